Source: an optimization exercise on an open RTL-to-GDS flow (aim: small area, a short achievable clock period and few clock cycles). Production flows keep margins and buffers that such runs may drop.
In this exercise RTL edits were held to simulation tests only and were not proved equivalent to the original.
The runs stand in the order in which they began. Some may have run side by side, so a run need not build on the results above it, and the first need not be the original design.
The series may have gaps, and a smaller design here may also do less where the tests do not look.
No activity file was given, so power comes from the tool's default toggle rates.

$ cat design.v
module lt_core (
    input  wire         clk,
    input  wire         rst,           
    input  wire [31:0]  cal_scale,     
    input  wire [47:0]  cal_offset,    
    input  wire         cmd_valid,
    output wire         cmd_ready,
    input  wire [3:0]   cmd_op,        
    input  wire [7:0]   cmd_len,       
    input  wire [63:0]  cmd_now,       
    input  wire         dat_valid,
    output wire         dat_ready,
    input  wire [7:0]   dat_byte,
    output wire         res_valid,
    input  wire         res_ready,
    output wire [2:0]   res_tag,       
    output wire [2:0]   res_kind,      
    output wire [7:0]   res_addr,
    output wire [7:0]   res_cmd,
    output wire [7:0]   res_len,
    output wire [7:0]   res_chk,
    output wire [127:0] res_payload,   
    output wire [63:0]  res_value,
    output wire [15:0]  res_raw,
    output wire [7:0]   res_status,
    output wire [63:0]  res_seq,
    output wire [63:0]  res_info0,
    output wire [63:0]  res_info1
);
    localparam [7:0] START_MARKER = 8'h02;
    localparam [7:0] CHANNEL_ADDR = 8'h01;
    localparam [7:0] CMD_RAW_REQ  = 8'h01;
    localparam [7:0] CMD_RAW_RESP = 8'h81;
    localparam [7:0] CMD_SOSM3    = 8'h03;
    localparam [7:0] MAX_PAYLOAD  = 8'd16;
    localparam [7:0] HEADER_LEN   = 8'd4;
    localparam [7:0] SOSM3_LEN    = 8'd3;       
    localparam [8:0] BUF_CAP      = 9'd128;
    localparam [7:0] FAULT_MASK   = 8'hFB;
    localparam [63:0] REQ_TIMEOUT = 64'd1000;
    localparam [3:0] OP_FEED  = 4'd1;
    localparam [3:0] OP_RESET = 4'd2;
    localparam [3:0] OP_SEND  = 4'd3;
    localparam [3:0] OP_POLL  = 4'd4;
    localparam [2:0] TAG_TELEGRAM = 3'd1;
    localparam [2:0] TAG_MEAS     = 3'd2;
    localparam [2:0] TAG_RESP     = 3'd3;
    localparam [2:0] TAG_ERR      = 3'd4;
    localparam [2:0] TAG_WARN     = 3'd5;
    localparam [2:0] TAG_TX       = 3'd6;
    localparam [2:0] E_CHECKSUM   = 3'd1;
    localparam [2:0] E_LENGTH     = 3'd2;
    localparam [2:0] E_OVERFLOW   = 3'd3;
    localparam [2:0] E_STATUS     = 3'd4;
    localparam [2:0] E_TIMEOUT    = 3'd5;
    localparam [2:0] E_INFLIGHT   = 3'd6;
    localparam [2:0] E_SEQGAP     = 3'd7;
    localparam [1:0] F_SEEK = 2'd0;
    localparam [1:0] F_ACC  = 2'd1;
    localparam [1:0] F_VAL  = 2'd2;
    localparam [2:0] S_IDLE   = 3'd0;
    localparam [2:0] S_APPEND = 3'd1;
    localparam [2:0] S_STEP   = 3'd2;
    localparam [2:0] S_VAL    = 3'd3;
    localparam [2:0] S_ROUTE  = 3'd4;
    localparam [2:0] S_DEC    = 3'd5;
    localparam [2:0] S_OUT    = 3'd6;
    reg [2:0] state;
    reg [2:0] ret_state;               
    reg [7:0] mem [0:127];
    reg [6:0] head;
    reg [7:0] fill;                    
    reg [7:0] remaining;               
    reg [7:0] skip;                    
    reg [1:0]  fstate;
    reg [4:0]  cand_total;             
    reg [15:0] resync_count;
    reg [63:0] stream_tseq;
    reg [63:0] last_tseq;
    reg [63:0] mseq;
    reg        cstate;                 
    reg [63:0] deadline;
    reg [4:0]   idx;
    reg [7:0]   sum;
    reg [7:0]   t_addr;
    reg [7:0]   t_cmd;
    reg [7:0]   t_len;
    reg [7:0]   t_chk;
    reg [127:0] t_payload;
    reg         r_valid;
    reg [2:0]   r_tag;
    reg [2:0]   r_kind;
    reg [63:0]  r_value;
    reg [15:0]  r_raw;
    reg [7:0]   r_status;
    reg [63:0]  r_seq;
    reg [63:0]  r_info0;
    reg [63:0]  r_info1;
    reg  [4:0] rd_off;
    wire [6:0] rd_addr = head + {2'b00, rd_off};
    wire [7:0] rd_byte = mem[rd_addr];
    always @(*) begin
        case (state)
            S_VAL:   rd_off = idx;
            S_STEP:  rd_off = (fstate == F_ACC) ? 5'd3 : 5'd0;
            default: rd_off = 5'd0;
        endcase
    end
    wire [8:0] feed_total    = {1'b0, fill} + {1'b0, cmd_len};
    wire       feed_overflow = feed_total > BUF_CAP;
    wire [7:0] feed_dropped  = feed_total[7:0] - BUF_CAP[7:0];
    wire [15:0] dec_raw    = {t_payload[7:0], t_payload[15:8]};
    wire [7:0]  dec_status = t_payload[23:16];
    wire signed [63:0] dec_prod  = $signed(dec_raw) * $signed(cal_scale);
    wire signed [63:0] dec_value = dec_prod + {{16{cal_offset[47]}}, cal_offset};
    wire        dec_fault  = (dec_status & FAULT_MASK) != 8'd0;
    wire resp_match = cstate && (t_addr == CHANNEL_ADDR) && (t_cmd == CMD_RAW_RESP) &&
                      (t_len == SOSM3_LEN);
    wire is_sosm3   = (t_cmd == CMD_SOSM3) && (t_addr == CHANNEL_ADDR) && (t_len == SOSM3_LEN);
    wire [63:0] next_tseq = stream_tseq + 64'd1;
    wire [63:0] next_mseq = mseq + 64'd1;
    wire [64:0] dl_sum = {1'b0, cmd_now} + {1'b0, REQ_TIMEOUT};
    wire [63:0] dl_sat = dl_sum[64] ? {64{1'b1}} : dl_sum[63:0];
    wire [7:0] len_byte = rd_byte;
    wire [4:0] len_total = len_byte[4:0] + 5'd5;    
    always @(posedge clk) begin
        if (rst) begin
            state        <= S_IDLE;
            ret_state    <= S_IDLE;
            head         <= 7'd0;
            fill         <= 8'd0;
            remaining    <= 8'd0;
            skip         <= 8'd0;
            fstate       <= F_SEEK;
            cand_total   <= 5'd0;
            resync_count <= 16'd0;
            stream_tseq  <= 64'd0;
            last_tseq    <= 64'd0;
            mseq         <= 64'd0;
            cstate       <= 1'b0;
            r_valid      <= 1'b0;
        end else begin
            case (state)
            S_IDLE: if (cmd_valid) begin
                case (cmd_op)
                OP_FEED: begin
                    remaining <= cmd_len;
                    if (feed_overflow) begin
                        if (feed_dropped <= fill) begin
                            head <= head + feed_dropped[6:0];
                            fill <= fill - feed_dropped;
                            skip <= 8'd0;
                        end else begin
                            head <= head + fill[6:0];
                            fill <= 8'd0;
                            skip <= feed_dropped - fill;
                        end
                        fstate     <= F_SEEK;
                        cand_total <= 5'd0;
                        r_tag   <= TAG_ERR;
                        r_kind  <= E_OVERFLOW;
                        r_info0 <= {56'd0, feed_dropped};
                        r_info1 <= 64'd0;
                        r_valid <= 1'b1;
                        ret_state <= S_APPEND;
                        state   <= S_OUT;
                    end else begin
                        skip  <= 8'd0;
                        state <= (cmd_len == 8'd0) ? S_IDLE : S_APPEND;
                    end
                end
                OP_RESET: begin
                    head         <= head + fill[6:0];
                    fill         <= 8'd0;
                    fstate       <= F_SEEK;
                    cand_total   <= 5'd0;
                    resync_count <= 16'd0;
                end
                OP_SEND: begin
                    if (cstate) begin
                        r_tag   <= TAG_ERR;
                        r_kind  <= E_INFLIGHT;
                        r_info0 <= 64'd0;
                        r_info1 <= 64'd0;
                    end else begin
                        deadline <= dl_sat;
                        cstate   <= 1'b1;
                        r_tag    <= TAG_TX;
                        r_kind   <= 3'd0;
                        r_info0  <= 64'd0;
                        r_info1  <= 64'd0;
                    end
                    r_valid   <= 1'b1;
                    ret_state <= S_IDLE;
                    state     <= S_OUT;
                end
                OP_POLL: begin
                    if (cstate && (cmd_now > deadline)) begin
                        cstate    <= 1'b0;
                        r_tag     <= TAG_ERR;
                        r_kind    <= E_TIMEOUT;
                        r_info0   <= 64'd0;
                        r_info1   <= 64'd0;
                        r_valid   <= 1'b1;
                        ret_state <= S_IDLE;
                        state     <= S_OUT;
                    end
                end
                default: ;   
                endcase
            end
            S_APPEND: if (dat_valid) begin
                if (skip != 8'd0) begin
                    skip <= skip - 8'd1;
                end else begin
                    mem[head + fill[6:0]] <= dat_byte;
                    fill <= fill + 8'd1;
                end
                remaining <= remaining - 8'd1;
                if (remaining == 8'd1)
                    state <= S_STEP;
            end
            S_STEP: begin
                case (fstate)
                F_ACC: begin
                    if (len_byte > MAX_PAYLOAD) begin
                        head         <= head + 7'd1;
                        fill         <= fill - 8'd1;
                        fstate       <= F_SEEK;
                        cand_total   <= 5'd0;
                        if (resync_count != 16'hFFFF)
                            resync_count <= resync_count + 16'd1;
                        r_tag     <= TAG_ERR;
                        r_kind    <= E_LENGTH;
                        r_info0   <= {56'd0, len_byte};
                        r_info1   <= 64'd0;
                        r_valid   <= 1'b1;
                        ret_state <= S_STEP;
                        state     <= S_OUT;
                    end else begin
                        cand_total <= len_total;
                        if (fill < {3'b000, len_total}) begin
                            state <= S_IDLE;                 
                        end else begin
                            fstate <= F_VAL;
                            idx    <= 5'd0;
                            sum    <= 8'd0;
                            state  <= S_VAL;
                        end
                    end
                end
                default: begin   
                    if (fill == 8'd0) begin
                        state <= S_IDLE;                     
                    end else if (rd_byte != START_MARKER) begin
                        head <= head + 7'd1;
                        fill <= fill - 8'd1;
                    end else if (fill < HEADER_LEN) begin
                        state <= S_IDLE;                     
                    end else begin
                        fstate <= F_ACC;
                    end
                end
                endcase
            end
            S_VAL: begin
                if (idx == cand_total - 5'd1) begin
                    fstate     <= F_SEEK;
                    cand_total <= 5'd0;
                    if (sum == rd_byte) begin
                        t_chk        <= rd_byte;
                        head         <= head + {2'b00, cand_total};
                        fill         <= fill - {3'b000, cand_total};
                        resync_count <= 16'd0;
                        state        <= S_ROUTE;
                    end else begin
                        head <= head + 7'd1;
                        fill <= fill - 8'd1;
                        if (resync_count != 16'hFFFF)
                            resync_count <= resync_count + 16'd1;
                        r_tag     <= TAG_ERR;
                        r_kind    <= E_CHECKSUM;
                        r_info0   <= {56'd0, sum};
                        r_info1   <= {56'd0, rd_byte};
                        r_valid   <= 1'b1;
                        ret_state <= S_STEP;
                        state     <= S_OUT;
                    end
                end else begin
                    sum <= sum + rd_byte;
                    case (idx)
                        5'd0: ;
                        5'd1: t_addr <= rd_byte;
                        5'd2: t_cmd  <= rd_byte;
                        5'd3: t_len  <= rd_byte;
                        default: t_payload[(idx - 5'd4) * 8 +: 8] <= rd_byte;
                    endcase
                    idx <= idx + 5'd1;
                end
            end
            S_ROUTE: begin
                if (resp_match) begin
                    mseq      <= next_mseq;
                    cstate    <= 1'b0;
                    r_tag     <= dec_fault ? TAG_ERR : TAG_RESP;
                    r_kind    <= dec_fault ? E_STATUS : 3'd0;
                    r_value   <= dec_value;
                    r_raw     <= dec_raw;
                    r_status  <= dec_status;
                    r_seq     <= next_mseq;
                    r_info0   <= 64'd0;
                    r_info1   <= 64'd0;
                    r_valid   <= 1'b1;
                    ret_state <= S_STEP;
                    state     <= S_OUT;
                end else if (is_sosm3) begin
                    stream_tseq <= next_tseq;
                    last_tseq   <= next_tseq;
                    if (next_tseq != last_tseq + 64'd1) begin
                        r_tag     <= TAG_WARN;
                        r_kind    <= E_SEQGAP;
                        r_info0   <= last_tseq;
                        r_info1   <= next_tseq;
                        r_valid   <= 1'b1;
                        ret_state <= S_DEC;
                        state     <= S_OUT;
                    end else begin
                        state <= S_DEC;
                    end
                end else begin
                    r_tag     <= TAG_TELEGRAM;
                    r_kind    <= 3'd0;
                    r_info0   <= 64'd0;
                    r_info1   <= 64'd0;
                    r_valid   <= 1'b1;
                    ret_state <= S_STEP;
                    state     <= S_OUT;
                end
            end
            S_DEC: begin
                mseq      <= next_mseq;
                r_tag     <= dec_fault ? TAG_ERR : TAG_MEAS;
                r_kind    <= dec_fault ? E_STATUS : 3'd0;
                r_value   <= dec_value;
                r_raw     <= dec_raw;
                r_status  <= dec_status;
                r_seq     <= next_mseq;
                r_info0   <= 64'd0;
                r_info1   <= 64'd0;
                r_valid   <= 1'b1;
                ret_state <= S_STEP;
                state     <= S_OUT;
            end
            S_OUT: if (res_ready) begin
                r_valid <= 1'b0;
                state   <= ret_state;
            end
            default: state <= S_IDLE;
            endcase
        end
    end
    assign cmd_ready   = (state == S_IDLE);
    assign dat_ready   = (state == S_APPEND);
    wire is_tx = (r_tag == TAG_TX);
    assign res_valid   = r_valid;
    assign res_tag     = r_tag;
    assign res_kind    = r_kind;
    assign res_addr    = t_addr;
    assign res_cmd     = t_cmd;
    assign res_len     = is_tx ? 8'd5 : t_len;
    assign res_chk     = t_chk;
    assign res_payload = is_tx ? {88'd0, 8'h04, 8'h00, CMD_RAW_REQ, CHANNEL_ADDR, START_MARKER}
                               : t_payload;
    assign res_value   = r_value;
    assign res_raw     = r_raw;
    assign res_status  = r_status;
    assign res_seq     = r_seq;
    assign res_info0   = r_info0;
    assign res_info1   = r_info1;
endmodule
$ cat run.sh
#!/bin/bash
# synth_recipe.tcl (not shown) runs the flow's synth.tcl, then flattens the netlist and writes it again
# the make line also repeats each setting of config.mk as NAME=value (left out here)
make -C /OpenROAD-flow-scripts/flow DESIGN_CONFIG=/design/flow/config.mk WORK_HOME=/design/flow/orfs CLKGATE_MAP_FILE= SYNTH_SCRIPT=/design/flow/synth_recipe.tcl finish
$ cat config.mk
export PLATFORM = sky130hd
export DESIGN_NAME = lt_core
export DESIGN_NICKNAME = lt_core
export VERILOG_FILES = /design/flow/design.v
export SDC_FILE = /design/flow/constraint.sdc
export NUM_CORES = 4
export LEC_CHECK = 0
export CAP_MARGIN = 20
export CORE_MARGIN = 2
export CORE_UTILIZATION = 40
export SLEW_MARGIN = 20
$ cat constraint.sdc
create_clock -name core_clock -period 11.0 [get_ports {clk}]
set_input_delay 2.2000 -clock core_clock [delete_from_list [all_inputs] [get_ports {clk}]]
set_output_delay 2.2000 -clock core_clock [all_outputs]
set_load 0.01 [all_outputs]
==> impl_metrics.py, run 1 <==
metrics = {
    "place": {
        "hpwlAfterDp_um": 177000,
        "globalplace.congestion": 0.938,
        "dp_cells": 9876,
        "portBuffers": 505,
        "placed_cell_area_um2": 95700,
    },
    "sta": {
        "skew_ns": 0.0743,
        "tightest_slew_ns": 1.16,
        "period_share": 0.851,
        "slew_viol_final": 0,
        "hold_violations": 0,
        "max_slew_margin": 0.220,
        "max_freq_ghz": 0.107,
        "finalSetupViolCount": 0,
        "finalCriticalPeriod_ns": 9.36,
        "tns_ns": 0,
        "hold_slack_ns": 0.482,
        "rsz0062_at_grt": "no",
    },
    "floorplan": {
        "die-height_um": 472,
        "core_um2": 218000,
        "die_w_um": 472,
        "start_util": 0.403,
        "num_io_pins": 618,
        "rows": 171,
        "die_area_um2": 223000,
    },
    "cts": {
        "cts_buffer_depth": 3,
        "postCtsSetupBuffers": 0,
        "holdBufCountCts": 0,
        "tritoncts": "built",
        "clkSinkCount": 1529,
        "clk-insertion-delay-late_ns": 0.85,
        "clk_pin_slew_ns": 0.06,
        "htree_levels": 4,
        "cts_root_buffer": "clkbuf_16",
        "cts_buffers": 164,
        "cts_resized": 0,
    },
    "synth": {
        "ys_seq_elements": 1529,
        "synth_most_common_cell": "edfxtp_1",
        "yosysSeqAreaShare": 0.511,
        "synth_edf_count": 1420,
        "synthArstFlopShare": 0,
        "ys_types": 99,
        "syn_avg_cell_area_um2": 13.1,
        "netlist_instances": 6720,
        "synth_area_um2": 87700,
        "ys.flop_type": "edfxtp_1",
        "synth_top_area_share": 0.486,
        "yosys-top-cells-count": "1420 x edfxtp_1, 664 x inv_1, 578 x nand2_1, 548 x fa_1, 438 x nor2_1",
        "yosysWarnings": 1,
        "synth_area_leaders": "edfxtp_1 49%, fa_1 13%, mux4_2 7.6%",
        "synth_largest_area_cell": "edfxtp_1",
    },
    "global_route": {
        "grt_max_degree": 96,
        "antenna_found_initial": 14,
        "grt_pass1_vias": 56200,
        "grt.overflow.total": 0,
        "grt_pass1_wl_um": 372000,
        "grt_use_total": 0.223,
    },
    "setup_path": {
        "arrival_ns": 9.97,
        "required_ns": 11.61,
        "cp-start-kind": "primary input",
        "setup.reg_to_reg.worst_slack_ns": 1.66,
        "worstPathMaxFanout": 16,
        "r2r_cells": 22,
        "cp-end-kind": "flip-flop",
        "critPathKind": "primary input to flip-flop",
    },
    "detailed_routing": {
        "ant_nets": 0,
        "num_vias": 55500,
        "drt_pass1_iterations": 6,
        "vias_per_cell": 5.45,
        "wl_um": 249000,
        "drcViolationCount": 0,
        "drt_iter0_drc": 5426,
        "routedWlPerCell_um": 24.4,
    },
    "status": {
        "outcome": "finished clean",
    },
    "power_and_ir_drop": {
        "pwr_density_cell_nw_per_um2": 270,
        "power_mw": 27.3,
        "peakVddDrop_uv": 468,
        "p_leak_nw": 36.9,
    },
    "cells_and_area": {
        "seq_area_um2": 44800,
        "final_nets": 8195,
        "area_growth_pct": 15.3,
        "multiInputGateArea_um2": 38700,
        "drive_above_1_share": 0.102,
        "fillers": 19200,
        "fin_cells": 10200,
        "stdcell_area_um2": 101000,
    },
    "worst_hold_path": {
        "hold_depth": 2,
        "holdCritPathClass": "flip-flop to flip-flop",
    },
    "run": {
        "cap_violations": 0,
    },
}
stage by stage:
| step | setup WS [ns] | utilization |
|---|---|---|
| after floorplan | 1.88 | - |
| after global placement | 0.932 | 0.440 |
| after detailed placement | 0.936 | 0.440 |
| after CTS | 1.75 | 0.465 |
| after global routing | 1.15 | 0.465 |
| final | 1.64 | 0.465 |
area by class of cell:
type / instances / share of cell area
Antenna cell: 7 / 0.000173
Clock buffer: 192 / 0.0418
Clock inverter: 107 / 0.0118
Inverter: 667 / 0.0248
Multi-Input combinational cell: 4197 / 0.383
Sequential cell: 1529 / 0.443
Tap cell: 2854 / 0.0353
Timing Repair Buffer: 629 / 0.0602
placed cells by master, fill, tap and decap left out, types with 152 or more instances in the layout:
| cell | instances |
|---|---|
| xnor2_1 | 154 |
| clkdlybuf4s50_1 | 496 |
| inv_1 | 664 |
| mux4_2 | 295 |
| and2_1 | 336 |
| nand2_1 | 578 |
| edfxtp_1 | 1420 |
| clkbuf_16 | 164 |
| nor2_1 | 432 |
| a21oi_1 | 253 |
| ha_1 | 289 |
| o21ai_0 | 152 |
| fa_1 | 546 |
sequential cells by signal, indices dropped and copies added (netlist names), 16 cells and up:
register and cells:
mem 1024, t_payload 128, deadline 64, mseq 64, r_seq 64, r_value 49
r_raw 16
logic make-up after synthesis:
group,Yosys count,synth area share
and+or+nand+nor,1890,0.104
DFF,1529,0.511
buffers and inverters,1105,0.0553
adders and majority gates,838,0.166
AOI/OAI and AO/OA,750,0.0555
muxes,328,0.0799
xor gates and xnor gates,279,0.0278
other,1,0.0000427
critical path, stage by stage:
cell             delay [ns]
clkdlybuf4s50_1        0.92
nand2_1                0.21
fa_1                   0.58
inv_1                  0.05
fa_1                   0.51
inv_1                  0.07
fa_1                   0.51
inv_1                  0.05
fa_1                   0.47
inv_1                  0.06
fa_1                   0.58
inv_1                  0.07
fa_1                   0.48
ha_1                   0.40
nand4_1                0.16
nor3b_1                0.21
nand4_1                0.17
a2111oi_0              0.64
buf_4                  0.24
o211ai_1               0.18
a21oi_1                0.37
o311ai_0               0.31
a21o_1                 0.26
o311ai_0               0.29
where the power goes:
group / internal, mW / total, mW / switching, mW
clock network: 3.14 / 5.58 / 2.43
registers: 6.98 / 7.12 / 0.142
logic: 5.45 / 14.6 / 9.18
worst paths after layout:
kind,start,end
min reg2reg,mseq[1],mseq[1]
min,mseq[1],mseq[1]
max,cal_scale[10],r_value[42]
max reg2reg,state[2],head[4]
layer usage:
layer | vias to the layer above | share of wire | global-route usage
met1 | 28500 | 0.42 | 0.308
met3 | 362 | 0.074 | 0.0403
met4 | 14 | 0.029 | 0.0663
met2 | 2082 | 0.47 | 0.357
li1 | 24500 | - | -
met5 | - | 0.0011 | 0
Testbench counts, summed over its fixed seeds: cycles 56,584.
==> inputs of run 2 (changes only) <==
==> design.v (replaced) <==
module lt_core (
    input  wire         clk,
    input  wire         rst,           
    input  wire [31:0]  cal_scale,     
    input  wire [47:0]  cal_offset,    
    input  wire         cmd_valid,
    output wire         cmd_ready,
    input  wire [3:0]   cmd_op,
    input  wire [7:0]   cmd_len,
    input  wire [63:0]  cmd_now,
    input  wire         dat_valid,
    output wire         dat_ready,
    input  wire [7:0]   dat_byte,
    output wire         res_valid,
    input  wire         res_ready,
    output wire [2:0]   res_tag,
    output wire [2:0]   res_kind,
    output wire [7:0]   res_addr,
    output wire [7:0]   res_cmd,
    output wire [7:0]   res_len,
    output wire [7:0]   res_chk,
    output wire [127:0] res_payload,
    output wire [63:0]  res_value,
    output wire [15:0]  res_raw,
    output wire [7:0]   res_status,
    output wire [63:0]  res_seq,
    output wire [63:0]  res_info0,
    output wire [63:0]  res_info1
);
    localparam [7:0] START_MARKER = 8'h02;
    localparam [7:0] CHANNEL_ADDR = 8'h01;
    localparam [7:0] CMD_RAW_REQ  = 8'h01;
    localparam [7:0] CMD_RAW_RESP = 8'h81;
    localparam [7:0] CMD_SOSM3    = 8'h03;
    localparam [7:0] MAX_PAYLOAD  = 8'd16;
    localparam [7:0] SOSM3_LEN    = 8'd3;
    localparam [7:0] FAULT_MASK   = 8'hFB;
    localparam [63:0] REQ_TIMEOUT = 64'd1000;
    localparam [7:0] SMALL_FEED   = 8'd108;    
    localparam [3:0] OP_FEED  = 4'd1;
    localparam [3:0] OP_RESET = 4'd2;
    localparam [3:0] OP_SEND  = 4'd3;
    localparam [3:0] OP_POLL  = 4'd4;
    localparam [2:0] TAG_TELEGRAM = 3'd1;
    localparam [2:0] TAG_MEAS     = 3'd2;
    localparam [2:0] TAG_RESP     = 3'd3;
    localparam [2:0] TAG_ERR      = 3'd4;
    localparam [2:0] TAG_TX       = 3'd6;
    localparam [2:0] E_CHECKSUM   = 3'd1;
    localparam [2:0] E_LENGTH     = 3'd2;
    localparam [2:0] E_OVERFLOW   = 3'd3;
    localparam [2:0] E_STATUS     = 3'd4;
    localparam [2:0] E_TIMEOUT    = 3'd5;
    localparam [2:0] E_INFLIGHT   = 3'd6;
    localparam [2:0] F_SEEK = 3'd0;
    localparam [2:0] F_H1   = 3'd1;
    localparam [2:0] F_H2   = 3'd2;
    localparam [2:0] F_H3   = 3'd3;
    localparam [2:0] F_PAY  = 3'd4;
    localparam [2:0] F_CHK  = 3'd5;
    reg [31:0]  scale_q;
    reg [47:0]  offset_q;
    reg [7:0]   mem [0:31];
    reg [4:0]   head, rp, wp;
    reg [7:0]   rem, skip;
    reg         bq_v;
    reg [7:0]   b_q;
    reg [4:0]   bpos;                  
    reg         fm_v;                  
    reg [4:0]   fm_pos;                
    reg         seen;
    reg [3:0]   op_q;
    reg [7:0]   len_q;
    reg         big_q;
    reg         x_small, x_big, x_send, x_poll, x_reset;
    reg         cmd_ready_q, dat_ready_q;
    reg [2:0]   fs;
    reg [3:0]   pidx, plast;
    reg [7:0]   sum;
    reg [7:0]   t_addr, t_cmd, t_len, t_chk;
    reg [127:0] t_payload;
    reg [7:0]   o_len;
    reg [39:0]  o_pay;
    reg         cstate;
    reg [63:0]  t_send;
    reg [7:0]   tgt, teq;
    reg [63:0]  mseq;
    reg         r_valid;
    reg [2:0]   r_tag, r_kind;
    reg [7:0]   r_info0;
    reg [63:0]  r_value;
    wire [15:0] raw = {t_payload[7:0], t_payload[15:8]};
    wire [33:0] s1  = {{2{scale_q[31]}}, scale_q};
    wire [33:0] s2  = {scale_q[31], scale_q, 1'b0};
    wire [49:0] pp [0:8];
    genvar gj;
    generate
        for (gj = 0; gj < 8; gj = gj + 1) begin : g_booth
            wire x2 = raw[2*gj+1];
            wire x1 = raw[2*gj];
            wire x0 = (gj == 0) ? 1'b0 : raw[2*gj-1];
            wire one = x1 ^ x0;
            wire two = (x2 & ~x1 & ~x0) | (~x2 & x1 & x0);
            wire neg = x2;
            wire [33:0] m   = ({34{one}} & s1) | ({34{two}} & s2);
            wire [33:0] row = m ^ {34{neg}};
            assign pp[gj] = {16'd0, ~row[33], row[32:0]} << (2*gj);
        end
    endgenerate
    assign pp[8] = {34'd0, raw[15], 1'b0, raw[13], 1'b0, raw[11], 1'b0, raw[9], 1'b0,
                    raw[7], 1'b0, raw[5], 1'b0, raw[3], 1'b0, raw[1]};
    function [99:0] csa;
        input [49:0] a, b, c;
        begin
            csa[49:0]  = a ^ b ^ c;
            csa[99:50] = {(a[48:0] & b[48:0]) | (a[48:0] & c[48:0]) | (b[48:0] & c[48:0]), 1'b0};
        end
    endfunction
    wire [99:0] l1a = csa(pp[0], pp[1], pp[2]);
    wire [99:0] l1b = csa(pp[3], pp[4], pp[5]);
    wire [99:0] l1c = csa(pp[6], pp[7], pp[8]);
    wire [99:0] l2a = csa(l1a[49:0], l1a[99:50], l1b[49:0]);
    wire [99:0] l2b = csa(l1b[99:50], l1c[49:0], l1c[99:50]);
    wire [99:0] l3  = csa(l2a[49:0], l2a[99:50], l2b[49:0]);
    wire [99:0] l4  = csa(l3[49:0], l3[99:50], l2b[99:50]);
    reg [49:0] m_s, m_c;
    always @(posedge clk) begin
        m_s <= l4[49:0];
        m_c <= l4[99:50];
    end
    localparam [63:0] K_NEG = 64'd0 - (64'd21845 << 33);
    wire [63:0] f_a = {14'd0, m_s};
    wire [63:0] f_b = {14'd0, m_c};
    wire [63:0] f_c = {{16{offset_q[47]}}, offset_q};
    wire [63:0] f1s = f_a ^ f_b ^ f_c;
    wire [63:0] f1c = {(f_a[62:0] & f_b[62:0]) | (f_a[62:0] & f_c[62:0]) | (f_b[62:0] & f_c[62:0]), 1'b0};
    wire [63:0] f2s = f1s ^ f1c ^ K_NEG;
    wire [63:0] f2c = {(f1s[62:0] & f1c[62:0]) | (f1s[62:0] & K_NEG[62:0]) | (f1c[62:0] & K_NEG[62:0]), 1'b0};
    wire [63:0] dec_value = f2s + f2c;
    wire [7:0] dec_status = t_payload[23:16];
    wire       dec_fault  = (dec_status & FAULT_MASK) != 8'd0;
    wire a_ok   = (t_addr == CHANNEL_ADDR) && (t_len == SOSM3_LEN);
    wire is_rsp = cstate && a_ok && (t_cmd == CMD_RAW_RESP);
    wire is_sm3 = a_ok && (t_cmd == CMD_SOSM3);
    wire [64:0] dl_sum = {1'b0, t_send} + {1'b0, REQ_TIMEOUT};
    wire        dl_sat = dl_sum[64];
    wire [63:0] dl     = dl_sum[63:0];
    wire now_gt = tgt[7] | teq[7] & (tgt[6] | teq[6] & (tgt[5] | teq[5] & (tgt[4] |
                  teq[4] & (tgt[3] | teq[3] & (tgt[2] | teq[2] & (tgt[1] | teq[1] & tgt[0]))))));
    wire timed_out = cstate & !dl_sat & now_gt;
    wire       cmd_take = cmd_valid & cmd_ready_q;
    wire       dat_take = dat_valid & dat_ready_q;
    wire [4:0] fill     = wp - head;
    wire [7:0] rd_byte  = mem[rp];
    wire [8:0] ov_total   = {4'd0, fill} + {1'b0, len_q};
    reg        ov, ov_inwin, x_big_arm;
    reg  [7:0] ov_dropped, ov_skip;
    reg  [4:0] ov_head;
    always @(posedge clk) begin
        ov         <= ov_total > 9'd128;
        ov_dropped <= ov_total[7:0] - 8'd128;
        ov_inwin   <= ov_total[7:0] - 8'd128 <= {3'd0, fill};
        ov_skip    <= ov_total[7:0] - 8'd128 - {3'd0, fill};
        ov_head    <= head + ov_total[4:0];
        x_big_arm  <= x_big & !rst;
    end
    wire x_big_go = x_big && x_big_arm && !r_valid;
    reg  [4:0]   head_n, rp_n, wp_n;
    reg  [7:0]   rem_n, skip_n;
    reg          bqv_n;
    reg  [7:0]   bq_n;
    reg  [4:0]   bpos_n;
    reg          fm_v_n;
    reg  [4:0]   fm_pos_n;
    reg          fail;
    reg          x_small_n, x_big_n, x_send_n, x_poll_n, x_reset_n;
    reg  [2:0]   fs_n;
    reg  [3:0]   pidx_n, plast_n;
    reg  [7:0]   sum_n;
    reg  [7:0]   t_addr_n, t_cmd_n, t_len_n, t_chk_n;
    reg  [127:0] t_payload_n;
    reg          cstate_n;
    reg          inc_seq;
    reg          load;
    reg          load_tx;
    reg  [2:0]   tag_n, kind_n;
    reg  [7:0]   info0_n;
    reg          e_go, flush;
    always @(*) begin
        head_n = head;  rp_n = rp;  wp_n = wp;
        rem_n = rem;    skip_n = skip;
        bqv_n = bq_v;   bq_n = b_q;  bpos_n = bpos;
        fm_v_n = fm_v;  fm_pos_n = fm_pos;
        fail = 1'b0;
        fs_n = fs;      pidx_n = pidx;  plast_n = plast;  sum_n = sum;
        t_addr_n = t_addr;  t_cmd_n = t_cmd;  t_len_n = t_len;  t_chk_n = t_chk;
        t_payload_n = t_payload;
        cstate_n = cstate;
        inc_seq = 1'b0;
        load = 1'b0;  load_tx = 1'b0;
        tag_n = r_tag;  kind_n = r_kind;  info0_n = r_info0;
        flush = 1'b0;
        x_small_n = cmd_take && cmd_op == OP_FEED && cmd_len <= SMALL_FEED;
        x_big_n   = cmd_take ? (cmd_op == OP_FEED && cmd_len > SMALL_FEED) : (x_big && !x_big_go);
        x_send_n  = cmd_take ? (cmd_op == OP_SEND)  : (x_send && r_valid);
        x_poll_n  = cmd_take ? (cmd_op == OP_POLL)  : (x_poll && r_valid);
        x_reset_n = cmd_take && cmd_op == OP_RESET;
        if (x_small)
            rem_n = rem + len_q;
        if (dat_take) begin
            rem_n = rem_n - 8'd1;
            if (skip != 8'd0)
                skip_n = skip - 8'd1;
            else
                wp_n = wp + 5'd1;
        end
        e_go = bq_v && !(r_valid && fs != F_SEEK);
        if (e_go) begin
            if (fs != F_SEEK && b_q == START_MARKER && !fm_v) begin
                fm_v_n   = 1'b1;
                fm_pos_n = bpos;
            end
            case (fs)
            F_SEEK: begin
                if (b_q == START_MARKER) begin
                    fs_n   = F_H1;
                    sum_n  = b_q;
                    fm_v_n = 1'b0;
                end else begin
                    head_n = rp;
                end
            end
            F_H1: begin
                t_addr_n = b_q;
                sum_n    = sum + b_q;
                fs_n     = F_H2;
            end
            F_H2: begin
                t_cmd_n = b_q;
                sum_n   = sum + b_q;
                fs_n    = F_H3;
            end
            F_H3: begin
                if (b_q > MAX_PAYLOAD) begin
                    fail    = 1'b1;
                    load    = 1'b1;
                    tag_n   = TAG_ERR;
                    kind_n  = E_LENGTH;
                    info0_n = b_q;
                end else begin
                    t_len_n = b_q;
                    sum_n   = sum + b_q;
                    plast_n = b_q[3:0] - 4'd1;
                    pidx_n  = 4'd0;
                    fs_n    = (b_q == 8'd0) ? F_CHK : F_PAY;
                end
            end
            F_PAY: begin
                t_payload_n[pidx*8 +: 8] = b_q;
                sum_n  = sum + b_q;
                pidx_n = pidx + 4'd1;
                if (pidx == plast)
                    fs_n = F_CHK;
            end
            default: begin   
                t_chk_n = b_q;
                load    = 1'b1;
                if (sum == b_q) begin
                    fs_n   = F_SEEK;
                    head_n = rp;
                    if (is_rsp || is_sm3) begin
                        if (is_rsp) cstate_n = 1'b0;
                        inc_seq = 1'b1;
                        tag_n   = dec_fault ? TAG_ERR : (is_rsp ? TAG_RESP : TAG_MEAS);
                        kind_n  = dec_fault ? E_STATUS : 3'd0;
                    end else begin
                        tag_n  = TAG_TELEGRAM;
                        kind_n = 3'd0;
                    end
                end else begin
                    fail    = 1'b1;
                    tag_n   = TAG_ERR;
                    kind_n  = E_CHECKSUM;
                    info0_n = sum;
                end
            end
            endcase
            if (fail) begin
                fm_v_n = 1'b0;
                if (fm_v) begin
                    head_n = fm_pos;
                    fs_n   = F_H1;
                    sum_n  = START_MARKER;
                    flush  = 1'b1;
                end else if (b_q == START_MARKER) begin
                    head_n = bpos;
                    fs_n   = F_H1;
                    sum_n  = START_MARKER;
                end else begin
                    head_n = rp;
                    fs_n   = F_SEEK;
                end
            end
        end
        if (flush) begin
            bqv_n = 1'b0;
            rp_n  = fm_pos + 5'd1;
        end else if (!bq_v || e_go) begin
            if (rp != wp) begin
                bq_n   = rd_byte;
                bpos_n = rp;
                rp_n   = rp + 5'd1;
                bqv_n  = 1'b1;
            end else if (dat_take && skip == 8'd0) begin
                bq_n   = dat_byte;
                bpos_n = rp;
                rp_n   = rp + 5'd1;
                bqv_n  = 1'b1;
            end else begin
                bqv_n = 1'b0;
            end
        end
        if (x_reset) begin
            head_n = wp;
            rp_n   = wp;
            fs_n   = F_SEEK;
            fm_v_n = 1'b0;
        end
        if (x_big_go) begin
            rem_n = len_q;
            if (ov) begin
                fs_n   = F_SEEK;
                fm_v_n = 1'b0;
                if (ov_inwin) begin
                    head_n = ov_head;
                    rp_n   = ov_head;
                    skip_n = 8'd0;
                end else begin
                    head_n = wp;
                    rp_n   = wp;
                    skip_n = ov_skip;
                end
                load    = 1'b1;
                tag_n   = TAG_ERR;
                kind_n  = E_OVERFLOW;
                info0_n = ov_dropped;
            end else begin
                skip_n = 8'd0;
            end
        end
        if (x_send && !r_valid) begin
            load = 1'b1;
            if (cstate) begin
                tag_n  = TAG_ERR;
                kind_n = E_INFLIGHT;
            end else begin
                cstate_n = 1'b1;
                load_tx  = 1'b1;
                tag_n    = TAG_TX;
                kind_n   = 3'd0;
            end
        end
        if (x_poll && !r_valid && timed_out) begin
            cstate_n = 1'b0;
            load     = 1'b1;
            tag_n    = TAG_ERR;
            kind_n   = E_TIMEOUT;
        end
    end
    wire x_wait_n = x_big_n | x_send_n | x_poll_n | x_reset_n;
    wire rem_end  = (rem == 8'd0) || (rem == 8'd1 && dat_take && skip != 8'd0);
    wire idle_n   = rem_end && !x_small && !x_big && !x_small_n && !x_wait_n && (rp == wp) &&
                    (!bq_v || (e_go && !flush));
    wire seen_n   = cmd_valid & !cmd_take;
    wire path2_n  = seen_n && (cmd_op == OP_FEED) && (cmd_len <= SMALL_FEED) &&
                    (rem[7:5] == 3'd0) && !x_big && !x_wait_n;
    wire room_n   = fill <= 5'd29;
    wire cmd_ready_n = idle_n | path2_n;
    wire dat_ready_n = ((rem_n != 8'd0) | x_small_n) & room_n;
    integer g;
    always @(posedge clk) begin
        scale_q  <= cal_scale;
        offset_q <= cal_offset;
        mem[wp]  <= dat_byte;
        seen     <= seen_n;
        op_q     <= cmd_op;
        if (!x_big)
            len_q <= cmd_len;
        big_q    <= cmd_len > SMALL_FEED;
        if (!x_poll)
            for (g = 0; g < 8; g = g + 1) begin
                tgt[g] <= cmd_now[8*g +: 8] >  dl[8*g +: 8];
                teq[g] <= cmd_now[8*g +: 8] == dl[8*g +: 8];
            end
        if (cmd_take && cmd_op == OP_SEND && !cstate)
            t_send <= cmd_now;
        b_q       <= bq_n;
        bpos      <= bpos_n;
        fm_pos    <= fm_pos_n;
        fm_v      <= fm_v_n;
        pidx      <= pidx_n;
        plast     <= plast_n;
        sum       <= sum_n;
        t_addr    <= t_addr_n;
        t_cmd     <= t_cmd_n;
        t_len     <= t_len_n;
        t_chk     <= t_chk_n;
        t_payload <= t_payload_n;
        r_tag     <= tag_n;
        r_kind    <= kind_n;
        r_info0   <= info0_n;
        if ((e_go && fs == F_CHK) || load_tx) begin
            o_len <= load_tx ? 8'd5 : t_len;
            o_pay <= load_tx ? {8'h04, 8'h00, CMD_RAW_REQ, CHANNEL_ADDR, START_MARKER}
                             : t_payload[39:0];
        end
        if (!r_valid)
            r_value <= dec_value;
        if (rst) begin
            head        <= 5'd0;
            rp          <= 5'd0;
            wp          <= 5'd0;
            rem         <= 8'd0;
            skip        <= 8'd0;
            bq_v        <= 1'b0;
            fs          <= F_SEEK;
            x_small     <= 1'b0;
            x_big       <= 1'b0;
            x_send      <= 1'b0;
            x_poll      <= 1'b0;
            x_reset     <= 1'b0;
            cmd_ready_q <= 1'b0;
            dat_ready_q <= 1'b0;
            cstate      <= 1'b0;
            mseq        <= 64'd0;
            r_valid     <= 1'b0;
            seen        <= 1'b0;
        end else begin
            head        <= head_n;
            rp          <= rp_n;
            wp          <= wp_n;
            rem         <= rem_n;
            skip        <= skip_n;
            bq_v        <= bqv_n;
            fs          <= fs_n;
            x_small     <= x_small_n;
            x_big       <= x_big_n;
            x_send      <= x_send_n;
            x_poll      <= x_poll_n;
            x_reset     <= x_reset_n;
            cmd_ready_q <= cmd_ready_n;
            dat_ready_q <= dat_ready_n;
            cstate      <= cstate_n;
            if (inc_seq)
                mseq <= mseq + 64'd1;
            r_valid     <= load | (r_valid & !res_ready);
        end
    end
    assign cmd_ready   = cmd_ready_q;
    assign dat_ready   = dat_ready_q;
    assign res_valid   = r_valid;
    assign res_tag     = r_tag;
    assign res_kind    = r_kind;
    assign res_addr    = t_addr;
    assign res_cmd     = t_cmd;
    assign res_len     = o_len;
    assign res_chk     = t_chk;
    assign res_payload = {t_payload[127:40], o_pay};
    assign res_value   = r_value;
    assign res_raw     = raw;
    assign res_status  = t_payload[23:16];
    assign res_seq     = mseq;
    assign res_info0   = {56'd0, r_info0};
    assign res_info1   = {56'd0, t_chk};
endmodule
==> flow/run.sh (new file) <==
#!/bin/bash
set -euo pipefail
bash standard.sh synth > synth.log 2>&1
bash standard.sh SETUP_SLACK_MARGIN=7.0 finish > layout.log 2>&1
==> standard.sh (new file) <==
#!/bin/bash
# synth_recipe.tcl (not shown) runs the flow's synth.tcl, then flattens the netlist and writes it again
# the make line also repeats each setting of config.mk as NAME=value (left out here)
make -C /OpenROAD-flow-scripts/flow DESIGN_CONFIG=/design/flow/config.mk WORK_HOME=/design/flow/orfs CLKGATE_MAP_FILE= SYNTH_SCRIPT=/design/flow/synth_recipe.tcl "${@:-finish}"
removed: run.sh
==> run 2 against run 1 <==
- still clean
- via count decreased by 19%
- die area decreased by 32%
- clock power decreased by 28%
- register-to-register slack improved by 5.3 ns
- synthesized cell count decreased by 15%
- sequential power decreased by 33%
- sequential cell count decreased by 560
- critical path type is now flip-flop to flip-flop
- largest power group unchanged
==> impl_metrics.py, run 2 <==
metrics = {
    "cts": {
        "cts_root_buffer": "clkbuf_16",
        "htree_levels": 3,
        "clk-insertion-delay-late_ns": 0.79,
        "cts_buffer_depth": 3,
        "tritoncts": "built",
        "holdBufCountCts": 0,
        "cts_buffers": 110,
        "clk_pin_slew_ns": 0.06,
        "clkSinkCount": 969,
    },
    "global_route": {
        "grt_use_total": 0.229,
        "grt_max_degree": 81,
        "grt_pass1_wl_um": 267000,
        "grt.overflow.total": 0,
        "grt_pass1_vias": 43000,
        "antenna_found_initial": 7,
    },
    "cells_and_area": {
        "drive_above_1_share": 0.131,
        "largest_reg_flops": 256,
        "final_nets": 6667,
        "final_common_cell": "edfxtp_1",
        "final_cell_mix": "649 x edfxtp_1, 627 x nor2_1, 446 x inv_1, 423 x clkdlybuf4s50_1, 379 x a21oi_1",
        "area_growth_pct": 21.2,
    },
    "sta": {
        "max_slew_margin": 0.284,
        "slew_viol_final": 0,
        "finalSetupViolCount": 0,
        "max_freq_ghz": 0.245,
        "worst_slack_ns": 6.93,
        "skew_ns": 0.0967,
        "hold_violations": 0,
        "hold_slack_ns": 0.451,
        "period_share": 0.370,
        "rsz0062_at_grt": "yes",
        "tightest_slew_ns": 1.07,
        "tns_ns": 0,
        "finalCriticalPeriod_ns": 4.07,
    },
    "detailed_routing": {
        "drt_pass1_iterations": 6,
        "routedWlPerCell_um": 22.9,
        "ant_nets": 0,
        "drcViolationCount": 0,
        "drt_iter0_drc": 4304,
        "num_vias": 44900,
        "vias_per_cell": 5.60,
        "wl_um": 184000,
    },
    "floorplan": {
        "rows": 141,
        "die_w_um": 389,
        "start_util": 0.402,
        "die-height_um": 389,
        "die_area_um2": 151000,
        "core_um2": 147000,
        "num_io_pins": 618,
    },
    "power_and_ir_drop": {
        "comb_power_share": 0.401,
        "peakVddDrop_uv": 173,
        "pwr_density_cell_nw_per_um2": 204,
        "p_clk_frac": 0.273,
        "p_leak_nw": 27.9,
        "internal_power_mw": 9.35,
        "seqPwrFrac": 0.326,
        "power_switching_mw": 5.27,
        "p_sw_frac": 0.360,
    },
    "worst_hold_path": {
        "whs_endpoint": "fm_pos[2]",
        "hold_start": "bpos[2]",
        "holdCritPathClass": "flip-flop to flip-flop",
        "hold_depth": 0,
    },
    "synth": {
        "synth_top_area_share": 0.329,
        "synth_area_leaders": "edfxtp_1 33%, dfxtp_1 11%, fa_1 8.1%",
        "yosys-top-cells-count": "649 x edfxtp_1, 645 x nor2_1, 450 x inv_1, 383 x a21oi_1, 364 x clkbuf_1",
        "synth_largest_area_cell": "edfxtp_1",
        "yosysWarnings": 1,
        "synth_edf_count": 649,
        "netlist_instances": 5692,
        "ys_seq_elements": 969,
        "synthArstFlopShare": 0,
        "syn_avg_cell_area_um2": 10.4,
        "synth_most_common_cell": "edfxtp_1",
        "synth_area_um2": 59200,
        "yosysSeqAreaShare": 0.438,
        "ys.flop_type": "edfxtp_1",
        "ys_types": 87,
    },
    "place": {
        "globalplace.congestion": 0.860,
        "hpwlAfterDp_um": 117000,
        "portBuffers": 505,
        "pre_cts_slack_ns": 6.06,
    },
    "setup_path": {
        "required_ns": 11.46,
        "worstPathMaxFanout": 3,
        "setup.reg_to_reg.worst_slack_ns": 6.93,
        "critPathKind": "flip-flop to flip-flop",
        "cp-end-kind": "flip-flop",
        "r2r_cells": 17,
        "worstReg2RegStart": "m_s[2]",
        "arrival_ns": 4.54,
        "r2r_end": "r_value[48]",
        "cp-start-kind": "flip-flop",
    },
    "status": {
        "outcome": "finished clean",
    },
    "run": {
        "cap_violations": 0,
    },
}
run 2: final cells by class:
type	instances	area [um^2]
Antenna cell	2	5.00
Clock buffer	139	2970
Clock inverter	70	985
Fill cell	13400	75600
Inverter	452	1710
Multi-Input combinational cell	3729	30000
Sequential cell	969	25900
Tap cell	1930	2410
Timing Repair Buffer	717	7690
run 2: worst max path at each step:
| stage | start | to | slack [ns] |
|---|---|---|---|
| detailed placement | t_payload[1] | m_s[16] | 6.06 |
| CTS | t_payload[15] | res_raw[7] | 6.73 |
| floorplan | cmd_valid | t_send[0] | 7.01 |
| global route | m_s[2] | r_value[48] | 6.81 |
| global placement | dat_valid | b_q[6] | 6.13 |
| finish | m_s[2] | r_value[48] | 6.93 |
run 2: power groups by stage:
stage          registers (mW)  logic, mW  clock network [mW]
6_report                 4.76       5.87                3.99
5_1_grt                  4.80       6.42                4.22
4_1_cts                  4.77       5.58                4.09
3_5_place_dp             4.84       5.32                   0
3_3_place_gp             4.84       5.25                   0
2_1_floorplan            4.82       3.56                   0
run 2: worst max-delay path: stages (launching register included):
cell,delay [ns]
dfxtp_2,0.32
fa_1,0.53
ha_4,0.30
ha_4,0.13
inv_2,0.04
fa_2,0.36
nor2b_4,0.16
o2111ai_4,0.13
a21boi_2,0.22
a311oi_2,0.13
buf_4,0.20
o31a_1,0.26
buf_6,0.15
o21a_4,0.22
buf_12,0.12
o311ai_4,0.20
o211ai_1,0.14
xnor2_1,0.15
run 2: kinds of logic (layout without fill, tap and decap cells):
kind of cell / count (synthesis) / in the layout / share of synthesized area
xor gates and xnor gates: 235 / 235 / 0.0348
other: 1 / 114 / 0.0000634
muxes: 195 / 195 / 0.0517
AOI/OAI and AO/OA: 1203 / 1203 / 0.133
buffers and inverters: 1115 / 1378 / 0.0860
adders and majority gates: 549 / 549 / 0.145
DFF: 969 / 969 / 0.438
and+or+nand+nor: 1425 / 1435 / 0.112
run 2: through the flow:
stage | total power, mW | cell area [um^2] | util | std cells
final | 14.6 | 71700 | 0.487 | 8008
after global routing | 15.4 | 71700 | 0.486 | 8007
after CTS | 14.4 | 69800 | 0.474 | 7938
after detailed placement | 10.2 | 64500 | 0.438 | 7671
after global placement | 10.1 | 64500 | 0.438 | 7671
after floorplan | 8.39 | 59600 | - | 5803
run 2: repair_timing:
| item | in CTS | in global routing |
|---|---|---|
| endpoints found under the setup margin | 219 | 160 |
| gates cloned | 17 | 20 |
| gates resized for setup | 228 | 186 |
| pin swaps | 33 | 43 |
| setup buffers | 41 | 48 |
run 2: per-layer routing:
metal	part of all wire	vias to the layer above	global-route usage	wire [um]
met5	0.00021	-	0	39
met4	0.038	6	0.0702	7000
met3	0.089	421	0.0507	16300
met2	0.48	2051	0.381	87400
met1	0.40	21900	0.297	73000
li1	-	20400	-	-
Testbench counts for the RTL of run 2, summed over its fixed seeds: cycles 21,934.
==> inputs of run 3 (changes only) <==
--- a/design.v
+++ b/design.v
@@ -59,19 +59,18 @@
     localparam [2:0] F_PAY  = 3'd4;
     localparam [2:0] F_CHK  = 3'd5;
     reg [31:0]  scale_q;
-    reg [47:0]  offset_q;
-    reg [7:0]   mem [0:31];
+    reg [63:0]  offk_q;                
+    reg [7:0]   mem [0:23];
     reg [4:0]   head, rp, wp;
     reg [7:0]   rem, skip;
+    reg [7:0]   rem2;                  
+    reg         x_small2;
     reg         bq_v;
     reg [7:0]   b_q;
     reg [4:0]   bpos;                  
     reg         fm_v;                  
     reg [4:0]   fm_pos;                
-    reg         seen;
-    reg [3:0]   op_q;
     reg [7:0]   len_q;
-    reg         big_q;
     reg         x_small, x_big, x_send, x_poll, x_reset;
     reg         cmd_ready_q, dat_ready_q;
     reg [2:0]   fs;
@@ -82,33 +81,31 @@
     reg [7:0]   o_len;
     reg [39:0]  o_pay;
     reg         cstate;
-    reg [63:0]  t_send;
+    reg [63:0]  dl;                    
+    reg         dl_sat;                
     reg [7:0]   tgt, teq;
     reg [63:0]  mseq;
     reg         r_valid;
     reg [2:0]   r_tag, r_kind;
+    reg         pend_v, pend_tx;       
+    reg [2:0]   pend_tag, pend_kind;
     reg [7:0]   r_info0;
     reg [63:0]  r_value;
     wire [15:0] raw = {t_payload[7:0], t_payload[15:8]};
+    reg  [7:0] bc_one, bc_two, bc_neg;
     wire [33:0] s1  = {{2{scale_q[31]}}, scale_q};
     wire [33:0] s2  = {scale_q[31], scale_q, 1'b0};
     wire [49:0] pp [0:8];
     genvar gj;
     generate
         for (gj = 0; gj < 8; gj = gj + 1) begin : g_booth
-            wire x2 = raw[2*gj+1];
-            wire x1 = raw[2*gj];
-            wire x0 = (gj == 0) ? 1'b0 : raw[2*gj-1];
-            wire one = x1 ^ x0;
-            wire two = (x2 & ~x1 & ~x0) | (~x2 & x1 & x0);
-            wire neg = x2;
-            wire [33:0] m   = ({34{one}} & s1) | ({34{two}} & s2);
-            wire [33:0] row = m ^ {34{neg}};
+            wire [33:0] m   = ({34{bc_one[gj]}} & s1) | ({34{bc_two[gj]}} & s2);
+            wire [33:0] row = m ^ {34{bc_neg[gj]}};
             assign pp[gj] = {16'd0, ~row[33], row[32:0]} << (2*gj);
         end
     endgenerate
-    assign pp[8] = {34'd0, raw[15], 1'b0, raw[13], 1'b0, raw[11], 1'b0, raw[9], 1'b0,
-                    raw[7], 1'b0, raw[5], 1'b0, raw[3], 1'b0, raw[1]};
+    assign pp[8] = {34'd0, bc_neg[7], 1'b0, bc_neg[6], 1'b0, bc_neg[5], 1'b0, bc_neg[4], 1'b0,
+                    bc_neg[3], 1'b0, bc_neg[2], 1'b0, bc_neg[1], 1'b0, bc_neg[0]};
     function [99:0] csa;
         input [49:0] a, b, c;
         begin
@@ -128,29 +125,29 @@
         m_s <= l4[49:0];
         m_c <= l4[99:50];
     end
-    localparam [63:0] K_NEG = 64'd0 - (64'd21845 << 33);
     wire [63:0] f_a = {14'd0, m_s};
     wire [63:0] f_b = {14'd0, m_c};
-    wire [63:0] f_c = {{16{offset_q[47]}}, offset_q};
+    wire [63:0] f_c = offk_q;
     wire [63:0] f1s = f_a ^ f_b ^ f_c;
     wire [63:0] f1c = {(f_a[62:0] & f_b[62:0]) | (f_a[62:0] & f_c[62:0]) | (f_b[62:0] & f_c[62:0]), 1'b0};
-    wire [63:0] f2s = f1s ^ f1c ^ K_NEG;
-    wire [63:0] f2c = {(f1s[62:0] & f1c[62:0]) | (f1s[62:0] & K_NEG[62:0]) | (f1c[62:0] & K_NEG[62:0]), 1'b0};
-    wire [63:0] dec_value = f2s + f2c;
-    wire [7:0] dec_status = t_payload[23:16];
-    wire       dec_fault  = (dec_status & FAULT_MASK) != 8'd0;
-    wire a_ok   = (t_addr == CHANNEL_ADDR) && (t_len == SOSM3_LEN);
-    wire is_rsp = cstate && a_ok && (t_cmd == CMD_RAW_RESP);
-    wire is_sm3 = a_ok && (t_cmd == CMD_SOSM3);
-    wire [64:0] dl_sum = {1'b0, t_send} + {1'b0, REQ_TIMEOUT};
-    wire        dl_sat = dl_sum[64];
-    wire [63:0] dl     = dl_sum[63:0];
+    wire [63:0] dec_value = f1s + f1c;
+    reg  k_addr, k_resp, k_sm3, k_len3, dec_fault;
+    wire is_rsp = cstate && k_addr && k_len3 && k_resp;
+    wire is_sm3 = k_addr && k_len3 && k_sm3;
     wire now_gt = tgt[7] | teq[7] & (tgt[6] | teq[6] & (tgt[5] | teq[5] & (tgt[4] |
                   teq[4] & (tgt[3] | teq[3] & (tgt[2] | teq[2] & (tgt[1] | teq[1] & tgt[0]))))));
-    wire timed_out = cstate & !dl_sat & now_gt;
     wire       cmd_take = cmd_valid & cmd_ready_q;
     wire       dat_take = dat_valid & dat_ready_q;
-    wire [4:0] fill     = wp - head;
+    function [4:0] wrap;
+        input [5:0] v;             
+        wrap = (v >= 6'd24) ? v[4:0] - 5'd24 : v[4:0];
+    endfunction
+    function [4:0] inc;
+        input [4:0] v;
+        inc = (v == 5'd23) ? 5'd0 : v + 5'd1;
+    endfunction
+    wire [5:0] fill_d   = {1'b0, wp} - {1'b0, head};
+    wire [4:0] fill     = fill_d[5] ? fill_d[4:0] + 5'd24 : fill_d[4:0];
     wire [7:0] rd_byte  = mem[rp];
     wire [8:0] ov_total   = {4'd0, fill} + {1'b0, len_q};
     reg        ov, ov_inwin, x_big_arm;
@@ -161,12 +158,24 @@
         ov_dropped <= ov_total[7:0] - 8'd128;
         ov_inwin   <= ov_total[7:0] - 8'd128 <= {3'd0, fill};
         ov_skip    <= ov_total[7:0] - 8'd128 - {3'd0, fill};
-        ov_head    <= head + ov_total[4:0];
-        x_big_arm  <= x_big & !rst;
+        ov_head    <= wrap({1'b0, head} + {1'b0, ov_total[4:0]});
+        x_big_arm  <= x_big && fr_idle && !rst;
     end
-    wire x_big_go = x_big && x_big_arm && !r_valid;
+    wire fr_idle  = (rem == 8'd0) && !x_small && !bq_v && (rp == wp);
+    wire main_free = !r_valid || res_ready;
+    wire fr_stop;
+    wire x_big_go   = x_big && x_big_arm && fr_idle && main_free && !pend_v;
+    wire x_send_go  = x_send && fr_stop && !pend_v;
+    wire x_poll_go  = x_poll && fr_stop && !pend_v;
+    wire x_reset_go = x_reset && fr_stop;
+    wire x_go_any   = x_send_go | x_poll_go | x_reset_go;
+    wire x_keep     = (x_send && !x_send_go) | (x_poll && !x_poll_go) | (x_reset && !x_reset_go);
+    wire feed_s     = (cmd_op == OP_FEED) && (cmd_len <= SMALL_FEED);
+    wire [7:0] rem_base  = x_small ? rem + len_q : rem;
+    wire [7:0] rem2_base = x_small2 ? rem2 + len_q : rem2;
     reg  [4:0]   head_n, rp_n, wp_n;
-    reg  [7:0]   rem_n, skip_n;
+    reg  [7:0]   rem_n, skip_n, rem2_n;
+    reg          x_small2_n;
     reg          bqv_n;
     reg  [7:0]   bq_n;
     reg  [4:0]   bpos_n;
@@ -181,8 +190,10 @@
     reg  [127:0] t_payload_n;
     reg          cstate_n;
     reg          inc_seq;
-    reg          load;
-    reg          load_tx;
+    reg          load_e;                
+    reg          load_x;                
+    reg          x_tx;
+    reg  [2:0]   x_tag, x_kind;
     reg  [2:0]   tag_n, kind_n;
     reg  [7:0]   info0_n;
     reg          e_go, flush;
@@ -197,24 +208,31 @@
         t_payload_n = t_payload;
         cstate_n = cstate;
         inc_seq = 1'b0;
-        load = 1'b0;  load_tx = 1'b0;
+        load_e = 1'b0;  load_x = 1'b0;  x_tx = 1'b0;
+        x_tag = TAG_ERR;  x_kind = E_INFLIGHT;
         tag_n = r_tag;  kind_n = r_kind;  info0_n = r_info0;
         flush = 1'b0;
-        x_small_n = cmd_take && cmd_op == OP_FEED && cmd_len <= SMALL_FEED;
-        x_big_n   = cmd_take ? (cmd_op == OP_FEED && cmd_len > SMALL_FEED) : (x_big && !x_big_go);
-        x_send_n  = cmd_take ? (cmd_op == OP_SEND)  : (x_send && r_valid);
-        x_poll_n  = cmd_take ? (cmd_op == OP_POLL)  : (x_poll && r_valid);
-        x_reset_n = cmd_take && cmd_op == OP_RESET;
-        if (x_small)
-            rem_n = rem + len_q;
+        x_small_n  = cmd_take && feed_s && !x_keep;
+        x_small2_n = cmd_take && feed_s && x_keep;
+        x_big_n   = (cmd_take && cmd_op == OP_FEED && !feed_s) | (x_big && !x_big_go);
+        x_send_n  = (cmd_take && cmd_op == OP_SEND)  | (x_send && !x_send_go);
+        x_poll_n  = (cmd_take && cmd_op == OP_POLL)  | (x_poll && !x_poll_go);
+        x_reset_n = (cmd_take && cmd_op == OP_RESET) | (x_reset && !x_reset_go);
+        if (x_go_any) begin
+            rem_n  = rem2_base;
+            rem2_n = 8'd0;
+        end else begin
+            rem_n  = rem_base;
+            rem2_n = rem2_base;
+        end
         if (dat_take) begin
             rem_n = rem_n - 8'd1;
             if (skip != 8'd0)
                 skip_n = skip - 8'd1;
             else
-                wp_n = wp + 5'd1;
+                wp_n = inc(wp);
         end
-        e_go = bq_v && !(r_valid && fs != F_SEEK);
+        e_go = bq_v && !((r_valid || pend_v) && fs != F_SEEK);
         if (e_go) begin
             if (fs != F_SEEK && b_q == START_MARKER && !fm_v) begin
                 fm_v_n   = 1'b1;
@@ -243,7 +261,7 @@
             F_H3: begin
                 if (b_q > MAX_PAYLOAD) begin
                     fail    = 1'b1;
-                    load    = 1'b1;
+                    load_e  = 1'b1;
                     tag_n   = TAG_ERR;
                     kind_n  = E_LENGTH;
                     info0_n = b_q;
@@ -264,7 +282,7 @@
             end
             default: begin   
                 t_chk_n = b_q;
-                load    = 1'b1;
+                load_e  = 1'b1;
                 if (sum == b_q) begin
                     fs_n   = F_SEEK;
                     head_n = rp;
@@ -304,25 +322,26 @@
         end
         if (flush) begin
             bqv_n = 1'b0;
-            rp_n  = fm_pos + 5'd1;
+            rp_n  = inc(fm_pos);
         end else if (!bq_v || e_go) begin
             if (rp != wp) begin
                 bq_n   = rd_byte;
                 bpos_n = rp;
-                rp_n   = rp + 5'd1;
+                rp_n   = inc(rp);
                 bqv_n  = 1'b1;
             end else if (dat_take && skip == 8'd0) begin
                 bq_n   = dat_byte;
                 bpos_n = rp;
-                rp_n   = rp + 5'd1;
+                rp_n   = inc(rp);
                 bqv_n  = 1'b1;
             end else begin
                 bqv_n = 1'b0;
             end
         end
-        if (x_reset) begin
+        if (x_reset_go) begin
             head_n = wp;
             rp_n   = wp;
+            bqv_n  = 1'b0;
             fs_n   = F_SEEK;
             fm_v_n = 1'b0;
         end
@@ -340,7 +359,7 @@
                     rp_n   = wp;
                     skip_n = ov_skip;
                 end
-                load    = 1'b1;
+                load_e  = 1'b1;
                 tag_n   = TAG_ERR;
                 kind_n  = E_OVERFLOW;
                 info0_n = ov_dropped;
@@ -348,53 +367,81 @@
                 skip_n = 8'd0;
             end
         end
-        if (x_send && !r_valid) begin
-            load = 1'b1;
-            if (cstate) begin
-                tag_n  = TAG_ERR;
-                kind_n = E_INFLIGHT;
-            end else begin
+        if (x_send_go) begin
+            load_x = 1'b1;
+            if (!cstate_n) begin
                 cstate_n = 1'b1;
-                load_tx  = 1'b1;
-                tag_n    = TAG_TX;
-                kind_n   = 3'd0;
+                x_tx     = 1'b1;
+                x_tag    = TAG_TX;
+                x_kind   = 3'd0;
             end
         end
-        if (x_poll && !r_valid && timed_out) begin
+        if (x_poll_go && cstate_n && !dl_sat && now_gt) begin
             cstate_n = 1'b0;
-            load     = 1'b1;
-            tag_n    = TAG_ERR;
-            kind_n   = E_TIMEOUT;
+            load_x   = 1'b1;
+            x_kind   = E_TIMEOUT;
         end
     end
-    wire x_wait_n = x_big_n | x_send_n | x_poll_n | x_reset_n;
-    wire rem_end  = (rem == 8'd0) || (rem == 8'd1 && dat_take && skip != 8'd0);
-    wire idle_n   = rem_end && !x_small && !x_big && !x_small_n && !x_wait_n && (rp == wp) &&
-                    (!bq_v || (e_go && !flush));
-    wire seen_n   = cmd_valid & !cmd_take;
-    wire path2_n  = seen_n && (cmd_op == OP_FEED) && (cmd_len <= SMALL_FEED) &&
-                    (rem[7:5] == 3'd0) && !x_big && !x_wait_n;
-    wire room_n   = fill <= 5'd29;
-    wire cmd_ready_n = idle_n | path2_n;
-    wire dat_ready_n = ((rem_n != 8'd0) | x_small_n) & room_n;
+    wire to_main = !load_e && main_free;
+    wire move_p  = pend_v && main_free;
+    wire load_m  = load_e | (load_x & to_main) | move_p;
+    wire load_tx = (load_x & to_main & x_tx) | (move_p & pend_tx);
+    wire [2:0] m_tag  = move_p ? pend_tag  : load_x & to_main ? x_tag  : tag_n;
+    wire [2:0] m_kind = move_p ? pend_kind : load_x & to_main ? x_kind : kind_n;
+    wire pend_v_n = (pend_v & !move_p) | (load_x & !to_main);
+    wire r_valid_n = load_m | (r_valid & !res_ready);
+    assign fr_stop = (rem == 8'd0) && !x_small && (rp == wp) && (!bq_v || (e_go && !flush));
+    wire r_free    = !bq_v || e_go;
+    wire [4:0] rp_nt = flush ? inc(fm_pos) : (r_free && rp != wp) ? inc(rp) : rp;
+    wire bqv_nt    = flush ? 1'b0 : r_free ? (rp != wp) : bq_v;
+    wire e_sure    = !((r_valid | load_e | load_x | pend_v) && fs_n != F_SEEK) &&
+                     !(fm_v_n && (fs_n == F_H3 || fs_n == F_CHK));
+    wire stop_take   = (rem == 8'd1) && (skip == 8'd0) && !flush && r_free && (rp == wp) && e_sure;
+    wire stop_notake = (rem == 8'd0) && (rp_nt == wp) && (!bqv_nt || e_sure);
+    wire x_new     = cmd_take && !feed_s && (cmd_op == OP_FEED || cmd_op == OP_SEND ||
+                                             cmd_op == OP_POLL || cmd_op == OP_RESET);
+    wire stop_n    = (dat_take ? stop_take : stop_notake) && !x_small && !x_big &&
+                     !(cmd_take && cmd_op == OP_FEED && !feed_s) && !(cmd_take && feed_s && !x_keep) &&
+                     !(x_go_any && (rem2 != 8'd0 || x_small2));
+    wire stop_all_n = stop_n && !(cmd_take && feed_s) && (rem2 == 8'd0) && !x_small2;
+    wire go_pred_n = (x_keep | x_new) && stop_n && !(pend_v | load_x);
+    wire x_free_n  = !(x_keep | x_new) || go_pred_n;
+    wire nosend_n = cmd_valid && !cmd_take && (cmd_op != OP_SEND);
+    wire feedseen_n = cmd_valid && !cmd_take && feed_s;
+    wire rem_ok   = (rem[7:5] == 3'd0) && (rem2[7:5] == 3'd0) && !x_big;
+    wire cmd_ready_n = rem_ok && (
+        (x_free_n && !(cmd_take && cmd_op == OP_FEED && !feed_s) &&
+         (!(cstate_n | x_send_n) || stop_all_n || nosend_n)) ||
+        feedseen_n);
+    wire [7:0] rem_nb = x_go_any ? rem2_base : rem_base;
+    wire rem_nz = x_big_go ? (len_q != 8'd0) : dat_take ? (rem_nb != 8'd1) : (rem_nb != 8'd0);
+    wire room_n   = fill <= 5'd21;
+    wire dat_ready_n = (rem_nz | x_small_n |
+                        ((rem2_base != 8'd0 || x_small2_n) && go_pred_n && !x_go_any)) & room_n;
     integer g;
+    wire [15:0] braw    = {t_payload[7:0], b_q};    
+    wire [7:0]  braw_m1 = {braw[13], braw[11], braw[9], braw[7], braw[5], braw[3], braw[1], 1'b0};
     always @(posedge clk) begin
         scale_q  <= cal_scale;
-        offset_q <= cal_offset;
+        offk_q   <= {{{16{cal_offset[47]}}, cal_offset[47:33]} - 31'd21845, cal_offset[32:0]};
         mem[wp]  <= dat_byte;
-        seen     <= seen_n;
-        op_q     <= cmd_op;
-        if (!x_big)
+        if (!(x_big && !x_big_go))
             len_q <= cmd_len;
-        big_q    <= cmd_len > SMALL_FEED;
-        if (!x_poll)
+        if (!(x_poll && !x_poll_go))
             for (g = 0; g < 8; g = g + 1) begin
                 tgt[g] <= cmd_now[8*g +: 8] >  dl[8*g +: 8];
                 teq[g] <= cmd_now[8*g +: 8] == dl[8*g +: 8];
             end
-        if (cmd_take && cmd_op == OP_SEND && !cstate)
-            t_send <= cmd_now;
+        if (!cstate_n && !x_send)
+            {dl_sat, dl} <= {1'b0, cmd_now} + {1'b0, REQ_TIMEOUT};
         b_q       <= bq_n;
+        if (e_go && fs == F_PAY && pidx == 4'd1)
+            for (g = 0; g < 8; g = g + 1) begin
+                bc_one[g] <= braw[2*g] ^ braw_m1[g];
+                bc_two[g] <= (braw[2*g+1] & ~braw[2*g] & ~braw_m1[g]) |
+                             (~braw[2*g+1] & braw[2*g] & braw_m1[g]);
+                bc_neg[g] <= braw[2*g+1];
+            end
         bpos      <= bpos_n;
         fm_pos    <= fm_pos_n;
         fm_v      <= fm_v_n;
@@ -406,16 +453,32 @@
         t_len     <= t_len_n;
         t_chk     <= t_chk_n;
         t_payload <= t_payload_n;
-        r_tag     <= tag_n;
-        r_kind    <= kind_n;
+        r_tag     <= load_m ? m_tag : r_tag;
+        r_kind    <= load_m ? m_kind : r_kind;
         r_info0   <= info0_n;
+        if (load_x) begin
+            pend_tx   <= x_tx;
+            pend_tag  <= x_tag;
+            pend_kind <= x_kind;
+        end
         if ((e_go && fs == F_CHK) || load_tx) begin
             o_len <= load_tx ? 8'd5 : t_len;
             o_pay <= load_tx ? {8'h04, 8'h00, CMD_RAW_REQ, CHANNEL_ADDR, START_MARKER}
                              : t_payload[39:0];
         end
-        if (!r_valid)
-            r_value <= dec_value;
+        r_value <= dec_value;
+        if (e_go) begin
+            if (fs == F_H1)
+                k_addr <= b_q == CHANNEL_ADDR;
+            if (fs == F_H2) begin
+                k_resp <= b_q == CMD_RAW_RESP;
+                k_sm3  <= b_q == CMD_SOSM3;
+            end
+            if (fs == F_H3)
+                k_len3 <= b_q == SOSM3_LEN;
+            if (fs == F_PAY && pidx == 4'd2)
+                dec_fault <= (b_q & FAULT_MASK) != 8'd0;
+        end
         if (rst) begin
             head        <= 5'd0;
             rp          <= 5'd0;
@@ -425,6 +488,8 @@
             bq_v        <= 1'b0;
             fs          <= F_SEEK;
             x_small     <= 1'b0;
+            x_small2    <= 1'b0;
+            rem2        <= 8'd0;
             x_big       <= 1'b0;
             x_send      <= 1'b0;
             x_poll      <= 1'b0;
@@ -434,7 +499,7 @@
             cstate      <= 1'b0;
             mseq        <= 64'd0;
             r_valid     <= 1'b0;
-            seen        <= 1'b0;
+            pend_v      <= 1'b0;
         end else begin
             head        <= head_n;
             rp          <= rp_n;
@@ -444,6 +509,8 @@
             bq_v        <= bqv_n;
             fs          <= fs_n;
             x_small     <= x_small_n;
+            x_small2    <= x_small2_n;
+            rem2        <= rem2_n;
             x_big       <= x_big_n;
             x_send      <= x_send_n;
             x_poll      <= x_poll_n;
@@ -453,7 +520,8 @@
             cstate      <= cstate_n;
             if (inc_seq)
                 mseq <= mseq + 64'd1;
-            r_valid     <= load | (r_valid & !res_ready);
+            r_valid     <= r_valid_n;
+            pend_v      <= pend_v_n;
         end
     end
     assign cmd_ready   = cmd_ready_q;
==> flow/run.sh (replaced) <==
#!/bin/bash
# The standard synthesis and layout (standard.sh), with timing repair
# aimed below the design's clock period, buf_4 port buffers, a denser
# floorplan and larger clock-tree sink clusters.  Each step's full log is
# under orfs/logs; make's output goes to synth.log and layout.log here.
set -euo pipefail
bash standard.sh synth > synth.log 2>&1
bash standard.sh \
    SETUP_SLACK_MARGIN=7.5 \
    CORE_UTILIZATION=65 PLACE_DENSITY=0.75 \
    "BUFFER_PORTS_ARGS=-buffer_cell sky130_fd_sc_hd__buf_4" \
    CTS_CLUSTER_SIZE=26 CTS_CLUSTER_DIAMETER=90 \
    finish > layout.log 2>&1
==> run 3 against run 2 <==
- still clean
- sequential share of layout area increased by 3.3 points
- total power fell by 15%
- sequential power down 3%
- clock power shrank 49%
- sequential cell count decreased by 19
- non-clock buffer count up 25
- first-iteration DRC count down 15%
- synthesized cell count decreased by 15%
- critical path type unchanged
- highest routed layer unchanged
==> impl_metrics.py, run 3 <==
metrics = {
    "floorplan": {
        "die-height_um": 292,
        "start_util": 0.658,
        "num_io_pins": 618,
        "die_area_um2": 85500,
        "core_um2": 82200,
        "die_w_um": 292,
        "rows": 105,
    },
    "global_route": {
        "grt_max_degree": 70,
        "grt_pass1_wl_um": 214000,
        "grt_pass1_vias": 37400,
        "antenna_found_initial": 6,
        "grt_use_total": 0.320,
        "grt.overflow.total": 0,
    },
    "synth": {
        "synth_area_um2": 54100,
        "ys.flop_type": "edfxtp_1",
        "netlist_instances": 4840,
        "synth_edf_count": 561,
        "yosys-top-cells-count": "561 x edfxtp_1, 389 x dfxtp_1, 340 x inv_1, 319 x xnor2_1, 291 x nand2_1",
        "synth_area_leaders": "edfxtp_1 31%, dfxtp_1 14%, fa_1 8.8%",
        "synth_largest_area_cell": "edfxtp_1",
        "yosysSeqAreaShare": 0.455,
        "synthArstFlopShare": 0,
        "ys_types": 83,
        "ys_seq_elements": 950,
        "yosysWarnings": 1,
        "synth_most_common_cell": "edfxtp_1",
        "synth_top_area_share": 0.311,
        "syn_avg_cell_area_um2": 11.2,
    },
    "sta": {
        "skew_ns": 0.0439,
        "max_freq_ghz": 0.261,
        "tightest_slew_ns": 1.03,
        "tns_ns": 0,
        "slew_viol_final": 0,
        "period_share": 0.348,
        "rsz0062_at_grt": "yes",
        "finalCriticalPeriod_ns": 3.83,
        "finalSetupViolCount": 0,
        "max_slew_margin": 0.309,
        "hold_violations": 0,
    },
    "setup_path": {
        "worstPathMaxFanout": 8,
        "critPathMostFrequentCell": "fa_2",
        "critPathKind": "flip-flop to flip-flop",
        "cp-start-kind": "flip-flop",
        "cp-end-kind": "flip-flop",
        "max_stage_delay_ns": 0.50,
        "worstReg2RegStart": "m_c[2]",
        "setup.reg_to_reg.worst_slack_ns": 7.17,
        "required_ns": 11.52,
        "crit_slowest_cell": "fa_2",
        "critPathTopFamily": "compound AO/OA/AOI/OAI gates",
        "critPathBufInv": 0,
        "r2r_cells": 12,
        "crit_chain": "fa_2 -> fa_2 -> a211oi_2 -> o21a_1 -> o31ai_4 -> a311o_2 -> a2111oi_4 -> o31ai_2 -> a31o_2 -> a31o_4 -> a41o_4 -> xnor2_2",
        "arrival_ns": 4.35,
        "r2r_end": "r_value[49]",
    },
    "power_and_ir_drop": {
        "peakVddDrop_uv": 204,
        "p_leak_nw": 25.2,
        "comb_power_share": 0.468,
        "pwr_density_cell_nw_per_um2": 199,
        "seqPwrFrac": 0.370,
        "p_clk_frac": 0.162,
        "power_switching_mw": 4.68,
        "p_sw_frac": 0.375,
        "internal_power_mw": 7.80,
    },
    "worst_hold_path": {
        "whs_endpoint": "r_info0[2]",
        "hold_start": "ov_dropped[2]",
        "hold_depth": 2,
        "holdCritPathClass": "flip-flop to flip-flop",
    },
    "detailed_routing": {
        "routedWlPerCell_um": 22.5,
        "ant_nets": 0,
        "drcViolationCount": 0,
        "num_vias": 38700,
        "drt_iter0_drc": 3641,
        "wl_um": 143000,
        "vias_per_cell": 6.09,
        "drt_pass1_iterations": 8,
    },
    "cells_and_area": {
        "largest_reg_flops": 192,
        "area_growth_pct": 15.8,
        "drive_above_1_share": 0.225,
        "final_cell_mix": "664 x buf_4, 561 x edfxtp_1, 336 x dfxtp_1, 331 x inv_1, 312 x xnor2_1",
        "final_nets": 5902,
        "final_common_cell": "buf_4",
        "utilization": 0.761,
        "fin_cells": 6345,
        "fillers": 5476,
    },
    "cts": {
        "cts_buffer_depth": 3,
        "clk_pin_slew_ns": 0.11,
        "clkSinkCount": 950,
        "tritoncts": "built",
        "cts_buffers": 46,
        "htree_levels": 2,
        "cts_root_buffer": "clkbuf_16",
        "clk-insertion-delay-late_ns": 0.66,
    },
    "status": {
        "outcome": "finished clean",
    },
    "place": {
        "dp_cells": 6080,
        "hpwlAfterDp_um": 95900,
        "portBuffers": 505,
        "globalplace.congestion": 0.929,
    },
    "run": {
        "cap_violations": 0,
    },
}
-- run 3: changes by cell type in the layout (fill, tap and decap cells not counted), sizes merged, moves of 212 or more --
cell / previous run / this run
a21oi: 383 / 170
o22ai: 217 / 5
nor2: 654 / 251
buf: 188 / 738
clkdlybuf4s50: 423 / 0
a22oi: 26 / 268
xnor2: 102 / 319
-- run 3: worst max-delay path by stage --
| stage | start | end | depth (start not counted) |
|---|---|---|---|
| floorplan | res_ready | o_len[0] | 9 |
| global placement | res_ready | o_pay[18] | 10 |
| CTS | m_s[2] | r_value[49] | 12 |
| global route | m_c[2] | r_value[45] | 14 |
| detailed placement | res_ready | o_pay[18] | 10 |
| finish | m_c[2] | r_value[49] | 12 |
-- run 3: kinds of logic after synthesis --
family | synth area share
AND/OR/NAND/NOR | 0.0915
AO/OA/AOI/OAI | 0.122
flip-flops | 0.455
buffers and inverters | 0.0751
adder cells (fa/ha/maj) | 0.147
XOR/XNOR | 0.0782
multiplexers | 0.0303
other | 0.0000693
-- run 3: what timing repair did --
item,CTS,global route
hold buffers,0,0
gates resized for setup,248,174
cloned,9,1
setup buffers,109,62
setup endpoints to repair,415,256
pin swaps,84,92
-- run 3: through the flow --
step	setup slack, ns	hold WS (ns)	total power [mW]	instance area (um^2)
after floorplan	6.79	0.406	7.94	55000
after global placement	6.03	0.431	9.24	57700
after detailed placement	5.98	0.444	9.34	57700
after CTS	7.01	0.451	12.1	61300
after global routing	7.09	0.468	13.1	62600
final	7.17	0.461	12.5	62600
-- run 3: final cells by class --
cell class              count  area (um^2)  area share
flip-flops and latches    950        24700       0.395
inverters                 342         1320      0.0210
clock buffers              69         1270      0.0203
clock inverters            13          175     0.00280
multi-input cells        3157        27600       0.441
diodes                      2         5.00   0.0000799
well taps                1070         1340      0.0214
repair buffers            742         6190      0.0989
-- run 3: tightest hold or removal path, stage by stage, from the launching register on --
cell     delay [ns]
dfxtp_1        0.31
nor2_1         0.09
a21oi_1        0.04
-- run 3: routing by layer --
| metal | global-route usage | vias up | routed length, um |
|---|---|---|---|
| met5 | 0 | - | 34 |
| met3 | 0.0443 | 314 | 10800 |
| met2 | 0.538 | 1853 | 70200 |
| met1 | 0.428 | 19000 | 56400 |
| met4 | 0.114 | 6 | 5460 |
| li1 | - | 17500 | - |
-- run 3: power groups by stage --
| stage | sequential [mW] | clock [mW] | combinational, mW |
|---|---|---|---|
| 3_3_place_gp | 4.66 | 0 | 4.58 |
| 2_1_floorplan | 4.65 | 0 | 3.29 |
| 6_report | 4.61 | 2.03 | 5.84 |
| 4_1_cts | 4.60 | 2.05 | 5.40 |
| 5_1_grt | 4.66 | 2.17 | 6.30 |
| 3_5_place_dp | 4.67 | 0 | 4.67 |
Testbench counts for the RTL of run 3, summed over its fixed seeds: cycles 20,335.
==> inputs of run 4 (changes only) <==
--- a/design.v
+++ b/design.v
@@ -83,7 +83,7 @@
     reg         cstate;
     reg [63:0]  dl;                    
     reg         dl_sat;                
-    reg [7:0]   tgt, teq;
+    reg         now_gt;                
     reg [63:0]  mseq;
     reg         r_valid;
     reg [2:0]   r_tag, r_kind;
@@ -130,12 +130,15 @@
     wire [63:0] f_c = offk_q;
     wire [63:0] f1s = f_a ^ f_b ^ f_c;
     wire [63:0] f1c = {(f_a[62:0] & f_b[62:0]) | (f_a[62:0] & f_c[62:0]) | (f_b[62:0] & f_c[62:0]), 1'b0};
-    wire [63:0] dec_value = f1s + f1c;
+    wire [32:0] dec_lo = {1'b0, f1s[31:0]} + {1'b0, f1c[31:0]};
+    wire [31:0] dec_hi = f1s[63:32] + f1c[63:32] + {31'd0, dec_c32};
+    reg         dec_c32;
     reg  k_addr, k_resp, k_sm3, k_len3, dec_fault;
+    reg  [1:0] bc_age;
+    reg        bc_early;
+    wire       dec_wait = (fs == F_CHK) && k_addr && k_len3 && (k_sm3 || k_resp) && (bc_age < 2'd2);
     wire is_rsp = cstate && k_addr && k_len3 && k_resp;
     wire is_sm3 = k_addr && k_len3 && k_sm3;
-    wire now_gt = tgt[7] | teq[7] & (tgt[6] | teq[6] & (tgt[5] | teq[5] & (tgt[4] |
-                  teq[4] & (tgt[3] | teq[3] & (tgt[2] | teq[2] & (tgt[1] | teq[1] & tgt[0]))))));
     wire       cmd_take = cmd_valid & cmd_ready_q;
     wire       dat_take = dat_valid & dat_ready_q;
     function [4:0] wrap;
@@ -150,6 +153,7 @@
     wire [4:0] fill     = fill_d[5] ? fill_d[4:0] + 5'd24 : fill_d[4:0];
     wire [7:0] rd_byte  = mem[rp];
     wire [8:0] ov_total   = {4'd0, fill} + {1'b0, len_q};
+    wire [7:0] ov_back    = 8'd128 - len_q;
     reg        ov, ov_inwin, x_big_arm;
     reg  [7:0] ov_dropped, ov_skip;
     reg  [4:0] ov_head;
@@ -158,7 +162,7 @@
         ov_dropped <= ov_total[7:0] - 8'd128;
         ov_inwin   <= ov_total[7:0] - 8'd128 <= {3'd0, fill};
         ov_skip    <= ov_total[7:0] - 8'd128 - {3'd0, fill};
-        ov_head    <= wrap({1'b0, head} + {1'b0, ov_total[4:0]});
+        ov_head    <= wrap({1'b0, wp} + 6'd24 - {1'b0, ov_back[4:0]});
         x_big_arm  <= x_big && fr_idle && !rst;
     end
     wire fr_idle  = (rem == 8'd0) && !x_small && !bq_v && (rp == wp);
@@ -232,7 +236,7 @@
             else
                 wp_n = inc(wp);
         end
-        e_go = bq_v && !((r_valid || pend_v) && fs != F_SEEK);
+        e_go = bq_v && !((r_valid || pend_v) && fs != F_SEEK) && !dec_wait;
         if (e_go) begin
             if (fs != F_SEEK && b_q == START_MARKER && !fm_v) begin
                 fm_v_n   = 1'b1;
@@ -376,7 +380,7 @@
                 x_kind   = 3'd0;
             end
         end
-        if (x_poll_go && cstate_n && !dl_sat && now_gt) begin
+        if (x_poll_go && cstate_n && now_gt) begin
             cstate_n = 1'b0;
             load_x   = 1'b1;
             x_kind   = E_TIMEOUT;
@@ -395,6 +399,7 @@
     wire [4:0] rp_nt = flush ? inc(fm_pos) : (r_free && rp != wp) ? inc(rp) : rp;
     wire bqv_nt    = flush ? 1'b0 : r_free ? (rp != wp) : bq_v;
     wire e_sure    = !((r_valid | load_e | load_x | pend_v) && fs_n != F_SEEK) &&
+                     !((fs_n == F_CHK) && (bc_age_n < 2'd2)) &&
                      !(fm_v_n && (fs_n == F_H3 || fs_n == F_CHK));
     wire stop_take   = (rem == 8'd1) && (skip == 8'd0) && !flush && r_free && (rp == wp) && e_sure;
     wire stop_notake = (rem == 8'd0) && (rp_nt == wp) && (!bqv_nt || e_sure);
@@ -419,8 +424,12 @@
     wire dat_ready_n = (rem_nz | x_small_n |
                         ((rem2_base != 8'd0 || x_small2_n) && go_pred_n && !x_go_any)) & room_n;
     integer g;
-    wire [15:0] braw    = {t_payload[7:0], b_q};    
+    wire bq_load = !flush && (!bq_v || e_go) && ((rp != wp) || (dat_take && skip == 8'd0));
+    wire bc_a    = e_go && fs == F_PAY && pidx == 4'd0 && bq_load;
+    wire bc_b    = e_go && fs == F_PAY && pidx == 4'd1 && !bc_early;
+    wire [15:0] braw    = bc_a ? {b_q, bq_n} : {t_payload[7:0], b_q};
     wire [7:0]  braw_m1 = {braw[13], braw[11], braw[9], braw[7], braw[5], braw[3], braw[1], 1'b0};
+    wire [1:0]  bc_age_n = (bc_a || bc_b) ? 2'd0 : (bc_age == 2'd3) ? 2'd3 : bc_age + 2'd1;
     always @(posedge clk) begin
         scale_q  <= cal_scale;
         offk_q   <= {{{16{cal_offset[47]}}, cal_offset[47:33]} - 31'd21845, cal_offset[32:0]};
@@ -428,14 +437,14 @@
         if (!(x_big && !x_big_go))
             len_q <= cmd_len;
         if (!(x_poll && !x_poll_go))
-            for (g = 0; g < 8; g = g + 1) begin
-                tgt[g] <= cmd_now[8*g +: 8] >  dl[8*g +: 8];
-                teq[g] <= cmd_now[8*g +: 8] == dl[8*g +: 8];
-            end
+            now_gt <= !dl_sat && (cmd_now > dl);
         if (!cstate_n && !x_send)
             {dl_sat, dl} <= {1'b0, cmd_now} + {1'b0, REQ_TIMEOUT};
         b_q       <= bq_n;
-        if (e_go && fs == F_PAY && pidx == 4'd1)
+        bc_age <= bc_age_n;
+        if (e_go && fs == F_PAY && pidx == 4'd0)
+            bc_early <= bq_load;
+        if (bc_a || bc_b)
             for (g = 0; g < 8; g = g + 1) begin
                 bc_one[g] <= braw[2*g] ^ braw_m1[g];
                 bc_two[g] <= (braw[2*g+1] & ~braw[2*g] & ~braw_m1[g]) |
@@ -466,7 +475,8 @@
             o_pay <= load_tx ? {8'h04, 8'h00, CMD_RAW_REQ, CHANNEL_ADDR, START_MARKER}
                              : t_payload[39:0];
         end
-        r_value <= dec_value;
+        r_value <= {dec_hi, dec_lo[31:0]};
+        dec_c32 <= dec_lo[32];
         if (e_go) begin
             if (fs == F_H1)
                 k_addr <= b_q == CHANNEL_ADDR;
==> flow/run.sh (replaced) <==
#!/bin/bash
# The standard synthesis and layout (standard.sh), with timing repair
# aimed below the design's clock period, buf_2 port buffers, a denser
# floorplan and larger clock-tree sink clusters.  Each step's full log is
# under orfs/logs; make's output goes to synth.log and layout.log here.
set -euo pipefail
bash standard.sh synth > synth.log 2>&1
bash standard.sh \
    SETUP_SLACK_MARGIN=7.5 \
    CORE_UTILIZATION=65 PLACE_DENSITY=0.75 \
    "BUFFER_PORTS_ARGS=-buffer_cell sky130_fd_sc_hd__buf_2" \
    CTS_CLUSTER_SIZE=26 CTS_CLUSTER_DIAMETER=90 \
    finish > layout.log 2>&1
==> run 4 against run 3 <==
- design area fell by 3.1%
- sequential power barely moved
- total power fell by 7.4%
- critical path type is now primary input to flip-flop
- critical endpoint is now dat_ready_q
- largest cell class unchanged
- largest power group unchanged
==> impl_metrics.py, run 4 <==
metrics = {
    "status": {
        "outcome": "finished clean",
    },
    "sta": {
        "max_freq_ghz": 0.241,
        "slew_viol_final": 0,
        "tightest_slew_ns": 1.02,
        "finalCriticalPeriod_ns": 4.15,
        "period_share": 0.377,
        "finalSetupViolCount": 0,
        "hold_violations": 0,
        "rsz0062_at_grt": "yes",
        "skew_ns": 0.0335,
        "worst_slack_ns": 6.85,
        "tns_ns": 0,
        "max_slew_margin": 0.316,
    },
    "synth": {
        "ys_seq_elements": 940,
        "synth_comb_area_leader": "adder cells",
        "synth-simple-area-share": 0.0922,
        "yosysWarnings": 1,
        "yosys-top-cells-count": "540 x edfxtp_1, 400 x dfxtp_1, 351 x inv_1, 326 x xnor2_1, 285 x nor2_1",
        "synth_compound_area_frac": 0.106,
        "synth_xor_area_frac": 0.0792,
        "synth_area_um2": 53700,
        "synth_mux_area_frac": 0.0473,
        "yosysSeqAreaShare": 0.451,
        "netlist_instances": 4783,
        "synth_edf_count": 540,
        "synth_area_leaders": "edfxtp_1 30%, dfxtp_1 15%, fa_1 9.0%",
        "ys_types": 90,
        "synthArstFlopShare": 0,
        "ys.flop_type": "edfxtp_1",
        "syn_avg_cell_area_um2": 11.2,
        "synth_top_area_share": 0.302,
        "synth_largest_area_cell": "edfxtp_1",
        "synth_most_common_cell": "edfxtp_1",
        "synth_fa_ha_area_frac": 0.149,
    },
    "detailed_routing": {
        "num_vias": 38400,
        "wl_um": 143000,
        "vias_per_cell": 6.10,
        "drt_pass1_iterations": 7,
        "drt_iter0_drc": 3633,
        "routedWlPerCell_um": 22.7,
        "ant_nets": 0,
        "drcViolationCount": 0,
    },
    "cts": {
        "cts_buffers": 45,
        "tritoncts": "built",
        "clk-insertion-delay-late_ns": 0.64,
        "cts_root_buffer": "clkbuf_16",
        "holdBufCountCts": 0,
        "cts_buffer_depth": 3,
        "clk_pin_slew_ns": 0.10,
        "htree_levels": 2,
        "clkSinkCount": 940,
    },
    "setup_path": {
        "max_stage_delay_ns": 0.43,
        "startpoint": "cmd_op[3]",
        "crit_slowest_cell": "or4_4",
        "cp-end-kind": "flip-flop",
        "arrival_ns": 4.71,
        "critPathCapture": "dat_ready_q",
        "worstReg2RegStart": "b_q[1]",
        "critPathMostFrequentCell": "or3_4",
        "r2r_end": "dat_ready_q",
        "crit_chain": "buf_6 -> nand2b_4 -> or3_4 -> a311oi_4 -> or3_4 -> nor3b_4 -> o2111ai_2 -> a311o_1 -> or4_4 -> a311oi_2",
        "required_ns": 11.55,
        "cp-start-kind": "primary input",
        "critPathKind": "primary input to flip-flop",
        "r2r_cells": 12,
        "setup.reg_to_reg.worst_slack_ns": 7.13,
        "worstPathMaxFanout": 2,
    },
    "cells_and_area": {
        "area_growth_pct": 12.9,
        "stdcell_area_um2": 60700,
        "final_cell_mix": "540 x edfxtp_1, 475 x buf_2, 342 x inv_1, 339 x dfxtp_1, 322 x xnor2_1",
        "final_nets": 5854,
        "utilization": 0.740,
        "final_common_cell": "edfxtp_1",
        "fillers": 5704,
        "drive_above_1_share": 0.234,
        "largest_reg_flops": 192,
    },
    "run": {
        "cap_violations": 0,
    },
    "floorplan": {
        "num_io_pins": 618,
        "rows": 105,
        "die_area_um2": 85000,
        "core_um2": 82000,
        "die_w_um": 292,
        "start_util": 0.655,
        "die-height_um": 292,
    },
    "global_route": {
        "antenna_found_initial": 12,
        "grt_pass1_wl_um": 216000,
        "grt_max_degree": 92,
        "grt.overflow.total": 0,
        "grt_pass1_vias": 37600,
        "grt_use_total": 0.326,
    },
    "worst_hold_path": {
        "holdCritPathClass": "flip-flop to flip-flop",
    },
    "place": {
        "portBuffers": 505,
        "pre_cts_slack_ns": 5.86,
        "placed_cell_area_um2": 56100,
        "hpwlAfterDp_um": 97800,
        "globalplace.congestion": 0.921,
    },
    "power_and_ir_drop": {
        "p_leak_nw": 24.4,
        "pwr_density_cell_nw_per_um2": 190,
        "peakVddDrop_uv": 167,
    },
}
## run 4: final cells by class
cell class                      instances  area [um^2]  share of cell area
Antenna cell                            7         17.5            0.000289
Clock buffer                           68         1260              0.0208
Clock inverter                         14          174             0.00287
Inverter                              356         1360              0.0224
Multi-Input combinational cell       3112        27200               0.449
Sequential cell                       940        24300               0.401
Tap cell                             1070         1340              0.0221
Timing Repair Buffer                  734         4980              0.0821
## run 4: where the power goes
part	total [mW]	internal [mW]	switching, mW	leakage [nW]
clock network	2.00	0.854	1.15	0.698
registers	4.58	4.25	0.335	8.14
logic	4.97	2.16	2.81	15.5
## run 4: layer usage
metal / wire, um / vias up / share of wire / track usage
li1: - / 17200 / - / -
met1: 54700 / 19000 / 0.38 / 0.422
met2: 70900 / 1912 / 0.50 / 0.552
met3: 11700 / 357 / 0.081 / 0.0506
met4: 5980 / 4 / 0.042 / 0.129
met5: 26 / - / 0.00018 / 0
## run 4: timing repair
action / CTS / global route
cloned: 11 / 0
setup buffers: 90 / 76
setup endpoints to repair: 540 / 413
pin swaps: 55 / 75
resized for setup: 231 / 186
## run 4: logic make-up after synthesis
kind of cell / Yosys count
other: 1
multiplexers: 173
XOR/XNOR: 486
AO/OA/AOI/OAI: 832
buffers and inverters: 844
flip-flops: 940
adder cells (fa/ha/maj): 496
AND/OR/NAND/NOR: 1011
## run 4: how the worst min path moves through the flow
stage,start,endpoint,slack (ns),depth (start not counted)
3_5_place_dp,bc_age[0],bc_age[0],0.43,1
2_1_floorplan,rp[3],bpos[3],0.41,0
4_1_cts,bc_age[0],bc_age[0],0.44,1
3_3_place_gp,bc_age[0],bc_age[0],0.42,1
6_report,bc_age[0],bc_age[0],0.44,1
5_1_grt,bc_age[0],bc_age[0],0.46,1
## run 4: stage by stage
step                hold slack [ns]  power, mW  std cells
floorplan                     0.406       7.71       4894
global placement              0.419       8.87       6035
detailed placement            0.427       8.98       6035
CTS                           0.442       11.2       6218
global route                  0.464       12.2       6301
finish                        0.441       11.6       6301
## run 4: worst max-delay path, delay by kind of cell
kind,cells,cell delay [ns]
AND/OR/NAND/NOR,5,1.36
AO/OA/AOI/OAI,4,1.04
buffers and inverters,1,0.09
Testbench counts for the RTL of run 4, summed over its fixed seeds: cycles 20,335.
==> inputs of run 5 (changes only) <==
--- a/design.v
+++ b/design.v
@@ -36,7 +36,7 @@
     localparam [7:0] SOSM3_LEN    = 8'd3;
     localparam [7:0] FAULT_MASK   = 8'hFB;
     localparam [63:0] REQ_TIMEOUT = 64'd1000;
-    localparam [7:0] SMALL_FEED   = 8'd108;    
+    localparam [7:0] SMALL_FEED   = 8'd63;     
     localparam [3:0] OP_FEED  = 4'd1;
     localparam [3:0] OP_RESET = 4'd2;
     localparam [3:0] OP_SEND  = 4'd3;
@@ -83,7 +83,9 @@
     reg         cstate;
     reg [63:0]  dl;                    
     reg         dl_sat;                
-    reg         now_gt;                
+    reg [7:0]   tgt, teq;              
+    wire now_gt = tgt[7] | teq[7] & (tgt[6] | teq[6] & (tgt[5] | teq[5] & (tgt[4] |
+                  teq[4] & (tgt[3] | teq[3] & (tgt[2] | teq[2] & (tgt[1] | teq[1] & tgt[0]))))));
     reg [63:0]  mseq;
     reg         r_valid;
     reg [2:0]   r_tag, r_kind;
@@ -168,13 +170,13 @@
     wire fr_idle  = (rem == 8'd0) && !x_small && !bq_v && (rp == wp);
     wire main_free = !r_valid || res_ready;
     wire fr_stop;
-    wire x_big_go   = x_big && x_big_arm && fr_idle && main_free && !pend_v;
+    wire x_big_go   = x_big && x_big_arm && fr_idle && !r_valid && !pend_v;
     wire x_send_go  = x_send && fr_stop && !pend_v;
     wire x_poll_go  = x_poll && fr_stop && !pend_v;
     wire x_reset_go = x_reset && fr_stop;
     wire x_go_any   = x_send_go | x_poll_go | x_reset_go;
     wire x_keep     = (x_send && !x_send_go) | (x_poll && !x_poll_go) | (x_reset && !x_reset_go);
-    wire feed_s     = (cmd_op == OP_FEED) && (cmd_len <= SMALL_FEED);
+    wire feed_s     = (cmd_op == OP_FEED) && (cmd_len[7:6] == 2'b00);
     wire [7:0] rem_base  = x_small ? rem + len_q : rem;
     wire [7:0] rem2_base = x_small2 ? rem2 + len_q : rem2;
     reg  [4:0]   head_n, rp_n, wp_n;
@@ -380,7 +382,7 @@
                 x_kind   = 3'd0;
             end
         end
-        if (x_poll_go && cstate_n && now_gt) begin
+        if (x_poll_go && cstate_n && !dl_sat && now_gt) begin
             cstate_n = 1'b0;
             load_x   = 1'b1;
             x_kind   = E_TIMEOUT;
@@ -403,26 +405,23 @@
                      !(fm_v_n && (fs_n == F_H3 || fs_n == F_CHK));
     wire stop_take   = (rem == 8'd1) && (skip == 8'd0) && !flush && r_free && (rp == wp) && e_sure;
     wire stop_notake = (rem == 8'd0) && (rp_nt == wp) && (!bqv_nt || e_sure);
-    wire x_new     = cmd_take && !feed_s && (cmd_op == OP_FEED || cmd_op == OP_SEND ||
-                                             cmd_op == OP_POLL || cmd_op == OP_RESET);
     wire stop_n    = (dat_take ? stop_take : stop_notake) && !x_small && !x_big &&
-                     !(cmd_take && cmd_op == OP_FEED && !feed_s) && !(cmd_take && feed_s && !x_keep) &&
                      !(x_go_any && (rem2 != 8'd0 || x_small2));
-    wire stop_all_n = stop_n && !(cmd_take && feed_s) && (rem2 == 8'd0) && !x_small2;
-    wire go_pred_n = (x_keep | x_new) && stop_n && !(pend_v | load_x);
-    wire x_free_n  = !(x_keep | x_new) || go_pred_n;
-    wire nosend_n = cmd_valid && !cmd_take && (cmd_op != OP_SEND);
-    wire feedseen_n = cmd_valid && !cmd_take && feed_s;
+    wire stop_all_n = stop_n && (rem2 == 8'd0) && !x_small2;
+    wire go_pred_n = x_keep && stop_n && !(pend_v | load_x);
+    wire x_free_n  = !x_keep || go_pred_n;
+    wire nosend_n = cmd_valid && (cmd_op != OP_SEND);
+    wire feedseen_n = cmd_valid && feed_s;
     wire rem_ok   = (rem[7:5] == 3'd0) && (rem2[7:5] == 3'd0) && !x_big;
-    wire cmd_ready_n = rem_ok && (
-        (x_free_n && !(cmd_take && cmd_op == OP_FEED && !feed_s) &&
-         (!(cstate_n | x_send_n) || stop_all_n || nosend_n)) ||
+    wire cmd_ready_n = !cmd_take && rem_ok && (
+        (x_free_n && (!(cstate_n | x_send) || stop_all_n || nosend_n)) ||
         feedseen_n);
     wire [7:0] rem_nb = x_go_any ? rem2_base : rem_base;
     wire rem_nz = x_big_go ? (len_q != 8'd0) : dat_take ? (rem_nb != 8'd1) : (rem_nb != 8'd0);
     wire room_n   = fill <= 5'd21;
-    wire dat_ready_n = (rem_nz | x_small_n |
-                        ((rem2_base != 8'd0 || x_small2_n) && go_pred_n && !x_go_any)) & room_n;
+    wire rem2_go  = x_keep && stop_n && !(pend_v | load_x) && !x_go_any;
+    wire dat_ready_n = (rem_nz | (cmd_take & feed_s & (!x_keep | rem2_go)) |
+                        ((rem2_base != 8'd0) & rem2_go)) & room_n;
     integer g;
     wire bq_load = !flush && (!bq_v || e_go) && ((rp != wp) || (dat_take && skip == 8'd0));
     wire bc_a    = e_go && fs == F_PAY && pidx == 4'd0 && bq_load;
@@ -437,7 +436,10 @@
         if (!(x_big && !x_big_go))
             len_q <= cmd_len;
         if (!(x_poll && !x_poll_go))
-            now_gt <= !dl_sat && (cmd_now > dl);
+            for (g = 0; g < 8; g = g + 1) begin
+                tgt[g] <= cmd_now[8*g +: 8] >  dl[8*g +: 8];
+                teq[g] <= cmd_now[8*g +: 8] == dl[8*g +: 8];
+            end
         if (!cstate_n && !x_send)
             {dl_sat, dl} <= {1'b0, cmd_now} + {1'b0, REQ_TIMEOUT};
         b_q       <= bq_n;
==> run 5 against run 4 <==
- design area grew 0.88%
- still clean on timing, DRC and antenna
- critical path type is now flip-flop to primary output
- clock-buffer cell count grew 1
- clock power is essentially flat
- critical endpoint is now res_tag[0]
- routed wire length grew 0.54%
- critical path depth shrank 9
- fmax grew 15%
- register-to-register slack gained 0.28 ns
- largest cell class unchanged
==> impl_metrics.py, run 5 <==
metrics = {
    "power_and_ir_drop": {
        "seqPwrFrac": 0.411,
        "power_switching_mw": 4.10,
        "p_leak_nw": 25.0,
        "p_sw_frac": 0.367,
        "p_clk_frac": 0.179,
        "pwr_density_cell_nw_per_um2": 182,
        "peakVddDrop_uv": 183,
        "internal_power_mw": 7.06,
        "power_mw": 11.2,
        "comb_power_share": 0.410,
    },
    "setup_path": {
        "setup.reg_to_reg.worst_slack_ns": 7.41,
        "crit_slowest_cell": "edfxtp_1",
        "worstReg2RegStart": "sum[6]",
        "r2r_end": "o_pay[28]",
        "cp-end-kind": "primary output",
        "required_ns": 8.80,
        "arrival_ns": 1.40,
        "r2r_cells": 14,
        "startpoint": "r_tag[0]",
        "cp-start-kind": "flip-flop",
        "max_stage_delay_ns": 0.54,
        "worstPathMaxFanout": 2,
        "critPathBufInv": 1,
        "critPathTopFamily": "flip-flops",
        "critPathKind": "flip-flop to primary output",
        "crit_chain": "buf_2",
    },
    "cts": {
        "cts_buffer_depth": 3,
        "holdBufCountCts": 0,
        "tritoncts": "built",
        "clk-insertion-delay-late_ns": 0.66,
        "clkSinkCount": 954,
        "htree_levels": 2,
        "cts_root_buffer": "clkbuf_16",
        "cts_buffers": 45,
        "clk_pin_slew_ns": 0.11,
    },
    "worst_hold_path": {
        "whs_endpoint": "fm_pos[0]",
        "holdCritPathClass": "flip-flop to flip-flop",
        "hold_start": "bpos[0]",
        "hold_depth": 0,
    },
    "global_route": {
        "grt_use_total": 0.327,
        "grt.overflow.total": 0,
        "grt_max_degree": 68,
        "antenna_found_initial": 2,
        "grt_pass1_vias": 37500,
        "grt_pass1_wl_um": 217000,
    },
    "sta": {
        "finalSetupViolCount": 0,
        "max_freq_ghz": 0.278,
        "hold_violations": 0,
        "max_slew_margin": 0.281,
        "tns_ns": 0,
        "skew_ns": 0.0289,
        "slew_viol_final": 0,
        "finalCriticalPeriod_ns": 3.60,
        "period_share": 0.327,
        "worst_slack_ns": 7.40,
        "rsz0062_at_grt": "yes",
        "tightest_slew_ns": 1.07,
    },
    "detailed_routing": {
        "num_vias": 38700,
        "drt_iter0_drc": 3800,
        "routedWlPerCell_um": 22.6,
        "drt_pass1_iterations": 8,
        "wl_um": 144000,
        "vias_per_cell": 6.05,
        "drcViolationCount": 0,
        "ant_nets": 0,
    },
    "run": {
        "cap_violations": 0,
    },
    "synth": {
        "synth_area_um2": 54200,
        "synthArstFlopShare": 0,
        "yosysWarnings": 1,
        "ys.flop_type": "edfxtp_1",
        "yosysSeqAreaShare": 0.455,
        "synth_top_area_share": 0.307,
        "ys_types": 96,
        "netlist_instances": 4872,
        "synth_most_common_cell": "edfxtp_1",
        "syn_avg_cell_area_um2": 11.1,
        "synth_edf_count": 554,
        "synth_largest_area_cell": "edfxtp_1",
        "synth_area_leaders": "edfxtp_1 31%, dfxtp_1 15%, fa_1 8.9%",
        "ys_seq_elements": 954,
        "yosys-top-cells-count": "554 x edfxtp_1, 400 x dfxtp_1, 359 x inv_1, 334 x xnor2_1, 299 x nand2_1",
    },
    "place": {
        "hpwlAfterDp_um": 97300,
        "pre_cts_slack_ns": 5.66,
        "portBuffers": 505,
        "globalplace.congestion": 0.924,
    },
    "cells_and_area": {
        "area_growth_pct": 13.0,
        "largest_reg_flops": 192,
        "fillers": 5654,
        "utilization": 0.743,
        "final_cell_mix": "554 x edfxtp_1, 487 x buf_2, 347 x inv_1, 332 x dfxtp_1, 328 x xnor2_1",
        "final_nets": 5949,
        "drive_above_1_share": 0.233,
        "final_common_cell": "edfxtp_1",
    },
    "status": {
        "outcome": "finished clean",
    },
    "floorplan": {
        "die_area_um2": 85700,
        "num_io_pins": 618,
        "core_um2": 82400,
        "die-height_um": 293,
        "die_w_um": 293,
        "start_util": 0.658,
        "rows": 105,
    },
}
-- run 5: kinds of logic after synthesis --
group,synth area share
compound gates,0.110
buf+inv,0.0754
flops,0.455
simple gates,0.0946
mux,0.0370
xor+xnor,0.0797
other cells,0.0000692
fa+ha+maj,0.148
-- run 5: power groups by stage --
stage	Sequential, mW	Clock (mW)	Combinational (mW)
finish	4.58	2.00	4.58
global route	4.63	2.13	5.04
CTS	4.58	2.02	4.30
detailed placement	4.67	0	4.05
global placement	4.66	0	3.96
floorplan	4.62	0	2.96
-- run 5: metal layers --
layer	vias to the layer above	track usage	routed length, um
met1	18900	0.456	58400
met2	1907	0.520	66900
met5	-	0	0
li1	17500	-	-
met3	360	0.0547	12800
met4	0	0.121	5960
-- run 5: what timing repair did --
item | 4_1_cts | 5_1_grt
setup buffers | 99 | 68
resized for setup | 204 | 227
pin swaps | 48 | 105
endpoints found under the hold margin | 0 | 0
cloned | 7 | 8
endpoints found under the setup margin | 567 | 310
-- run 5: final cells by class --
class,count,area [um^2],share of cell area
multi-input combinational,3183,27400,0.448
sequential,954,24800,0.404
timing repair buffer,736,4940,0.0806
inverter,362,1390,0.0227
tap,1070,1340,0.0219
clock buffer,69,1260,0.0205
clock inverter,11,128,0.00208
antenna,2,5.00,0.0000817
-- run 5: through the flow --
stage | cell area, um^2 | std cells | hold WS (ns)
6_report | 61200 | 6387 | 0.442
3_5_place_dp | 56700 | 6123 | 0.434
5_1_grt | 61200 | 6386 | 0.458
2_1_floorplan | 55200 | 4983 | 0.406
4_1_cts | 59800 | 6309 | 0.457
3_3_place_gp | 56700 | 6123 | 0.436
-- run 5: how the worst max path moves through the flow --
stage,to,slack (ns),depth (start not counted)
floorplan,dat_ready_q,6.54,12
global placement,o_len[3],5.88,13
detailed placement,o_pay[25],5.66,13
CTS,dl[59],7.34,11
global route,o_len[0],7.33,14
finish,res_tag[0],7.40,1
Testbench counts for the RTL of run 5, summed over its fixed seeds: cycles 20,497.
==> inputs of run 6 (changes only) <==
--- a/design.v
+++ b/design.v
@@ -78,11 +78,13 @@
     reg [7:0]   sum;
     reg [7:0]   t_addr, t_cmd, t_len, t_chk;
     reg [127:0] t_payload;
-    reg [7:0]   o_len;
-    reg [39:0]  o_pay;
     reg         cstate;
-    reg [63:0]  dl;                    
-    reg         dl_sat;                
+    reg [53:0]  dl_t;                  
+    reg [9:0]   dl_lo;
+    reg         dl_c;
+    wire [54:0] dl_hi  = {1'b0, dl_t} + {54'd0, dl_c};
+    wire [63:0] dl     = {dl_hi[53:0], dl_lo};
+    wire        dl_sat = dl_hi[54];    
     reg [7:0]   tgt, teq;              
     wire now_gt = tgt[7] | teq[7] & (tgt[6] | teq[6] & (tgt[5] | teq[5] & (tgt[4] |
                   teq[4] & (tgt[3] | teq[3] & (tgt[2] | teq[2] & (tgt[1] | teq[1] & tgt[0]))))));
@@ -380,6 +382,10 @@
                 x_tx     = 1'b1;
                 x_tag    = TAG_TX;
                 x_kind   = 3'd0;
+                rp_n   = head_n;
+                bqv_n  = 1'b0;
+                fs_n   = F_SEEK;
+                fm_v_n = 1'b0;
             end
         end
         if (x_poll_go && cstate_n && !dl_sat && now_gt) begin
@@ -390,10 +396,13 @@
     end
     wire to_main = !load_e && main_free;
     wire move_p  = pend_v && main_free;
-    wire load_m  = load_e | (load_x & to_main) | move_p;
-    wire load_tx = (load_x & to_main & x_tx) | (move_p & pend_tx);
-    wire [2:0] m_tag  = move_p ? pend_tag  : load_x & to_main ? x_tag  : tag_n;
-    wire [2:0] m_kind = move_p ? pend_kind : load_x & to_main ? x_kind : kind_n;
+    wire poll_to = x_poll_go && cstate && !dl_sat && now_gt;
+    wire xm      = to_main & (x_send_go | poll_to);
+    wire xm_tx   = x_send_go & !cstate;
+    wire load_m  = load_e | xm | move_p;
+    wire load_tx = (xm & xm_tx) | (move_p & pend_tx);
+    wire [2:0] m_tag  = move_p ? pend_tag  : xm ? (xm_tx ? TAG_TX : TAG_ERR) : tag_n;
+    wire [2:0] m_kind = move_p ? pend_kind : xm ? (xm_tx ? 3'd0 : x_send_go ? E_INFLIGHT : E_TIMEOUT) : kind_n;
     wire pend_v_n = (pend_v & !move_p) | (load_x & !to_main);
     wire r_valid_n = load_m | (r_valid & !res_ready);
     assign fr_stop = (rem == 8'd0) && !x_small && (rp == wp) && (!bq_v || (e_go && !flush));
@@ -405,7 +414,7 @@
                      !(fm_v_n && (fs_n == F_H3 || fs_n == F_CHK));
     wire stop_take   = (rem == 8'd1) && (skip == 8'd0) && !flush && r_free && (rp == wp) && e_sure;
     wire stop_notake = (rem == 8'd0) && (rp_nt == wp) && (!bqv_nt || e_sure);
-    wire stop_n    = (dat_take ? stop_take : stop_notake) && !x_small && !x_big &&
+    wire stop_n    = (dat_take ? stop_take : stop_notake) && !x_small && !x_big && !x_send_go &&
                      !(x_go_any && (rem2 != 8'd0 || x_small2));
     wire stop_all_n = stop_n && (rem2 == 8'd0) && !x_small2;
     wire go_pred_n = x_keep && stop_n && !(pend_v | load_x);
@@ -441,7 +450,7 @@
                 teq[g] <= cmd_now[8*g +: 8] == dl[8*g +: 8];
             end
         if (!cstate_n && !x_send)
-            {dl_sat, dl} <= {1'b0, cmd_now} + {1'b0, REQ_TIMEOUT};
+            {dl_t, dl_c, dl_lo} <= {cmd_now[63:10], {1'b0, cmd_now[9:0]} + REQ_TIMEOUT[10:0]};
         b_q       <= bq_n;
         bc_age <= bc_age_n;
         if (e_go && fs == F_PAY && pidx == 4'd0)
@@ -461,9 +470,10 @@
         sum       <= sum_n;
         t_addr    <= t_addr_n;
         t_cmd     <= t_cmd_n;
-        t_len     <= t_len_n;
+        t_len     <= load_tx ? 8'd5 : t_len_n;
         t_chk     <= t_chk_n;
-        t_payload <= t_payload_n;
+        t_payload <= load_tx ? {t_payload_n[127:40], 8'h04, 8'h00, CMD_RAW_REQ, CHANNEL_ADDR, START_MARKER}
+                             : t_payload_n;
         r_tag     <= load_m ? m_tag : r_tag;
         r_kind    <= load_m ? m_kind : r_kind;
         r_info0   <= info0_n;
@@ -472,11 +482,6 @@
             pend_tag  <= x_tag;
             pend_kind <= x_kind;
         end
-        if ((e_go && fs == F_CHK) || load_tx) begin
-            o_len <= load_tx ? 8'd5 : t_len;
-            o_pay <= load_tx ? {8'h04, 8'h00, CMD_RAW_REQ, CHANNEL_ADDR, START_MARKER}
-                             : t_payload[39:0];
-        end
         r_value <= {dec_hi, dec_lo[31:0]};
         dec_c32 <= dec_lo[32];
         if (e_go) begin
@@ -543,9 +548,9 @@
     assign res_kind    = r_kind;
     assign res_addr    = t_addr;
     assign res_cmd     = t_cmd;
-    assign res_len     = o_len;
+    assign res_len     = t_len;
     assign res_chk     = t_chk;
-    assign res_payload = {t_payload[127:40], o_pay};
+    assign res_payload = t_payload;
     assign res_value   = r_value;
     assign res_raw     = raw;
     assign res_status  = t_payload[23:16];
==> run 6 against run 5 <==
- combinational power increased by 8.1%
- clock power decreased by 7%
- clock-buffer cell count decreased by 1
- routed wire length decreased by 6.7%
- non-clock buffer count decreased by 115
- sequential share of layout area decreased by 0.33 points
- final cell count decreased by 5.1%
- first-iteration DRC count decreased by 4.0%
- synthesized area decreased by 5.4%
- synthesized cell count decreased by 5.6%
- sequential cell count decreased by 48
==> impl_metrics.py, run 6 <==
metrics = {
    "status": {
        "outcome": "finished clean",
    },
    "cts": {
        "cts_buffers": 42,
        "cts_root_buffer": "clkbuf_16",
        "clk_pin_slew_ns": 0.11,
        "htree_levels": 2,
        "clkSinkCount": 906,
        "cts_buffer_depth": 3,
        "tritoncts": "built",
        "clk-insertion-delay-late_ns": 0.65,
    },
    "power_and_ir_drop": {
        "p_clk_frac": 0.164,
        "power_switching_mw": 4.33,
        "internal_power_mw": 7.08,
        "seqPwrFrac": 0.402,
        "pwr_density_cell_nw_per_um2": 200,
        "peakVddDrop_uv": 289,
        "p_leak_nw": 23.1,
        "comb_power_share": 0.434,
        "p_sw_frac": 0.379,
    },
    "place": {
        "portBuffers": 505,
        "pre_cts_slack_ns": 6.43,
        "hpwlAfterDp_um": 96300,
        "globalplace.congestion": 0.944,
    },
    "synth": {
        "ys_types": 89,
        "synth_most_common_cell": "edfxtp_1",
        "yosysSeqAreaShare": 0.443,
        "ys_seq_elements": 906,
        "netlist_instances": 4600,
        "yosysWarnings": 1,
        "synth_largest_area_cell": "edfxtp_1",
        "synth_area_leaders": "edfxtp_1 27%, dfxtp_1 17%, fa_1 9.4%",
        "synth_edf_count": 458,
        "ys.flop_type": "edfxtp_1",
        "yosys-top-cells-count": "458 x edfxtp_1, 448 x dfxtp_1, 314 x inv_1, 312 x xnor2_1, 300 x nor2_1",
        "synthArstFlopShare": 0,
        "syn_avg_cell_area_um2": 11.1,
        "synth_top_area_share": 0.268,
        "synth_area_um2": 51300,
    },
    "setup_path": {
        "worstReg2RegStart": "dl_t[8]",
        "cp-end-kind": "primary output",
        "cp-start-kind": "flip-flop",
        "critPathKind": "flip-flop to primary output",
        "critPathTopFamily": "flip-flops",
        "arrival_ns": 1.39,
        "setup.reg_to_reg.worst_slack_ns": 7.56,
        "crit_chain": "buf_2",
        "crit_slowest_cell": "edfxtp_1",
        "critPathBufInv": 1,
        "worstPathMaxFanout": 2,
        "required_ns": 8.80,
        "r2r_end": "tgt[6]",
        "max_stage_delay_ns": 0.55,
        "r2r_cells": 20,
        "path_depth": 1,
    },
    "sta": {
        "max_freq_ghz": 0.278,
        "tns_ns": 0,
        "hold_violations": 0,
        "worst_slack_ns": 7.41,
        "skew_ns": 0.0304,
        "slew_viol_final": 0,
        "finalSetupViolCount": 0,
        "tightest_slew_ns": 1.12,
        "max_slew_margin": 0.250,
        "hold_slack_ns": 0.449,
        "period_share": 0.327,
        "rsz0062_at_grt": "yes",
        "finalCriticalPeriod_ns": 3.59,
    },
    "detailed_routing": {
        "num_vias": 36200,
        "ant_nets": 0,
        "vias_per_cell": 5.98,
        "drt_iter0_drc": 3649,
        "drt_pass1_iterations": 10,
        "routedWlPerCell_um": 22.2,
        "wl_um": 134000,
        "drcViolationCount": 0,
    },
    "global_route": {
        "grt_pass1_wl_um": 206000,
        "grt.overflow.total": 0,
        "use_met1": 0.446,
        "grt_pass1_vias": 35300,
        "grt_util_met3": 0.0460,
        "antenna_found_initial": 16,
        "grt_max_degree": 86,
        "grt_use_total": 0.325,
        "busiest_layer": "met2",
        "gr-usage-met2": 0.538,
    },
    "worst_hold_path": {
        "whs_endpoint": "bc_age[0]",
        "hold_depth": 1,
        "hold_start": "bc_age[0]",
        "holdCritPathClass": "flip-flop to flip-flop",
    },
    "cells_and_area": {
        "final_common_cell": "buf_2",
        "final_nets": 5649,
        "largest_reg_flops": 192,
        "drive_above_1_share": 0.212,
        "fillers": 5532,
        "final_cell_mix": "496 x buf_2, 458 x edfxtp_1, 370 x dfxtp_1, 308 x xnor2_1, 304 x inv_1",
        "area_growth_pct": 11.1,
    },
    "floorplan": {
        "num_io_pins": 618,
        "start_util": 0.659,
        "core_um2": 77700,
        "rows": 102,
        "die_w_um": 285,
        "die-height_um": 285,
        "die_area_um2": 81100,
    },
    "run": {
        "cap_violations": 0,
    },
}
-- run 6: cell count changes in the layout (fill, tap and decap cells not counted), sizes merged, moves of 47 or more --
cell / before / now
buf: 729 / 621
edfxtp: 554 / 458
inv: 369 / 317
dfxtp: 400 / 448
o21ai: 168 / 120
mux2i: 34 / 81
-- run 6: final cells by class --
class / count / area, um^2 / area share
diodes: 8 / 20.0 / 0.000351
clock buffers: 68 / 1160 / 0.0203
clock inverters: 8 / 124 / 0.00217
inverters: 315 / 1220 / 0.0214
multi-input cells: 3096 / 26700 / 0.468
flip-flops and latches: 906 / 22800 / 0.401
well taps: 1040 / 1300 / 0.0228
repair buffers: 621 / 3610 / 0.0635
-- run 6: logic make-up after synthesis --
family,Yosys count,synth area share
other,1,0.0000732
XOR/XNOR,497,0.0849
buffers and inverters,709,0.0635
multiplexers,214,0.0573
AND/OR/NAND/NOR,1009,0.0939
adder cells (fa/ha/maj),498,0.157
flip-flops,906,0.443
AO/OA/AOI/OAI,766,0.100
-- run 6: worst max-delay path by stage --
stage                    from  slack, ns            to
floorplan           dat_valid       7.32   dat_ready_q
detailed placement     b_q[0]       6.43     bc_two[1]
CTS                  t_chk[2]       7.38  res_info1[2]
finish               t_chk[2]       7.41  res_info1[2]
global route          dl_t[7]       7.30        tgt[7]
global placement       b_q[0]       6.56     bc_two[1]
-- run 6: stage by stage --
step	utilization	power, mW	instances	cell area, um^2
after global placement	0.696	8.95	5905	54100
after floorplan	-	7.80	4711	52000
after detailed placement	0.696	9.06	5905	54100
after CTS	0.723	11.2	6020	56200
after global routing	0.733	12.1	6062	57000
final	0.733	11.4	6062	57000
-- run 6: metal layers --
metal,vias up,share of wire
met5,-,0.00051
li1,16600,-
met4,10,0.033
met3,261,0.079
met1,17800,0.40
met2,1650,0.49
-- run 6: power groups by stage --
| stage | clock network (mW) | logic [mW] | registers (mW) |
|---|---|---|---|
| 2_1_floorplan | 0 | 3.29 | 4.52 |
| 3_3_place_gp | 0 | 4.27 | 4.68 |
| 3_5_place_dp | 0 | 4.37 | 4.69 |
| 4_1_cts | 1.89 | 4.68 | 4.59 |
| 5_1_grt | 2.00 | 5.48 | 4.64 |
| 6_report | 1.87 | 4.95 | 4.59 |
-- run 6: repair_timing --
action,4_1_cts,5_1_grt
setup endpoints to repair,367,246
gates resized for setup,165,136
hold buffers,0,0
setup buffers,39,34
pin swaps,31,55
Testbench counts for the RTL of run 6, summed over its fixed seeds: cycles 20,519.
==> inputs of run 7 (changes only) <==
--- a/design.v
+++ b/design.v
@@ -158,15 +158,14 @@
     wire [7:0] rd_byte  = mem[rp];
     wire [8:0] ov_total   = {4'd0, fill} + {1'b0, len_q};
     wire [7:0] ov_back    = 8'd128 - len_q;
-    reg        ov, ov_inwin, x_big_arm;
-    reg  [7:0] ov_dropped, ov_skip;
-    reg  [4:0] ov_head;
+    wire       ov_inwin   = ov_dropped <= {3'd0, fill};
+    wire [7:0] ov_skip    = ov_dropped - {3'd0, fill};
+    wire [4:0] ov_head    = wrap({1'b0, wp} + 6'd24 - {1'b0, ov_back[4:0]});
+    reg        ov, x_big_arm;
+    reg  [7:0] ov_dropped;
     always @(posedge clk) begin
         ov         <= ov_total > 9'd128;
         ov_dropped <= ov_total[7:0] - 8'd128;
-        ov_inwin   <= ov_total[7:0] - 8'd128 <= {3'd0, fill};
-        ov_skip    <= ov_total[7:0] - 8'd128 - {3'd0, fill};
-        ov_head    <= wrap({1'b0, wp} + 6'd24 - {1'b0, ov_back[4:0]});
         x_big_arm  <= x_big && fr_idle && !rst;
     end
     wire fr_idle  = (rem == 8'd0) && !x_small && !bq_v && (rp == wp);
==> run 7 against run 6 <==
- fmax is 6.0% lower
- highest routed layer unchanged
- clock skew rose by 0.013 ns
- clock power barely moved
- global-route usage increased by 0.88 points
- clock-buffer cell count is 3 lower
- largest cell class unchanged
- synthesized area up 0.50%
- total power increased by 3.4%
- sequential share of layout area decreased by 1.4 points
- final cell count is 3.0% higher
==> impl_metrics.py, run 7 <==
metrics = {
    "status": {
        "outcome": "finished clean",
    },
    "setup_path": {
        "arrival_ns": 4.40,
        "worstPathMaxFanout": 4,
        "max_stage_delay_ns": 0.39,
        "critPathTopFamily": "compound AO/OA/AOI/OAI gates",
        "crit_chain": "inv_6 -> ha_4 -> buf_4 -> nor2b_4 -> o21a_1 -> or2_4 -> or3_4 -> o21a_1 -> o21ai_2 -> inv_2 -> ha_4 -> a21o_1 -> a211oi_4 -> o21ai_4 -> buf_4 -> buf_4 -> nand2_1 -> o21ai_2 -> a21oi_2 -> a21boi_1",
        "critPathMostFrequentCell": "buf_4",
        "required_ns": 11.58,
        "cp-end-kind": "flip-flop",
        "critPathBufInv": 5,
        "cp-start-kind": "flip-flop",
        "critPathKind": "flip-flop to flip-flop",
        "crit_slowest_cell": "or3_4",
    },
    "sta": {
        "hold_violations": 0,
        "rsz0062_at_grt": "yes",
        "slew_viol_final": 0,
        "finalSetupViolCount": 0,
        "period_share": 0.347,
        "max_slew_margin": 0.212,
        "max_freq_ghz": 0.262,
        "finalCriticalPeriod_ns": 3.82,
        "skew_ns": 0.0431,
        "tightest_slew_ns": 1.17,
        "hold_slack_ns": 0.449,
        "tns_ns": 0,
    },
    "synth": {
        "synth_most_common_cell": "edfxtp_1",
        "ys.flop_type": "edfxtp_1",
        "synth_area_leaders": "edfxtp_1 27%, dfxtp_1 17%, fa_1 9.4%",
        "ys_seq_elements": 892,
        "ys_types": 103,
        "synth_top_area_share": 0.267,
        "synth_largest_area_cell": "edfxtp_1",
        "syn_avg_cell_area_um2": 11.0,
        "netlist_instances": 4704,
        "yosysWarnings": 1,
        "yosys-top-cells-count": "458 x edfxtp_1, 434 x dfxtp_1, 308 x inv_1, 303 x xnor2_1, 299 x nor2_1",
        "yosysSeqAreaShare": 0.436,
        "synth_edf_count": 458,
        "synthArstFlopShare": 0,
        "synth_area_um2": 51500,
    },
    "detailed_routing": {
        "wl_um": 141000,
        "num_vias": 38400,
        "ant_nets": 0,
        "drcViolationCount": 0,
        "drt_pass1_iterations": 9,
        "drt_iter0_drc": 3589,
        "routedWlPerCell_um": 22.5,
        "vias_per_cell": 6.15,
    },
    "cells_and_area": {
        "fillers": 5605,
        "largest_reg_flops": 192,
        "seq_area_um2": 22600,
        "final_cell_mix": "499 x buf_2, 458 x edfxtp_1, 353 x dfxtp_1, 297 x inv_1, 296 x xnor2_1",
        "multiInputGateArea_um2": 27600,
        "final_common_cell": "buf_2",
        "area_growth_pct": 13.1,
        "utilization": 0.740,
        "final_nets": 5820,
        "drive_above_1_share": 0.220,
    },
    "power_and_ir_drop": {
        "p_clk_frac": 0.161,
        "comb_power_share": 0.459,
        "internal_power_mw": 7.26,
        "p_leak_nw": 23.7,
        "seqPwrFrac": 0.380,
        "power_switching_mw": 4.53,
        "pwr_density_cell_nw_per_um2": 202,
        "p_sw_frac": 0.385,
        "peakVddDrop_uv": 150,
    },
    "global_route": {
        "grt_max_degree": 58,
        "grt_pass1_vias": 37100,
        "antenna_found_initial": 13,
        "grt.overflow.total": 0,
        "grt_use_total": 0.334,
        "grt_pass1_wl_um": 212000,
    },
    "run": {
        "cap_violations": 0,
    },
    "cts": {
        "cts_root_buffer": "clkbuf_16",
        "cts_buffers": 43,
        "cts_buffer_depth": 3,
        "clk-insertion-delay-late_ns": 0.66,
        "holdBufCountCts": 0,
        "htree_levels": 2,
        "clk_pin_slew_ns": 0.12,
        "tritoncts": "built",
        "clkSinkCount": 892,
    },
    "floorplan": {
        "core_um2": 78700,
        "die_w_um": 286,
        "start_util": 0.654,
        "die-height_um": 286,
        "die_area_um2": 81500,
        "rows": 103,
        "num_io_pins": 618,
    },
    "place": {
        "hpwlAfterDp_um": 98200,
        "portBuffers": 505,
        "globalplace.congestion": 0.930,
    },
    "worst_hold_path": {
        "holdCritPathClass": "flip-flop to flip-flop",
    },
}
==> run 7: cell types whose count changed after synthesis, sizes merged, moves of 12 or more <==
cell,delta
or3,+12
o21ai,+42
o21a,+23
mux2,-54
nor3,-13
a22o,+20
nand2,+38
and3,-12
mux2i,-32
a21oi,-22
dfxtp,-14
==> run 7: cell type report <==
class	count	share of cell area
multi-input cells	3209	0.473
inverters	314	0.0205
diodes	8	0.000344
well taps	1050	0.0225
repair buffers	692	0.0729
flip-flops and latches	892	0.387
clock inverters	13	0.00277
clock buffers	65	0.0204
==> run 7: stage by stage <==
stage                     power (mW)  setup WS [ns]  std cells  area (um^2)
after global routing            12.5           6.97       6243        58300
after detailed placement        9.31           5.87       6019        54500
after CTS                       11.5           7.26       6180        57200
final                           11.8           7.18       6243        58300
after floorplan                 7.93           6.81       4815        52300
after global placement          9.20           5.93       6019        54500
==> run 7: cells by family (layout without fill, tap and decap cells) <==
kind of cell | count (synthesis) | in the layout | synth area share
buffers and inverters | 715 | 1084 | 0.0632
adders and majority gates | 499 | 499 | 0.156
AOI/OAI and AO/OA | 898 | 899 | 0.119
other | 1 | 120 | 0.0000728
muxes | 128 | 128 | 0.0390
DFF | 892 | 892 | 0.436
xor gates and xnor gates | 482 | 482 | 0.0819
and+or+nand+nor | 1089 | 1089 | 0.105
==> run 7: worst paths after layout <==
kind                                 from   endpoint  slack (ns)  cells past startpoint
worst max-delay path                wp[0]    head[4]        7.18                     20
worst min-delay path            bc_age[0]  bc_age[0]        0.45                      1
worst max register to register      wp[0]    head[4]        7.18                     20
worst min register to register  bc_age[0]  bc_age[0]        0.45                      1
==> run 7: routing by layer <==
layer,global-route usage,share of wire
met2,0.545,0.48
met5,0,0.000078
met3,0.0498,0.084
met1,0.445,0.39
met4,0.146,0.048
==> run 7: power by group through the flow <==
stage / Sequential [mW] / Clock (mW) / Combinational (mW)
floorplan: 4.48 / 0 / 3.45
global placement: 4.54 / 0 / 4.66
detailed placement: 4.55 / 0 / 4.77
CTS: 4.47 / 1.93 / 5.09
global route: 4.53 / 2.04 / 5.91
finish: 4.48 / 1.90 / 5.41
==> run 7: what timing repair did <==
item                       4_1_cts  5_1_grt
pin swaps                       46       79
setup endpoints to repair      389      300
setup buffers                   80       54
gates resized for setup        195      146
cloned                           3        1
hold endpoints to repair         0        0
==> run 7: worst register-to-register path, delay by kind of cell, from the launching register on <==
kind	cells	cell delay, ns
compound gates	9	1.65
fa+ha+maj	2	0.37
buf+inv	5	0.57
flops	1	0.38
simple gates	4	0.78
Testbench counts for the RTL of run 7, summed over its fixed seeds: cycles 20,519.
==> inputs of run 8 (changes only) <==
--- a/design.v
+++ b/design.v
@@ -158,14 +158,15 @@
     wire [7:0] rd_byte  = mem[rp];
     wire [8:0] ov_total   = {4'd0, fill} + {1'b0, len_q};
     wire [7:0] ov_back    = 8'd128 - len_q;
-    wire       ov_inwin   = ov_dropped <= {3'd0, fill};
-    wire [7:0] ov_skip    = ov_dropped - {3'd0, fill};
-    wire [4:0] ov_head    = wrap({1'b0, wp} + 6'd24 - {1'b0, ov_back[4:0]});
-    reg        ov, x_big_arm;
-    reg  [7:0] ov_dropped;
+    reg        ov, ov_inwin, x_big_arm;
+    reg  [7:0] ov_dropped, ov_skip;
+    reg  [4:0] ov_head;
     always @(posedge clk) begin
         ov         <= ov_total > 9'd128;
         ov_dropped <= ov_total[7:0] - 8'd128;
+        ov_inwin   <= ov_total[7:0] - 8'd128 <= {3'd0, fill};
+        ov_skip    <= ov_total[7:0] - 8'd128 - {3'd0, fill};
+        ov_head    <= wrap({1'b0, wp} + 6'd24 - {1'b0, ov_back[4:0]});
         x_big_arm  <= x_big && fr_idle && !rst;
     end
     wire fr_idle  = (rem == 8'd0) && !x_small && !bq_v && (rp == wp);
--- a/flow/run.sh
+++ b/flow/run.sh
@@ -6,7 +6,7 @@
 set -euo pipefail
 bash standard.sh synth > synth.log 2>&1
 bash standard.sh \
-    SETUP_SLACK_MARGIN=7.5 \
+    SETUP_SLACK_MARGIN=7.3 \
     CORE_UTILIZATION=65 PLACE_DENSITY=0.75 \
     "BUFFER_PORTS_ARGS=-buffer_cell sky130_fd_sc_hd__buf_2" \
     CTS_CLUSTER_SIZE=26 CTS_CLUSTER_DIAMETER=90 \
==> run 8 against run 7 <==
- combinational power decreased by 14%
- synthesized area decreased by 0.50%
- via count decreased by 5.8%
- critical path depth decreased by 19
- first-iteration DRC count decreased by 8.2%
- total power decreased by 4.8%
- sequential cell count increased by 14
- core utilization decreased by 1.7 points
- clock-buffer cell count increased by 2
==> impl_metrics.py, run 8 <==
metrics = {
    "detailed_routing": {
        "drt_iter0_drc": 3294,
        "ant_nets": 0,
        "num_vias": 36200,
        "routedWlPerCell_um": 22.2,
        "drcViolationCount": 0,
        "drt_pass1_iterations": 6,
        "vias_per_cell": 5.99,
        "wl_um": 134000,
    },
    "global_route": {
        "grt_pass1_wl_um": 206000,
        "antenna_found_initial": 15,
        "grt_pass1_vias": 35500,
        "grt_max_degree": 90,
        "grt_use_total": 0.325,
        "grt.overflow.total": 0,
    },
    "synth": {
        "synth_top_area_share": 0.268,
        "syn_avg_cell_area_um2": 11.1,
        "ys.flop_type": "edfxtp_1",
        "ys_seq_elements": 906,
        "yosysWarnings": 1,
        "ys_types": 89,
        "synth_edf_count": 458,
        "yosysSeqAreaShare": 0.443,
        "synthArstFlopShare": 0,
        "netlist_instances": 4600,
        "synth_area_leaders": "edfxtp_1 27%, dfxtp_1 17%, fa_1 9.4%",
        "synth_largest_area_cell": "edfxtp_1",
        "synth_most_common_cell": "edfxtp_1",
        "yosys-top-cells-count": "458 x edfxtp_1, 448 x dfxtp_1, 314 x inv_1, 312 x xnor2_1, 300 x nor2_1",
        "synth_area_um2": 51300,
    },
    "cts": {
        "htree_levels": 2,
        "clk_pin_slew_ns": 0.11,
        "holdBufCountCts": 0,
        "cts_root_buffer": "clkbuf_16",
        "cts_buffers": 44,
        "cts_buffer_depth": 3,
        "clk-insertion-delay-late_ns": 0.65,
        "tritoncts": "built",
        "clkSinkCount": 906,
    },
    "worst_hold_path": {
        "hold_depth": 1,
        "hold_start": "bc_age[0]",
        "holdCritPathClass": "flip-flop to flip-flop",
        "whs_endpoint": "bc_age[0]",
    },
    "floorplan": {
        "rows": 102,
        "core_um2": 77700,
        "num_io_pins": 618,
        "die_w_um": 285,
        "die_area_um2": 81100,
        "die-height_um": 285,
        "start_util": 0.659,
    },
    "sta": {
        "slew_viol_final": 0,
        "worst_slack_ns": 7.34,
        "hold_violations": 0,
        "tightest_slew_ns": 1.13,
        "max_freq_ghz": 0.273,
        "tns_ns": 0,
        "max_slew_margin": 0.243,
        "finalSetupViolCount": 0,
        "skew_ns": 0.0254,
        "rsz0062_at_grt": "yes",
        "hold_slack_ns": 0.461,
        "period_share": 0.333,
        "finalCriticalPeriod_ns": 3.66,
    },
    "setup_path": {
        "cp-start-kind": "flip-flop",
        "r2r_end": "r_value[31]",
        "required_ns": 8.80,
        "arrival_ns": 1.46,
        "critPathKind": "flip-flop to primary output",
        "critPathTopFamily": "flip-flops",
        "worstReg2RegStart": "m_s[2]",
        "critPathBufInv": 1,
        "cp-end-kind": "primary output",
        "r2r_cells": 12,
        "max_stage_delay_ns": 0.60,
        "crit_slowest_cell": "dfxtp_1",
        "crit_chain": "buf_2",
        "setup.reg_to_reg.worst_slack_ns": 7.36,
        "worstPathMaxFanout": 4,
    },
    "cells_and_area": {
        "fin_cells": 6043,
        "utilization": 0.723,
        "drive_above_1_share": 0.186,
        "final_nets": 5626,
        "largest_reg_flops": 192,
        "multiInputGateArea_um2": 26200,
        "final_cell_mix": "505 x buf_2, 458 x edfxtp_1, 427 x dfxtp_1, 309 x xnor2_1, 308 x inv_1",
        "stdcell_area_um2": 56200,
        "fillers": 5649,
        "seq_area_um2": 22800,
        "area_growth_pct": 9.61,
        "final_common_cell": "buf_2",
    },
    "power_and_ir_drop": {
        "p_leak_nw": 22.9,
        "peakVddDrop_uv": 222,
        "pwr_density_cell_nw_per_um2": 200,
        "power_mw": 11.2,
    },
    "place": {
        "pre_cts_slack_ns": 6.52,
        "portBuffers": 505,
        "dp_cells": 5904,
        "globalplace.congestion": 0.952,
        "hpwlAfterDp_um": 96400,
        "placed_cell_area_um2": 53900,
    },
    "run": {
        "cap_violations": 0,
    },
    "status": {
        "outcome": "finished clean",
    },
}
## run 8: final cells by class
cell class	count	area share
clock inverter	14	0.00367
sequential	906	0.405
antenna	9	0.000401
multi-input combinational	3096	0.467
tap	1040	0.0232
clock buffer	67	0.0211
inverter	315	0.0215
timing repair buffer	596	0.0581
## run 8: repair_timing
item | 4_1_cts | 5_1_grt
gates resized for setup | 54 | 75
pin swaps | 11 | 22
setup endpoints to repair | 271 | 218
setup buffers | 11 | 38
## run 8: worst max-delay path by stage
stage | start | to | slack [ns] | cells after the start
3_3_place_gp | b_q[1] | tgt[4] | 6.66 | 9
2_1_floorplan | dat_valid | bc_two[1] | 7.29 | 10
4_1_cts | dl_t[8] | tgt[7] | 7.28 | 20
6_report | t_payload[3] | res_payload[3] | 7.34 | 1
5_1_grt | dl_t[10] | tgt[7] | 7.16 | 20
3_5_place_dp | b_q[1] | teq[5] | 6.52 | 9
## run 8: power by group
group          internal, mW  switching, mW  leakage [nW]  total [mW]
sequential             4.14          0.458          8.03        4.60
combinational          2.01           2.66          14.2        4.67
clock                 0.811           1.14         0.669        1.95
## run 8: cell families after synthesis
kind of cell,synth area share
compound gates,0.100
buf+inv,0.0635
other cells,0.0000732
fa+ha+maj,0.157
flops,0.443
simple gates,0.0939
xor+xnor,0.0849
mux,0.0573
## run 8: metal layers
layer,part of all wire,track usage
met1,0.40,0.439
met3,0.080,0.0503
met5,0,0
met4,0.035,0.109
met2,0.48,0.539
## run 8: worst register-to-register path: cells and delay by family, from the launching register on
| family | cells | cell delay (ns) |
|---|---|---|
| adders and majority gates | 2 | 0.98 |
| and+or+nand+nor | 1 | 0.62 |
| DFF | 1 | 0.33 |
| AOI/OAI and AO/OA | 9 | 1.64 |
Testbench counts for the RTL of run 8, summed over its fixed seeds: cycles 20,519.
==> inputs of run 9 (changes only) <==
--- a/design.v
+++ b/design.v
@@ -422,9 +422,11 @@
     wire nosend_n = cmd_valid && (cmd_op != OP_SEND);
     wire feedseen_n = cmd_valid && feed_s;
     wire rem_ok   = (rem[7:5] == 3'd0) && (rem2[7:5] == 3'd0) && !x_big;
-    wire cmd_ready_n = !cmd_take && rem_ok && (
-        (x_free_n && (!(cstate_n | x_send) || stop_all_n || nosend_n)) ||
-        feedseen_n);
+    wire cmd_ready_n = rem_ok && (
+        (!cmd_take && ((x_free_n && (!(cstate_n | x_send) || stop_all_n || nosend_n)) ||
+                       feedseen_n)) ||
+        (cmd_take && (cmd_op == OP_SEND || cmd_op == OP_POLL || cmd_op == OP_RESET) &&
+         !x_keep && stop_all_n && !(pend_v | load_x)));
     wire [7:0] rem_nb = x_go_any ? rem2_base : rem_base;
     wire rem_nz = x_big_go ? (len_q != 8'd0) : dat_take ? (rem_nb != 8'd1) : (rem_nb != 8'd0);
     wire room_n   = fill <= 5'd21;
--- a/flow/run.sh
+++ b/flow/run.sh
@@ -6,7 +6,7 @@
 set -euo pipefail
 bash standard.sh synth > synth.log 2>&1
 bash standard.sh \
-    SETUP_SLACK_MARGIN=7.3 \
+    SETUP_SLACK_MARGIN=7.5 \
     CORE_UTILIZATION=65 PLACE_DENSITY=0.75 \
     "BUFFER_PORTS_ARGS=-buffer_cell sky130_fd_sc_hd__buf_2" \
     CTS_CLUSTER_SIZE=26 CTS_CLUSTER_DIAMETER=90 \
==> run 9 against run 8 <==
- still clean
- highest routed layer is now met5
- critical path depth grew 12
- design area rose by 5.4%
- fmax fell by 4.1%
- critical path type is now flip-flop to flip-flop
==> impl_metrics.py, run 9 <==
metrics = {
    "sta": {
        "period_share": 0.347,
        "hold_violations": 0,
        "hold_slack_ns": 0.442,
        "tightest_slew_ns": 1.09,
        "tns_ns": 0,
        "finalSetupViolCount": 0,
        "rsz0062_at_grt": "yes",
        "finalCriticalPeriod_ns": 3.82,
        "max_slew_margin": 0.263,
        "skew_ns": 0.0523,
        "max_freq_ghz": 0.262,
        "slew_viol_final": 0,
    },
    "floorplan": {
        "die-height_um": 284,
        "start_util": 0.659,
        "die_w_um": 284,
        "die_area_um2": 80900,
        "core_um2": 77600,
        "rows": 102,
        "num_io_pins": 618,
    },
    "place": {
        "globalplace.congestion": 0.927,
        "dp_cells": 5958,
        "hpwlAfterDp_um": 97000,
        "portBuffers": 505,
    },
    "synth": {
        "yosys-top-cells-count": "458 x edfxtp_1, 448 x dfxtp_1, 356 x nor2_1, 305 x inv_1, 304 x xnor2_1",
        "synth_most_common_cell": "edfxtp_1",
        "synth_largest_area_cell": "edfxtp_1",
        "synth_area_um2": 51100,
        "ys.flop_type": "edfxtp_1",
        "synth_area_leaders": "edfxtp_1 27%, dfxtp_1 18%, fa_1 9.4%",
        "syn_avg_cell_area_um2": 11.0,
        "ys_types": 84,
        "ys_seq_elements": 906,
        "synth_edf_count": 458,
        "synth_top_area_share": 0.269,
        "netlist_instances": 4639,
        "yosysSeqAreaShare": 0.445,
        "synthArstFlopShare": 0,
        "yosysWarnings": 1,
    },
    "detailed_routing": {
        "num_vias": 38300,
        "vias_per_cell": 6.12,
        "drt_pass1_iterations": 9,
        "drt_iter0_drc": 3647,
        "wl_um": 143000,
        "routedWlPerCell_um": 22.8,
        "ant_nets": 0,
        "drcViolationCount": 0,
    },
    "cts": {
        "htree_levels": 2,
        "clk_pin_slew_ns": 0.11,
        "cts_root_buffer": "clkbuf_16",
        "holdBufCountCts": 0,
        "tritoncts": "built",
        "cts_buffer_depth": 3,
        "clk-insertion-delay-late_ns": 0.66,
        "cts_buffers": 44,
        "clkSinkCount": 906,
    },
    "cells_and_area": {
        "largest_reg_flops": 192,
        "final_common_cell": "buf_2",
        "drive_above_1_share": 0.241,
        "utilization": 0.763,
        "final_cell_mix": "495 x buf_2, 458 x edfxtp_1, 360 x dfxtp_1, 337 x nor2_1, 293 x xnor2_1",
        "area_growth_pct": 15.8,
        "fin_cells": 6257,
        "final_nets": 5844,
        "fillers": 5220,
    },
    "setup_path": {
        "required_ns": 11.36,
        "critPathKind": "flip-flop to flip-flop",
        "cp-start-kind": "flip-flop",
        "worstPathMaxFanout": 8,
        "arrival_ns": 4.17,
        "worstReg2RegStart": "b_q[0]",
        "r2r_cells": 13,
        "r2r_end": "dl_lo[5]",
        "cp-end-kind": "flip-flop",
        "startpoint": "b_q[0]",
        "setup.reg_to_reg.worst_slack_ns": 7.18,
    },
    "global_route": {
        "grt_pass1_wl_um": 216000,
        "grt.overflow.total": 0,
        "antenna_found_initial": 13,
        "grt_pass1_vias": 36800,
        "grt_use_total": 0.340,
        "grt_max_degree": 91,
    },
    "status": {
        "outcome": "finished clean",
    },
    "power_and_ir_drop": {
        "peakVddDrop_uv": 251,
        "p_leak_nw": 24.4,
        "pwr_density_cell_nw_per_um2": 203,
    },
    "worst_hold_path": {
        "holdCritPathClass": "flip-flop to flip-flop",
        "hold_depth": 1,
        "whs_endpoint": "bc_age[0]",
        "hold_start": "bc_age[0]",
    },
    "run": {
        "cap_violations": 0,
    },
}
-- run 9: logic make-up (layout without fill, tap and decap cells) --
kind of cell,Yosys count,in the layout,share of synthesized area
and+or+nand+nor,1051,1052,0.0972
AOI/OAI and AO/OA,861,862,0.114
buffers and inverters,696,1152,0.0619
DFF,906,906,0.445
muxes,129,129,0.0394
adders and majority gates,499,499,0.158
other,1,121,0.0000734
xor gates and xnor gates,496,496,0.0850
-- run 9: per-layer routing --
metal / wire, um / share of wire / track usage / up-vias
li1: - / - / - / 17100
met1: 56400 / 0.40 / 0.462 / 18800
met2: 67500 / 0.47 / 0.554 / 1996
met3: 12900 / 0.091 / 0.0611 / 364
met4: 5510 / 0.039 / 0.114 / 10
met5: 218 / 0.0015 / 0.0179 / -
-- run 9: layout make-up --
cell class,instances,area (um^2),area share
Sequential cell,906,22900,0.386
Inverter,306,1170,0.0197
Timing Repair Buffer,768,5170,0.0873
Multi-Input combinational cell,3150,27300,0.461
Tap cell,1040,1300,0.0220
Clock buffer,67,1230,0.0208
Antenna cell,9,22.5,0.000380
Clock inverter,11,171,0.00290
-- run 9: worst max-delay path by stage --
| stage | to | slack [ns] | depth (start not counted) |
|---|---|---|---|
| floorplan | cmd_ready_q | 4.74 | 14 |
| finish | dl_lo[5] | 7.18 | 13 |
| CTS | cmd_ready_q | 7.22 | 14 |
| detailed placement | cmd_ready_q | 5.75 | 13 |
| global route | tgt[7] | 7.03 | 21 |
| global placement | cmd_ready_q | 5.81 | 13 |
-- run 9: power by group --
group	internal, mW	total (mW)	switching [mW]
Combinational	2.48	5.56	3.08
Sequential	4.14	4.51	0.366
Clock	0.813	1.95	1.14
Total	7.44	12.0	4.58
-- run 9: stage by stage --
stage               power, mW  setup WS, ns  cell area (um^2)
floorplan                7.80          4.74             51900
global placement         8.97          5.81             54100
detailed placement       9.09          5.75             54100
CTS                      11.6          7.22             57500
global route             12.7          7.03             59200
finish                   12.0          7.18             59200
-- run 9: worst max-delay path: stages (launching register included) --
cell       delay, ns
dfxtp_4         0.39
buf_6           0.13
ha_4            0.23
or4_4           0.51
or4_4           0.53
or3_4           0.45
buf_12          0.16
buf_4           0.13
buf_6           0.11
o21a_4          0.22
a21oi_4         0.18
buf_12          0.15
buf_12          0.15
clkbuf_16       0.17
-- run 9: what timing repair did --
action / 4_1_cts / 5_1_grt
pin swaps: 95 / 88
gates cloned: 5 / 8
setup buffers: 112 / 86
resized for setup: 272 / 214
endpoints found under the setup margin: 425 / 300
Testbench counts for the RTL of run 9, summed over its fixed seeds: cycles 20,349.
==> inputs of run 10 (changes only) <==
--- a/design.v
+++ b/design.v
@@ -67,6 +67,7 @@
     reg         x_small2;
     reg         bq_v;
     reg [7:0]   b_q;
+    reg         bq_mk, bq_big, bq_zero, chk_eq;
     reg [4:0]   bpos;                  
     reg         fm_v;                  
     reg [4:0]   fm_pos;                
@@ -242,13 +243,13 @@
         end
         e_go = bq_v && !((r_valid || pend_v) && fs != F_SEEK) && !dec_wait;
         if (e_go) begin
-            if (fs != F_SEEK && b_q == START_MARKER && !fm_v) begin
+            if (fs != F_SEEK && bq_mk && !fm_v) begin
                 fm_v_n   = 1'b1;
                 fm_pos_n = bpos;
             end
             case (fs)
             F_SEEK: begin
-                if (b_q == START_MARKER) begin
+                if (bq_mk) begin
                     fs_n   = F_H1;
                     sum_n  = b_q;
                     fm_v_n = 1'b0;
@@ -267,7 +268,7 @@
                 fs_n    = F_H3;
             end
             F_H3: begin
-                if (b_q > MAX_PAYLOAD) begin
+                if (bq_big) begin
                     fail    = 1'b1;
                     load_e  = 1'b1;
                     tag_n   = TAG_ERR;
@@ -278,7 +279,7 @@
                     sum_n   = sum + b_q;
                     plast_n = b_q[3:0] - 4'd1;
                     pidx_n  = 4'd0;
-                    fs_n    = (b_q == 8'd0) ? F_CHK : F_PAY;
+                    fs_n    = bq_zero ? F_CHK : F_PAY;
                 end
             end
             F_PAY: begin
@@ -291,7 +292,7 @@
             default: begin   
                 t_chk_n = b_q;
                 load_e  = 1'b1;
-                if (sum == b_q) begin
+                if (chk_eq) begin
                     fs_n   = F_SEEK;
                     head_n = rp;
                     if (is_rsp || is_sm3) begin
@@ -318,7 +319,7 @@
                     fs_n   = F_H1;
                     sum_n  = START_MARKER;
                     flush  = 1'b1;
-                end else if (b_q == START_MARKER) begin
+                end else if (bq_mk) begin
                     head_n = bpos;
                     fs_n   = F_H1;
                     sum_n  = START_MARKER;
@@ -454,6 +455,10 @@
         if (!cstate_n && !x_send)
             {dl_t, dl_c, dl_lo} <= {cmd_now[63:10], {1'b0, cmd_now[9:0]} + REQ_TIMEOUT[10:0]};
         b_q       <= bq_n;
+        bq_mk     <= bq_n == START_MARKER;
+        bq_big    <= bq_n > MAX_PAYLOAD;
+        bq_zero   <= bq_n == 8'd0;
+        chk_eq    <= bq_n == sum_n;
         bc_age <= bc_age_n;
         if (e_go && fs == F_PAY && pidx == 4'd0)
             bc_early <= bq_load;
==> run 10 against run 9 <==
- largest cell class unchanged
- register-to-register slack better by 0.17 ns
- critical path type unchanged
- largest power group unchanged
- sequential cell count is 4 higher
- sequential power is 2% higher
- critical path depth up 7
- clock power about the same
- critical endpoint is now tgt[5]
- core utilization fell by 3.3 points
==> impl_metrics.py, run 10 <==
metrics = {
    "synth": {
        "synth_comb_area_leader": "adder cells",
        "synth_area_leaders": "edfxtp_1 26%, dfxtp_1 18%, fa_1 9.3%",
        "synth_fa_ha_area_frac": 0.155,
        "ys_seq_elements": 910,
        "synth-simple-area-share": 0.101,
        "netlist_instances": 4787,
        "synth_xor_area_frac": 0.0845,
        "ys.flop_type": "dfxtp_1",
        "synth_edf_count": 450,
        "synth_most_common_cell": "dfxtp_1",
        "synth_top_area_share": 0.260,
        "synth_mux_area_frac": 0.0425,
        "yosysSeqAreaShare": 0.437,
        "synthArstFlopShare": 0,
        "yosys-top-cells-count": "460 x dfxtp_1, 450 x edfxtp_1, 319 x inv_1, 316 x nor2_1, 310 x xnor2_1",
        "synth_largest_area_cell": "edfxtp_1",
        "synth_compound_area_frac": 0.117,
        "syn_avg_cell_area_um2": 10.9,
        "synth_area_um2": 52000,
        "yosysWarnings": 1,
        "ys_types": 89,
    },
    "setup_path": {
        "cp-end-kind": "flip-flop",
        "worstPathMaxFanout": 3,
        "required_ns": 11.41,
        "arrival_ns": 4.05,
        "setup.reg_to_reg.worst_slack_ns": 7.36,
        "critPathKind": "flip-flop to flip-flop",
        "cp-start-kind": "flip-flop",
    },
    "sta": {
        "tns_ns": 0,
        "skew_ns": 0.0248,
        "rsz0062_at_grt": "yes",
        "max_slew_margin": 0.347,
        "slew_viol_final": 0,
        "finalSetupViolCount": 0,
        "finalCriticalPeriod_ns": 3.64,
        "tightest_slew_ns": 0.970,
        "hold_slack_ns": 0.449,
        "hold_violations": 0,
        "period_share": 0.331,
        "max_freq_ghz": 0.275,
    },
    "detailed_routing": {
        "drt_pass1_iterations": 7,
        "num_vias": 38500,
        "drcViolationCount": 0,
        "ant_nets": 0,
        "wl_um": 141000,
        "routedWlPerCell_um": 22.5,
        "drt_iter0_drc": 3680,
        "vias_per_cell": 6.13,
    },
    "floorplan": {
        "die_w_um": 287,
        "core_um2": 79100,
        "die-height_um": 287,
        "start_util": 0.658,
        "die_area_um2": 82300,
        "rows": 103,
        "num_io_pins": 618,
    },
    "global_route": {
        "grt_max_degree": 89,
        "grt_pass1_wl_um": 215000,
        "grt_pass1_vias": 37600,
        "antenna_found_initial": 12,
        "grt_use_total": 0.334,
        "grt.overflow.total": 0,
    },
    "place": {
        "hpwlAfterDp_um": 101000,
        "globalplace.congestion": 0.940,
        "portBuffers": 505,
    },
    "cts": {
        "tritoncts": "built",
        "cts_buffer_depth": 3,
        "cts_root_buffer": "clkbuf_16",
        "clk-insertion-delay-late_ns": 0.65,
        "clkSinkCount": 910,
        "cts_buffers": 44,
        "clk_pin_slew_ns": 0.11,
        "htree_levels": 2,
    },
    "power_and_ir_drop": {
        "p_leak_nw": 23.7,
        "pwr_density_cell_nw_per_um2": 207,
        "peakVddDrop_uv": 165,
    },
    "cells_and_area": {
        "drive_above_1_share": 0.195,
        "final_common_cell": "buf_2",
        "largest_reg_flops": 192,
        "fillers": 5697,
        "final_nets": 5852,
        "final_cell_mix": "502 x buf_2, 450 x edfxtp_1, 386 x dfxtp_1, 317 x inv_1, 307 x nor2_1",
        "area_growth_pct": 11.0,
        "utilization": 0.730,
    },
    "run": {
        "cap_violations": 0,
    },
    "status": {
        "outcome": "finished clean",
    },
    "worst_hold_path": {
        "holdCritPathClass": "flip-flop to flip-flop",
    },
}
run 10: layout make-up:
cell class / count / area [um^2] / share of cell area
well taps: 1050 / 1310 / 0.0228
repair buffers: 644 / 3740 / 0.0648
multi-input cells: 3262 / 27300 / 0.472
inverters: 323 / 1220 / 0.0211
clock buffers: 64 / 1180 / 0.0204
flip-flops and latches: 910 / 22800 / 0.395
clock inverters: 14 / 174 / 0.00301
diodes: 10 / 25.0 / 0.000433
run 10: cell families (layout without fill, tap and decap cells):
kind of cell               Yosys count  count (layout)
other                                1             122
muxes                              145             145
xor gates and xnor gates           502             502
buffers and inverters              726            1045
and+or+nand+nor                   1099            1099
adders and majority gates          498             498
DFF                                910             910
AOI/OAI and AO/OA                  906             906
run 10: worst max-delay path, cell delays in order, from the launching register on:
cell and delay, ns:
edfxtp_1 0.37, ha_2 0.20, nand3_2 0.09, or3_4 0.36, nor4_4 0.36, buf_4 0.17
buf_4 0.09, buf_4 0.09, buf_4 0.09, buf_4 0.10, and2_4 0.14, nand3_1 0.09
xor2_1 0.16, ha_1 0.31, o21a_1 0.10, o21a_1 0.16, o21a_1 0.16, o21ai_1 0.15
nand2b_1 0.07, a21oi_1 0.13, nor2_1 0.05
run 10: path summary, 6_finish.rpt:
path,start,endpoint,cells after the start
setup / recovery,dl_t[0],tgt[5],20
hold / removal,bpos[1],fm_pos[1],0
setup reg to reg,dl_t[0],tgt[5],20
hold reg to reg,bpos[1],fm_pos[1],0
run 10: timing repair:
action | CTS | global route
gates resized for setup | 107 | 129
hold buffers | 0 | 0
endpoints found under the setup margin | 313 | 207
pin swaps | 21 | 44
setup buffers | 35 | 44
run 10: power breakdown:
group          total, mW  internal, mW  switching, mW
Sequential          4.62          4.18          0.436
Combinational       5.44          2.29           3.15
Clock               1.92         0.784           1.14
run 10: metal layers:
layer / GRT usage / wire length (um)
met5: 0 / 13
met4: 0.136 / 6050
met3: 0.0425 / 11500
met2: 0.546 / 67800
met1: 0.454 / 55700
run 10: through the flow:
step                instances  power (mW)  instance area, um^2  setup WS [ns]
finish                   6277        12.0                57700           7.36
detailed placement       6110        9.67                54900           6.42
global route             6277        12.7                57700           7.18
floorplan                4898        8.15                52700           7.12
CTS                      6223        11.7                56900           7.36
global placement         6110        9.55                54900           6.42
Testbench counts for the RTL of run 10, summed over its fixed seeds: cycles 20,349.
==> inputs of run 11 (changes only) <==
--- a/flow/run.sh
+++ b/flow/run.sh
@@ -6,7 +6,7 @@
 set -euo pipefail
 bash standard.sh synth > synth.log 2>&1
 bash standard.sh \
-    SETUP_SLACK_MARGIN=7.5 \
+    SETUP_SLACK_MARGIN=7.3 \
     CORE_UTILIZATION=65 PLACE_DENSITY=0.75 \
     "BUFFER_PORTS_ARGS=-buffer_cell sky130_fd_sc_hd__buf_2" \
     CTS_CLUSTER_SIZE=26 CTS_CLUSTER_DIAMETER=90 \
==> run 11 against run 10 <==
- synthesized cell count unchanged
- die area unchanged
- largest cell class unchanged
- sequential share of layout area up 0.48 points
- synthesized area unchanged
- critical path type unchanged
- sequential cell count unchanged
- clock skew up 0.017 ns
- combinational power down 4.4%
- critical endpoint is now tgt[7]
- first-iteration DRC count down 2.3%
==> impl_metrics.py, run 11 <==
metrics = {
    "floorplan": {
        "die_area_um2": 82300,
        "start_util": 0.658,
        "rows": 103,
        "num_io_pins": 618,
        "die_w_um": 287,
        "die-height_um": 287,
        "core_um2": 79100,
    },
    "detailed_routing": {
        "wl_um": 138000,
        "vias_per_cell": 6.14,
        "drcViolationCount": 0,
        "num_vias": 38200,
        "drt_pass1_iterations": 9,
        "routedWlPerCell_um": 22.1,
        "ant_nets": 0,
        "drt_iter0_drc": 3595,
    },
    "setup_path": {
        "cp-end-kind": "flip-flop",
        "r2r_end": "tgt[7]",
        "cp-start-kind": "flip-flop",
        "setup.reg_to_reg.worst_slack_ns": 7.23,
        "arrival_ns": 4.17,
        "worstPathMaxFanout": 5,
        "worstReg2RegStart": "dl_c",
        "r2r_cells": 19,
        "critPathKind": "flip-flop to flip-flop",
        "required_ns": 11.40,
    },
    "sta": {
        "slew_viol_final": 0,
        "finalCriticalPeriod_ns": 3.77,
        "tightest_slew_ns": 0.986,
        "hold_violations": 0,
        "max_slew_margin": 0.338,
        "rsz0062_at_grt": "yes",
        "tns_ns": 0,
        "period_share": 0.343,
        "skew_ns": 0.0414,
        "finalSetupViolCount": 0,
        "max_freq_ghz": 0.265,
    },
    "synth": {
        "synth_area_leaders": "edfxtp_1 26%, dfxtp_1 18%, fa_1 9.3%",
        "ys_seq_elements": 910,
        "yosysSeqAreaShare": 0.437,
        "yosysWarnings": 1,
        "syn_avg_cell_area_um2": 10.9,
        "synth_edf_count": 450,
        "synth_most_common_cell": "dfxtp_1",
        "netlist_instances": 4787,
        "ys_types": 89,
        "synthArstFlopShare": 0,
        "ys.flop_type": "dfxtp_1",
        "yosys-top-cells-count": "460 x dfxtp_1, 450 x edfxtp_1, 319 x inv_1, 316 x nor2_1, 310 x xnor2_1",
        "synth_top_area_share": 0.260,
        "synth_area_um2": 52000,
        "synth_largest_area_cell": "edfxtp_1",
    },
    "cells_and_area": {
        "seq_area_um2": 22800,
        "largest_reg_flops": 192,
        "utilization": 0.719,
        "final_common_cell": "buf_2",
        "final_cell_mix": "504 x buf_2, 450 x edfxtp_1, 435 x dfxtp_1, 318 x inv_1, 310 x nor2_1",
        "multiInputGateArea_um2": 27000,
        "stdcell_area_um2": 56900,
        "area_growth_pct": 9.30,
        "final_nets": 5801,
        "drive_above_1_share": 0.169,
        "fillers": 5771,
    },
    "worst_hold_path": {
        "hold_depth": 1,
        "whs_endpoint": "bc_age[0]",
        "hold_start": "bc_age[0]",
        "holdCritPathClass": "flip-flop to flip-flop",
    },
    "cts": {
        "clkSinkCount": 910,
        "cts_buffers": 43,
        "clk_pin_slew_ns": 0.10,
        "tritoncts": "built",
        "cts_root_buffer": "clkbuf_16",
        "cts_buffer_depth": 3,
        "clk-insertion-delay-late_ns": 0.67,
        "htree_levels": 2,
    },
    "place": {
        "hpwlAfterDp_um": 100000,
        "placed_cell_area_um2": 54900,
        "globalplace.congestion": 0.937,
        "portBuffers": 505,
    },
    "global_route": {
        "antenna_found_initial": 12,
        "grt_use_total": 0.325,
        "grt_max_degree": 89,
        "grt.overflow.total": 0,
        "grt_pass1_wl_um": 209000,
        "grt_pass1_vias": 36700,
    },
    "power_and_ir_drop": {
        "p_sw_frac": 0.392,
        "comb_power_share": 0.443,
        "peakVddDrop_uv": 203,
        "p_clk_frac": 0.163,
        "pwr_density_cell_nw_per_um2": 206,
        "p_leak_nw": 23.3,
        "internal_power_mw": 7.13,
        "power_switching_mw": 4.60,
        "seqPwrFrac": 0.394,
    },
    "run": {
        "cap_violations": 0,
    },
    "status": {
        "outcome": "finished clean",
    },
}
==> run 11: area by class of cell <==
type / instances / share of cell area
antenna: 8 / 0.000352
clock buffer: 65 / 0.0206
clock inverter: 10 / 0.00310
inverter: 323 / 0.0214
multi-input combinational: 3263 / 0.475
sequential: 910 / 0.400
tap: 1050 / 0.0231
timing repair buffer: 593 / 0.0568
==> run 11: logic make-up (layout without fill, tap and decap cells) <==
kind of cell | Yosys count | in the layout | share of synthesized area
AO/OA/AOI/OAI | 906 | 907 | 0.117
XOR/XNOR | 502 | 502 | 0.0845
other | 1 | 120 | 0.0000721
adder cells (fa/ha/maj) | 498 | 498 | 0.155
buffers and inverters | 726 | 991 | 0.0631
flip-flops | 910 | 910 | 0.437
multiplexers | 145 | 145 | 0.0425
AND/OR/NAND/NOR | 1099 | 1099 | 0.101
==> run 11: power by group through the flow <==
stage	clock network, mW	registers (mW)	logic, mW
final	1.91	4.62	5.20
after floorplan	0	4.58	3.57
after CTS	1.94	4.61	5.06
after global routing	2.04	4.67	5.73
after detailed placement	0	4.68	4.99
after global placement	0	4.67	4.89
==> run 11: how the worst max path moves through the flow <==
stage	startpoint	endpoint	slack [ns]	cells after the start
2_1_floorplan	dat_valid	bc_two[1]	7.05	9
3_3_place_gp	dat_valid	dat_ready_q	6.47	10
3_5_place_dp	dat_valid	dat_ready_q	6.42	10
4_1_cts	dl_t[12]	tgt[7]	7.13	18
5_1_grt	dl_c	tgt[7]	7.02	19
6_report	dl_c	tgt[7]	7.23	19
==> run 11: metrics by stage <==
step	setup WS (ns)	std cells	total power, mW	hold WS [ns]
2_1_floorplan	7.05	4898	8.15	0.403
3_3_place_gp	6.47	6108	9.56	0.428
3_5_place_dp	6.42	6108	9.67	0.437
4_1_cts	7.13	6188	11.6	0.456
5_1_grt	7.02	6220	12.4	0.476
6_report	7.23	6222	11.7	0.456
==> run 11: layer usage <==
metal	GRT usage	wire, um	up-vias
met3	0.0526	11200	345
met4	0.118	5050	8
li1	-	-	17300
met2	0.538	66700	1804
met5	0	62	-
met1	0.435	54600	18700
==> run 11: timing repair <==
action	in CTS	in global routing
setup buffers	5	25
endpoints found under the setup margin	128	158
resized for setup	23	66
hold buffers	0	0
cloned	0	1
pin swaps	3	19
==> run 11: critical path, stage by stage, from the launching register on <==
cell	delay, ns
edfxtp_1	0.39
ha_4	0.16
nand3_4	0.10
or3_4	0.44
nor4_4	0.32
nand2_2	0.15
nor3_4	0.19
nand2_2	0.11
nor2_4	0.11
xnor2_2	0.14
ha_4	0.23
nor2b_1	0.14
o21a_1	0.18
o21a_1	0.17
o21a_1	0.17
o21a_1	0.16
o21ai_1	0.13
nand2b_1	0.08
a21oi_2	0.11
nor2_1	0.05

[what the ideal ports hide]
In the flow no input, the clock included, has a driving cell. The finished layouts below were timed again as built, in two steps. Step 1 sets driving cells, clkbuf_16 on the clock port and buf_2 on the other inputs (assumed; they add their load-dependent delay and slew). Step 2 moves the port delays by t, midway between the first and last clock arrival at a register: inputs arrive t later, outputs are due t later. That takes back most of the time a late clock gives input paths. Slacks: no drivers / after step 1 / after step 2; pairs: no drivers / after step 1.
run | shift t [ns] | setup slack, ns | worst data-port slew with drivers (ns)
run 1 | 0.895 | 1.641 / 1.655 / 0.799 | 0.18
run 2 | 0.815 | 6.926 / 6.926 / 6.307 | 0.16
run 3 | 0.707 | 7.173 / 7.173 / 6.723 | 0.15
run 4 | 0.701 | 6.848 / 6.885 / 6.184 | 0.09
run 5 | 0.716 | 7.399 / 7.329 / 6.719 | 0.15
run 6 | 0.712 | 7.408 / 7.335 / 6.949 | 0.12
run 7 | 0.714 | 7.180 / 7.180 / 6.620 | 0.10
run 8 | 0.712 | 7.340 / 7.268 / 6.757 | 0.10
run 9 | 0.708 | 7.184 / 7.184 / 6.517 | 0.14
run 10 | 0.709 | 7.358 / 7.358 / 6.811 | 0.11
run 11 | 0.718 | 7.229 / 7.229 / 6.619 | 0.09
After both steps every run listed still meets setup and hold. For run 1, which loses most, drivers alone change the setup slack by +0.014 ns; drivers and shift together by -0.842 ns.
